What follows belongs to an exercise in optimizing a design on an open flow for small area; a production flow would make more cautious choices.
In this exercise RTL edits were held to simulation tests only and were not proved equivalent to the original.
Runs are listed by start time; runs that overlapped did not see each other's results, and the first one shown may already differ from the original design.
The series may have gaps, and a smaller design here may also do less where the tests do not look.
No activity file was given, so power comes from the tool's default toggle rates.

<file path="flow/run.sh">
#!/bin/bash
# synth_recipe.tcl (not shown) runs the flow's synth.tcl, then flattens the netlist and writes it again
# the make line also repeats each setting of config.mk as NAME=value (left out here)
make -C /OpenROAD-flow-scripts/flow DESIGN_CONFIG=/design/flow/config.mk WORK_HOME=/design/flow/orfs CLKGATE_MAP_FILE= SYNTH_SCRIPT=/design/flow/synth_recipe.tcl finish
</file>
<file path="flow/config.mk">
export PLATFORM = sky130hd
export DESIGN_NAME = adsb_encoder
export DESIGN_NICKNAME = adsb_encoder
export VERILOG_FILES = /design/flow/design.v
export SDC_FILE = /design/flow/constraint.sdc
export NUM_CORES = 4
export LEC_CHECK = 0
export CAP_MARGIN = 20
export CORE_MARGIN = 2
export CORE_UTILIZATION = 40
export PLACE_DENSITY = 0.6
export SLEW_MARGIN = 20
</file>
<file path="flow/constraint.sdc">
create_clock -name core_clock -period 34.0 [get_ports {clk}]
set_input_delay 6.8000 -clock core_clock [delete_from_list [all_inputs] [get_ports {clk}]]
set_output_delay 6.8000 -clock core_clock [all_outputs]
set_load 0.01 [all_outputs]
</file>
<file path="flow/design.v">
module adsb_nl (
    input  wire [31:0] lat,
    output reg  [5:0]  nl
);
    localparam [31:0] LAT_87 = 32'd1037950430;   
    function [31:0] nl_threshold(input [5:0] k);
        case (k)
      6'd3: nl_threshold = 32'd1032407177;
      6'd4: nl_threshold = 32'd1023101966;
      6'd5: nl_threshold = 32'd1012796976;
      6'd6: nl_threshold = 32'd1002060437;
      6'd7: nl_threshold = 32'd991087498;
      6'd8: nl_threshold = 32'd979963238;
      6'd9: nl_threshold = 32'd968730034;
      6'd10: nl_threshold = 32'd957410632;
      6'd11: nl_threshold = 32'd946017636;
      6'd12: nl_threshold = 32'd934557930;
      6'd13: nl_threshold = 32'd923034936;
      6'd14: nl_threshold = 32'd911449850;
      6'd15: nl_threshold = 32'd899802360;
      6'd16: nl_threshold = 32'd888091077;
      6'd17: nl_threshold = 32'd876313802;
      6'd18: nl_threshold = 32'd864467698;
      6'd19: nl_threshold = 32'd852549394;
      6'd20: nl_threshold = 32'd840555054;
      6'd21: nl_threshold = 32'd828480416;
      6'd22: nl_threshold = 32'd816320814;
      6'd23: nl_threshold = 32'd804071180;
      6'd24: nl_threshold = 32'd791726040;
      6'd25: nl_threshold = 32'd779279499;
      6'd26: nl_threshold = 32'd766725216;
      6'd27: nl_threshold = 32'd754056370;
      6'd28: nl_threshold = 32'd741265620;
      6'd29: nl_threshold = 32'd728345060;
      6'd30: nl_threshold = 32'd715286153;
      6'd31: nl_threshold = 32'd702079665;
      6'd32: nl_threshold = 32'd688715585;
      6'd33: nl_threshold = 32'd675183027;
      6'd34: nl_threshold = 32'd661470113;
      6'd35: nl_threshold = 32'd647563848;
      6'd36: nl_threshold = 32'd633449950;
      6'd37: nl_threshold = 32'd619112672;
      6'd38: nl_threshold = 32'd604534562;
      6'd39: nl_threshold = 32'd589696198;
      6'd40: nl_threshold = 32'd574575848;
      6'd41: nl_threshold = 32'd559149056;
      6'd42: nl_threshold = 32'd543388133;
      6'd43: nl_threshold = 32'd527261513;
      6'd44: nl_threshold = 32'd510732935;
      6'd45: nl_threshold = 32'd493760396;
      6'd46: nl_threshold = 32'd476294774;
      6'd47: nl_threshold = 32'd458278008;
      6'd48: nl_threshold = 32'd439640620;
      6'd49: nl_threshold = 32'd420298293;
      6'd50: nl_threshold = 32'd400147003;
      6'd51: nl_threshold = 32'd379055882;
      6'd52: nl_threshold = 32'd356856387;
      6'd53: nl_threshold = 32'd333325099;
      6'd54: nl_threshold = 32'd308154920;
      6'd55: nl_threshold = 32'd280903326;
      6'd56: nl_threshold = 32'd250890454;
      6'd57: nl_threshold = 32'd216970575;
      6'd58: nl_threshold = 32'd176907011;
      6'd59: nl_threshold = 32'd124917588;
            default: nl_threshold = 32'd0;
        endcase
    endfunction
    wire [31:0] alat = lat[31] ? (~lat + 32'd1) : lat;
    integer k;
    always @* begin
        if (alat >= LAT_87) begin
            nl = 6'd1;
        end else begin
            nl = 6'd2;
            for (k = 3; k <= 59; k = k + 1)
                if (alat <= nl_threshold(k[5:0]))
                    nl = k[5:0];
        end
    end
endmodule
module adsb_cpr (
    input  wire [31:0] lat,
    input  wire [31:0] lon,
    input  wire        p,
    input  wire        surface,
    output wire [16:0] yz,
    output wire [16:0] xz
);
    wire [5:0] nz = p ? 6'd59 : 6'd60;
    wire [5:0] nl;
    adsb_nl u_nl (.lat(lat), .nl(nl));
    wire [5:0] nlon = (nl > {5'd0, p}) ? (nl - {5'd0, p}) : 6'd1;
    wire [31:0] lat_frac = lat * {26'd0, nz};
    wire [31:0] lon_frac = lon * {26'd0, nlon};
    function [16:0] cpr_round(input [31:0] frac, input surf);
        reg [31:0] t;
        begin
            if (!surf) begin
                t = frac + 32'h0000_4000;
                cpr_round = t[31:15];
            end else begin
                t = {frac[29:0], 2'b00} + 32'h0000_1000;
                cpr_round = t[29:13];
            end
        end
    endfunction
    assign yz = cpr_round(lat_frac, surface);
    assign xz = cpr_round(lon_frac, surface);
endmodule
module adsb_encoder (
    input  wire         clk,
    input  wire         rst,
    input  wire         in_valid,
    output wire         in_ready,
    input  wire [1:0]   op,
    input  wire [23:0]  icao,
    input  wire [2:0]   ca,
    input  wire [4:0]   tc,
    input  wire [1:0]   ss,
    input  wire         nicsb,
    input  wire         tbit,
    input  wire         surface,
    input  wire [31:0]  alt,       
    input  wire [31:0]  lat,       
    input  wire [31:0]  lon,       
    input  wire [63:0]  name,      
    input  wire [87:0]  msg,       
    output wire         out_valid,
    input  wire         out_ready,
    output wire [111:0] frame_e,   
    output wire [111:0] frame_o,
    output wire [7:0]   diag,
    output wire [23:0]  crc,
    output wire         err
);
    localparam [1:0] OP_POS = 2'd0, OP_ID = 2'd1, OP_CRC = 2'd2;
    localparam [1:0] S_IDLE = 2'd0, S_CALC = 2'd1, S_CRC = 2'd2, S_DONE = 2'd3;
    localparam [23:0] GEN = 24'hFFF409;    
    localparam [2:0]  EC  = 3'd0;
    reg [1:0] state;
    reg [1:0]  op_r;
    reg [23:0] icao_r;
    reg [2:0]  ca_r;
    reg [4:0]  tc_r;
    reg [1:0]  ss_r;
    reg        nicsb_r, tbit_r, surface_r;
    reg [31:0] alt_r, lat_r, lon_r;
    reg [63:0] name_r;
    reg [87:0] msg_r;
    assign in_ready = (state == S_IDLE);
    always @(posedge clk) begin
        if (in_valid && in_ready) begin
            op_r      <= op;
            icao_r    <= icao;
            ca_r      <= ca;
            tc_r      <= tc;
            ss_r      <= ss;
            nicsb_r   <= nicsb;
            tbit_r    <= tbit;
            surface_r <= surface;
            alt_r     <= alt;
            lat_r     <= lat;
            lon_r     <= lon;
            name_r    <= name;
            msg_r     <= msg;
        end
    end
    wire signed [32:0] alt_ofs = $signed({alt_r[31], alt_r}) + 33'sd1000;
    wire signed [32:0] alt_q   = alt_ofs / 33'sd25;
    wire signed [32:0] alt_rem = alt_ofs - alt_q * 33'sd25;
    wire signed [32:0] alt_fl  = (alt_rem < 0) ? alt_q - 33'sd1 : alt_q;
    wire [11:0] alt_n  = alt_fl[11:0];
    wire [12:0] altcode = {alt_n[10:5], 1'b0, alt_n[4], 1'b1, alt_n[3:0]};
    wire [11:0] alt12  = altcode[11:0];
    wire [16:0] yz_e, xz_e, yz_o, xz_o;
    adsb_cpr u_cpr_e (.lat(lat_r), .lon(lon_r), .p(1'b0), .surface(surface_r),
                      .yz(yz_e), .xz(xz_e));
    adsb_cpr u_cpr_o (.lat(lat_r), .lon(lon_r), .p(1'b1), .surface(surface_r),
                      .yz(yz_o), .xz(xz_o));
    wire [87:0] pos_e = {5'd17, ca_r, icao_r, tc_r, ss_r, nicsb_r, alt12,
                         tbit_r, 1'b0, yz_e, xz_e};
    wire [87:0] pos_o = {5'd17, ca_r, icao_r, tc_r, ss_r, nicsb_r, alt12,
                         tbit_r, 1'b1, yz_o, xz_o};
    function [6:0] char_code(input [7:0] ch);
        begin
            if (ch >= 8'h30 && ch <= 8'h39)
                char_code = {1'b0, ch[5:0]};
            else if (ch >= 8'h41 && ch <= 8'h5A)
                char_code = {1'b0, ch[5:0]};           
            else if (ch >= 8'h61 && ch <= 8'h7A)
                char_code = {2'b00, ch[4:0]};          
            else if (ch == 8'h5F)
                char_code = {1'b0, 6'd32};
            else
                char_code = {1'b1, 6'd32};
        end
    endfunction
    reg [47:0] id_chars;
    reg [7:0]  id_diag;
    integer i;
    always @* begin
        for (i = 0; i < 8; i = i + 1) begin
            {id_diag[i], id_chars[47 - 6*i -: 6]} = char_code(name_r[63 - 8*i -: 8]);
        end
    end
    wire [87:0] id_msg = {5'd17, ca_r, icao_r, 5'd1, EC, id_chars};
    reg [87:0] msg_e, msg_o;       
    reg [87:0] sh_e, sh_o;         
    reg [23:0] crc_e, crc_o;
    reg [6:0]  bit_cnt;
    reg [7:0]  diag_r;
    reg        err_r;
    function [23:0] crc_step(input [23:0] r, input b);
        begin
            crc_step = {r[22:0], 1'b0} ^ ((b ^ r[23]) ? GEN : 24'd0);
        end
    endfunction
    always @(posedge clk) begin
        if (rst) begin
            state <= S_IDLE;
        end else begin
            case (state)
                S_IDLE: begin
                    if (in_valid)
                        state <= S_CALC;
                end
                S_CALC: begin
                    case (op_r)
                        OP_POS:  msg_e <= pos_e;
                        OP_ID:   msg_e <= id_msg;
                        default: msg_e <= msg_r;
                    endcase
                    case (op_r)
                        OP_POS:  sh_e <= pos_e;
                        OP_ID:   sh_e <= id_msg;
                        default: sh_e <= msg_r;
                    endcase
                    msg_o   <= pos_o;
                    sh_o    <= pos_o;
                    crc_e   <= 24'd0;
                    crc_o   <= 24'd0;
                    bit_cnt <= 7'd0;
                    diag_r  <= id_diag;
                    err_r   <= (op_r == 2'd3);
                    state   <= S_CRC;
                end
                S_CRC: begin
                    crc_e   <= crc_step(crc_e, sh_e[87]);
                    crc_o   <= crc_step(crc_o, sh_o[87]);
                    sh_e    <= {sh_e[86:0], 1'b0};
                    sh_o    <= {sh_o[86:0], 1'b0};
                    bit_cnt <= bit_cnt + 7'd1;
                    if (bit_cnt == 7'd87)
                        state <= S_DONE;
                end
                S_DONE: begin
                    if (out_ready)
                        state <= S_IDLE;
                end
            endcase
        end
    end
    assign out_valid = (state == S_DONE);
    assign frame_e   = {msg_e, crc_e};
    assign frame_o   = {msg_o, crc_o};
    assign crc       = crc_e;
    assign diag      = diag_r;
    assign err       = err_r;
endmodule
</file>
==> results.sh, run 1 <==
export IMPL_worstPathMaxFanout=17
export IMPL_fin_skew_ns=0.0790
export IMPL_cts_root_buffer="clkbuf_16"
export IMPL_instances_no_fill=8458
export IMPL_max_freq_mhz=33.1
export IMPL_synth_ff_type="edfxtp_1"
export IMPL_grt_start_max_net_pins=164
export IMPL_setup_ws_ns=3.81
export IMPL_finalCritPeriodShare=0.888
export IMPL_cp_start_kind="flip-flop"
export IMPL_cp_required_ns=34.49
export IMPL_synth_area_mux_share=0.0482
export IMPL_max_slew_margin_rel=0.196
export IMPL_vias=50300
export IMPL_antenna_found_initial=12
export IMPL_layout_drive_gt1_share=0.0945
export IMPL_syn_cell_area_um2=59800
export IMPL_avgSynthCellArea_um2=10.0
export IMPL_synth_xor_area_share=0.0529
export IMPL_status="complete, no violations"
export IMPL_worstSetupPathType="flip-flop to flip-flop"
export IMPL_seq_area_frac_synth=0.349
export IMPL_worstSetupEndpointType="flip-flop"
export IMPL_start_util=0.404
export IMPL_grt_first_pass_wirelength_mm=328
export IMPL_holdPathStages=0
export IMPL_r2r_slack_ns=3.81
export IMPL_wl_mm=223
export IMPL_syn_inst=5976
export IMPL_slowest_delay_ns=0.78
export IMPL_cts_buffer_depth=3
export IMPL_die_area_um2=153000
export IMPL_final_nets=7432
export IMPL_synth_top_area_frac=0.349
export IMPL_async_flop_share=0
export IMPL_clock_sinks=697
export IMPL_arrival_ns=30.67
export IMPL_drt_wirelength_per_cell_um=26.3
export IMPL_cts_tree="built"
export IMPL_dp_cells=8308
export IMPL_tns_ns=0
export IMPL_rsz0062_at_grt="no"
export IMPL_worstHoldStart="ca_r[2]$_DFFE_PP_"
export IMPL_fin_util=0.475
export IMPL_synth_adder_area_share=0.190
export IMPL_maxCapViolCount=0
export IMPL_floorplan_rows=141
export IMPL_dieWidth_um=391
export IMPL_drt_iter0_drc=4992
export IMPL_die_h_um=391
export IMPL_clock_latency_ns=0.74
export IMPL_cts_setup_buffers=0
export IMPL_place_hpwl_mm=170
export IMPL_via_per_inst=5.94
export IMPL_synth_compound_area_share=0.146
export IMPL_synth_comb_area_leader="adder cells"
export IMPL_cts_made_buffers=81
export IMPL_rr_worst_depth=108
export IMPL_cts_hold_buf=0
export IMPL_io_pins=550
export IMPL_ys_ff_latch=697
export IMPL_synth_distinct_cells=136
export IMPL_hold_violations=0
export IMPL_setup_viol=0
export IMPL_firstDrtPassIters=9
export IMPL_htree_levels=3
export IMPL_grt_usage=0.286
export IMPL_synth_area_top_cells="edfxtp_1, fa_1, ha_1"
export IMPL_cts_resized=0
export IMPL_synthToLayoutAreaGrowth_pct=17.6
export IMPL_port_buffers=541
export IMPL_synth_edff_count=695
export IMPL_core_area_um2=148000
export IMPL_synth_simple_area_share=0.163
export IMPL_overflow=0
export IMPL_hold_path_class="flip-flop to flip-flop"
export IMPL_ant_nets=0
export IMPL_ys_warn_count=3
export IMPL_r2r_start="alt_r[3]$_DFFE_PP_"
export IMPL_dp_slack_ns=4.27
export IMPL_gp_congestion=1.09
export IMPL_tightest_slew_ns=1.21
export IMPL_grt_pass1_vias=49800
export IMPL_period_minus_slack_ns=30.19
export IMPL_netlist_top_cell_by_area="edfxtp_1"
export IMPL_r2r_end="sh_o[43]$_DFFE_PP_"
export IMPL_min_to="frame_o[106]$_DFFE_PP_"
export IMPL_clkTransAtPathRegs_ns=0.06
export IMPL_slowest_stage="xor2_1"
export IMPL_cpMostUsedCell="a21oi_1"
export IMPL_maxSlewViolCount=0
export IMPL_drc=0
through the flow:
stage / area, um^2 / hold WS [ns]
3_5_place_dp: 67600 / 0.459
4_1_cts: 70300 / 0.469
2_1_floorplan: 59900 / 0.440
3_3_place_gp: 67600 / 0.457
6_report: 70400 / 0.470
5_1_grt: 70300 / 0.489
cells in the final DEF, fill, tap and decap left out, types with 32 or more instances in the layout:
master,instances
a21o_1,43
nor2b_1,63
o21ai_0,267
nor4_1,63
nand3_1,122
a31oi_1,59
fa_1,377
clkbuf_16,81
mux2i_1,57
o211ai_1,41
and2_1,130
o31ai_1,34
nand2_1,615
buf_4,112
clkdlybuf4s50_1,541
nor3_1,179
a21oi_1,287
nand2b_1,43
mux2_2,199
a211oi_1,36
nand4_1,72
edfxtp_1,695
or2_2,32
xnor2_1,223
inv_1,486
o21a_1,75
nor2_1,395
or3_1,37
xor2_1,97
ha_1,301
and3_1,61
sequential cells by signal, summed over array words and instances (netlist names), 3 cells and up:
signal / cells
msg_e: 88
msg_r: 88
sh_e: 88
sh_o: 88
frame_o: 80
name_r: 64
alt_r: 32
lat_r: 32
lon_r: 32
crc_e: 24
crc_o: 24
icao_r: 24
diag_r: 8
bit_cnt: 7
tc_r: 5
ca_r: 3
per-layer routing:
layer	GRT usage	wire length, um
met1	0.381	92200
met2	0.455	102000
met3	0.0699	19400
met4	0.0991	8910
met5	0	104
worst max-delay path, delay by kind of cell, from the launching register on:
kind / cells / cell delay, ns
muxes: 2 / 0.67
DFF: 1 / 0.57
AOI/OAI and AO/OA: 56 / 16.49
and+or+nand+nor: 27 / 4.91
adders and majority gates: 7 / 2.52
buffers and inverters: 7 / 0.82
xor gates and xnor gates: 9 / 3.94
worst max path at each step:
stage,start,to,slack (ns),cells after the start
finish,alt_r[3]$_DFFE_PP_,sh_o[43]$_DFFE_PP_,3.81,108
global route,alt_r[3]$_DFFE_PP_,sh_o[43]$_DFFE_PP_,1.52,108
CTS,alt_r[3]$_DFFE_PP_,sh_o[43]$_DFFE_PP_,4.16,108
detailed placement,alt_r[3]$_DFFE_PP_,sh_o[43]$_DFFE_PP_,4.27,108
global placement,alt_r[3]$_DFFE_PP_,sh_o[43]$_DFFE_PP_,4.47,108
floorplan,alt_r[8]$_DFFE_PP_,sh_e[46]$_DFFE_PP_,9.24,117
area by class of cell:
type / count / area [um^2]
Timing Repair Buffer: 655 / 6280
Sequential cell: 697 / 20900
Antenna cell: 2 / 5.00
Inverter: 486 / 1820
Tap cell: 1930 / 2410
Clock inverter: 49 / 577
Clock buffer: 98 / 2090
Fill cell: 13800 / 77800
Multi-Input combinational cell: 4541 / 36200
synth_stat cells, types with 57 or more instances:
cell,instances
edfxtp_1,695
nand2_1,615
inv_1,486
nor2_1,399
fa_1,377
ha_1,302
a21oi_1,287
o21ai_0,272
xnor2_1,246
mux2_2,199
clkbuf_1,180
nor3_1,179
and2_1,131
nand3_1,122
xor2_1,99
o21a_1,75
nand4_1,72
nor2b_1,67
nor4_1,65
and3_1,61
a31oi_1,59
mux2i_1,57
cells by family (layout without fill, tap and decap cells):
| family | after synthesis | count (layout) |
|---|---|---|
| simple gates | 1969 | 1969 |
| buf+inv | 744 | 1288 |
| flops | 697 | 697 |
| fa+ha+maj | 686 | 686 |
| other cells | 2 | 10 |
| xor+xnor | 353 | 353 |
| compound gates | 1263 | 1263 |
| mux | 262 | 262 |
Power of run 1 is left out: the tool's default activity adds up to more than one toggle a clock period on the data nets, which glitch-free logic cannot reach.
==> run 2, diff against run 1 <==
==> flow/design.v (replaced) <==
module adsb_nl (
    input  wire [5:0] k,
    input  wire [4:0] i,
    output wire       t
);
    wire [31:0] thr =
        (k == 6'd1) ? 32'd1037950429 :
        (k == 6'd2) ? 32'd1037950429 :
        (k == 6'd3) ? 32'd1032407177 :
        (k == 6'd4) ? 32'd1023101966 :
        (k == 6'd5) ? 32'd1012796976 :
        (k == 6'd6) ? 32'd1002060437 :
        (k == 6'd7) ? 32'd991087498 :
        (k == 6'd8) ? 32'd979963238 :
        (k == 6'd9) ? 32'd968730034 :
        (k == 6'd10) ? 32'd957410632 :
        (k == 6'd11) ? 32'd946017636 :
        (k == 6'd12) ? 32'd934557930 :
        (k == 6'd13) ? 32'd923034936 :
        (k == 6'd14) ? 32'd911449850 :
        (k == 6'd15) ? 32'd899802360 :
        (k == 6'd16) ? 32'd888091077 :
        (k == 6'd17) ? 32'd876313802 :
        (k == 6'd18) ? 32'd864467698 :
        (k == 6'd19) ? 32'd852549394 :
        (k == 6'd20) ? 32'd840555054 :
        (k == 6'd21) ? 32'd828480416 :
        (k == 6'd22) ? 32'd816320814 :
        (k == 6'd23) ? 32'd804071180 :
        (k == 6'd24) ? 32'd791726040 :
        (k == 6'd25) ? 32'd779279499 :
        (k == 6'd26) ? 32'd766725216 :
        (k == 6'd27) ? 32'd754056370 :
        (k == 6'd28) ? 32'd741265620 :
        (k == 6'd29) ? 32'd728345060 :
        (k == 6'd30) ? 32'd715286153 :
        (k == 6'd31) ? 32'd702079665 :
        (k == 6'd32) ? 32'd688715585 :
        (k == 6'd33) ? 32'd675183027 :
        (k == 6'd34) ? 32'd661470113 :
        (k == 6'd35) ? 32'd647563848 :
        (k == 6'd36) ? 32'd633449950 :
        (k == 6'd37) ? 32'd619112672 :
        (k == 6'd38) ? 32'd604534562 :
        (k == 6'd39) ? 32'd589696198 :
        (k == 6'd40) ? 32'd574575848 :
        (k == 6'd41) ? 32'd559149056 :
        (k == 6'd42) ? 32'd543388133 :
        (k == 6'd43) ? 32'd527261513 :
        (k == 6'd44) ? 32'd510732935 :
        (k == 6'd45) ? 32'd493760396 :
        (k == 6'd46) ? 32'd476294774 :
        (k == 6'd47) ? 32'd458278008 :
        (k == 6'd48) ? 32'd439640620 :
        (k == 6'd49) ? 32'd420298293 :
        (k == 6'd50) ? 32'd400147003 :
        (k == 6'd51) ? 32'd379055882 :
        (k == 6'd52) ? 32'd356856387 :
        (k == 6'd53) ? 32'd333325099 :
        (k == 6'd54) ? 32'd308154920 :
        (k == 6'd55) ? 32'd280903326 :
        (k == 6'd56) ? 32'd250890454 :
        (k == 6'd57) ? 32'd216970575 :
        (k == 6'd58) ? 32'd176907011 :
        (k == 6'd59) ? 32'd124917588 :
        (k == 6'd0) ? 32'd1037950429 :
        32'd0;
    assign t = thr[i];
endmodule
module adsb_cpr (
    input  wire       clk,
    input  wire       active,
    input  wire       x,
    input  wire [5:0] m,
    input  wire       rnd,
    input  wire       sub_en,
    output wire       p,
    output wire       q
);
    reg  [5:0] acc;
    reg        bw;
    wire [6:0] s  = {1'b0, acc} + (x ? {1'b0, m} : 7'd0) + {6'd0, rnd};
    wire       xs = x & sub_en;
    assign p = s[0];
    assign q = p ^ xs ^ bw;
    wire   bw_n = (~p & xs) | (~p & bw) | (xs & bw);
    always @(posedge clk) begin
        acc <= active ? s[6:1] : 6'd0;
        bw  <= active & bw_n;
    end
endmodule
module adsb_encoder (
    input  wire         clk,
    input  wire         rst,
    input  wire         in_valid,
    output wire         in_ready,
    input  wire [1:0]   op,
    input  wire [23:0]  icao,
    input  wire [2:0]   ca,
    input  wire [4:0]   tc,
    input  wire [1:0]   ss,
    input  wire         nicsb,
    input  wire         tbit,
    input  wire         surface,
    input  wire [31:0]  alt,       
    input  wire [31:0]  lat,       
    input  wire [31:0]  lon,       
    input  wire [63:0]  name,      
    input  wire [87:0]  msg,       
    output wire         out_valid,
    input  wire         out_ready,
    output wire [111:0] frame_e,   
    output wire [111:0] frame_o,
    output wire [7:0]   diag,
    output wire [23:0]  crc,
    output wire         err
);
    localparam [1:0] S_IDLE = 2'd0, S_RUN = 2'd1, S_DONE = 2'd2;
    localparam [2:0] P_SAR = 3'd0, P_ALT = 3'd1, P_XZ = 3'd2, P_YZ = 3'd3, P_CRC = 3'd4;
    localparam [7:0]  CRC_LAST = 8'd225;         
    localparam [23:0] G1   = 24'hFFFA04;         
    localparam [23:0] CINJ = 24'h9A8044;         
    reg [1:0]   state;
    reg [2:0]   phase;
    reg [7:0]   step;
    reg [1:0]   op_r;
    reg         surf, sgn;
    reg [5:0]   C;           
    reg [4:0]   A;           
    reg [1:0]   nc;          
    reg         nbw;         
    reg         st;          
    reg [106:24] E;
    reg [57:24]  O;
    reg [23:0]   CE, CO;
    assign in_ready = (state == S_IDLE);
    wire accept = in_valid & in_ready;
    wire run = (state == S_RUN);
    wire pS = run & (phase == P_SAR);
    wire pA = run & (phase == P_ALT);
    wire pX = run & (phase == P_XZ);
    wire pY = run & (phase == P_YZ);
    wire pC = run & (phase == P_CRC);
    wire is_op0 = (op_r == 2'd0);
    wire s_le16 = (step <= 8'd16);
    wire s_le33 = (step <= 8'd33);
    wire s_le82 = (step <= 8'd82);
    wire s_le87 = (step <= 8'd87);
    wire [7:0] f8 = step - 8'd36;
    wire [3:0] f  = f8[3:0];
    wire in_alt = (step >= 8'd36) & (step <= 8'd47);
    wire nstep  = pA & in_alt & (step != 8'd40) & (step != 8'd42);
    wire e_rot = pA | pX | pY | (pC & s_le82);
    wire o_rot = ((pS | pX | pY | pC) & s_le33)
               | (pA & (step >= 8'd36) & (step <= 8'd71) & (step != 8'd40) & (step != 8'd42))
               | (pC & (op_r == 2'd2) & ~s_le82 & s_le87);
    wire aux_rot = pS | (pY & (step >= (surf ? 8'd6 : 8'd2)) & s_le33);
    wire clr     = pY & ~s_le33;
    wire wr = is_op0 & (nstep | (pX & s_le16) | (pY & (step >= 8'd17) & s_le33));
    wire mact = (pA & (step >= 8'd68)) | (pX & s_le16) | (pY & (step >= 8'd2) & s_le33);
    wire kl4  = (pA & (step <= 8'd71)) | (pY & (step <= 8'd5));
    wire xraw = pY ? CE[0] : (surf ? E[35] : E[39]);
    wire xm   = xraw & ~(surf & kl4);
    wire rnd  = (pA & (step == 8'd82)) | (pY & (step == 8'd16));
    wire [5:0] mm = pY ? 6'd60 : C;
    wire sub_en = pY | (C != 6'd1);
    wire mp, mq;
    adsb_cpr u_cpr (.clk(clk), .active(mact), .x(xm), .m(mm), .rnd(rnd),
                    .sub_en(sub_en), .p(mp), .q(mq));
    wire [4:0] bi = step[4:0];
    wire thr_bit;
    adsb_nl u_nl (.k(C), .i(bi), .t(thr_bit));
    wire a_bit = CE[0] ^ sgn;              
    wire st_p  = (bi == 5'd0) ? ~sgn : st;  
    wire st_n  = (a_bit ^ thr_bit) ? thr_bit : st_p;
    wire acc_ok = (st_n & ~(&C[5:2])) | (C == 6'd1);   
    wire [2:0] bpos = 3'd5 - step[7:5];
    localparam [159:0] W25 = 160'h161861b8f0410416cecb92635be1861b8f041041;
    wire [4:0] w25 = W25[5*bi +: 5];
    wire [5:0] a_sum = {1'b0, (step == 8'd0) ? 5'd0 : A} + (O[24] ? {1'b0, w25} : 6'd0);
    wire [5:0] a_red = (a_sum >= 6'd25) ? a_sum - 6'd25 : a_sum;
    wire r_bit = (f == 4'd0) ? A[0] : (f == 4'd1) ? A[1] : (f == 4'd2) ? A[2] :
                 (f == 4'd3) ? A[3] : (f == 4'd5) ? A[4] : 1'b0;
    wire first = (f == 4'd0);
    wire nbw_p = ~first & nbw;
    wire [1:0] nc_p = first ? 2'd0 : nc;
    wire u_bit = O[24] ^ r_bit ^ nbw_p;
    wire nbw_n = (~O[24] & (r_bit | nbw_p)) | (r_bit & nbw_p);
    wire u3  = (f >= 4'd3) & O[55];
    wire u5  = (f >= 4'd7) & O[53];
    wire k40 = (f == 4'd3) | (f == 4'd7);
    wire [2:0] n_sum = {2'b00, u_bit} + {2'b00, u3} + {2'b00, u5} + {2'b00, k40} + {1'b0, nc_p};
    wire n_bit = n_sum[0];
    wire df   = (step == 8'd83) | (step == 8'd87);
    wire b_e  = s_le82 ? E[24] : s_le87 ? ((op_r == 2'd2) ? O[24] : df) : 1'b0;
    wire b_o  = s_le33 ? O[24] : (step == 8'd34) ? 1'b1 : s_le82 ? E[24] : s_le87 ? df : 1'b0;
    wire [23:0] ce_l = {1'b0, CE[23:1]} ^ (CE[0] ? G1 : 24'd0) ^ (b_e ? CINJ : 24'd0);
    wire [23:0] co_l = {1'b0, CO[23:1]} ^ (CO[0] ? G1 : 24'd0) ^ (b_o ? CINJ : 24'd0);
    reg [47:0] id_chars;
    reg [7:0]  id_bad;
    integer ci;
    reg [7:0] ch;
    reg letter, digit;
    always @* begin
        for (ci = 0; ci < 8; ci = ci + 1) begin
            ch = name[63 - 8*ci -: 8];
            letter = (ch[7:6] == 2'b01) & (ch[4:0] != 5'd0) & (ch[4:0] <= 5'd26);
            digit  = (ch[7:4] == 4'b0011) & (ch[3:0] <= 4'd9);
            id_chars[47 - 6*ci -: 6] = {~letter, ch[4:0] & {5{letter | digit}}};
            id_bad[ci] = ~(letter | digit | (ch == 8'h5F));
        end
    end
    wire [82:0] ld_pos = {ca, icao, tc, ss, nicsb,
                          id_chars[47:43], 1'b0, id_chars[41], 1'b1, id_chars[39:36],
                          tbit, 1'b0, id_chars[33:32], lon};
    wire [82:0] ld_id  = {ca, icao, 8'b00001000, id_chars};
    wire [82:0] ld_e   = op[1] ? msg[82:0] : op[0] ? ld_id : ld_pos;
    wire [33:0] ld_o   = {2'b00, alt[31:8],
                          op[0] ? id_bad[7:5] : alt[7:5],
                          op[0] ? id_bad[4:0] : op[1] ? msg[87:83] : alt[4:0]};
    wire last = pS ? (step == 8'd191) : pC ? (step == CRC_LAST) : (step == 8'd82);
    always @(posedge clk) begin
        if (rst) begin
            state <= S_IDLE;
        end else begin
            case (state)
                S_IDLE: if (in_valid) state <= (op == 2'd3) ? S_DONE : S_RUN;
                S_RUN:  if (pC & last) state <= S_DONE;
                default: if (out_ready) state <= S_IDLE;
            endcase
        end
    end
    always @(posedge clk) begin
        if (accept) begin
            phase <= P_SAR;
            step  <= 8'd0;
        end else if (run) begin
            if (last) begin
                phase <= phase + 3'd1;
                step  <= 8'd0;
            end else begin
                step <= step + 8'd1;
            end
        end
    end
    integer j;
    always @(posedge clk) begin
        if (accept) begin
            op_r <= op;
            surf <= surface;
            sgn  <= lat[31];
            C    <= 6'b100000;
        end
        if (pS) begin
            st <= st_n;
            if (bi == 5'd31)
                for (j = 0; j < 6; j = j + 1)
                    if (j == bpos) C[j] <= acc_ok;
                    else if (j + 1 == bpos) C[j] <= 1'b1;
        end
        if (pS & (step < 8'd32))
            A <= a_red[4:0];
        if (nstep) begin
            nbw <= nbw_n;
            nc  <= n_sum[2:1];
        end
    end
    always @(posedge clk) begin
        if (accept)
            E <= ld_e;
        else if (e_rot)
            E <= {wr ? (pA ? n_bit : mp) : E[24], E[106:25]};
        if (accept)
            O <= ld_o;
        else if (o_rot)
            O <= {wr ? (pA ? u_bit : mq) : O[24], O[57:25]};
        if (accept) begin
            CE <= lat[23:0];
            CO[7:0] <= lat[31:24];
        end else if (pC) begin
            CE <= ce_l;
            CO <= co_l;
        end else if (aux_rot) begin
            CE <= {CO[0], CE[23:1]};
            CO[7:0] <= {CE[0], CO[7:1]};
        end else if (clr) begin
            CE <= {CO[0], CE[23:1]};
            CO <= {1'b0, CO[23:1]};
        end
    end
    assign out_valid = (state == S_DONE);
    assign frame_e   = {5'b10001, E, CE};
    assign frame_o   = {5'b10001, E[106:59], 1'b1, O, CO};
    assign crc       = CE;
    assign diag      = O[31:24];
    assign err       = (op_r == 2'd3);
endmodule
==> run 2 against run 1 <==
Against the previous run: worst hold slack worse by 0.017 ns; critical endpoint is now E[46]$_DFFE_PP_; die area is 72% lower; design area is 69% lower; clock skew is 0.060 ns lower; critical path depth is 101 lower; highest routed layer unchanged; register-to-register slack better by 26 ns; cell count is 66% lower; via count is 65% lower.
==> results.sh, run 2 <==
export IMPL_synth_xor_area_share=0.0291
export IMPL_yosysMostFrequentCell="nand2_1"
export IMPL_port_buffers=538
export IMPL_peakVddDrop_mv=0.0353
export IMPL_tightest_slew_ns=0.977
export IMPL_status="complete, no violations"
export IMPL_ys_ff_latch=204
export IMPL_wl_mm=81.7
export IMPL_grt_pass1_vias=16300
export IMPL_synth_simple_area_share=0.206
export IMPL_gp_congestion=0.989
export IMPL_die_area_um2=42200
export IMPL_worstPathMaxFanout=22
export IMPL_cts_setup_buffers=0
export IMPL_grt_first_pass_wirelength_mm=115
export IMPL_largest_register_ff_count=83
export IMPL_cts_hold_buf=0
export IMPL_cts_root_buffer="clkbuf_16"
export IMPL_final_nets=2611
export IMPL_layout_drive_gt1_share=0.0467
export IMPL_rsz0062_at_grt="no"
export IMPL_fin_skew_ns=0.0195
export IMPL_setup_viol=0
export IMPL_cts_buffer_depth=3
export IMPL_drt_wirelength_per_cell_um=28.8
export IMPL_avgSynthCellArea_um2=8.40
export IMPL_dieWidth_um=205
export IMPL_maxCapViolCount=0
export IMPL_cp_required_ns=34.35
export IMPL_max_freq_mhz=112
export IMPL_tns_ns=0
export IMPL_setup_ws_ns=25.04
export IMPL_top_regs="E: 83 flops, O: 34 flops"
export IMPL_dp_slack_ns=24.49
export IMPL_cts_resized=0
export IMPL_top_register="E"
export IMPL_async_flop_share=0
export IMPL_overflow=0
export IMPL_antenna_found_initial=30
export IMPL_grt_start_max_net_pins=102
export IMPL_hold_path_class="flip-flop to flip-flop"
export IMPL_cellLeakagePower_nw=7.99
export IMPL_clock_sinks=204
export IMPL_synth_comb_area_leader="compound AO/OA/AOI/OAI gates"
export IMPL_core_area_um2=39900
export IMPL_hold_violations=0
export IMPL_r2r_slack_ns=29.37
export IMPL_synth_edff_count=176
export IMPL_die_h_um=205
export IMPL_worstSetupEndpointType="flip-flop"
export IMPL_synth_area_mux_share=0.0259
export IMPL_seq_area_frac_synth=0.360
export IMPL_finalCritPeriodShare=0.264
export IMPL_drc=0
export IMPL_syn_cell_area_um2=16200
export IMPL_fillers=3641
export IMPL_clkTransAtPathRegs_ns=0.07
export IMPL_grt_usage=0.372
export IMPL_via_per_inst=6.19
export IMPL_cp_start_kind="input port"
export IMPL_final_cell_mix="clkdlybuf4s50_1, nand2_1, o21ai_0, edfxtp_1, a21oi_1"
export IMPL_clock_latency_ns=0.54
export IMPL_floorplan_rows=73
export IMPL_drt_iter0_drc=2526
export IMPL_io_pins=550
export IMPL_cts_tree="built"
export IMPL_synth_top_area_frac=0.326
export IMPL_cts_made_buffers=23
export IMPL_ys_warn_count=2
export IMPL_arrival_ns=9.32
export IMPL_place_hpwl_mm=62.6
export IMPL_final_common_cell="clkdlybuf4s50_1"
export IMPL_maxSlewViolCount=0
export IMPL_firstDrtPassIters=9
export IMPL_syn_inst=1931
export IMPL_synth_area_top_cells="edfxtp_1, nand2_1, o21ai_0"
export IMPL_ant_nets=0
export IMPL_start_util=0.407
export IMPL_htree_levels=1
export IMPL_synth_distinct_cells=93
export IMPL_netlist_top_cell_by_area="edfxtp_1"
export IMPL_synthToLayoutAreaGrowth_pct=34.5
export IMPL_synth_compound_area_share=0.238
export IMPL_synth_commonest_cells="nand2_1, o21ai_0, edfxtp_1, a21oi_1, nor2_1"
export IMPL_period_minus_slack_ns=8.96
export IMPL_synth_ff_type="edfxtp_1"
export IMPL_p_per_area_nw_per_um2=45.0
export IMPL_synth_adder_area_share=0.0376
export IMPL_worstSetupPathType="input port to flip-flop"
export IMPL_vias=17600
export IMPL_max_slew_margin_rel=0.347
-- run 2: changes by cell type after synthesis, sizes merged, moves of 116 or more --
| cell | previous run | this run |
|---|---|---|
| inv | 486 | 40 |
| mux2 | 202 | 8 |
| xnor2 | 252 | 39 |
| edfxtp | 695 | 176 |
| nand2 | 618 | 310 |
| fa | 377 | 8 |
| a21oi | 297 | 129 |
| nor3 | 185 | 29 |
| nor2 | 402 | 133 |
| ha | 302 | 36 |
| o21ai | 300 | 184 |
-- run 2: cell families (layout without fill, tap and decap cells) --
| group | Yosys count | after routing |
|---|---|---|
| DFF | 204 | 204 |
| AOI/OAI and AO/OA | 587 | 587 |
| other | 2 | 35 |
| muxes | 41 | 41 |
| xor gates and xnor gates | 54 | 54 |
| buffers and inverters | 293 | 646 |
| and+or+nand+nor | 706 | 706 |
| adders and majority gates | 44 | 44 |
-- run 2: path summary, 6_finish.rpt --
path                         to  cells after the start            startpoint
max reg2reg  O[57]$_SDFFE_PP0P_                     16  step[3]$_SDFFE_PP0P_
max             E[46]$_DFFE_PP_                      7                 op[0]
min             CO[8]$_DFFE_PP_                      0       CO[9]$_DFFE_PP_
min reg2reg     CO[8]$_DFFE_PP_                      0       CO[9]$_DFFE_PP_
-- run 2: layout make-up --
type | count | area [um^2] | share of cell area
inverter | 43 | 161 | 0.00739
timing repair buffer | 561 | 5560 | 0.255
tap | 525 | 657 | 0.0301
multi-input combinational | 1443 | 8760 | 0.401
sequential | 204 | 5860 | 0.268
clock buffer | 24 | 579 | 0.0265
clock inverter | 18 | 195 | 0.00894
antenna | 24 | 60.1 | 0.00275
-- run 2: through the flow --
step	total power [mW]	util	instances	cell area, um^2	hold WS, ns
5_1_grt	1.02	0.547	2837	21800	0.462
2_1_floorplan	0.533	-	1940	16300	0.428
6_report	0.982	0.547	2842	21800	0.453
4_1_cts	0.980	0.545	2818	21800	0.462
3_5_place_dp	0.718	0.526	2776	21000	0.435
3_3_place_gp	0.716	0.526	2776	21000	0.437
-- run 2: layer usage --
metal / up-vias / track usage / routed length (um)
li1: 7733 / - / -
met1: 8476 / 0.450 / 29400
met2: 1161 / 0.624 / 39800
met3: 206 / 0.0725 / 7530
met4: 4 / 0.202 / 4940
met5: - / 0 / 18
-- run 2: report_power, final --
group / switching (mW) / leakage [nW] / internal (mW)
logic: 0.174 / 5.69 / 0.168
clock network: 0.113 / 0.371 / 0.149
registers: 0.0462 / 1.93 / 0.332
total: 0.334 / 7.99 / 0.648
-- run 2: worst max-delay path, stage by stage --
cell and delay [ns]:
clkdlybuf4s50_1 0.48, buf_4 0.32, inv_1 0.32, nor2_1 0.67, and2_1 0.36, a222oi_1 0.10
o21ai_0 0.25
==> run 3, diff against run 2 <==
--- a/flow/design.v
+++ b/flow/design.v
@@ -4,7 +4,7 @@
     output wire       t
 );
     wire [31:0] thr =
-        (k == 6'd1) ? 32'd1037950429 :
+        (k == 6'd1) ? 32'hFFFFFFFF :
         (k == 6'd2) ? 32'd1037950429 :
         (k == 6'd3) ? 32'd1032407177 :
         (k == 6'd4) ? 32'd1023101966 :
@@ -63,13 +63,13 @@
         (k == 6'd57) ? 32'd216970575 :
         (k == 6'd58) ? 32'd176907011 :
         (k == 6'd59) ? 32'd124917588 :
-        (k == 6'd0) ? 32'd1037950429 :
         32'd0;
     assign t = thr[i];
 endmodule
 module adsb_cpr (
     input  wire       clk,
     input  wire       active,
+    input  wire       hold,
     input  wire       x,
     input  wire [5:0] m,
     input  wire       rnd,
@@ -85,8 +85,10 @@
     assign q = p ^ xs ^ bw;
     wire   bw_n = (~p & xs) | (~p & bw) | (xs & bw);
     always @(posedge clk) begin
-        acc <= active ? s[6:1] : 6'd0;
-        bw  <= active & bw_n;
+        if (~hold) begin
+            acc <= active ? s[6:1] : 6'd0;
+            bw  <= active & bw_n;
+        end
     end
 endmodule
 module adsb_encoder (
@@ -127,7 +129,6 @@
     reg         surf, sgn;
     reg [5:0]   C;           
     reg [4:0]   A;           
-    reg [1:0]   nc;          
     reg         nbw;         
     reg         st;          
     reg [106:24] E;
@@ -142,30 +143,40 @@
     wire pY = run & (phase == P_YZ);
     wire pC = run & (phase == P_CRC);
     wire is_op0 = (op_r == 2'd0);
-    wire s_le16 = (step <= 8'd16);
-    wire s_le33 = (step <= 8'd33);
-    wire s_le82 = (step <= 8'd82);
-    wire s_le87 = (step <= 8'd87);
-    wire [7:0] f8 = step - 8'd36;
-    wire [3:0] f  = f8[3:0];
-    wire in_alt = (step >= 8'd36) & (step <= 8'd47);
+    function ge(input [7:0] v, input [7:0] k);
+        integer b;
+        reg r;
+        begin
+            r = 1'b1;
+            for (b = 0; b < 8; b = b + 1)
+                r = k[b] ? (v[b] & r) : (v[b] | r);
+            ge = r;
+        end
+    endfunction
+    wire s_le16 = ~ge(step, 8'd17);
+    wire s_le33 = ~ge(step, 8'd34);
+    wire s_le82 = ~ge(step, 8'd83);
+    wire s_le87 = ~ge(step, 8'd88);
+    wire [1:0] f_hi = step[3:2] - 2'd1;
+    wire [3:0] f = {f_hi, step[1:0]};
+    wire in_alt = ge(step, 8'd36) & ~ge(step, 8'd48);
     wire nstep  = pA & in_alt & (step != 8'd40) & (step != 8'd42);
     wire e_rot = pA | pX | pY | (pC & s_le82);
     wire o_rot = ((pS | pX | pY | pC) & s_le33)
-               | (pA & (step >= 8'd36) & (step <= 8'd71) & (step != 8'd40) & (step != 8'd42))
+               | (pA & ge(step, 8'd36) & ~ge(step, 8'd72) & (step != 8'd40) & (step != 8'd42))
                | (pC & (op_r == 2'd2) & ~s_le82 & s_le87);
-    wire aux_rot = pS | (pY & (step >= (surf ? 8'd6 : 8'd2)) & s_le33);
+    wire aux_rot = pS | (pY & (surf ? ge(step, 8'd6) : ge(step, 8'd2)) & s_le33);
     wire clr     = pY & ~s_le33;
-    wire wr = is_op0 & (nstep | (pX & s_le16) | (pY & (step >= 8'd17) & s_le33));
-    wire mact = (pA & (step >= 8'd68)) | (pX & s_le16) | (pY & (step >= 8'd2) & s_le33);
-    wire kl4  = (pA & (step <= 8'd71)) | (pY & (step <= 8'd5));
+    wire wr = is_op0 & (nstep | (pX & s_le16) | (pY & ge(step, 8'd17) & s_le33));
+    wire mact = (pA & ge(step, 8'd68)) | (pA & in_alt) | (pX & s_le16) | (pY & ge(step, 8'd2) & s_le33);
+    wire kl4  = (pA & ~ge(step, 8'd72)) | (pY & ~ge(step, 8'd6));
     wire xraw = pY ? CE[0] : (surf ? E[35] : E[39]);
-    wire xm   = xraw & ~(surf & kl4);
-    wire rnd  = (pA & (step == 8'd82)) | (pY & (step == 8'd16));
-    wire [5:0] mm = pY ? 6'd60 : C;
+    wire xm   = (pA & in_alt) ? u_bit : xraw & ~(surf & kl4);
+    wire rnd  = (pA & ((step == 8'd82) | (step == 8'd39) | (step == 8'd43))) | (pY & (step == 8'd16));
+    wire [5:0] mm = pY ? 6'd60 : (pA & in_alt) ? 6'd41 : C;
     wire sub_en = pY | (C != 6'd1);
     wire mp, mq;
-    adsb_cpr u_cpr (.clk(clk), .active(mact), .x(xm), .m(mm), .rnd(rnd),
+    adsb_cpr u_cpr (.clk(clk), .active(mact), .hold(pA & ((step == 8'd40) | (step == 8'd42))), .x(xm), .m(mm), .rnd(rnd),
                     .sub_en(sub_en), .p(mp), .q(mq));
     wire [4:0] bi = step[4:0];
     wire thr_bit;
@@ -173,24 +184,19 @@
     wire a_bit = CE[0] ^ sgn;              
     wire st_p  = (bi == 5'd0) ? ~sgn : st;  
     wire st_n  = (a_bit ^ thr_bit) ? thr_bit : st_p;
-    wire acc_ok = (st_n & ~(&C[5:2])) | (C == 6'd1);   
+    wire acc_ok = st_n & ~(&C[5:2]);       
     wire [2:0] bpos = 3'd5 - step[7:5];
-    localparam [159:0] W25 = 160'h161861b8f0410416cecb92635be1861b8f041041;
-    wire [4:0] w25 = W25[5*bi +: 5];
-    wire [5:0] a_sum = {1'b0, (step == 8'd0) ? 5'd0 : A} + (O[24] ? {1'b0, w25} : 6'd0);
+    wire [4:0] a_p  = (step == 8'd0) ? 5'd0 : A;
+    wire [5:0] a_h6 = {1'b0, a_p} + (a_p[0] ? 6'd25 : 6'd0);
+    wire [4:0] a_h  = a_h6[5:1];
+    wire [5:0] a_sum = {1'b0, a_h} + (O[24] ? ((bi == 5'd31) ? 6'd2 : 6'd23) : 6'd0);
     wire [5:0] a_red = (a_sum >= 6'd25) ? a_sum - 6'd25 : a_sum;
     wire r_bit = (f == 4'd0) ? A[0] : (f == 4'd1) ? A[1] : (f == 4'd2) ? A[2] :
                  (f == 4'd3) ? A[3] : (f == 4'd5) ? A[4] : 1'b0;
     wire first = (f == 4'd0);
     wire nbw_p = ~first & nbw;
-    wire [1:0] nc_p = first ? 2'd0 : nc;
     wire u_bit = O[24] ^ r_bit ^ nbw_p;
     wire nbw_n = (~O[24] & (r_bit | nbw_p)) | (r_bit & nbw_p);
-    wire u3  = (f >= 4'd3) & O[55];
-    wire u5  = (f >= 4'd7) & O[53];
-    wire k40 = (f == 4'd3) | (f == 4'd7);
-    wire [2:0] n_sum = {2'b00, u_bit} + {2'b00, u3} + {2'b00, u5} + {2'b00, k40} + {1'b0, nc_p};
-    wire n_bit = n_sum[0];
     wire df   = (step == 8'd83) | (step == 8'd87);
     wire b_e  = s_le82 ? E[24] : s_le87 ? ((op_r == 2'd2) ? O[24] : df) : 1'b0;
     wire b_o  = s_le33 ? O[24] : (step == 8'd34) ? 1'b1 : s_le82 ? E[24] : s_le87 ? df : 1'b0;
@@ -214,10 +220,22 @@
                           id_chars[47:43], 1'b0, id_chars[41], 1'b1, id_chars[39:36],
                           tbit, 1'b0, id_chars[33:32], lon};
     wire [82:0] ld_id  = {ca, icao, 8'b00001000, id_chars};
-    wire [82:0] ld_e   = op[1] ? msg[82:0] : op[0] ? ld_id : ld_pos;
-    wire [33:0] ld_o   = {2'b00, alt[31:8],
-                          op[0] ? id_bad[7:5] : alt[7:5],
-                          op[0] ? id_bad[4:0] : op[1] ? msg[87:83] : alt[4:0]};
+    wire s_msg = accept & op[1];
+    wire s_id  = accept & ~op[1] & op[0];
+    wire s_pos = accept & ~op[1] & ~op[0];
+    wire s_keep = ~accept;
+    wire [82:0] e_ring = {wr ? mp : E[24], E[106:25]};
+    wire [82:0] e_next = ({83{s_msg}} & msg[82:0]) | ({83{s_id}} & ld_id)
+                       | ({83{s_pos}} & ld_pos) | ({83{s_keep}} & e_ring);
+    wire s_oalt = accept & ~op[0] & ~op[1];
+    wire s_obad = accept & op[0];
+    wire s_omsg = accept & ~op[0] & op[1];
+    wire [33:0] o_ring = {(wr & ~pA) ? mq : O[24], O[57:25]};
+    wire [33:0] o_next = ({34{accept}} & {2'b00, alt[31:8], 8'd0})
+                       | ({34{s_oalt}} & {26'd0, alt[7:0]})
+                       | ({34{s_obad}} & {26'd0, id_bad})
+                       | ({34{s_omsg}} & {29'd0, msg[87:83]})
+                       | ({34{s_keep}} & o_ring);
     wire last = pS ? (step == 8'd191) : pC ? (step == CRC_LAST) : (step == 8'd82);
     always @(posedge clk) begin
         if (rst) begin
@@ -258,22 +276,17 @@
                     if (j == bpos) C[j] <= acc_ok;
                     else if (j + 1 == bpos) C[j] <= 1'b1;
         end
-        if (pS & (step < 8'd32))
+        if (pS & (step[7:5] == 3'd0))
             A <= a_red[4:0];
         if (nstep) begin
             nbw <= nbw_n;
-            nc  <= n_sum[2:1];
         end
     end
     always @(posedge clk) begin
-        if (accept)
-            E <= ld_e;
-        else if (e_rot)
-            E <= {wr ? (pA ? n_bit : mp) : E[24], E[106:25]};
-        if (accept)
-            O <= ld_o;
-        else if (o_rot)
-            O <= {wr ? (pA ? u_bit : mq) : O[24], O[57:25]};
+        if (accept | e_rot)
+            E <= e_next;
+        if (accept | o_rot)
+            O <= o_next;
         if (accept) begin
             CE <= lat[23:0];
             CO[7:0] <= lat[31:24];
==> flow/flow/run.sh (new file) <==
#!/bin/bash
# The standard layout (standard.sh), with the smallest buffer cell
# (sky130_fd_sc_hd__buf_1) as the buffer that buffer_ports puts on every
# input and output port. Its output goes to standard.log.
export BUFFER_PORTS_ARGS="-buffer_cell sky130_fd_sc_hd__buf_1"
bash standard.sh > standard.log 2>&1
==> flow/standard.sh (new file) <==
#!/bin/bash
# synth_recipe.tcl (not shown) runs the flow's synth.tcl, then flattens the netlist and writes it again
# the make line also repeats each setting of config.mk as NAME=value (left out here)
make -C /OpenROAD-flow-scripts/flow DESIGN_CONFIG=/design/flow/config.mk WORK_HOME=/design/flow/orfs CLKGATE_MAP_FILE= SYNTH_SCRIPT=/design/flow/synth_recipe.tcl "${@:-finish}"
--- a/flow/config.mk
+++ b/flow/config.mk
@@ -8,5 +8,6 @@
 export CAP_MARGIN = 20
 export CORE_MARGIN = 2
 export CORE_UTILIZATION = 40
+export CTS_BUF_LIST = sky130_fd_sc_hd__clkbuf_4
 export PLACE_DENSITY = 0.6
 export SLEW_MARGIN = 20
removed: flow/run.sh
==> run 3 against run 2 <==
Against the previous run: still clean on timing, DRC and antenna; clock power shrank 9.9%; sequential power fell by 8.7%; synthesized cell count decreased by 3.7%; clock skew is 0.052 ns higher; design area is 18% lower; sequential cell count shrank 2; critical path type unchanged; largest power group unchanged.
==> results.sh, run 3 <==
export IMPL_status="complete, no violations"
export IMPL_async_flop_share=0
export IMPL_cts_buffer_depth=3
export IMPL_netlist_top_cell_by_area="edfxtp_1"
export IMPL_seq_area_frac_synth=0.376
export IMPL_cts_root_buffer="clkbuf_4"
export IMPL_max_slew_margin_rel=0.284
export IMPL_final_nets=2585
export IMPL_p_per_area_nw_per_um2=42.9
export IMPL_max_freq_mhz=112
export IMPL_ys_ff_latch=202
export IMPL_fin_skew_ns=0.0717
export IMPL_clock_sinks=202
export IMPL_hold_violations=0
export IMPL_top_regs="E: 83 flops, O: 34 flops"
export IMPL_ys_warn_count=2
export IMPL_tightest_slew_ns=1.07
export IMPL_arrival_ns=9.48
export IMPL_hold_path_class="flip-flop to flip-flop"
export IMPL_fillers=3975
export IMPL_vias=16400
export IMPL_yosysMostFrequentCell="nand2_1"
export IMPL_instances_no_fill=2837
export IMPL_cts_tree="built"
export IMPL_gp_congestion=1.00
export IMPL_worstPathMaxFanout=104
export IMPL_synthToLayoutAreaGrowth_pct=15.0
export IMPL_whs_ns=0.419
export IMPL_floorplan_rows=72
export IMPL_via_per_inst=5.79
export IMPL_avgSynthCellArea_um2=8.40
export IMPL_cp_start_kind="input port"
export IMPL_design_area_um2=18000
export IMPL_die_h_um=202
export IMPL_htree_levels=2
export IMPL_synth_area_top_cells="edfxtp_1, nand2_1, o21ai_0"
export IMPL_overflow=0
export IMPL_place_area_um2=17200
export IMPL_synth_commonest_cells="nand2_1, o21ai_0, edfxtp_1, nor2_1, buf_4"
export IMPL_dp_slack_ns=24.35
export IMPL_synth_edff_count=183
export IMPL_finalCritPeriodShare=0.263
export IMPL_io_pins=550
export IMPL_peakVddDrop_mv=0.0268
export IMPL_worstSetupEndpointType="flip-flop"
export IMPL_grt_start_max_net_pins=105
export IMPL_setup_viol=0
export IMPL_grt_usage=0.319
export IMPL_ant_nets=0
export IMPL_port_buffers=538
export IMPL_drt_iter0_drc=1747
export IMPL_maxCapViolCount=0
export IMPL_period_minus_slack_ns=8.93
export IMPL_firstDrtPassIters=6
export IMPL_clkTransAtPathRegs_ns=0.06
export IMPL_die_area_um2=40600
export IMPL_syn_cell_area_um2=15600
export IMPL_antenna_found_initial=20
export IMPL_setup_ws_ns=25.07
export IMPL_cts_hold_buf=0
export IMPL_rsz0062_at_grt="no"
export IMPL_clock_latency_ns=0.79
export IMPL_fin_util=0.466
export IMPL_worstSetupPathType="input port to flip-flop"
export IMPL_dieWidth_um=202
export IMPL_final_common_cell="buf_1"
export IMPL_top_register="E"
export IMPL_dp_cells=2718
export IMPL_cellLeakagePower_nw=6.39
export IMPL_core_area_um2=38600
export IMPL_largest_register_ff_count=83
export IMPL_cts_made_buffers=58
export IMPL_grt_pass1_vias=15600
export IMPL_tns_ns=0
export IMPL_syn_inst=1859
export IMPL_final_cell_mix="buf_1, nand2_1, o21ai_0, edfxtp_1, nor2_1"
export IMPL_cp_required_ns=34.55
export IMPL_wl_mm=67.1
export IMPL_synth_distinct_cells=92
export IMPL_cts_setup_buffers=0
export IMPL_synth_top_area_frac=0.352
export IMPL_maxSlewViolCount=0
export IMPL_synth_ff_type="edfxtp_1"
export IMPL_power_uw=769
export IMPL_grt_first_pass_wirelength_mm=98.4
export IMPL_drt_wirelength_per_cell_um=23.6
export IMPL_layout_drive_gt1_share=0.0741
export IMPL_start_util=0.405
export IMPL_place_hpwl_mm=49.6
export IMPL_drc=0
export IMPL_cts_resized=0
run 3: final timing paths:
| kind | cells past startpoint | startpoint | endpoint | slack, ns |
|---|---|---|---|---|
| worst min-delay path | 0 | CO[9]$_DFFE_PP_ | CO[8]$_DFFE_PP_ | 0.42 |
| worst max-delay path | 7 | in_valid | E[44]$_DFFE_PP_ | 25.07 |
| worst max register to register | 18 | step[1]$_SDFFE_PP0P_ | A[4]$_DFFE_PP_ | 29.08 |
| worst min register to register | 0 | CO[9]$_DFFE_PP_ | CO[8]$_DFFE_PP_ | 0.42 |
run 3: final cells by class:
| class | instances | area, um^2 | share of cell area |
|---|---|---|---|
| Tap cell | 518 | 648 | 0.0361 |
| Timing Repair Buffer | 564 | 2220 | 0.124 |
| Inverter | 39 | 149 | 0.00829 |
| Clock inverter | 15 | 70.1 | 0.00390 |
| Multi-Input combinational cell | 1395 | 8260 | 0.460 |
| Sequential cell | 202 | 5890 | 0.328 |
| Clock buffer | 92 | 691 | 0.0385 |
| Antenna cell | 12 | 30.0 | 0.00167 |
run 3: worst max-delay path: stages:
cell	delay [ns]
buf_1	0.22
nand2_4	0.54
buf_4	0.61
nor3b_2	0.78
and2_1	0.32
nand2_1	0.07
o21ai_0	0.10
run 3: metal layers:
metal,part of all wire,routed length [um],vias to the layer above,GRT usage
met5,0,0,-,0
met4,0.044,2970,0,0.153
met3,0.083,5560,174,0.0526
met2,0.48,31900,877,0.519
met1,0.40,26600,7816,0.413
li1,-,-,7558,-
run 3: cell families (layout without fill, tap and decap cells):
logic type      after synthesis  count (layout)  synth area share
compound gates              566             566             0.233
other cells                   2              23          0.000481
xor+xnor                     54              54            0.0303
fa+ha+maj                    34              34            0.0296
buf+inv                     271             710            0.0994
simple gates                694             694             0.207
flops                       202             202             0.376
mux                          36              36            0.0232
run 3: power by group:
group / internal [mW] / switching (mW) / leakage, nW / total [mW]
clock: 0.123 / 0.114 / 0.458 / 0.236
sequential: 0.314 / 0.0305 / 1.94 / 0.345
combinational: 0.0637 / 0.125 / 3.99 / 0.189
==> run 4, diff against run 3 <==
--- a/flow/design.v
+++ b/flow/design.v
@@ -162,7 +162,7 @@
     wire in_alt = ge(step, 8'd36) & ~ge(step, 8'd48);
     wire nstep  = pA & in_alt & (step != 8'd40) & (step != 8'd42);
     wire e_rot = pA | pX | pY | (pC & s_le82);
-    wire o_rot = ((pS | pX | pY | pC) & s_le33)
+    wire o_rot = ((pS | pY | pC) & s_le33) | (pX & ~ge(step, 8'd68))
                | (pA & ge(step, 8'd36) & ~ge(step, 8'd72) & (step != 8'd40) & (step != 8'd42))
                | (pC & (op_r == 2'd2) & ~s_le82 & s_le87);
     wire aux_rot = pS | (pY & (surf ? ge(step, 8'd6) : ge(step, 8'd2)) & s_le33);
@@ -202,39 +202,45 @@
     wire b_o  = s_le33 ? O[24] : (step == 8'd34) ? 1'b1 : s_le82 ? E[24] : s_le87 ? df : 1'b0;
     wire [23:0] ce_l = {1'b0, CE[23:1]} ^ (CE[0] ? G1 : 24'd0) ^ (b_e ? CINJ : 24'd0);
     wire [23:0] co_l = {1'b0, CO[23:1]} ^ (CO[0] ? G1 : 24'd0) ^ (b_o ? CINJ : 24'd0);
-    reg [47:0] id_chars;
-    reg [7:0]  id_bad;
-    integer ci;
-    reg [7:0] ch;
-    reg letter, digit;
-    always @* begin
-        for (ci = 0; ci < 8; ci = ci + 1) begin
-            ch = name[63 - 8*ci -: 8];
-            letter = (ch[7:6] == 2'b01) & (ch[4:0] != 5'd0) & (ch[4:0] <= 5'd26);
-            digit  = (ch[7:4] == 4'b0011) & (ch[3:0] <= 4'd9);
-            id_chars[47 - 6*ci -: 6] = {~letter, ch[4:0] & {5{letter | digit}}};
-            id_bad[ci] = ~(letter | digit | (ch == 8'h5F));
-        end
-    end
+    wire [47:0] raw_chars;
+    wire [33:0] ld_o_id;
+    genvar gi;
+    generate
+        for (gi = 0; gi < 8; gi = gi + 1) begin : g_chr
+            assign raw_chars[6*gi +: 6] = name[8*gi +: 6];
+        end
+    endgenerate
+    assign ld_o_id = {1'b0, 1'b0, name[46], name[47], 1'b0, 1'b0, 1'b0, 1'b0, name[38], name[39], 1'b0, 1'b0, 1'b0, 1'b0, name[30], name[31], 1'b0, 1'b0, 1'b0, 1'b0, name[22], name[23], 1'b0, 1'b0, name[62], name[63], name[14], name[15], 1'b0, 1'b0, name[54], name[55], name[6], name[7]};
+    wire [5:0] cw = E[29:24];
+    wire c_letter = ~O[24] & O[25] & (cw[4:0] != 5'd0) & (cw[4:0] <= 5'd26);
+    wire c_digit  = ~O[24] & ~O[25] & cw[5] & cw[4] & (cw[3:0] <= 4'd9);
+    wire c_valid  = c_letter | c_digit;
+    wire c_bad    = ~(c_valid | ({O[24], O[25], cw} == 8'h5F));
+    reg  [2:0] m6;           
+    reg        c_vr, c_lr;   
+    wire c_b0 = (m6 == 3'd0);
+    wire c_b5 = (m6 == 3'd5);
+    wire c_code = c_b5 ? ~c_lr : (E[24] & (c_b0 ? c_valid : c_vr));
+    wire wrc = (op_r == 2'd1) & pX & ~ge(step, 8'd48);
     wire [82:0] ld_pos = {ca, icao, tc, ss, nicsb,
-                          id_chars[47:43], 1'b0, id_chars[41], 1'b1, id_chars[39:36],
-                          tbit, 1'b0, id_chars[33:32], lon};
-    wire [82:0] ld_id  = {ca, icao, 8'b00001000, id_chars};
+                          raw_chars[47:43], 1'b0, raw_chars[41], 1'b1, raw_chars[39:36],
+                          tbit, 1'b0, raw_chars[33:32], lon};
+    wire [82:0] ld_id  = {ca, icao, 8'b00001000, raw_chars};
     wire s_msg = accept & op[1];
     wire s_id  = accept & ~op[1] & op[0];
     wire s_pos = accept & ~op[1] & ~op[0];
     wire s_keep = ~accept;
-    wire [82:0] e_ring = {wr ? mp : E[24], E[106:25]};
+    wire [82:0] e_ring = {wr ? mp : wrc ? c_code : E[24], E[106:25]};
     wire [82:0] e_next = ({83{s_msg}} & msg[82:0]) | ({83{s_id}} & ld_id)
                        | ({83{s_pos}} & ld_pos) | ({83{s_keep}} & e_ring);
-    wire s_oalt = accept & ~op[0] & ~op[1];
-    wire s_obad = accept & op[0];
-    wire s_omsg = accept & ~op[0] & op[1];
-    wire [33:0] o_ring = {(wr & ~pA) ? mq : O[24], O[57:25]};
-    wire [33:0] o_next = ({34{accept}} & {2'b00, alt[31:8], 8'd0})
-                       | ({34{s_oalt}} & {26'd0, alt[7:0]})
-                       | ({34{s_obad}} & {26'd0, id_bad})
-                       | ({34{s_omsg}} & {29'd0, msg[87:83]})
+    localparam [33:0] O_ID  = 34'b00_0011000011000011000011001111001111;
+    localparam [33:0] O_MSG = 34'b00_0000000000000000000000000000011111;
+    localparam [33:0] O_ALT = ~(O_ID | O_MSG);
+    wire [33:0] o_ring = {(wr & ~pA) ? mq : (wrc & c_b0) ? c_bad : O[24], O[57:25]};
+    wire [33:0] o_next = ({34{accept}} & O_ALT & {2'b00, alt})
+                       | ({34{s_pos}} & ~O_ALT & {2'b00, alt})
+                       | ({34{s_id}} & ld_o_id)
+                       | ({34{s_msg}} & {29'd0, msg[87:83]})
                        | ({34{s_keep}} & o_ring);
     wire last = pS ? (step == 8'd191) : pC ? (step == CRC_LAST) : (step == 8'd82);
     always @(posedge clk) begin
@@ -278,6 +284,11 @@
         end
         if (pS & (step[7:5] == 3'd0))
             A <= a_red[4:0];
+        if (pX & c_b0) begin
+            c_vr <= c_valid;
+            c_lr <= c_letter;
+        end
+        m6 <= (pX & ~c_b5) ? m6 + 3'd1 : 3'd0;
         if (nstep) begin
             nbw <= nbw_n;
         end
@@ -305,6 +316,6 @@
     assign frame_e   = {5'b10001, E, CE};
     assign frame_o   = {5'b10001, E[106:59], 1'b1, O, CO};
     assign crc       = CE;
-    assign diag      = O[31:24];
+    assign diag      = {O[24], O[30], O[36], O[42], O[48], O[54], O[26], O[32]};
     assign err       = (op_r == 2'd3);
 endmodule
==> flow/flow/run.sh (replaced) <==
#!/bin/bash
# The standard layout (standard.sh) with three changes to how it is made:
#  - Yosys maps the logic with flow/abc_map.script, an area-oriented ABC
#    script, in place of ORFS's delay-oriented abc_speed.script (a copy of
#    ORFS's scripts folder with only that file replaced); the synthesis is
#    otherwise ORFS's, as synth_recipe.tcl runs it;
#  - buffer_ports buffers every input and output port with
#    sky130_fd_sc_hd__buf_1, the smallest buffer;
#  - clock tree synthesis clusters up to 12 registers per leaf buffer
#    (sky130_fd_sc_hd__clkbuf_8) and adds no dummy loads.
# Each tool's output stays in ORFS's own logs; standard.sh's output goes to
# standard.log.
set -e
rm -rf scripts_area
cp -r "$FLOW_HOME/scripts" scripts_area
cp flow/abc_map.script scripts_area/abc_speed.script
export SCRIPTS_DIR="$PWD/scripts_area"
export BUFFER_PORTS_ARGS="-buffer_cell sky130_fd_sc_hd__buf_1"
export CTS_ARGS="-sink_clustering_enable -repair_clock_nets -sink_clustering_size 12 -sink_clustering_max_diameter 50 -buf_list sky130_fd_sc_hd__clkbuf_8 -dont_use_dummy_load"
bash standard.sh > standard.log 2>&1
==> flow/flow/abc_map.script (new file) <==
&get -n
&dch
&nf -R 1000
&st
&dch
&nf -R 1000
&put
dnsize -c
--- a/flow/config.mk
+++ b/flow/config.mk
@@ -7,7 +7,6 @@
 export LEC_CHECK = 0
 export CAP_MARGIN = 20
 export CORE_MARGIN = 2
-export CORE_UTILIZATION = 40
-export CTS_BUF_LIST = sky130_fd_sc_hd__clkbuf_4
-export PLACE_DENSITY = 0.6
+export CORE_UTILIZATION = 30
+export PLACE_DENSITY = 0.5
 export SLEW_MARGIN = 20
==> run 4 against run 3 <==
Against the previous run: clock skew up 0.080 ns; highest routed layer is now met5; sequential power rose by 6%; still clean on timing, DRC and antenna; worst hold slack gained 0.024 ns; non-clock buffer count rose by 1.
==> results.sh, run 4 <==
export IMPL_status="complete, no violations"
export IMPL_cellLeakagePower_nw=6.11
export IMPL_wl_mm=84.6
export IMPL_worstPathMaxFanout=52
export IMPL_top_regs="E: 83 flops, O: 34 flops"
export IMPL_worstSetupPathType="input port to flip-flop"
export IMPL_hold_violations=0
export IMPL_synth_ff_type="edfxtp_1"
export IMPL_dp_cells=2616
export IMPL_dieWidth_um=216
export IMPL_async_flop_share=0
export IMPL_setup_viol=0
export IMPL_finalCritPeriodShare=0.270
export IMPL_max_freq_mhz=109
export IMPL_arrival_ns=9.69
export IMPL_maxSlewViolCount=0
export IMPL_vias=15400
export IMPL_final_nets=2382
export IMPL_cts_made_buffers=28
export IMPL_seq_area_frac_synth=0.443
export IMPL_synth_distinct_cells=55
export IMPL_r2r_start="C[3]$_DFF_P_"
export IMPL_max_slew_margin_rel=0.302
export IMPL_drt_iter0_drc=1923
export IMPL_final_cell_mix="buf_1, nand2_1, edfxtp_1, nor2_1, o21ai_0"
export IMPL_dr_wl_met2_mm=41.7
export IMPL_highest_layer="met5"
export IMPL_maxCapViolCount=0
export IMPL_hold_path_class="flip-flop to flip-flop"
export IMPL_synth_edff_count=185
export IMPL_rsz0062_at_grt="no"
export IMPL_r2r_slack_ns=28.26
export IMPL_largest_register_ff_count=83
export IMPL_met3_length_mm=5.30
export IMPL_cts_tree="built"
export IMPL_grt_usage=0.348
export IMPL_cts_hold_buf=0
export IMPL_antenna_found_initial=25
export IMPL_die_area_um2=46800
export IMPL_p_per_area_nw_per_um2=46.3
export IMPL_cp_required_ns=34.52
export IMPL_syn_cell_area_um2=13500
export IMPL_peakVddDrop_mv=0.0298
export IMPL_period_minus_slack_ns=9.17
export IMPL_cp_start_kind="input port"
export IMPL_htree_levels=1
export IMPL_cts_setup_buffers=0
export IMPL_instances_no_fill=2658
export IMPL_fin_skew_ns=0.151
export IMPL_port_buffers=538
export IMPL_netlist_top_cell_by_area="edfxtp_1"
export IMPL_ys_warn_count=2
export IMPL_worstSetupEndpointType="flip-flop"
export IMPL_grt_first_pass_wirelength_mm=115
export IMPL_layout_drive_gt1_share=0.0312
export IMPL_gp_congestion=0.975
export IMPL_cts_root_buffer="clkbuf_8"
export IMPL_synthToLayoutAreaGrowth_pct=20.1
export IMPL_avgSynthCellArea_um2=8.73
export IMPL_die_h_um=216
export IMPL_ys_ff_latch=207
export IMPL_floorplan_rows=77
export IMPL_syn_inst=1549
export IMPL_cts_buffer_depth=3
export IMPL_start_util=0.305
export IMPL_r2r_end="C[2]$_DFF_P_"
export IMPL_grt_start_max_net_pins=89
export IMPL_rr_worst_depth=19
export IMPL_crit_end="E[42]$_DFFE_PP_"
export IMPL_via_per_inst=5.78
export IMPL_io_pins=550
export IMPL_drc=0
export IMPL_tns_ns=0
export IMPL_drt_wirelength_per_cell_um=31.8
export IMPL_wl_met1_mm=30.4
export IMPL_core_area_um2=44300
export IMPL_grt_pass1_vias=15000
export IMPL_synth_commonest_cells="nand2_1, edfxtp_1, nor2_1, buf_4, o21ai_0"
export IMPL_tightest_slew_ns=1.05
export IMPL_startpoint="in_valid"
export IMPL_cts_resized=0
export IMPL_overflow=0
export IMPL_clkTransAtPathRegs_ns=0.07
export IMPL_top_register="E"
export IMPL_ant_nets=0
export IMPL_synth_area_top_cells="edfxtp_1, nand2_1, buf_4"
export IMPL_synth_top_area_frac=0.411
export IMPL_place_hpwl_mm=68.1
export IMPL_firstDrtPassIters=10
export IMPL_yosysMostFrequentCell="nand2_1"
export IMPL_final_common_cell="buf_1"
export IMPL_clock_latency_ns=0.65
export IMPL_clock_sinks=207
==> run 4: power by group <==
group | switching, mW | internal (mW)
clock network | 0.0928 | 0.0723
logic | 0.149 | 0.0747
registers | 0.0388 | 0.326
==> run 4: area by class of cell <==
class	instances	area, um^2
Fill cell	4822	28100
Tap cell	592	741
Clock buffer	28	385
Sequential cell	207	6000
Timing Repair Buffer	565	2230
Inverter	38	143
Antenna cell	14	35.0
Multi-Input combinational cell	1214	6720
==> run 4: cell families after synthesis <==
kind of cell | after synthesis | synth area share
other | 2 | 0.000555
buffers and inverters | 137 | 0.0655
multiplexers | 2 | 0.00148
XOR/XNOR | 46 | 0.0298
AO/OA/AOI/OAI | 307 | 0.159
adder cells (fa/ha/maj) | 37 | 0.0370
AND/OR/NAND/NOR | 811 | 0.263
flip-flops | 207 | 0.443
==> run 4: per-stage QoR <==
step	setup slack, ns	area [um^2]	hold slack, ns	power (mW)	util
2_1_floorplan	18.28	13600	0.428	0.499	-
3_3_place_gp	24.22	15800	0.443	0.586	0.357
3_5_place_dp	24.19	15800	0.438	0.588	0.357
4_1_cts	24.89	16200	0.448	0.753	0.366
5_1_grt	24.65	16200	0.471	0.785	0.366
6_report	24.83	16200	0.443	0.753	0.367
==> run 4: critical path, stage by stage <==
cell      delay, ns
buf_1          0.14
nand2_4        0.32
buf_4          0.44
nor2_4         0.81
and2_2         0.27
buf_4          0.49
a222oi_1       0.19
nand2_1        0.13
==> run 4: per-layer routing <==
layer / vias to the layer above / track usage
li1: 6671 / -
met1: 7572 / 0.393
met2: 888 / 0.599
met3: 217 / 0.0508
met4: 2 / 0.253
met5: - / 0
==> run 4: worst min path at each step <==
stage | startpoint | depth (start not counted) | to | slack, ns
after floorplan | CO[11]$_DFFE_PP_ | 0 | CO[10]$_DFFE_PP_ | 0.43
after global placement | CO[11]$_DFFE_PP_ | 0 | CO[10]$_DFFE_PP_ | 0.44
after detailed placement | CO[11]$_DFFE_PP_ | 0 | CO[10]$_DFFE_PP_ | 0.44
after CTS | CO[11]$_DFFE_PP_ | 0 | CO[10]$_DFFE_PP_ | 0.45
after global routing | CO[11]$_DFFE_PP_ | 0 | CO[10]$_DFFE_PP_ | 0.47
final | CO[11]$_DFFE_PP_ | 0 | CO[10]$_DFFE_PP_ | 0.44
==> run 5, diff against run 4 <==
--- a/flow/design.v
+++ b/flow/design.v
@@ -118,10 +118,11 @@
     output wire         err
 );
     localparam [1:0] S_IDLE = 2'd0, S_RUN = 2'd1, S_DONE = 2'd2;
-    localparam [2:0] P_SAR = 3'd0, P_ALT = 3'd1, P_XZ = 3'd2, P_YZ = 3'd3, P_CRC = 3'd4;
-    localparam [7:0]  CRC_LAST = 8'd225;         
+    localparam [2:0] P_SAR = 3'd0, P_ALT = 3'd1, P_XZ = 3'd2, P_YZ = 3'd3,
+                     P_CRCO = 3'd4, P_XFER = 3'd5, P_CRCE = 3'd6;
+    localparam [7:0]  CRC_LAST = 8'd124;         
     localparam [23:0] G1   = 24'hFFFA04;         
-    localparam [23:0] CINJ = 24'h9A8044;         
+    localparam [23:0] CINJ = 24'h2BCE14;         
     reg [1:0]   state;
     reg [2:0]   phase;
     reg [7:0]   step;
@@ -141,7 +142,10 @@
     wire pA = run & (phase == P_ALT);
     wire pX = run & (phase == P_XZ);
     wire pY = run & (phase == P_YZ);
-    wire pC = run & (phase == P_CRC);
+    wire pCo = run & (phase == P_CRCO);
+    wire pXf = run & (phase == P_XFER);
+    wire pCe = run & (phase == P_CRCE);
+    wire pC  = pCo | pCe;
     wire is_op0 = (op_r == 2'd0);
     function ge(input [7:0] v, input [7:0] k);
         integer b;
@@ -162,11 +166,11 @@
     wire in_alt = ge(step, 8'd36) & ~ge(step, 8'd48);
     wire nstep  = pA & in_alt & (step != 8'd40) & (step != 8'd42);
     wire e_rot = pA | pX | pY | (pC & s_le82);
-    wire o_rot = ((pS | pY | pC) & s_le33) | (pX & ~ge(step, 8'd68))
+    wire o_rot = ((pS | pY | pCo) & s_le33) | (pX & ~ge(step, 8'd68))
                | (pA & ge(step, 8'd36) & ~ge(step, 8'd72) & (step != 8'd40) & (step != 8'd42))
-               | (pC & (op_r == 2'd2) & ~s_le82 & s_le87);
+               | (pCe & (op_r == 2'd2) & ~s_le82 & s_le87);
     wire aux_rot = pS | (pY & (surf ? ge(step, 8'd6) : ge(step, 8'd2)) & s_le33);
-    wire clr     = pY & ~s_le33;
+    wire clr     = (pY & ~s_le33) | pXf;
     wire wr = is_op0 & (nstep | (pX & s_le16) | (pY & ge(step, 8'd17) & s_le33));
     wire mact = (pA & ge(step, 8'd68)) | (pA & in_alt) | (pX & s_le16) | (pY & ge(step, 8'd2) & s_le33);
     wire kl4  = (pA & ~ge(step, 8'd72)) | (pY & ~ge(step, 8'd6));
@@ -200,8 +204,8 @@
     wire df   = (step == 8'd83) | (step == 8'd87);
     wire b_e  = s_le82 ? E[24] : s_le87 ? ((op_r == 2'd2) ? O[24] : df) : 1'b0;
     wire b_o  = s_le33 ? O[24] : (step == 8'd34) ? 1'b1 : s_le82 ? E[24] : s_le87 ? df : 1'b0;
-    wire [23:0] ce_l = {1'b0, CE[23:1]} ^ (CE[0] ? G1 : 24'd0) ^ (b_e ? CINJ : 24'd0);
-    wire [23:0] co_l = {1'b0, CO[23:1]} ^ (CO[0] ? G1 : 24'd0) ^ (b_o ? CINJ : 24'd0);
+    wire b_in = pCo ? b_o : b_e;
+    wire [23:0] ce_l = {1'b0, CE[23:1]} ^ (CE[0] ? G1 : 24'd0) ^ (b_in ? CINJ : 24'd0);
     wire [47:0] raw_chars;
     wire [33:0] ld_o_id;
     genvar gi;
@@ -242,14 +246,14 @@
                        | ({34{s_id}} & ld_o_id)
                        | ({34{s_msg}} & {29'd0, msg[87:83]})
                        | ({34{s_keep}} & o_ring);
-    wire last = pS ? (step == 8'd191) : pC ? (step == CRC_LAST) : (step == 8'd82);
+    wire last = pS ? (step == 8'd191) : pC ? (step == CRC_LAST) : pXf ? (step == 8'd23) : (step == 8'd82);
     always @(posedge clk) begin
         if (rst) begin
             state <= S_IDLE;
         end else begin
             case (state)
                 S_IDLE: if (in_valid) state <= (op == 2'd3) ? S_DONE : S_RUN;
-                S_RUN:  if (pC & last) state <= S_DONE;
+                S_RUN:  if (pCe & last) state <= S_DONE;
                 default: if (out_ready) state <= S_IDLE;
             endcase
         end
@@ -303,13 +307,12 @@
             CO[7:0] <= lat[31:24];
         end else if (pC) begin
             CE <= ce_l;
-            CO <= co_l;
         end else if (aux_rot) begin
             CE <= {CO[0], CE[23:1]};
             CO[7:0] <= {CE[0], CO[7:1]};
         end else if (clr) begin
-            CE <= {CO[0], CE[23:1]};
-            CO <= {1'b0, CO[23:1]};
+            CE <= {1'b0, CE[23:1]};
+            if (pXf) CO <= {CE[0], CO[23:1]};
         end
     end
     assign out_valid = (state == S_DONE);
==> flow/flow/abc_map.script (replaced) <==
&get -n
&st
&dch
&nf -R 1000
&st
&dch
&nf -R 1000
&st
&dch
&nf -R 1000
&put
dnsize -c
--- a/flow/config.mk
+++ b/flow/config.mk
@@ -6,7 +6,9 @@
 export NUM_CORES = 4
 export LEC_CHECK = 0
 export CAP_MARGIN = 20
+export CELL_PAD_IN_SITES_DETAIL_PLACEMENT = 1
+export CELL_PAD_IN_SITES_GLOBAL_PLACEMENT = 1
 export CORE_MARGIN = 2
-export CORE_UTILIZATION = 30
-export PLACE_DENSITY = 0.5
+export CORE_UTILIZATION = 25
+export PLACE_DENSITY = 0.45
 export SLEW_MARGIN = 20
==> run 5 against run 4 <==
Against the previous run: design area increased by 0.76%; count of clock-buffer cells in the layout increased by 9; first-iteration DRC count decreased by 19%; cell count increased by 2.4%; register-to-register slack improved by 0.31 ns; worst hold slack got worse by 0.064 ns; synthesized cell count decreased by 2.9%; clock power increased by 21%; non-clock buffer count increased by 6; power increased by 84%; critical path type unchanged.
==> results.sh, run 5 <==
export IMPL_status="complete, no violations"
export IMPL_io_pins=550
export IMPL_clkTransAtPathRegs_ns=0.07
export IMPL_instances_no_fill=2723
export IMPL_synth_area_top_cells="edfxtp_1, nand2_1, buf_4"
export IMPL_crit_family="buffers and inverters"
export IMPL_syn_inst=1504
export IMPL_floorplan_rows=84
export IMPL_setup_viol=0
export IMPL_wl_met1_mm=33.9
export IMPL_maxSlewViolCount=0
export IMPL_cts_made_buffers=37
export IMPL_dr_wl_met2_mm=36.5
export IMPL_seq_area_frac_synth=0.450
export IMPL_cpMostUsedCell="buf_4"
export IMPL_synth_distinct_cells=56
export IMPL_top_regs="E: 83 flops, O: 34 flops"
export IMPL_grt_usage=0.273
export IMPL_cp_required_ns=34.16
export IMPL_max_slew_margin_rel=0.163
export IMPL_cp_cell_sequence="buf_1 -> nand2_4 -> inv_2 -> buf_4 -> a21oi_1 -> nand4_1 -> buf_4 -> buf_4"
export IMPL_synth_edff_count=185
export IMPL_grt_start_max_net_pins=81
export IMPL_rr_worst_depth=19
export IMPL_cellLeakagePower_nw=5.96
export IMPL_tightest_slew_ns=1.22
export IMPL_ant_nets=0
export IMPL_cts_resized=0
export IMPL_drc=0
export IMPL_htree_levels=2
export IMPL_setup_ws_ns=24.75
export IMPL_worstPathMaxFanout=59
export IMPL_hold_violations=0
export IMPL_dp_cells=2681
export IMPL_slowest_stage="buf_4"
export IMPL_drt_iter0_drc=1563
export IMPL_start_util=0.253
export IMPL_cts_root_buffer="clkbuf_8"
export IMPL_peakVddDrop_mv=0.0435
export IMPL_clock_latency_ns=0.61
export IMPL_gp_congestion=0.997
export IMPL_finalCritPeriodShare=0.272
export IMPL_synthToLayoutAreaGrowth_pct=22.8
export IMPL_synth_ff_type="edfxtp_1"
export IMPL_met3_length_mm=5.51
export IMPL_worstSetupPathType="input port to flip-flop"
export IMPL_worstHoldStart="CO[10]$_DFFE_PP_"
export IMPL_highest_layer="met5"
export IMPL_final_cell_mix="buf_1, nand2_1, edfxtp_1, nor2_1, a222oi_1"
export IMPL_ys_ff_latch=207
export IMPL_ys_warn_count=2
export IMPL_crit_end="E[28]$_DFFE_PP_"
export IMPL_drt_wirelength_per_cell_um=28.8
export IMPL_largest_register_ff_count=83
export IMPL_cts_buffer_depth=3
export IMPL_firstDrtPassIters=8
export IMPL_top_register="E"
export IMPL_rsz0062_at_grt="no"
export IMPL_vias=14900
export IMPL_netlist_top_cell_by_area="edfxtp_1"
export IMPL_final_common_cell="buf_1"
export IMPL_synth_top_area_frac=0.417
export IMPL_path_depth=8
export IMPL_r2r_start="C[0]$_DFF_P_"
export IMPL_dp_slack_ns=24.09
export IMPL_syn_cell_area_um2=13300
export IMPL_power_mw=1.39
export IMPL_wl_mm=78.4
export IMPL_worstSetupEndpointType="flip-flop"
export IMPL_cts_tree="built"
export IMPL_startpoint="in_valid"
export IMPL_grt_pass1_vias=14900
export IMPL_path_buf_inv=5
export IMPL_synth_commonest_cells="nand2_1, edfxtp_1, nor2_1, buf_4, a222oi_1"
export IMPL_r2r_end="C[2]$_DFF_P_"
export IMPL_p_per_area_nw_per_um2=84.8
export IMPL_layout_drive_gt1_share=0.0389
export IMPL_place_hpwl_mm=62.5
export IMPL_yosysMostFrequentCell="nand2_1"
export IMPL_period_minus_slack_ns=9.25
export IMPL_r2r_slack_ns=28.57
export IMPL_fin_skew_ns=0.0785
export IMPL_core_area_um2=52700
export IMPL_cp_start_kind="input port"
export IMPL_tns_ns=0
export IMPL_port_buffers=538
export IMPL_dieWidth_um=235
export IMPL_grt_first_pass_wirelength_mm=110
export IMPL_arrival_ns=9.41
export IMPL_async_flop_share=0
export IMPL_clock_sinks=207
export IMPL_whs_ns=0.379
export IMPL_cts_setup_buffers=0
export IMPL_antenna_found_initial=22
export IMPL_slowest_delay_ns=0.63
export IMPL_die_area_um2=55200
export IMPL_max_freq_mhz=108
export IMPL_hold_path_class="flip-flop to flip-flop"
export IMPL_die_h_um=235
export IMPL_via_per_inst=5.48
export IMPL_cts_hold_buf=0
export IMPL_final_nets=2359
export IMPL_avgSynthCellArea_um2=8.86
export IMPL_overflow=0
export IMPL_maxCapViolCount=0
[run 5: cell types whose count changed after synthesis, sizes merged, moves of 5 or more]
cell,before,now
a22oi,59,34
nor4,37,26
buf,99,91
nor3,43,56
nand4,30,39
a222oi,45,68
nor2,146,169
nand2,427,339
xor2,20,13
clkinv,38,64
or3,2,7
xnor2,26,13
[run 5: worst min path at each step]
| stage | to | cells past startpoint | slack [ns] |
|---|---|---|---|
| floorplan | m6[0]$_SDFF_PN0_ | 1 | 0.44 |
| global placement | CO[22]$_DFFE_PP_ | 0 | 0.43 |
| detailed placement | CO[20]$_DFFE_PP_ | 0 | 0.44 |
| CTS | CO[9]$_DFFE_PP_ | 0 | 0.38 |
| global route | CO[9]$_DFFE_PP_ | 0 | 0.40 |
| finish | CO[9]$_DFFE_PP_ | 0 | 0.38 |
[run 5: cells by family after synthesis]
kind of cell	synth area share
flip-flops	0.450
XOR/XNOR	0.0171
other	0.000563
AND/OR/NAND/NOR	0.258
adder cells (fa/ha/maj)	0.0366
buffers and inverters	0.0693
AO/OA/AOI/OAI	0.168
[run 5: power breakdown]
group	total, mW	leakage [nW]	switching, mW	internal [mW]
Clock	0.200	0.266	0.104	0.0958
Sequential	0.563	1.99	0.113	0.450
Combinational	0.625	3.71	0.420	0.205
[run 5: metal layers]
layer | global-route usage | vias up
met5 | 0 | -
met3 | 0.0500 | 139
met1 | 0.366 | 7439
met4 | 0.0840 | 2
met2 | 0.445 | 728
li1 | - | 6603
[run 5: layout make-up]
type,count,area [um^2]
Clock buffer,37,509
Fill cell,6482,36300
Timing Repair Buffer,571,2270
Multi-Input combinational cell,1151,6480
Inverter,64,240
Antenna cell,5,12.5
Sequential cell,207,6000
Tap cell,688,861
[run 5: per-stage QoR]
stage           util  instance area, um^2
2_1_floorplan      -                13400
3_3_place_gp   0.301                15800
3_5_place_dp   0.301                15800
4_1_cts        0.311                16400
5_1_grt        0.311                16400
6_report       0.311                16400
==> run 6, diff against run 5 <==
--- a/flow/flow/run.sh
+++ b/flow/flow/run.sh
@@ -6,7 +6,7 @@
 #    otherwise ORFS's, as synth_recipe.tcl runs it;
 #  - buffer_ports buffers every input and output port with
 #    sky130_fd_sc_hd__buf_1, the smallest buffer;
-#  - clock tree synthesis clusters up to 12 registers per leaf buffer
+#  - clock tree synthesis clusters up to 14 registers per leaf buffer
 #    (sky130_fd_sc_hd__clkbuf_8) and adds no dummy loads.
 # Each tool's output stays in ORFS's own logs; standard.sh's output goes to
 # standard.log.
@@ -16,5 +16,5 @@
 cp flow/abc_map.script scripts_area/abc_speed.script
 export SCRIPTS_DIR="$PWD/scripts_area"
 export BUFFER_PORTS_ARGS="-buffer_cell sky130_fd_sc_hd__buf_1"
-export CTS_ARGS="-sink_clustering_enable -repair_clock_nets -sink_clustering_size 12 -sink_clustering_max_diameter 50 -buf_list sky130_fd_sc_hd__clkbuf_8 -dont_use_dummy_load"
+export CTS_ARGS="-sink_clustering_enable -repair_clock_nets -sink_clustering_size 14 -sink_clustering_max_diameter 60 -buf_list sky130_fd_sc_hd__clkbuf_8 -dont_use_dummy_load"
 bash standard.sh > standard.log 2>&1
==> flow/config.mk (replaced) <==
export PLATFORM = sky130hd
export DESIGN_NAME = adsb_encoder
export DESIGN_NICKNAME = adsb_encoder
export VERILOG_FILES = /design/flow/design.v
export SDC_FILE = /design/flow/constraint.sdc
export NUM_CORES = 4
export LEC_CHECK = 0
export CAP_MARGIN = 20
export CORE_MARGIN = 2
export CORE_UTILIZATION = 30
export PLACE_DENSITY = 0.5
export SLEW_MARGIN = 20
==> run 6 against run 5 <==
Against the previous run: design area down 1.6%; critical endpoint is now CE[22]$_DFFE_PP_; power down 3.1%; largest cell class unchanged; area after synthesis unchanged; synthesized cell count unchanged; largest power group unchanged; wire length down 0.17%.
==> results.sh, run 6 <==
export IMPL_status="complete, no violations"
export IMPL_cp_required_ns=34.15
export IMPL_ys_warn_count=2
export IMPL_firstDrtPassIters=7
export IMPL_r2r_slack_ns=28.74
export IMPL_worstHoldStart="CO[9]$_DFFE_PP_"
export IMPL_avgSynthCellArea_um2=8.86
export IMPL_rsz0062_at_grt="no"
export IMPL_synth_simple_area_share=0.258
export IMPL_use_met1=0.398
export IMPL_syn_cell_area_um2=13300
export IMPL_core_area_um2=44000
export IMPL_p_per_area_nw_per_um2=83.5
export IMPL_tns_ns=0
export IMPL_worstSetupPathType="input port to flip-flop"
export IMPL_final_nets=2348
export IMPL_p_int_uw=716
export IMPL_die_area_um2=46100
export IMPL_synth_edff_count=185
export IMPL_grt_first_pass_wirelength_mm=108
export IMPL_die_h_um=215
export IMPL_seq_area_frac_synth=0.450
export IMPL_top_register="E"
export IMPL_clkTransAtPathRegs_ns=0.06
export IMPL_cellLeakagePower_nw=5.88
export IMPL_antenna_found_initial=18
export IMPL_synthToLayoutAreaGrowth_pct=20.8
export IMPL_synth_commonest_cells="nand2_1, edfxtp_1, nor2_1, buf_4, a222oi_1"
export IMPL_synth_ff_type="edfxtp_1"
export IMPL_io_pins=550
export IMPL_cts_setup_buffers=0
export IMPL_largest_register_ff_count=83
export IMPL_top_regs="E: 83 flops, O: 34 flops"
export IMPL_worstSetupEndpointType="flip-flop"
export IMPL_hold_path_class="flip-flop to flip-flop"
export IMPL_drt_iter0_drc=2013
export IMPL_power_share_switching=0.467
export IMPL_final_common_cell="buf_1"
export IMPL_port_buffers=538
export IMPL_min_to="CO[8]$_DFFE_PP_"
export IMPL_cts_made_buffers=23
export IMPL_ys_ff_latch=207
export IMPL_holdPathStages=0
export IMPL_r2r_end="C[2]$_DFF_P_"
export IMPL_busiest_layer="met2"
export IMPL_p_clk_frac=0.109
export IMPL_via_per_inst=5.79
export IMPL_maxSlewViolCount=0
export IMPL_grt_start_max_net_pins=65
export IMPL_period_minus_slack_ns=10.14
export IMPL_gp_congestion=1.01
export IMPL_syn_inst=1504
export IMPL_synth_area_mux_share=0
export IMPL_setup_viol=0
export IMPL_cts_root_buffer="clkbuf_8"
export IMPL_drc=0
export IMPL_async_flop_share=0
export IMPL_fin_util=0.366
export IMPL_final_cell_mix="buf_1, nand2_1, edfxtp_1, nor2_1, a222oi_1"
export IMPL_layout_drive_gt1_share=0.0332
export IMPL_r2r_start="C[0]$_DFF_P_"
export IMPL_grt_usage=0.325
export IMPL_cts_resized=0
export IMPL_start_util=0.303
export IMPL_hold_violations=0
export IMPL_grt_pass1_vias=14400
export IMPL_max_slew_margin_rel=0.306
export IMPL_clock_sinks=207
export IMPL_netlist_top_cell_by_area="edfxtp_1"
export IMPL_finalCritPeriodShare=0.298
export IMPL_cp_start_kind="input port"
export IMPL_synth_comb_area_leader="simple AND/OR/NAND/NOR gates"
export IMPL_drt_wirelength_per_cell_um=29.8
export IMPL_p_switching_uw=629
export IMPL_yosysMostFrequentCell="nand2_1"
export IMPL_synth_distinct_cells=56
export IMPL_synth_adder_area_share=0.0366
export IMPL_pwr_share_seq=0.424
export IMPL_vias=15200
export IMPL_htree_levels=1
export IMPL_dieWidth_um=215
export IMPL_fin_skew_ns=0.111
export IMPL_overflow=0
export IMPL_cts_tree="built"
export IMPL_grt_util_met2=0.521
export IMPL_maxCapViolCount=0
export IMPL_arrival_ns=10.29
export IMPL_cts_hold_buf=0
export IMPL_rr_worst_depth=19
export IMPL_wl_mm=78.3
export IMPL_synth_top_area_frac=0.417
export IMPL_synth_compound_area_share=0.168
export IMPL_worstPathMaxFanout=63
export IMPL_cts_buffer_depth=3
export IMPL_place_hpwl_mm=62.8
export IMPL_max_freq_mhz=98.6
export IMPL_whs_ns=0.454
export IMPL_clock_latency_ns=0.60
export IMPL_ant_nets=0
export IMPL_pwr_share_comb=0.467
export IMPL_fillers=4798
export IMPL_peakVddDrop_mv=0.0414
export IMPL_tightest_slew_ns=1.02
export IMPL_synth_area_top_cells="edfxtp_1, nand2_1, buf_4"
export IMPL_floorplan_rows=77
export IMPL_synth_xor_area_share=0.0171
export IMPL_grt_util_met3=0.0480
-- run 6: cell counts after synthesis --
No cell type changed its count.
-- run 6: logic make-up after synthesis --
logic type | count (synthesis)
adder cells (fa/ha/maj) | 36
XOR/XNOR | 26
other | 2
flip-flops | 207
AND/OR/NAND/NOR | 767
buffers and inverters | 155
AO/OA/AOI/OAI | 311
-- run 6: layout make-up --
| cell class | count | area (um^2) | share of cell area |
|---|---|---|---|
| Multi-Input combinational cell | 1151 | 6480 | 0.403 |
| Sequential cell | 207 | 6000 | 0.372 |
| Timing Repair Buffer | 574 | 2290 | 0.142 |
| Tap cell | 592 | 741 | 0.0460 |
| Clock buffer | 23 | 317 | 0.0197 |
| Inverter | 64 | 240 | 0.0149 |
| Antenna cell | 14 | 35.0 | 0.00218 |
-- run 6: per-stage QoR --
step	cell area, um^2	instances	total power [mW]	setup slack [ns]
3_3_place_gp	15700	2588	1.19	23.34
2_1_floorplan	13400	1513	0.967	18.75
3_5_place_dp	15700	2588	1.19	23.24
5_1_grt	16100	2621	1.42	23.69
4_1_cts	16100	2611	1.34	23.80
6_report	16100	2625	1.35	23.86
-- run 6: worst max-delay path: stages --
cell and delay (ns):
buf_1 0.13, nand2_4 0.49, buf_4 0.62, buf_4 0.66, inv_2 0.07, buf_4 0.36
or4_2 1.10
-- run 6: worst max path at each step --
stage,endpoint,from,slack (ns)
CTS,CE[22]$_DFFE_PP_,in_valid,23.80
global route,CE[22]$_DFFE_PP_,in_valid,23.69
detailed placement,CE[0]$_DFFE_PP_,in_valid,23.24
floorplan,E[100]$_DFFE_PP_,in_valid,18.75
global placement,CE[18]$_DFFE_PP_,in_valid,23.34
finish,CE[22]$_DFFE_PP_,in_valid,23.86
-- run 6: power groups by stage --
| stage | sequential, mW | clock (mW) | combinational, mW |
|---|---|---|---|
| floorplan | 0.568 | 0 | 0.399 |
| global placement | 0.570 | 0 | 0.620 |
| detailed placement | 0.569 | 0 | 0.624 |
| CTS | 0.567 | 0.151 | 0.625 |
| global route | 0.577 | 0.157 | 0.683 |
| finish | 0.570 | 0.147 | 0.628 |
-- run 6: metal layers --
metal	share of wire	wire, um	vias up
met2	0.46	36100	1066
met4	0.083	6530	0
met3	0.085	6670	216
met5	0	0	-
li1	-	-	6604
met1	0.37	29000	7300
==> run 7, diff against run 6 <==
--- a/flow/design.v
+++ b/flow/design.v
@@ -221,10 +221,9 @@
     wire c_valid  = c_letter | c_digit;
     wire c_bad    = ~(c_valid | ({O[24], O[25], cw} == 8'h5F));
     reg  [2:0] m6;           
-    reg        c_vr, c_lr;   
     wire c_b0 = (m6 == 3'd0);
     wire c_b5 = (m6 == 3'd5);
-    wire c_code = c_b5 ? ~c_lr : (E[24] & (c_b0 ? c_valid : c_vr));
+    wire c_code = c_b5 ? ~nbw : (E[24] & (c_b0 ? c_valid : st));   
     wire wrc = (op_r == 2'd1) & pX & ~ge(step, 8'd48);
     wire [82:0] ld_pos = {ca, icao, tc, ss, nicsb,
                           raw_chars[47:43], 1'b0, raw_chars[41], 1'b1, raw_chars[39:36],
@@ -289,8 +288,8 @@
         if (pS & (step[7:5] == 3'd0))
             A <= a_red[4:0];
         if (pX & c_b0) begin
-            c_vr <= c_valid;
-            c_lr <= c_letter;
+            st  <= c_valid;
+            nbw <= c_letter;
         end
         m6 <= (pX & ~c_b5) ? m6 + 3'd1 : 3'd0;
         if (nstep) begin
--- a/flow/flow/run.sh
+++ b/flow/flow/run.sh
@@ -6,7 +6,7 @@
 #    otherwise ORFS's, as synth_recipe.tcl runs it;
 #  - buffer_ports buffers every input and output port with
 #    sky130_fd_sc_hd__buf_1, the smallest buffer;
-#  - clock tree synthesis clusters up to 14 registers per leaf buffer
+#  - clock tree synthesis clusters up to 16 registers per leaf buffer
 #    (sky130_fd_sc_hd__clkbuf_8) and adds no dummy loads.
 # Each tool's output stays in ORFS's own logs; standard.sh's output goes to
 # standard.log.
@@ -16,5 +16,5 @@
 cp flow/abc_map.script scripts_area/abc_speed.script
 export SCRIPTS_DIR="$PWD/scripts_area"
 export BUFFER_PORTS_ARGS="-buffer_cell sky130_fd_sc_hd__buf_1"
-export CTS_ARGS="-sink_clustering_enable -repair_clock_nets -sink_clustering_size 14 -sink_clustering_max_diameter 60 -buf_list sky130_fd_sc_hd__clkbuf_8 -dont_use_dummy_load"
+export CTS_ARGS="-sink_clustering_enable -repair_clock_nets -sink_clustering_size 16 -sink_clustering_max_diameter 60 -buf_list sky130_fd_sc_hd__clkbuf_8 -dont_use_dummy_load"
 bash standard.sh > standard.log 2>&1
--- a/flow/config.mk
+++ b/flow/config.mk
@@ -7,6 +7,6 @@
 export LEC_CHECK = 0
 export CAP_MARGIN = 20
 export CORE_MARGIN = 2
-export CORE_UTILIZATION = 30
-export PLACE_DENSITY = 0.5
+export CORE_UTILIZATION = 38
+export PLACE_DENSITY = 0.58
 export SLEW_MARGIN = 20
==> run 7 against run 6 <==
Against the previous run: sequential power hardly changed; first-iteration DRC count is 22% higher; count of clock-buffer cells in the layout is 1 higher.
==> results.sh, run 7 <==
export IMPL_gp_congestion=1.08
export IMPL_r2r_slack_ns=28.74
export IMPL_die_h_um=191
export IMPL_synth_edff_count=183
export IMPL_drt_iter0_drc=2465
export IMPL_core_area_um2=34500
export IMPL_grt_pass1_vias=14600
export IMPL_htree_levels=1
export IMPL_synth_distinct_cells=59
export IMPL_p_per_area_nw_per_um2=84.9
export IMPL_cp_required_ns=34.17
export IMPL_async_flop_share=0
export IMPL_hold_path_class="flip-flop to flip-flop"
export IMPL_final_cell_mix="buf_1, nand2_1, edfxtp_1, nor2_1, a222oi_1"
export IMPL_dp_slack_ns=23.85
export IMPL_worstPathMaxFanout=83
export IMPL_finalCritPeriodShare=0.278
export IMPL_grt_start_max_net_pins=84
export IMPL_tightest_slew_ns=1.08
export IMPL_avgSynthCellArea_um2=8.84
export IMPL_tns_ns=0
export IMPL_io_pins=550
export IMPL_start_util=0.384
export IMPL_dieWidth_um=191
export IMPL_clkTransAtPathRegs_ns=0.07
export IMPL_firstDrtPassIters=8
export IMPL_maxCapViolCount=0
export IMPL_final_common_cell="buf_1"
export IMPL_overflow=0
export IMPL_cts_root_buffer="clkbuf_8"
export IMPL_r2r_end="C[2]$_DFF_P_"
export IMPL_max_slew_margin_rel=0.281
export IMPL_cp_cell_sequence="buf_1 -> nand2_4 -> inv_2 -> nor4_1 -> o21ai_4 -> buf_6"
export IMPL_syn_cell_area_um2=13200
export IMPL_peakVddDrop_mv=0.0865
export IMPL_final_nets=2339
export IMPL_worstSetupPathType="input port to flip-flop"
export IMPL_yosysMostFrequentCell="nand2_1"
export IMPL_cp_start_kind="input port"
export IMPL_cts_resized=0
export IMPL_via_per_inst=6.28
export IMPL_drt_wirelength_per_cell_um=31.8
export IMPL_wl_mm=78.9
export IMPL_synth_commonest_cells="nand2_1, edfxtp_1, nor2_1, buf_4, a222oi_1"
export IMPL_arrival_ns=9.64
export IMPL_setup_viol=0
export IMPL_place_hpwl_mm=62.7
export IMPL_holdPathStages=0
export IMPL_port_buffers=538
export IMPL_ant_nets=0
export IMPL_drc=0
export IMPL_slowest_delay_ns=1.03
export IMPL_netlist_top_cell_by_area="edfxtp_1"
export IMPL_min_to="CO[20]$_DFFE_PP_"
export IMPL_clock_sinks=205
export IMPL_rr_worst_depth=14
export IMPL_worstSetupEndpointType="flip-flop"
export IMPL_vias=15600
export IMPL_status="complete, no violations"
export IMPL_grt_usage=0.419
export IMPL_layout_drive_gt1_share=0.0333
export IMPL_ys_ff_latch=205
export IMPL_synth_top_area_frac=0.415
export IMPL_synth_area_top_cells="edfxtp_1, nand2_1, a222oi_1"
export IMPL_maxSlewViolCount=0
export IMPL_synth_ff_type="edfxtp_1"
export IMPL_slowest_stage="inv_2"
export IMPL_setup_ws_ns=24.54
export IMPL_hold_violations=0
export IMPL_cts_made_buffers=24
export IMPL_rsz0062_at_grt="no"
export IMPL_power_mw=1.35
export IMPL_worstHoldStart="CO[21]$_DFFE_PP_"
export IMPL_die_area_um2=36400
export IMPL_seq_area_frac_synth=0.448
export IMPL_cts_setup_buffers=0
export IMPL_ys_warn_count=2
export IMPL_cts_hold_buf=0
export IMPL_period_minus_slack_ns=9.46
export IMPL_clock_latency_ns=0.59
export IMPL_max_freq_mhz=106
export IMPL_syn_inst=1498
export IMPL_fin_skew_ns=0.116
export IMPL_antenna_found_initial=18
export IMPL_cts_tree="built"
export IMPL_top_regs="E: 83 flops, O: 34 flops"
export IMPL_largest_register_ff_count=83
export IMPL_top_register="E"
export IMPL_cts_buffer_depth=3
export IMPL_grt_first_pass_wirelength_mm=107
export IMPL_cellLeakagePower_nw=5.98
export IMPL_r2r_start="C[2]$_DFF_P_"
export IMPL_synthToLayoutAreaGrowth_pct=19.8
export IMPL_floorplan_rows=68
## run 7: cell types whose count changed after synthesis, sizes merged, moves of 4 or more
cell    before  now
or3          7    1
nor2       169  136
nand3       45   54
nand4       39   30
nor3        56   47
nand2b      16   11
nand2      339  379
o211ai       7   11
nor4        26   39
o31ai        5    1
## run 7: per-layer routing
metal / GRT usage / vias up / share of wire
met5: 0 / - / 0.00016
met4: 0.408 / 2 / 0.11
met3: 0.0867 / 251 / 0.099
met2: 0.643 / 1238 / 0.45
met1: 0.482 / 7506 / 0.34
li1: - / 6580 / -
## run 7: report_power, final
group | leakage, nW | total, mW | internal, mW | switching (mW)
Combinational | 3.84 | 0.628 | 0.205 | 0.423
Clock | 0.173 | 0.150 | 0.0625 | 0.0875
Sequential | 1.97 | 0.569 | 0.451 | 0.118
Total | 5.98 | 1.35 | 0.718 | 0.629
## run 7: cells by family after synthesis
group                      count (synthesis)  synth area share
and+or+nand+nor                          770             0.259
AOI/OAI and AO/OA                        302             0.166
DFF                                      205             0.448
buffers and inverters                    153            0.0692
adders and majority gates                 36            0.0368
xor gates and xnor gates                  28            0.0185
other                                      2          0.000567
muxes                                      2           0.00161
## run 7: critical path: cells and delay by family
family | cells | cell delay [ns]
AO/OA/AOI/OAI | 1 | 0.12
AND/OR/NAND/NOR | 2 | 0.70
buffers and inverters | 3 | 1.83
## run 7: layout make-up
type	count	area (um^2)
sequential	205	5940
inverter	62	233
fill	3525	18600
tap	455	569
antenna	17	42.5
multi-input combinational	1149	6490
clock buffer	24	330
timing repair buffer	570	2260
## run 7: through the flow
step	area [um^2]	cells	hold WS, ns	utilization
3_5_place_dp	15500	2441	0.444	0.449
4_1_cts	15800	2465	0.454	0.459
5_1_grt	15900	2481	0.460	0.460
6_report	15900	2482	0.449	0.460
2_1_floorplan	13300	1507	0.437	-
3_3_place_gp	15500	2441	0.430	0.449
## run 7: worst max-delay path by stage
stage / cells after the start / start / end
floorplan: 4 / in_valid / E[100]$_DFFE_PP_
finish: 6 / in_valid / E[79]$_DFFE_PP_
detailed placement: 6 / in_valid / E[25]$_DFFE_PP_
global route: 6 / in_valid / E[79]$_DFFE_PP_
CTS: 6 / in_valid / E[79]$_DFFE_PP_
global placement: 6 / in_valid / E[29]$_DFFE_PP_
==> run 8, diff against run 7 <==
--- a/flow/flow/run.sh
+++ b/flow/flow/run.sh
@@ -6,7 +6,7 @@
 #    otherwise ORFS's, as synth_recipe.tcl runs it;
 #  - buffer_ports buffers every input and output port with
 #    sky130_fd_sc_hd__buf_1, the smallest buffer;
-#  - clock tree synthesis clusters up to 16 registers per leaf buffer
+#  - clock tree synthesis clusters up to 17 registers per leaf buffer
 #    (sky130_fd_sc_hd__clkbuf_8) and adds no dummy loads.
 # Each tool's output stays in ORFS's own logs; standard.sh's output goes to
 # standard.log.
@@ -16,5 +16,5 @@
 cp flow/abc_map.script scripts_area/abc_speed.script
 export SCRIPTS_DIR="$PWD/scripts_area"
 export BUFFER_PORTS_ARGS="-buffer_cell sky130_fd_sc_hd__buf_1"
-export CTS_ARGS="-sink_clustering_enable -repair_clock_nets -sink_clustering_size 16 -sink_clustering_max_diameter 60 -buf_list sky130_fd_sc_hd__clkbuf_8 -dont_use_dummy_load"
+export CTS_ARGS="-sink_clustering_enable -repair_clock_nets -sink_clustering_size 17 -sink_clustering_max_diameter 70 -buf_list sky130_fd_sc_hd__clkbuf_8 -dont_use_dummy_load"
 bash standard.sh > standard.log 2>&1
--- a/flow/config.mk
+++ b/flow/config.mk
@@ -7,6 +7,6 @@
 export LEC_CHECK = 0
 export CAP_MARGIN = 20
 export CORE_MARGIN = 2
-export CORE_UTILIZATION = 38
-export PLACE_DENSITY = 0.58
+export CORE_UTILIZATION = 30
+export PLACE_DENSITY = 0.5
 export SLEW_MARGIN = 20
==> run 8 against run 7 <==
Against the previous run: sequential share of layout area is 0.16 points lower; clock skew is 0.0061 ns lower; count of clock-buffer cells in the layout is 2 lower; core utilization is 9.3 points lower; via count is 3.6% lower; register-to-register slack worse by 0.05 ns; synthesized cell count stayed put.
==> results.sh, run 8 <==
export IMPL_max_slew_margin_rel=0.257
export IMPL_cts_resized=0
export IMPL_syn_inst=1498
export IMPL_vias=15000
export IMPL_cts_made_buffers=22
export IMPL_cts_setup_buffers=0
export IMPL_cp_start_kind="input port"
export IMPL_floorplan_rows=76
export IMPL_syn_cell_area_um2=13200
export IMPL_drc=0
export IMPL_start_util=0.305
export IMPL_ant_nets=0
export IMPL_tightest_slew_ns=1.11
export IMPL_via_per_inst=5.79
export IMPL_wl_mm=78.6
export IMPL_yosysMostFrequentCell="nand2_1"
export IMPL_io_pins=550
export IMPL_top_register="E"
export IMPL_firstDrtPassIters=9
export IMPL_core_area_um2=43400
export IMPL_overflow=0
export IMPL_synth_distinct_cells=59
export IMPL_cellLeakagePower_nw=5.94
export IMPL_final_nets=2332
export IMPL_max_freq_mhz=117
export IMPL_cp_required_ns=34.41
export IMPL_drt_wirelength_per_cell_um=30.3
export IMPL_path_buf_inv=2
export IMPL_grt_first_pass_wirelength_mm=109
export IMPL_fin_skew_ns=0.110
export IMPL_cts_tree="built"
export IMPL_multi_input_area_um2=6490
export IMPL_cp_cell_sequence="buf_1 -> nand2_4 -> nor2_4 -> buf_4 -> and2_4 -> a222oi_1 -> nand2_1"
export IMPL_clock_sinks=205
export IMPL_cts_root_buffer="clkbuf_8"
export IMPL_die_area_um2=45800
export IMPL_ys_ff_latch=205
export IMPL_largest_register_ff_count=83
export IMPL_async_flop_share=0
export IMPL_synth_area_top_cells="edfxtp_1, nand2_1, a222oi_1"
export IMPL_ff_latch_area_um2=5940
export IMPL_final_common_cell="buf_1"
export IMPL_port_buffers=538
export IMPL_fillers=4807
export IMPL_crit_family="simple AND/OR/NAND/NOR gates"
export IMPL_cts_buffer_depth=3
export IMPL_fin_util=0.367
export IMPL_top_regs="E: 83 flops, O: 34 flops"
export IMPL_peakVddDrop_mv=0.0389
export IMPL_worstSetupPathType="input port to flip-flop"
export IMPL_maxCapViolCount=0
export IMPL_final_cell_mix="buf_1, nand2_1, edfxtp_1, nor2_1, a222oi_1"
export IMPL_cts_hold_buf=0
export IMPL_htree_levels=1
export IMPL_period_minus_slack_ns=8.56
export IMPL_grt_usage=0.327
export IMPL_worstSetupEndpointType="flip-flop"
export IMPL_slowest_delay_ns=0.67
export IMPL_hold_path_class="flip-flop to flip-flop"
export IMPL_synthToLayoutAreaGrowth_pct=20.3
export IMPL_hold_violations=0
export IMPL_antenna_found_initial=14
export IMPL_netlist_top_cell_by_area="edfxtp_1"
export IMPL_layout_drive_gt1_share=0.0305
export IMPL_gp_congestion=1.01
export IMPL_setup_viol=0
export IMPL_tns_ns=0
export IMPL_place_hpwl_mm=62.9
export IMPL_avgSynthCellArea_um2=8.84
export IMPL_synth_top_area_frac=0.415
export IMPL_slowest_stage="and2_4"
export IMPL_rsz0062_at_grt="no"
export IMPL_finalCritPeriodShare=0.252
export IMPL_p_per_area_nw_per_um2=84.4
export IMPL_worstPathMaxFanout=52
export IMPL_grt_start_max_net_pins=89
export IMPL_drt_iter0_drc=1929
export IMPL_ys_warn_count=2
export IMPL_synth_commonest_cells="nand2_1, edfxtp_1, nor2_1, buf_4, a222oi_1"
export IMPL_design_area_um2=15900
export IMPL_grt_pass1_vias=14400
export IMPL_synth_ff_type="edfxtp_1"
export IMPL_place_area_um2=15600
export IMPL_synth_edff_count=183
export IMPL_clock_latency_ns=0.60
export IMPL_die_h_um=214
export IMPL_seq_area_frac_synth=0.448
export IMPL_clkTransAtPathRegs_ns=0.09
export IMPL_dieWidth_um=214
export IMPL_maxSlewViolCount=0
export IMPL_status="complete, no violations"
export IMPL_arrival_ns=8.97
-- run 8: layout make-up --
class / instances / share of cell area
Timing Repair Buffer: 565 / 0.139
Tap cell: 585 / 0.0459
Sequential cell: 205 / 0.373
Multi-Input combinational cell: 1149 / 0.407
Clock buffer: 22 / 0.0190
Inverter: 62 / 0.0146
Antenna cell: 6 / 0.000943
-- run 8: logic make-up (layout without fill, tap and decap cells) --
kind of cell / Yosys count / in the layout / synth area share
muxes: 2 / 2 / 0.00161
and+or+nand+nor: 770 / 770 / 0.259
adders and majority gates: 36 / 36 / 0.0368
buffers and inverters: 153 / 649 / 0.0692
xor gates and xnor gates: 28 / 28 / 0.0185
other: 2 / 17 / 0.000567
DFF: 205 / 205 / 0.448
AOI/OAI and AO/OA: 302 / 302 / 0.166
-- run 8: final timing paths --
path                            depth (start not counted)  slack, ns        startpoint                to
worst max register to register                         15      28.69      C[1]$_DFF_P_      C[2]$_DFF_P_
worst max-delay path                                    7      25.44          in_valid   E[33]$_DFFE_PP_
worst min register to register                          0       0.46  CO[13]$_DFFE_PP_  CO[12]$_DFFE_PP_
worst min-delay path                                    0       0.46  CO[13]$_DFFE_PP_  CO[12]$_DFFE_PP_
-- run 8: per-layer routing --
layer,GRT usage,wire length (um),vias to the layer above
met2,0.532,35900,952
met1,0.421,31600,7359
met4,0.166,4760,2
met5,0,9,-
met3,0.0540,6350,158
li1,-,-,6546
-- run 8: metrics by stage --
step / hold WS [ns] / cells / worst slack [ns] / power (mW)
floorplan: 0.437 / 1507 / 18.36 / 0.977
finish: 0.464 / 2594 / 25.44 / 1.34
global placement: 0.435 / 2566 / 24.61 / 1.19
global route: 0.468 / 2593 / 25.32 / 1.42
detailed placement: 0.435 / 2566 / 24.51 / 1.20
CTS: 0.452 / 2588 / 25.10 / 1.35
-- run 8: power breakdown --
group | switching [mW] | leakage (nW) | total, mW | internal, mW
Sequential | 0.121 | 1.97 | 0.572 | 0.451
Combinational | 0.423 | 3.82 | 0.627 | 0.204
Clock | 0.0870 | 0.158 | 0.145 | 0.0577
Total | 0.631 | 5.94 | 1.34 | 0.712
==> run 9, diff against run 8 <==
==> flow/flow/run.sh (replaced) <==
#!/bin/bash
# The standard layout (standard.sh) with three changes to how it is made:
#  - Yosys maps the logic with flow/abc_map.script, an area-oriented ABC
#    script, in place of ORFS's delay-oriented abc_speed.script (a copy of
#    ORFS's scripts folder with only that file replaced); the synthesis is
#    otherwise ORFS's, as synth_recipe.tcl runs it;
#  - buffer_ports buffers every input and output port with
#    sky130_fd_sc_hd__buf_1, the smallest buffer;
#  - clock tree synthesis clusters up to 30 registers per leaf buffer
#    (sky130_fd_sc_hd__clkbuf_16) and adds no dummy loads.
# Each tool's output stays in ORFS's own logs; standard.sh's output goes to
# standard.log.
set -e
rm -rf scripts_area
cp -r "$FLOW_HOME/scripts" scripts_area
cp flow/abc_map.script scripts_area/abc_speed.script
export SCRIPTS_DIR="$PWD/scripts_area"
export BUFFER_PORTS_ARGS="-buffer_cell sky130_fd_sc_hd__buf_1"
export CTS_ARGS="-sink_clustering_enable -repair_clock_nets -sink_clustering_size 30 -sink_clustering_max_diameter 100 -buf_list sky130_fd_sc_hd__clkbuf_16 -dont_use_dummy_load"
bash standard.sh > standard.log 2>&1
==> run 9 against run 8 <==
Against the previous run: clock power up 3%; count of clock-buffer cells in the layout down 10; die area unchanged; sequential power about the same; critical path depth unchanged; design area about the same; worst hold slack worse by 0.033 ns; via count down 0.93%; first-iteration DRC count down 6.4%; sequential cell count unchanged; largest power group unchanged; highest routed layer unchanged.
==> results.sh, run 9 <==
export IMPL_drt_iter0_drc=1805
export IMPL_die_area_um2=45800
export IMPL_start_util=0.305
export IMPL_dieWidth_um=214
export IMPL_antenna_found_initial=14
export IMPL_netlist_top_cell_by_area="edfxtp_1"
export IMPL_rsz0062_at_grt="no"
export IMPL_slowest_stage="and2_4"
export IMPL_top_regs="E: 83 flops, O: 34 flops"
export IMPL_period_minus_slack_ns=8.61
export IMPL_arrival_ns=8.95
export IMPL_final_common_cell="buf_1"
export IMPL_synth_edff_count=183
export IMPL_ys_warn_count=2
export IMPL_worstSetupPathType="input port to flip-flop"
export IMPL_top_register="E"
export IMPL_cts_setup_buffers=0
export IMPL_seq_area_frac_synth=0.448
export IMPL_worstHoldStart="CO[13]$_DFFE_PP_"
export IMPL_htree_levels=1
export IMPL_synth_ff_type="edfxtp_1"
export IMPL_drc=0
export IMPL_cts_root_buffer="clkbuf_16"
export IMPL_cp_cell_sequence="buf_1 -> nand2_4 -> nor2_4 -> buf_4 -> and2_4 -> a222oi_1 -> nand2_1"
export IMPL_max_freq_mhz=116
export IMPL_firstDrtPassIters=7
export IMPL_maxSlewViolCount=0
export IMPL_grt_usage=0.326
export IMPL_synthToLayoutAreaGrowth_pct=20.3
export IMPL_layout_drive_gt1_share=0.0256
export IMPL_synth_commonest_cells="nand2_1, edfxtp_1, nor2_1, buf_4, a222oi_1"
export IMPL_cts_hold_buf=0
export IMPL_grt_pass1_vias=14400
export IMPL_slowest_delay_ns=0.65
export IMPL_setup_viol=0
export IMPL_gp_congestion=1.01
export IMPL_ant_nets=0
export IMPL_synth_area_top_cells="edfxtp_1, nand2_1, a222oi_1"
export IMPL_clkTransAtPathRegs_ns=0.11
export IMPL_ys_ff_latch=205
export IMPL_core_area_um2=43400
export IMPL_status="complete, no violations"
export IMPL_clock_sinks=205
export IMPL_cts_resized=0
export IMPL_worstPathMaxFanout=52
export IMPL_hold_violations=0
export IMPL_rr_worst_depth=16
export IMPL_fillers=4796
export IMPL_cellLeakagePower_nw=5.93
export IMPL_syn_cell_area_um2=13200
export IMPL_max_slew_margin_rel=0.263
export IMPL_synth_distinct_cells=59
export IMPL_fin_skew_ns=0.0705
export IMPL_yosysMostFrequentCell="nand2_1"
export IMPL_drt_wirelength_per_cell_um=30.3
export IMPL_hold_path_class="flip-flop to flip-flop"
export IMPL_async_flop_share=0
export IMPL_avgSynthCellArea_um2=8.84
export IMPL_grt_start_max_net_pins=89
export IMPL_die_h_um=214
export IMPL_cp_required_ns=34.34
export IMPL_setup_ws_ns=25.39
export IMPL_via_per_inst=5.76
export IMPL_floorplan_rows=76
export IMPL_tns_ns=0
export IMPL_io_pins=550
export IMPL_cts_made_buffers=12
export IMPL_cts_buffer_depth=3
export IMPL_worstSetupEndpointType="flip-flop"
export IMPL_cp_start_kind="input port"
export IMPL_wl_mm=78.3
export IMPL_startpoint="in_valid"
export IMPL_final_cell_mix="buf_1, nand2_1, edfxtp_1, nor2_1, a222oi_1"
export IMPL_port_buffers=538
export IMPL_syn_inst=1498
export IMPL_finalCritPeriodShare=0.253
export IMPL_peakVddDrop_mv=0.0394
export IMPL_dp_slack_ns=24.51
export IMPL_clock_latency_ns=0.51
export IMPL_maxCapViolCount=0
export IMPL_overflow=0
export IMPL_grt_first_pass_wirelength_mm=108
export IMPL_tightest_slew_ns=1.10
export IMPL_r2r_start="C[3]$_DFF_P_"
export IMPL_p_per_area_nw_per_um2=84.5
export IMPL_final_nets=2322
export IMPL_holdPathStages=0
export IMPL_cts_tree="built"
export IMPL_place_hpwl_mm=62.9
export IMPL_synth_top_area_frac=0.415
export IMPL_vias=14900
export IMPL_largest_register_ff_count=83
-- run 9: kinds of logic (layout without fill, tap and decap cells) --
family / after synthesis / in the layout / synth area share
flip-flops: 205 / 205 / 0.448
AO/OA/AOI/OAI: 302 / 302 / 0.166
multiplexers: 2 / 2 / 0.00161
adder cells (fa/ha/maj): 36 / 36 / 0.0368
XOR/XNOR: 28 / 28 / 0.0185
AND/OR/NAND/NOR: 770 / 770 / 0.259
other: 2 / 17 / 0.000567
buffers and inverters: 153 / 639 / 0.0692
-- run 9: per-layer routing --
| metal | vias up | part of all wire | track usage |
|---|---|---|---|
| li1 | 6523 | - | - |
| met2 | 914 | 0.46 | 0.524 |
| met5 | - | 0.000089 | 0 |
| met3 | 145 | 0.080 | 0.0533 |
| met1 | 7294 | 0.40 | 0.420 |
| met4 | 2 | 0.061 | 0.178 |
-- run 9: final cells by class --
type | count | area [um^2] | area share
timing repair buffer | 565 | 2220 | 0.140
clock buffer | 12 | 300 | 0.0189
antenna | 6 | 15.0 | 0.000943
sequential | 205 | 5940 | 0.373
tap | 585 | 732 | 0.0460
inverter | 62 | 233 | 0.0146
multi-input combinational | 1149 | 6490 | 0.407
-- run 9: path summary, 6_finish.rpt --
check | endpoint | slack, ns
hold reg to reg | CO[12]$_DFFE_PP_ | 0.43
setup / recovery | E[33]$_DFFE_PP_ | 25.39
hold / removal | CO[12]$_DFFE_PP_ | 0.43
setup reg to reg | C[2]$_DFF_P_ | 28.75
-- run 9: worst max-delay path: cells and delay by family --
family,cells,cell delay (ns)
and+or+nand+nor,4,1.27
buffers and inverters,2,0.60
AOI/OAI and AO/OA,1,0.22
-- run 9: metrics by stage --
step	hold slack [ns]	cells	area [um^2]	power, mW	utilization
after floorplan	0.437	1507	13300	0.977	-
after global placement	0.435	2566	15600	1.19	0.360
after detailed placement	0.435	2566	15600	1.20	0.360
after CTS	0.422	2578	15900	1.35	0.367
after global routing	0.436	2584	15900	1.42	0.367
final	0.431	2584	15900	1.35	0.367
-- run 9: report_power, final --
part,switching (mW),internal (mW),total [mW],leakage (nW)
logic,0.423,0.204,0.627,3.82
clock network,0.0847,0.0638,0.149,0.148
registers,0.120,0.450,0.570,1.97
total,0.628,0.718,1.35,5.93
==> run 10, diff against run 9 <==
--- a/flow/design.v
+++ b/flow/design.v
@@ -127,11 +127,12 @@
     reg [2:0]   phase;
     reg [7:0]   step;
     reg [1:0]   op_r;
-    reg         surf, sgn;
-    reg [5:0]   C;           
-    reg [4:0]   A;           
-    reg         nbw;         
-    reg         st;          
+    wire [5:0]  C    = CO[13:8];   
+    wire [4:0]  A    = CO[18:14];  
+    wire        sgn  = CO[19];     
+    wire        surf = CO[20];     
+    wire        st   = CO[21];     
+    wire        nbw  = CO[22];     
     reg [106:24] E;
     reg [57:24]  O;
     reg [23:0]   CE, CO;
@@ -189,7 +190,6 @@
     wire st_p  = (bi == 5'd0) ? ~sgn : st;  
     wire st_n  = (a_bit ^ thr_bit) ? thr_bit : st_p;
     wire acc_ok = st_n & ~(&C[5:2]);       
-    wire [2:0] bpos = 3'd5 - step[7:5];
     wire [4:0] a_p  = (step == 8'd0) ? 5'd0 : A;
     wire [5:0] a_h6 = {1'b0, a_p} + (a_p[0] ? 6'd25 : 6'd0);
     wire [4:0] a_h  = a_h6[5:1];
@@ -270,32 +270,12 @@
             end
         end
     end
-    integer j;
     always @(posedge clk) begin
-        if (accept) begin
+        if (accept)
             op_r <= op;
-            surf <= surface;
-            sgn  <= lat[31];
-            C    <= 6'b100000;
-        end
-        if (pS) begin
-            st <= st_n;
-            if (bi == 5'd31)
-                for (j = 0; j < 6; j = j + 1)
-                    if (j == bpos) C[j] <= acc_ok;
-                    else if (j + 1 == bpos) C[j] <= 1'b1;
-        end
-        if (pS & (step[7:5] == 3'd0))
-            A <= a_red[4:0];
-        if (pX & c_b0) begin
-            st  <= c_valid;
-            nbw <= c_letter;
-        end
         m6 <= (pX & ~c_b5) ? m6 + 3'd1 : 3'd0;
-        if (nstep) begin
-            nbw <= nbw_n;
-        end
     end
+    integer j;
     always @(posedge clk) begin
         if (accept | e_rot)
             E <= e_next;
@@ -311,7 +291,30 @@
             CO[7:0] <= {CE[0], CO[7:1]};
         end else if (clr) begin
             CE <= {1'b0, CE[23:1]};
-            if (pXf) CO <= {CE[0], CO[23:1]};
+        end
+        if (pXf) begin
+            CO <= {CE[0], CO[23:1]};
+        end else begin
+            if (accept) begin
+                CO[13:8] <= 6'b100000;
+                CO[19]   <= lat[31];
+                CO[20]   <= surface;
+            end
+            if (pS) begin
+                CO[21] <= st_n;
+                if (bi == 5'd31)
+                    for (j = 0; j < 6; j = j + 1)
+                        if (step[7:5] == 5 - j) CO[8 + j] <= acc_ok;           
+                        else if (step[7:5] == 4 - j) CO[8 + j] <= 1'b1;   
+            end
+            if (pS & (step[7:5] == 3'd0))
+                CO[18:14] <= a_red[4:0];
+            if (pX & c_b0) begin
+                CO[21] <= c_valid;
+                CO[22] <= c_letter;
+            end
+            if (nstep)
+                CO[22] <= nbw_n;
         end
     end
     assign out_valid = (state == S_DONE);
==> flow/flow/run.sh (replaced) <==
#!/bin/bash
# The standard layout (standard.sh) with three changes to how it is made:
#  - Yosys maps the logic with flow/abc_map.script, an area-oriented ABC
#    script, in place of ORFS's delay-oriented abc_speed.script (a copy of
#    ORFS's scripts folder with only that file replaced); the synthesis is
#    otherwise ORFS's, as synth_recipe.tcl runs it;
#  - buffer_ports buffers every input and output port with
#    sky130_fd_sc_hd__buf_1, the smallest buffer;
#  - clock tree synthesis clusters up to 17 registers per leaf buffer
#    (sky130_fd_sc_hd__clkbuf_8) and adds no dummy loads.
# Each tool's output stays in ORFS's own logs; standard.sh's output goes to
# standard.log.
set -e
rm -rf scripts_area
cp -r "$FLOW_HOME/scripts" scripts_area
cp flow/abc_map.script scripts_area/abc_speed.script
export SCRIPTS_DIR="$PWD/scripts_area"
export BUFFER_PORTS_ARGS="-buffer_cell sky130_fd_sc_hd__buf_1"
export CTS_ARGS="-sink_clustering_enable -repair_clock_nets -sink_clustering_size 17 -sink_clustering_max_diameter 70 -buf_list sky130_fd_sc_hd__clkbuf_8 -dont_use_dummy_load"
bash standard.sh > standard.log 2>&1
==> run 10 against run 9 <==
Against the previous run: still clean; first-iteration DRC count grew 31%; via count rose by 3.4%; clock skew decreased by 0.036 ns; non-clock buffer count increased by 7; power is 9.7% lower; combinational power fell by 8.0%; worst hold slack gained 0.058 ns; core utilization shrank 0.41 points; fmax is 9.5% lower.
==> results.sh, run 10 <==
export IMPL_floorplan_rows=76
export IMPL_overflow=0
export IMPL_p_switching_uw=579
export IMPL_htree_levels=4
export IMPL_finalCritPeriodShare=0.280
export IMPL_hold_path_class="flip-flop to flip-flop"
export IMPL_setup_ws_ns=24.49
export IMPL_cts_root_buffer="clkbuf_8"
export IMPL_wl_mm=88.2
export IMPL_synth_commonest_cells="nand2_1, edfxtp_1, nor2_1, buf_4, a21oi_1"
export IMPL_place_hpwl_mm=71.6
export IMPL_ant_nets=0
export IMPL_setup_viol=0
export IMPL_fillers=4703
export IMPL_peakVddDrop_mv=0.0464
export IMPL_max_slew_margin_rel=0.131
export IMPL_clkTransAtPathRegs_ns=0.08
export IMPL_synth_ff_type="edfxtp_1"
export IMPL_die_area_um2=44700
export IMPL_worstSetupEndpointType="flip-flop"
export IMPL_status="complete, no violations"
export IMPL_dp_slack_ns=23.97
export IMPL_arrival_ns=9.88
export IMPL_cp_required_ns=34.37
export IMPL_largest_register_ff_count=83
export IMPL_synth_distinct_cells=57
export IMPL_antenna_found_initial=34
export IMPL_ys_ff_latch=190
export IMPL_rsz0062_at_grt="no"
export IMPL_final_nets=2352
export IMPL_final_common_cell="buf_1"
export IMPL_drt_wirelength_per_cell_um=34.0
export IMPL_firstDrtPassIters=9
export IMPL_final_cell_mix="buf_1, nand2_1, edfxtp_1, nor2_1, a21oi_1"
export IMPL_dieWidth_um=212
export IMPL_p_clk_frac=0.102
export IMPL_p_per_area_nw_per_um2=78.2
export IMPL_dr_wl_met2_mm=42.3
export IMPL_drt_iter0_drc=2360
export IMPL_top_regs="E: 83 flops, O: 34 flops"
export IMPL_cts_tree="built"
export IMPL_grt_usage=0.385
export IMPL_maxCapViolCount=0
export IMPL_pwr_share_seq=0.423
export IMPL_async_flop_share=0
export IMPL_syn_cell_area_um2=12900
export IMPL_clock_latency_ns=0.53
export IMPL_clock_sinks=190
export IMPL_top_register="E"
export IMPL_wl_met1_mm=30.7
export IMPL_layout_drive_gt1_share=0.0296
export IMPL_cp_start_kind="input port"
export IMPL_avgSynthCellArea_um2=8.48
export IMPL_cts_hold_buf=0
export IMPL_dp_cells=2554
export IMPL_worstSetupPathType="input port to flip-flop"
export IMPL_highest_layer="met5"
export IMPL_cts_buffer_depth=2
export IMPL_p_int_uw=636
export IMPL_cellLeakagePower_nw=5.69
export IMPL_worstPathMaxFanout=51
export IMPL_grt_first_pass_wirelength_mm=117
export IMPL_die_h_um=212
export IMPL_power_share_switching=0.476
export IMPL_synth_top_area_frac=0.390
export IMPL_ys_warn_count=2
export IMPL_period_minus_slack_ns=9.51
export IMPL_netlist_top_cell_by_area="edfxtp_1"
export IMPL_pwr_share_comb=0.475
export IMPL_met3_length_mm=6.11
export IMPL_synthToLayoutAreaGrowth_pct=20.3
export IMPL_instances_no_fill=2594
export IMPL_maxSlewViolCount=0
export IMPL_gp_congestion=1.05
export IMPL_synth_area_top_cells="edfxtp_1, nand2_1, buf_4"
export IMPL_vias=15400
export IMPL_tightest_slew_ns=1.27
export IMPL_syn_inst=1523
export IMPL_io_pins=550
export IMPL_port_buffers=538
export IMPL_core_area_um2=42800
export IMPL_fin_skew_ns=0.0347
export IMPL_max_freq_mhz=105
export IMPL_grt_start_max_net_pins=79
export IMPL_seq_area_frac_synth=0.425
export IMPL_tns_ns=0
export IMPL_start_util=0.302
export IMPL_grt_pass1_vias=14600
export IMPL_hold_violations=0
export IMPL_cts_made_buffers=17
export IMPL_cts_setup_buffers=0
export IMPL_via_per_inst=5.93
export IMPL_cts_resized=0
export IMPL_synth_edff_count=168
export IMPL_yosysMostFrequentCell="nand2_1"
export IMPL_drc=0
==> run 10: changes by cell type after synthesis, moves of 8 or more <==
| cell | change |
|---|---|
| nor2_1 | +31 |
| edfxtp_1 | -15 |
| o21ai_0 | +8 |
| nand3_1 | -9 |
| a21oi_1 | +16 |
==> run 10: area by class of cell <==
| class | count | area, um^2 | share of cell area |
|---|---|---|---|
| Clock buffer | 17 | 234 | 0.0151 |
| Antenna cell | 22 | 55.1 | 0.00354 |
| Multi-Input combinational cell | 1189 | 6600 | 0.424 |
| Timing Repair Buffer | 572 | 2270 | 0.146 |
| Inverter | 58 | 218 | 0.0140 |
| Sequential cell | 190 | 5490 | 0.353 |
| Tap cell | 546 | 683 | 0.0440 |
==> run 10: power groups by stage <==
| stage | clock network, mW | logic, mW | registers [mW] |
|---|---|---|---|
| final | 0.124 | 0.577 | 0.514 |
| after CTS | 0.126 | 0.574 | 0.511 |
| after detailed placement | 0 | 0.572 | 0.513 |
| after global routing | 0.132 | 0.629 | 0.520 |
| after global placement | 0 | 0.568 | 0.515 |
| after floorplan | 0 | 0.361 | 0.512 |
==> run 10: per-stage QoR <==
stage	total power [mW]	cell area (um^2)	hold slack [ns]	utilization
finish	1.22	15500	0.489	0.363
floorplan	0.874	13000	0.437	-
CTS	1.21	15500	0.484	0.362
global placement	1.08	15200	0.455	0.356
global route	1.28	15500	0.490	0.363
detailed placement	1.08	15200	0.465	0.356
==> run 10: path summary, 6_finish.rpt <==
check | from | to | slack (ns) | cells past startpoint
setup / recovery | in_valid | E[27]$_DFFE_PP_ | 24.49 | 6
setup reg to reg | CO[9]$_DFF_P_ | CO[13]$_DFF_P_ | 28.28 | 15
hold / removal | m6[0]$_SDFF_PN0_ | m6[0]$_SDFF_PN0_ | 0.49 | 1
hold reg to reg | m6[0]$_SDFF_PN0_ | m6[0]$_SDFF_PN0_ | 0.49 | 1
==> run 10: routing by layer <==
layer,vias to the layer above,track usage
met2,939,0.631
met3,248,0.0676
li1,6610,-
met4,4,0.366
met5,-,0
met1,7582,0.423
==> run 10: worst max-delay path: stages <==
cell      delay, ns
buf_1          0.35
nand2_4        0.42
nor2_4         0.87
and2_2         1.02
a222oi_1       0.23
nand2_1        0.13
==> run 10: cells by family (layout without fill, tap and decap cells) <==
group | Yosys count | in the layout | share of synthesized area
flops | 190 | 190 | 0.425
compound gates | 324 | 324 | 0.177
xor+xnor | 29 | 29 | 0.0197
simple gates | 792 | 792 | 0.271
fa+ha+maj | 33 | 33 | 0.0349
buf+inv | 153 | 647 | 0.0720
other cells | 2 | 33 | 0.000581
==> run 11, diff against run 10 <==
--- a/flow/config.mk
+++ b/flow/config.mk
@@ -5,8 +5,9 @@
 export SDC_FILE = /design/flow/constraint.sdc
 export NUM_CORES = 4
 export LEC_CHECK = 0
-export CAP_MARGIN = 20
+export CAP_MARGIN = 10
 export CORE_MARGIN = 2
 export CORE_UTILIZATION = 30
+export GPL_TIMING_DRIVEN = 0
 export PLACE_DENSITY = 0.5
-export SLEW_MARGIN = 20
+export SLEW_MARGIN = 10
==> run 11 against run 10 <==
Against the previous run: fmax down 2.9%; wire length grew 0.30%; combinational power is 14% higher; clock skew increased by 0.010 ns; count of clock-buffer cells in the layout unchanged; synthesized cell count did not move; non-clock buffer count up 81; area after synthesis unchanged; design area is 5.2% higher; sequential power is essentially flat; sequential share of layout area fell by 1.7 points; highest routed layer is now met4.
==> results.sh, run 11 <==
export IMPL_place_hpwl_mm=72.7
export IMPL_tns_ns=0
export IMPL_synthToLayoutAreaGrowth_pct=26.6
export IMPL_top_register="E"
export IMPL_power_share_switching=0.461
export IMPL_cts_buffer_depth=2
export IMPL_drt_iter0_drc=2168
export IMPL_netlist_top_cell_by_area="edfxtp_1"
export IMPL_rr_worst_depth=15
export IMPL_cp_cell_sequence="buf_1 -> nand2_4 -> buf_16 -> buf_16 -> clkinv_2 -> buf_12 -> nor2_1 -> clkinv_1 -> o21ai_0"
export IMPL_clock_sinks=190
export IMPL_p_per_area_nw_per_um2=79.4
export IMPL_finalCritPeriodShare=0.288
export IMPL_yosysMostFrequentCell="nand2_1"
export IMPL_avgSynthCellArea_um2=8.48
export IMPL_final_cell_mix="buf_1, nand2_1, edfxtp_1, nor2_1, buf_4"
export IMPL_worstSetupEndpointType="flip-flop"
export IMPL_r2r_slack_ns=27.82
export IMPL_max_slew_margin_rel=0.174
export IMPL_synth_distinct_cells=57
export IMPL_core_area_um2=42800
export IMPL_gp_congestion=1.03
export IMPL_grt_start_max_net_pins=69
export IMPL_port_buffers=538
export IMPL_vias=15600
export IMPL_ant_nets=0
export IMPL_crit_family="buffers and inverters"
export IMPL_dieWidth_um=212
export IMPL_worstPathMaxFanout=68
export IMPL_hold_violations=0
export IMPL_rsz0062_at_grt="no"
export IMPL_fillers=4687
export IMPL_drc=0
export IMPL_hold_path_class="flip-flop to flip-flop"
export IMPL_final_common_cell="buf_1"
export IMPL_cpMostUsedCell="buf_16"
export IMPL_cts_root_buffer="clkbuf_8"
export IMPL_arrival_ns=10.12
export IMPL_period_minus_slack_ns=9.79
export IMPL_firstDrtPassIters=9
export IMPL_seq_area_frac_synth=0.425
export IMPL_drt_wirelength_per_cell_um=33.1
export IMPL_ys_warn_count=2
export IMPL_cts_setup_buffers=0
export IMPL_slowest_stage="nor2_1"
export IMPL_overflow=0
export IMPL_ys_ff_latch=190
export IMPL_maxSlewViolCount=0
export IMPL_cts_tree="built"
export IMPL_pwr_share_seq=0.396
export IMPL_p_int_uw=699
export IMPL_holdPathStages=1
export IMPL_start_util=0.302
export IMPL_path_buf_inv=6
export IMPL_tightest_slew_ns=1.23
export IMPL_final_nets=2433
export IMPL_setup_viol=0
export IMPL_largest_register_ff_count=83
export IMPL_r2r_end="CO[13]$_DFF_P_"
export IMPL_die_area_um2=44700
export IMPL_synth_area_top_cells="edfxtp_1, nand2_1, buf_4"
export IMPL_floorplan_rows=76
export IMPL_peakVddDrop_mv=0.0444
export IMPL_cp_start_kind="input port"
export IMPL_antenna_found_initial=30
export IMPL_synth_ff_type="edfxtp_1"
export IMPL_p_clk_frac=0.098
export IMPL_multi_input_area_um2=6620
export IMPL_fin_skew_ns=0.0451
export IMPL_async_flop_share=0
export IMPL_cts_resized=0
export IMPL_htree_levels=4
export IMPL_grt_pass1_vias=14700
export IMPL_pwr_share_comb=0.507
export IMPL_layout_drive_gt1_share=0.0683
export IMPL_synth_commonest_cells="nand2_1, edfxtp_1, nor2_1, buf_4, a21oi_1"
export IMPL_cellLeakagePower_nw=6.15
export IMPL_p_switching_uw=599
export IMPL_grt_first_pass_wirelength_mm=118
export IMPL_cts_made_buffers=17
export IMPL_cts_hold_buf=0
export IMPL_via_per_inst=5.84
export IMPL_cp_required_ns=34.32
export IMPL_path_depth=9
export IMPL_syn_inst=1523
export IMPL_syn_cell_area_um2=12900
export IMPL_status="complete, no violations"
export IMPL_clkTransAtPathRegs_ns=0.12
export IMPL_maxCapViolCount=0
export IMPL_ff_latch_area_um2=5490
export IMPL_top_regs="E: 83 flops, O: 34 flops"
export IMPL_max_freq_mhz=102
export IMPL_die_h_um=212
export IMPL_r2r_start="CO[8]$_DFF_P_"
export IMPL_worstSetupPathType="input port to flip-flop"
export IMPL_min_to="m6[0]$_SDFF_PN0_"
export IMPL_clock_latency_ns=0.57
export IMPL_synth_top_area_frac=0.390
export IMPL_fin_util=0.382
export IMPL_grt_usage=0.387
export IMPL_synth_edff_count=168
export IMPL_worstHoldStart="m6[0]$_SDFF_PN0_"
export IMPL_wl_mm=88.4
export IMPL_slowest_delay_ns=0.55
export IMPL_io_pins=550
==> run 11: cell count changes in the layout (fill, tap and decap cells not counted), moves of 3 or more <==
cell    before  now
buf_4       33  102
buf_8        0    3
buf_16       0    4
buf_12       0    6
==> run 11: cell type report <==
type                            instances  area share
Antenna cell                           22     0.00337
Buffer                                 95      0.0436
Clock buffer                           17      0.0143
Inverter                               58      0.0134
Multi-Input combinational cell       1189       0.405
Sequential cell                       190       0.336
Tap cell                              546      0.0418
Timing Repair Buffer                  558       0.144
==> run 11: cell families (layout without fill, tap and decap cells) <==
group                      Yosys count  count (layout)  synth area share
adders and majority gates           33              33            0.0349
xor gates and xnor gates            29              29            0.0197
buffers and inverters              153             728            0.0720
and+or+nand+nor                    792             792             0.271
AOI/OAI and AO/OA                  324             324             0.177
DFF                                190             190             0.425
other                                2              33          0.000581
==> run 11: how the worst max path moves through the flow <==
| stage | startpoint | end | slack (ns) |
|---|---|---|---|
| final | in_valid | CO[7]$_DFFE_PP_ | 24.21 |
| after global routing | in_valid | CO[7]$_DFFE_PP_ | 24.08 |
| after CTS | in_valid | CO[7]$_DFFE_PP_ | 24.20 |
| after detailed placement | in_valid | CO[7]$_DFFE_PP_ | 23.57 |
| after global placement | in_valid | E[82]$_DFFE_PP_ | 12.25 |
| after floorplan | in_valid | E[100]$_DFFE_PP_ | 18.55 |
==> run 11: metrics by stage <==
stage / hold slack (ns) / power [mW] / setup WS (ns) / instances / cell area [um^2]
after floorplan: 0.437 / 0.874 / 18.55 / 1532 / 13000
after global placement: 0.452 / 1.16 / 12.25 / 2616 / 15700
after detailed placement: 0.470 / 1.16 / 23.57 / 2636 / 16100
after CTS: 0.492 / 1.29 / 24.20 / 2653 / 16300
after global routing: 0.531 / 1.37 / 24.08 / 2673 / 16300
final: 0.490 / 1.30 / 24.21 / 2675 / 16400
==> run 11: layer usage <==
layer | global-route usage | share of wire | up-vias
li1 | - | - | 6777
met1 | 0.421 | 0.35 | 7730
met2 | 0.629 | 0.48 | 887
met3 | 0.0760 | 0.067 | 232
met4 | 0.379 | 0.11 | 0
met5 | 0 | 0 | -
==> run 11: power groups by stage <==
stage / sequential, mW / combinational, mW / clock, mW
3_3_place_gp: 0.530 / 0.626 / 0
5_1_grt: 0.520 / 0.713 / 0.134
2_1_floorplan: 0.512 / 0.361 / 0
4_1_cts: 0.510 / 0.654 / 0.128
6_report: 0.514 / 0.658 / 0.127
3_5_place_dp: 0.512 / 0.650 / 0
==> run 12, diff against run 11 <==
--- a/flow/flow/run.sh
+++ b/flow/flow/run.sh
@@ -6,7 +6,7 @@
 #    otherwise ORFS's, as synth_recipe.tcl runs it;
 #  - buffer_ports buffers every input and output port with
 #    sky130_fd_sc_hd__buf_1, the smallest buffer;
-#  - clock tree synthesis clusters up to 17 registers per leaf buffer
+#  - clock tree synthesis clusters up to 14 registers per leaf buffer
 #    (sky130_fd_sc_hd__clkbuf_8) and adds no dummy loads.
 # Each tool's output stays in ORFS's own logs; standard.sh's output goes to
 # standard.log.
@@ -16,5 +16,5 @@
 cp flow/abc_map.script scripts_area/abc_speed.script
 export SCRIPTS_DIR="$PWD/scripts_area"
 export BUFFER_PORTS_ARGS="-buffer_cell sky130_fd_sc_hd__buf_1"
-export CTS_ARGS="-sink_clustering_enable -repair_clock_nets -sink_clustering_size 17 -sink_clustering_max_diameter 70 -buf_list sky130_fd_sc_hd__clkbuf_8 -dont_use_dummy_load"
+export CTS_ARGS="-sink_clustering_enable -repair_clock_nets -sink_clustering_size 14 -sink_clustering_max_diameter 60 -buf_list sky130_fd_sc_hd__clkbuf_8 -dont_use_dummy_load"
 bash standard.sh > standard.log 2>&1
==> flow/config.mk (replaced) <==
export PLATFORM = sky130hd
export DESIGN_NAME = adsb_encoder
export DESIGN_NICKNAME = adsb_encoder
export VERILOG_FILES = /design/flow/design.v
export SDC_FILE = /design/flow/constraint.sdc
export NUM_CORES = 4
export LEC_CHECK = 0
export CAP_MARGIN = 20
export CORE_MARGIN = 2
export CORE_UTILIZATION = 30
export PLACE_DENSITY = 0.5
export SLEW_MARGIN = 20
==> run 12 against run 11 <==
Against the previous run: still clean; worst setup slack better by 0.29 ns; synthesized cell count unchanged; worst hold slack got worse by 0.0015 ns; critical path type unchanged; critical endpoint is now E[27]$_DFFE_PP_; highest routed layer is now met5.
==> results.sh, run 12 <==
export IMPL_status="complete, no violations"
export IMPL_r2r_start="CO[9]$_DFF_P_"
export IMPL_vias=15400
export IMPL_cts_root_buffer="clkbuf_8"
export IMPL_slowest_stage="and2_2"
export IMPL_worstHoldStart="m6[0]$_SDFF_PN0_"
export IMPL_max_slew_margin_rel=0.131
export IMPL_ys_ff_latch=190
export IMPL_largest_register_ff_count=83
export IMPL_via_per_inst=5.93
export IMPL_slowest_delay_ns=1.02
export IMPL_hold_violations=0
export IMPL_synth_ff_type="edfxtp_1"
export IMPL_rr_worst_depth=15
export IMPL_cts_resized=0
export IMPL_netlist_top_cell_by_area="edfxtp_1"
export IMPL_drc=0
export IMPL_yosysMostFrequentCell="nand2_1"
export IMPL_p_per_area_nw_per_um2=78.2
export IMPL_ant_nets=0
export IMPL_top_regs="E: 83 flops, O: 34 flops"
export IMPL_start_util=0.302
export IMPL_synth_distinct_cells=57
export IMPL_synth_edff_count=168
export IMPL_clock_latency_ns=0.53
export IMPL_r2r_slack_ns=28.28
export IMPL_cts_tree="built"
export IMPL_worstSetupEndpointType="flip-flop"
export IMPL_tightest_slew_ns=1.27
export IMPL_period_minus_slack_ns=9.51
export IMPL_die_area_um2=44700
export IMPL_dp_cells=2554
export IMPL_syn_inst=1523
export IMPL_final_common_cell="buf_1"
export IMPL_maxCapViolCount=0
export IMPL_maxSlewViolCount=0
export IMPL_synth_top_area_frac=0.390
export IMPL_grt_first_pass_wirelength_mm=117
export IMPL_cts_hold_buf=0
export IMPL_drt_wirelength_per_cell_um=34.0
export IMPL_synth_commonest_cells="nand2_1, edfxtp_1, nor2_1, buf_4, a21oi_1"
export IMPL_tns_ns=0
export IMPL_cp_required_ns=34.37
export IMPL_drt_iter0_drc=2360
export IMPL_instances_no_fill=2594
export IMPL_cp_cell_sequence="buf_1 -> nand2_4 -> nor2_4 -> and2_2 -> a222oi_1 -> nand2_1"
export IMPL_synthToLayoutAreaGrowth_pct=20.3
export IMPL_cellLeakagePower_nw=5.69
export IMPL_core_area_um2=42800
export IMPL_rsz0062_at_grt="no"
export IMPL_top_register="E"
export IMPL_cts_setup_buffers=0
export IMPL_place_hpwl_mm=71.6
export IMPL_layout_drive_gt1_share=0.0296
export IMPL_fin_util=0.363
export IMPL_floorplan_rows=76
export IMPL_p_int_uw=636
export IMPL_cp_start_kind="input port"
export IMPL_p_switching_uw=579
export IMPL_path_buf_inv=1
export IMPL_worstSetupPathType="input port to flip-flop"
export IMPL_worstPathMaxFanout=51
export IMPL_die_h_um=212
export IMPL_final_cell_mix="buf_1, nand2_1, edfxtp_1, nor2_1, a21oi_1"
export IMPL_cts_made_buffers=17
export IMPL_arrival_ns=9.88
export IMPL_hold_path_class="flip-flop to flip-flop"
export IMPL_clkTransAtPathRegs_ns=0.08
export IMPL_ys_warn_count=2
export IMPL_pwr_share_comb=0.475
export IMPL_clock_sinks=190
export IMPL_dieWidth_um=212
export IMPL_port_buffers=538
export IMPL_finalCritPeriodShare=0.280
export IMPL_cts_buffer_depth=2
export IMPL_final_nets=2352
export IMPL_async_flop_share=0
export IMPL_setup_viol=0
export IMPL_design_area_um2=15500
export IMPL_fin_skew_ns=0.0347
export IMPL_overflow=0
export IMPL_gp_congestion=1.05
export IMPL_synth_area_top_cells="edfxtp_1, nand2_1, buf_4"
export IMPL_grt_pass1_vias=14600
export IMPL_syn_cell_area_um2=12900
export IMPL_seq_area_frac_synth=0.425
export IMPL_antenna_found_initial=34
export IMPL_max_freq_mhz=105
export IMPL_peakVddDrop_mv=0.0464
export IMPL_min_to="m6[0]$_SDFF_PN0_"
export IMPL_p_clk_frac=0.102
export IMPL_grt_start_max_net_pins=79
export IMPL_pwr_share_seq=0.423
export IMPL_holdPathStages=1
export IMPL_io_pins=550
export IMPL_htree_levels=4
export IMPL_avgSynthCellArea_um2=8.48
export IMPL_r2r_end="CO[13]$_DFF_P_"
export IMPL_power_share_switching=0.476
export IMPL_grt_usage=0.385
export IMPL_place_area_um2=15200
export IMPL_wl_mm=88.2
export IMPL_firstDrtPassIters=9
export IMPL_crit_family="simple AND/OR/NAND/NOR gates"
[run 12: cell counts after synthesis]
Identical to the previous run, type by type.
[run 12: worst max path at each step]
stage / start / endpoint / slack (ns) / cells after the start
floorplan: in_valid / E[100]$_DFFE_PP_ / 18.55 / 4
global placement: in_valid / E[27]$_DFFE_PP_ / 24.02 / 6
detailed placement: in_valid / E[27]$_DFFE_PP_ / 23.97 / 6
CTS: in_valid / E[27]$_DFFE_PP_ / 24.50 / 6
global route: in_valid / E[27]$_DFFE_PP_ / 24.36 / 6
finish: in_valid / E[27]$_DFFE_PP_ / 24.49 / 6
[run 12: cells by family (layout without fill, tap and decap cells)]
family,count (synthesis),after routing,share of synthesized area
DFF,190,190,0.425
buffers and inverters,153,647,0.0720
xor gates and xnor gates,29,29,0.0197
adders and majority gates,33,33,0.0349
other,2,33,0.000581
and+or+nand+nor,792,792,0.271
AOI/OAI and AO/OA,324,324,0.177
[run 12: layer usage]
metal	track usage	wire, um
met5	0	27
met4	0.366	9090
met1	0.423	30700
met2	0.631	42300
met3	0.0676	6110
[run 12: layout make-up]
| class | instances | area (um^2) |
|---|---|---|
| clock buffers | 17 | 234 |
| repair buffers | 572 | 2270 |
| fillers | 4703 | 27200 |
| multi-input cells | 1189 | 6600 |
| diodes | 22 | 55.1 |
| flip-flops and latches | 190 | 5490 |
| inverters | 58 | 218 |
| well taps | 546 | 683 |
[run 12: power by group through the flow]
stage | clock network [mW] | registers [mW] | logic, mW
after detailed placement | 0 | 0.513 | 0.572
after floorplan | 0 | 0.512 | 0.361
after global routing | 0.132 | 0.520 | 0.629
final | 0.124 | 0.514 | 0.577
after CTS | 0.126 | 0.511 | 0.574
after global placement | 0 | 0.515 | 0.568
[run 12: stage by stage]
stage               total power, mW  setup slack [ns]  hold slack, ns
floorplan                     0.874             18.55           0.437
global placement               1.08             24.02           0.455
detailed placement             1.08             23.97           0.465
CTS                            1.21             24.50           0.484
global route                   1.28             24.36           0.490
finish                         1.22             24.49           0.489
==> run 13, diff against run 12 <==
==> flow/flow/run.sh (replaced) <==
#!/bin/bash
# The standard layout (standard.sh) with three changes to how it is made:
#  - Yosys maps the logic with flow/abc_map.script, an area-oriented ABC
#    script, in place of ORFS's delay-oriented abc_speed.script (a copy of
#    ORFS's scripts folder with only that file replaced); the synthesis is
#    otherwise ORFS's, as synth_recipe.tcl runs it;
#  - buffer_ports buffers every input and output port with
#    sky130_fd_sc_hd__buf_1, the smallest buffer;
#  - clock tree synthesis clusters up to 8 registers per leaf buffer
#    (sky130_fd_sc_hd__clkbuf_4 or _8) and adds no dummy loads.
# Each tool's output stays in ORFS's own logs; standard.sh's output goes to
# standard.log.
set -e
rm -rf scripts_area
cp -r "$FLOW_HOME/scripts" scripts_area
cp flow/abc_map.script scripts_area/abc_speed.script
export SCRIPTS_DIR="$PWD/scripts_area"
export BUFFER_PORTS_ARGS="-buffer_cell sky130_fd_sc_hd__buf_1"
export CTS_ARGS="-sink_clustering_enable -repair_clock_nets -sink_clustering_size 8 -sink_clustering_max_diameter 40 -buf_list {sky130_fd_sc_hd__clkbuf_4 sky130_fd_sc_hd__clkbuf_8} -dont_use_dummy_load"
bash standard.sh > standard.log 2>&1
==> run 13 against run 12 <==
Against the previous run: still clean; sequential cell count did not move; combinational power about the same; die area is the same; wire length unchanged; global-route usage did not move; count of clock-buffer cells in the layout stayed put; sequential share of layout area did not move; register-to-register slack about the same; sequential power hardly changed; largest cell class unchanged; first-iteration DRC count is the same; design area did not move; worst setup slack unchanged.
==> results.sh, run 13 <==
export IMPL_maxCapViolCount=0
export IMPL_rsz0062_at_grt="no"
export IMPL_die_h_um=212
export IMPL_grt_start_max_net_pins=79
export IMPL_synth_ff_type="edfxtp_1"
export IMPL_tns_ns=0
export IMPL_core_area_um2=42800
export IMPL_hold_violations=0
export IMPL_drc=0
export IMPL_power_share_switching=0.476
export IMPL_synth_top_area_frac=0.390
export IMPL_maxSlewViolCount=0
export IMPL_setup_ws_ns=24.49
export IMPL_worstSetupPathType="input port to flip-flop"
export IMPL_antenna_found_initial=34
export IMPL_ant_nets=0
export IMPL_pwr_share_seq=0.423
export IMPL_r2r_end="CO[13]$_DFF_P_"
export IMPL_clock_latency_ns=0.53
export IMPL_instances_no_fill=2594
export IMPL_drt_iter0_drc=2360
export IMPL_arrival_ns=9.88
export IMPL_syn_cell_area_um2=12900
export IMPL_floorplan_rows=76
export IMPL_worstPathMaxFanout=51
export IMPL_fillers=4703
export IMPL_period_minus_slack_ns=9.51
export IMPL_max_freq_mhz=105
export IMPL_syn_inst=1523
export IMPL_p_int_uw=636
export IMPL_drt_wirelength_per_cell_um=34.0
export IMPL_worstSetupEndpointType="flip-flop"
export IMPL_wl_mm=88.2
export IMPL_yosysMostFrequentCell="nand2_1"
export IMPL_p_switching_uw=579
export IMPL_layout_drive_gt1_share=0.0296
export IMPL_clock_sinks=190
export IMPL_dp_slack_ns=23.97
export IMPL_ys_warn_count=2
export IMPL_io_pins=550
export IMPL_grt_first_pass_wirelength_mm=117
export IMPL_overflow=0
export IMPL_final_nets=2352
export IMPL_vias=15400
export IMPL_pwr_share_comb=0.475
export IMPL_cts_hold_buf=0
export IMPL_grt_pass1_vias=14600
export IMPL_cts_tree="built"
export IMPL_avgSynthCellArea_um2=8.48
export IMPL_r2r_start="CO[9]$_DFF_P_"
export IMPL_min_to="m6[0]$_SDFF_PN0_"
export IMPL_holdPathStages=1
export IMPL_top_register="E"
export IMPL_ys_ff_latch=190
export IMPL_cts_resized=0
export IMPL_dp_cells=2554
export IMPL_largest_register_ff_count=83
export IMPL_cts_root_buffer="clkbuf_8"
export IMPL_seq_area_frac_synth=0.425
export IMPL_final_cell_mix="buf_1, nand2_1, edfxtp_1, nor2_1, a21oi_1"
export IMPL_top_regs="E: 83 flops, O: 34 flops"
export IMPL_cp_required_ns=34.37
export IMPL_die_area_um2=44700
export IMPL_hold_path_class="flip-flop to flip-flop"
export IMPL_netlist_top_cell_by_area="edfxtp_1"
export IMPL_synth_area_top_cells="edfxtp_1, nand2_1, buf_4"
export IMPL_setup_viol=0
export IMPL_r2r_slack_ns=28.28
export IMPL_cellLeakagePower_nw=5.69
export IMPL_peakVddDrop_mv=0.0464
export IMPL_gp_congestion=1.05
export IMPL_start_util=0.302
export IMPL_via_per_inst=5.93
export IMPL_final_common_cell="buf_1"
export IMPL_grt_usage=0.385
export IMPL_p_per_area_nw_per_um2=78.2
export IMPL_p_clk_frac=0.102
export IMPL_worstHoldStart="m6[0]$_SDFF_PN0_"
export IMPL_status="complete, no violations"
export IMPL_clkTransAtPathRegs_ns=0.08
export IMPL_rr_worst_depth=15
export IMPL_synth_distinct_cells=57
export IMPL_tightest_slew_ns=1.27
export IMPL_cts_setup_buffers=0
export IMPL_synth_commonest_cells="nand2_1, edfxtp_1, nor2_1, buf_4, a21oi_1"
export IMPL_async_flop_share=0
export IMPL_htree_levels=4
export IMPL_firstDrtPassIters=9
export IMPL_synth_edff_count=168
export IMPL_fin_skew_ns=0.0347
export IMPL_port_buffers=538
export IMPL_synthToLayoutAreaGrowth_pct=20.3
export IMPL_cts_buffer_depth=2
export IMPL_place_hpwl_mm=71.6
export IMPL_max_slew_margin_rel=0.131
export IMPL_startpoint="in_valid"
export IMPL_finalCritPeriodShare=0.280
export IMPL_dieWidth_um=212
export IMPL_cp_start_kind="input port"
export IMPL_cts_made_buffers=17
==> run 13: cell counts after synthesis <==
Identical to the previous run, type by type.
==> run 13: worst max path at each step <==
stage,endpoint,slack (ns),depth (start not counted)
floorplan,E[100]$_DFFE_PP_,18.55,4
global placement,E[27]$_DFFE_PP_,24.02,6
detailed placement,E[27]$_DFFE_PP_,23.97,6
CTS,E[27]$_DFFE_PP_,24.50,6
global route,E[27]$_DFFE_PP_,24.36,6
finish,E[27]$_DFFE_PP_,24.49,6
==> run 13: logic make-up after synthesis <==
kind of cell,synth area share
AOI/OAI and AO/OA,0.177
xor gates and xnor gates,0.0197
adders and majority gates,0.0349
buffers and inverters,0.0720
DFF,0.425
other,0.000581
and+or+nand+nor,0.271
==> run 13: worst max-delay path: stages <==
cell and delay, ns:
buf_1 0.35, nand2_4 0.42, nor2_4 0.87, and2_2 1.02, a222oi_1 0.23, nand2_1 0.13
==> run 13: area by class of cell <==
type	instances	area, um^2	area share
multi-input cells	1189	6600	0.424
diodes	22	55.1	0.00354
clock buffers	17	234	0.0151
well taps	546	683	0.0440
repair buffers	572	2270	0.146
inverters	58	218	0.0140
flip-flops and latches	190	5490	0.353
==> run 13: power by group through the flow <==
| stage | Clock [mW] | Combinational (mW) | Sequential (mW) |
|---|---|---|---|
| final | 0.124 | 0.577 | 0.514 |
| after global routing | 0.132 | 0.629 | 0.520 |
| after CTS | 0.126 | 0.574 | 0.511 |
| after detailed placement | 0 | 0.572 | 0.513 |
| after global placement | 0 | 0.568 | 0.515 |
| after floorplan | 0 | 0.361 | 0.512 |
==> run 13: through the flow <==
stage	instance area [um^2]	utilization	power [mW]	hold slack, ns
5_1_grt	15500	0.363	1.28	0.490
6_report	15500	0.363	1.22	0.489
3_3_place_gp	15200	0.356	1.08	0.455
3_5_place_dp	15200	0.356	1.08	0.465
2_1_floorplan	13000	-	0.874	0.437
4_1_cts	15500	0.362	1.21	0.484
==> run 13: metal layers <==
metal	vias up	wire length, um	global-route usage
met4	4	9090	0.366
met2	939	42300	0.631
met3	248	6110	0.0676
met5	-	27	0
met1	7582	30700	0.423
li1	6610	-	-
==> run 14, diff against run 13 <==
--- a/flow/design.v
+++ b/flow/design.v
@@ -69,7 +69,6 @@
 module adsb_cpr (
     input  wire       clk,
     input  wire       active,
-    input  wire       hold,
     input  wire       x,
     input  wire [5:0] m,
     input  wire       rnd,
@@ -85,10 +84,8 @@
     assign q = p ^ xs ^ bw;
     wire   bw_n = (~p & xs) | (~p & bw) | (xs & bw);
     always @(posedge clk) begin
-        if (~hold) begin
-            acc <= active ? s[6:1] : 6'd0;
-            bw  <= active & bw_n;
-        end
+        acc <= active ? s[6:1] : 6'd0;
+        bw  <= active & bw_n;
     end
 endmodule
 module adsb_encoder (
@@ -133,6 +130,7 @@
     wire        surf = CO[20];     
     wire        st   = CO[21];     
     wire        nbw  = CO[22];     
+    wire [2:0]  m6   = CO[16:14];  
     reg [106:24] E;
     reg [57:24]  O;
     reg [23:0]   CE, CO;
@@ -162,26 +160,25 @@
     wire s_le33 = ~ge(step, 8'd34);
     wire s_le82 = ~ge(step, 8'd83);
     wire s_le87 = ~ge(step, 8'd88);
-    wire [1:0] f_hi = step[3:2] - 2'd1;
-    wire [3:0] f = {f_hi, step[1:0]};
     wire in_alt = ge(step, 8'd36) & ~ge(step, 8'd48);
-    wire nstep  = pA & in_alt & (step != 8'd40) & (step != 8'd42);
+    wire nwr    = pA & in_alt & (step != 8'd40) & (step != 8'd42);
+    wire nrun   = pA & ge(step, 8'd36) & ~ge(step, 8'd46);
     wire e_rot = pA | pX | pY | (pC & s_le82);
     wire o_rot = ((pS | pY | pCo) & s_le33) | (pX & ~ge(step, 8'd68))
-               | (pA & ge(step, 8'd36) & ~ge(step, 8'd72) & (step != 8'd40) & (step != 8'd42))
+               | (pA & ge(step, 8'd36) & ~ge(step, 8'd70))
                | (pCe & (op_r == 2'd2) & ~s_le82 & s_le87);
     wire aux_rot = pS | (pY & (surf ? ge(step, 8'd6) : ge(step, 8'd2)) & s_le33);
     wire clr     = (pY & ~s_le33) | pXf;
-    wire wr = is_op0 & (nstep | (pX & s_le16) | (pY & ge(step, 8'd17) & s_le33));
-    wire mact = (pA & ge(step, 8'd68)) | (pA & in_alt) | (pX & s_le16) | (pY & ge(step, 8'd2) & s_le33);
+    wire wr = is_op0 & (nwr | (pX & s_le16) | (pY & ge(step, 8'd17) & s_le33));
+    wire mact = (pA & ge(step, 8'd68)) | nrun | (pX & s_le16) | (pY & ge(step, 8'd2) & s_le33);
     wire kl4  = (pA & ~ge(step, 8'd72)) | (pY & ~ge(step, 8'd6));
     wire xraw = pY ? CE[0] : (surf ? E[35] : E[39]);
-    wire xm   = (pA & in_alt) ? u_bit : xraw & ~(surf & kl4);
-    wire rnd  = (pA & ((step == 8'd82) | (step == 8'd39) | (step == 8'd43))) | (pY & (step == 8'd16));
-    wire [5:0] mm = pY ? 6'd60 : (pA & in_alt) ? 6'd41 : C;
+    wire xm   = nrun ? u_bit : xraw & ~(surf & kl4);
+    wire rnd  = (pA & ((step == 8'd82) | (step == 8'd39) | (step == 8'd41))) | (pY & (step == 8'd16));
+    wire [5:0] mm = pY ? 6'd60 : nrun ? 6'd41 : C;
     wire sub_en = pY | (C != 6'd1);
     wire mp, mq;
-    adsb_cpr u_cpr (.clk(clk), .active(mact), .hold(pA & ((step == 8'd40) | (step == 8'd42))), .x(xm), .m(mm), .rnd(rnd),
+    adsb_cpr u_cpr (.clk(clk), .active(mact), .x(xm), .m(mm), .rnd(rnd),
                     .sub_en(sub_en), .p(mp), .q(mq));
     wire [4:0] bi = step[4:0];
     wire thr_bit;
@@ -195,9 +192,12 @@
     wire [4:0] a_h  = a_h6[5:1];
     wire [5:0] a_sum = {1'b0, a_h} + (O[24] ? ((bi == 5'd31) ? 6'd2 : 6'd23) : 6'd0);
     wire [5:0] a_red = (a_sum >= 6'd25) ? a_sum - 6'd25 : a_sum;
-    wire r_bit = (f == 4'd0) ? A[0] : (f == 4'd1) ? A[1] : (f == 4'd2) ? A[2] :
-                 (f == 4'd3) ? A[3] : (f == 4'd5) ? A[4] : 1'b0;
-    wire first = (f == 4'd0);
+    wire r_bit = (step[3:0] == 4'd4) ? A[0] : (step[3:0] == 4'd5) ? A[1] :
+                 (step[3:0] == 4'd6) ? A[2] : (step[3:0] == 4'd7) ? A[3] :
+                 (step[3:0] == 4'd8) ? A[4] : 1'b0;
+    wire first = (step[3:0] == 4'd4);
+    reg  n_d1, n_d2;
+    wire n_bit = ~ge(step, 8'd40) ? mp : (step == 8'd41) ? n_d1 : n_d2;
     wire nbw_p = ~first & nbw;
     wire u_bit = O[24] ^ r_bit ^ nbw_p;
     wire nbw_n = (~O[24] & (r_bit | nbw_p)) | (r_bit & nbw_p);
@@ -220,7 +220,6 @@
     wire c_digit  = ~O[24] & ~O[25] & cw[5] & cw[4] & (cw[3:0] <= 4'd9);
     wire c_valid  = c_letter | c_digit;
     wire c_bad    = ~(c_valid | ({O[24], O[25], cw} == 8'h5F));
-    reg  [2:0] m6;           
     wire c_b0 = (m6 == 3'd0);
     wire c_b5 = (m6 == 3'd5);
     wire c_code = c_b5 ? ~nbw : (E[24] & (c_b0 ? c_valid : st));   
@@ -233,11 +232,11 @@
     wire s_id  = accept & ~op[1] & op[0];
     wire s_pos = accept & ~op[1] & ~op[0];
     wire s_keep = ~accept;
-    wire [82:0] e_ring = {wr ? mp : wrc ? c_code : E[24], E[106:25]};
+    wire [82:0] e_ring = {wr ? (pA ? n_bit : mp) : wrc ? c_code : E[24], E[106:25]};
     wire [82:0] e_next = ({83{s_msg}} & msg[82:0]) | ({83{s_id}} & ld_id)
                        | ({83{s_pos}} & ld_pos) | ({83{s_keep}} & e_ring);
-    localparam [33:0] O_ID  = 34'b00_0011000011000011000011001111001111;
-    localparam [33:0] O_MSG = 34'b00_0000000000000000000000000000011111;
+    localparam [33:0] O_ID  = 34'b0011000011000011000011001111001111;
+    localparam [33:0] O_MSG = 34'b0000000000000000000000000000011111;
     localparam [33:0] O_ALT = ~(O_ID | O_MSG);
     wire [33:0] o_ring = {(wr & ~pA) ? mq : (wrc & c_b0) ? c_bad : O[24], O[57:25]};
     wire [33:0] o_next = ({34{accept}} & O_ALT & {2'b00, alt})
@@ -273,7 +272,8 @@
     always @(posedge clk) begin
         if (accept)
             op_r <= op;
-        m6 <= (pX & ~c_b5) ? m6 + 3'd1 : 3'd0;
+        n_d1 <= mp;
+        n_d2 <= n_d1;
     end
     integer j;
     always @(posedge clk) begin
@@ -313,8 +313,12 @@
                 CO[21] <= c_valid;
                 CO[22] <= c_letter;
             end
-            if (nstep)
+            if (nrun)
                 CO[22] <= nbw_n;
+            if (pX)
+                CO[16:14] <= c_b5 ? 3'd0 : m6 + 3'd1;
+            else if (pA & last)
+                CO[16:14] <= 3'd0;
         end
     end
     assign out_valid = (state == S_DONE);
==> flow/flow/run.sh (replaced) <==
#!/bin/bash
# The standard layout (standard.sh) with three changes to how it is made:
#  - Yosys maps the logic with flow/abc_map.script, an area-oriented ABC
#    script, in place of ORFS's delay-oriented abc_speed.script (a copy of
#    ORFS's scripts folder with only that file replaced); the synthesis is
#    otherwise ORFS's, as synth_recipe.tcl runs it;
#  - buffer_ports buffers every input and output port with
#    sky130_fd_sc_hd__buf_1, the smallest buffer;
#  - clock tree synthesis clusters up to 14 registers per leaf buffer
#    (sky130_fd_sc_hd__clkbuf_8) and adds no dummy loads.
# Each tool's output stays in ORFS's own logs; standard.sh's output goes to
# standard.log.
set -e
rm -rf scripts_area
cp -r "$FLOW_HOME/scripts" scripts_area
cp flow/abc_map.script scripts_area/abc_speed.script
export SCRIPTS_DIR="$PWD/scripts_area"
export BUFFER_PORTS_ARGS="-buffer_cell sky130_fd_sc_hd__buf_1"
export CTS_ARGS="-sink_clustering_enable -repair_clock_nets -sink_clustering_size 14 -sink_clustering_max_diameter 60 -buf_list sky130_fd_sc_hd__clkbuf_8 -dont_use_dummy_load"
bash standard.sh > standard.log 2>&1
==> run 14 against run 13 <==
Against the previous run: still clean on timing, DRC and antenna; fmax increased by 0.68%; global-route usage down 0.94 points; area after synthesis fell by 0.33%; wire length fell by 3.0%; power shrank 12%; core utilization rose by 0.39 points; first-iteration DRC count decreased by 0.68%; critical path type unchanged.
==> results.sh, run 14 <==
export IMPL_clkTransAtPathRegs_ns=0.08
export IMPL_floorplan_rows=75
export IMPL_drt_wirelength_per_cell_um=33.2
export IMPL_place_hpwl_mm=69.1
export IMPL_cts_made_buffers=17
export IMPL_clock_sinks=189
export IMPL_firstDrtPassIters=11
export IMPL_synth_edff_count=161
export IMPL_grt_pass1_vias=14500
export IMPL_arrival_ns=9.60
export IMPL_netlist_top_cell_by_area="edfxtp_1"
export IMPL_cts_resized=0
export IMPL_grt_start_max_net_pins=84
export IMPL_p_per_area_nw_per_um2=69.5
export IMPL_top_register="E"
export IMPL_hold_path_class="flip-flop to flip-flop"
export IMPL_gp_congestion=1.01
export IMPL_ff_latch_area_um2=5400
export IMPL_drt_iter0_drc=2344
export IMPL_ys_ff_latch=189
export IMPL_ys_warn_count=2
export IMPL_die_area_um2=44600
export IMPL_core_area_um2=42100
export IMPL_period_minus_slack_ns=9.44
export IMPL_maxSlewViolCount=0
export IMPL_top_regs="E: 83 flops, O: 34 flops"
export IMPL_worstSetupPathType="input port to flip-flop"
export IMPL_clock_latency_ns=0.56
export IMPL_max_freq_mhz=106
export IMPL_grt_first_pass_wirelength_mm=115
export IMPL_drc=0
export IMPL_synth_distinct_cells=56
export IMPL_cp_required_ns=34.16
export IMPL_startpoint="in_valid"
export IMPL_wl_mm=85.5
export IMPL_synth_area_top_cells="edfxtp_1, nand2_1, a222oi_1"
export IMPL_seq_area_frac_synth=0.419
export IMPL_rsz0062_at_grt="no"
export IMPL_final_cell_mix="buf_1, nand2_1, edfxtp_1, nor2_1, a222oi_1"
export IMPL_worstHoldStart="n_d1$_DFF_P_"
export IMPL_cts_buffer_depth=2
export IMPL_peakVddDrop_mv=0.0445
export IMPL_multi_input_area_um2=6600
export IMPL_overflow=0
export IMPL_via_per_inst=6.00
export IMPL_tightest_slew_ns=1.12
export IMPL_antenna_found_initial=38
export IMPL_cts_hold_buf=0
export IMPL_setup_viol=0
export IMPL_max_slew_margin_rel=0.246
export IMPL_tns_ns=0
export IMPL_worstSetupEndpointType="flip-flop"
export IMPL_final_nets=2338
export IMPL_cts_root_buffer="clkbuf_8"
export IMPL_syn_cell_area_um2=12900
export IMPL_dp_cells=2537
export IMPL_synthToLayoutAreaGrowth_pct=20.1
export IMPL_htree_levels=4
export IMPL_cellLeakagePower_nw=5.73
export IMPL_status="complete, no violations"
export IMPL_avgSynthCellArea_um2=8.50
export IMPL_cp_cell_sequence="buf_1 -> nand2_4 -> buf_4 -> inv_2 -> buf_4 -> or4_4 -> buf_6"
export IMPL_cpMostUsedCell="buf_4"
export IMPL_start_util=0.306
export IMPL_worstPathMaxFanout=83
export IMPL_synth_commonest_cells="nand2_1, edfxtp_1, nor2_1, buf_4, a222oi_1"
export IMPL_finalCritPeriodShare=0.278
export IMPL_cp_start_kind="input port"
export IMPL_die_h_um=211
export IMPL_layout_drive_gt1_share=0.0293
export IMPL_maxCapViolCount=0
export IMPL_whs_ns=0.358
export IMPL_hold_violations=0
export IMPL_final_common_cell="buf_1"
export IMPL_slowest_stage="buf_6"
export IMPL_async_flop_share=0
export IMPL_vias=15500
export IMPL_port_buffers=538
export IMPL_dieWidth_um=211
export IMPL_ant_nets=0
export IMPL_yosysMostFrequentCell="nand2_1"
export IMPL_slowest_delay_ns=0.62
export IMPL_cts_tree="built"
export IMPL_r2r_start="CO[13]$_DFF_P_"
export IMPL_largest_register_ff_count=83
export IMPL_fin_skew_ns=0.0390
export IMPL_fillers=4613
export IMPL_synth_top_area_frac=0.375
export IMPL_instances_no_fill=2578
export IMPL_grt_usage=0.376
export IMPL_cts_setup_buffers=0
export IMPL_syn_inst=1515
export IMPL_io_pins=550
export IMPL_synth_ff_type="edfxtp_1"
==> run 14: final cells by class <==
type                       count  share of cell area
clock buffer                  17              0.0151
inverter                      67              0.0163
multi-input combinational   1173               0.427
sequential                   189               0.349
timing repair buffer         569               0.146
tap                          539              0.0436
antenna                       24             0.00388
==> run 14: cell families after synthesis <==
logic type | share of synthesized area
AO/OA/AOI/OAI | 0.187
other | 0.000583
adder cells (fa/ha/maj) | 0.0321
flip-flops | 0.419
AND/OR/NAND/NOR | 0.264
multiplexers | 0.00233
buffers and inverters | 0.0749
XOR/XNOR | 0.0197
==> run 14: metrics by stage <==
stage               worst slack, ns   util  total power, mW  cell area, um^2
finish                        24.56  0.367             1.07            15500
global route                  24.46  0.367             1.13            15500
CTS                           24.39  0.366             1.07            15400
detailed placement            23.81  0.360            0.942            15200
global placement              23.86  0.360            0.939            15200
floorplan                     20.30      -            0.770            12900
==> run 14: worst paths after layout <==
kind,endpoint,slack (ns),depth (start not counted)
max,E[50]$_DFFE_PP_,24.56,7
min reg2reg,n_d2$_DFF_P_,0.36,0
min,n_d2$_DFF_P_,0.36,0
max reg2reg,CO[10]$_DFF_P_,28.59,16
==> run 14: report_power, final <==
part / internal (mW) / switching, mW
Combinational: 0.174 / 0.326
Clock: 0.0442 / 0.0826
Sequential: 0.365 / 0.0828
Total: 0.583 / 0.491
==> run 14: critical path: cells and delay by family <==
family	cells	cell delay, ns
buf+inv	5	2.11
simple gates	2	0.57
==> run 14: routing by layer <==
layer  vias to the layer above  part of all wire  GRT usage
li1                       6624                 -          -
met2                      1045              0.45      0.570
met4                         4             0.071      0.262
met1                      7609              0.39      0.479
met5                         -           0.00030          0
met3                       193             0.088     0.0764
==> run 15, diff against run 14 <==
==> flow/flow/run.sh (replaced) <==
#!/bin/bash
# The standard layout (standard.sh) with five changes to how it is made:
#  - Yosys maps the logic with flow/abc_map.script, an area-oriented ABC
#    script, in place of ORFS's delay-oriented abc_speed.script (a copy of
#    ORFS's scripts folder with only that file replaced); the synthesis is
#    otherwise ORFS's, as synth_recipe.tcl runs it;
#  - ADDER_MAP_FILE is empty, so Yosys leaves adders to ABC instead of
#    extracting full and half adder cells first;
#  - SYNTH_OPERATIONS_ARGS names an empty techmap file (flow/no_extra_map.v)
#    in place of ORFS's default Kogge-Stone carry-lookahead map;
#  - buffer_ports buffers every input and output port with
#    sky130_fd_sc_hd__buf_1, the smallest buffer;
#  - clock tree synthesis clusters up to 14 registers per leaf buffer
#    (sky130_fd_sc_hd__clkbuf_8) and adds no dummy loads.
# Each tool's output stays in ORFS's own logs; standard.sh's output goes to
# standard.log.
set -e
rm -rf scripts_area
cp -r "$FLOW_HOME/scripts" scripts_area
cp flow/abc_map.script scripts_area/abc_speed.script
export SCRIPTS_DIR="$PWD/scripts_area"
export ADDER_MAP_FILE=
export SYNTH_OPERATIONS_ARGS="-extra-map $PWD/flow/no_extra_map.v"
export BUFFER_PORTS_ARGS="-buffer_cell sky130_fd_sc_hd__buf_1"
export CTS_ARGS="-sink_clustering_enable -repair_clock_nets -sink_clustering_size 14 -sink_clustering_max_diameter 60 -buf_list sky130_fd_sc_hd__clkbuf_8 -dont_use_dummy_load"
bash standard.sh > standard.log 2>&1
==> flow/flow/no_extra_map.v (new file) <==
// Empty techmap library: passed as Yosys synth's -extra-map in place of
// ORFS's default Kogge-Stone carry-lookahead map, so adders keep Yosys's
// plain ripple carry for ABC to map.
==> run 15 against run 14 <==
Against the previous run: combinational power increased by 3%; worst setup slack lost 0.45 ns; sequential cell count unchanged; critical path depth did not move; sequential power rose by 14%; critical path type unchanged.
==> results.sh, run 15 <==
export IMPL_synth_xor_area_share=0.0264
export IMPL_synth_area_top_cells="edfxtp_1, nand2_1, buf_4"
export IMPL_grt_start_max_net_pins=89
export IMPL_drc=0
export IMPL_final_common_cell="buf_1"
export IMPL_grt_usage=0.339
export IMPL_clock_sinks=189
export IMPL_cp_cell_sequence="buf_1 -> nand2_4 -> buf_4 -> clkinv_1 -> buf_4 -> a21oi_1 -> nand3_2"
export IMPL_clock_latency_ns=0.56
export IMPL_arrival_ns=9.88
export IMPL_cpMostUsedCell="buf_4"
export IMPL_grt_pass1_vias=14300
export IMPL_p_per_area_nw_per_um2=75.6
export IMPL_yosysMostFrequentCell="nand2_1"
export IMPL_cellLeakagePower_nw=5.60
export IMPL_antenna_found_initial=14
export IMPL_fillers=4556
export IMPL_whs_ns=0.344
export IMPL_avgSynthCellArea_um2=8.33
export IMPL_hold_path_class="flip-flop to flip-flop"
export IMPL_grt_first_pass_wirelength_mm=106
export IMPL_die_h_um=209
export IMPL_final_cell_mix="buf_1, nand2_1, edfxtp_1, nor2_1, a21oi_1"
export IMPL_finalCritPeriodShare=0.291
export IMPL_top_register="E"
export IMPL_core_area_um2=41800
export IMPL_max_freq_mhz=101
export IMPL_cts_made_buffers=17
export IMPL_synth_edff_count=161
export IMPL_syn_inst=1516
export IMPL_start_util=0.302
export IMPL_place_hpwl_mm=60.1
export IMPL_maxSlewViolCount=0
export IMPL_netlist_top_cell_by_area="edfxtp_1"
export IMPL_clkTransAtPathRegs_ns=0.10
export IMPL_cp_start_kind="input port"
export IMPL_cts_buffer_depth=2
export IMPL_dp_slack_ns=23.56
export IMPL_wl_mm=76.5
export IMPL_ant_nets=0
export IMPL_worstSetupEndpointType="flip-flop"
export IMPL_synth_area_mux_share=0.00317
export IMPL_max_slew_margin_rel=0.239
export IMPL_overflow=0
export IMPL_peakVddDrop_mv=0.0463
export IMPL_cts_hold_buf=0
export IMPL_drt_wirelength_per_cell_um=29.8
export IMPL_setup_viol=0
export IMPL_status="complete, no violations"
export IMPL_via_per_inst=5.94
export IMPL_synth_distinct_cells=60
export IMPL_cts_setup_buffers=0
export IMPL_firstDrtPassIters=9
export IMPL_seq_area_frac_synth=0.427
export IMPL_gp_congestion=1.01
export IMPL_synth_compound_area_share=0.189
export IMPL_cts_resized=0
export IMPL_io_pins=550
export IMPL_cts_tree="built"
export IMPL_worstPathMaxFanout=49
export IMPL_slowest_stage="nand3_2"
export IMPL_period_minus_slack_ns=9.89
export IMPL_ys_warn_count=2
export IMPL_rsz0062_at_grt="no"
export IMPL_largest_register_ff_count=83
export IMPL_top_regs="E: 83 flops, O: 34 flops"
export IMPL_die_area_um2=43800
export IMPL_vias=15200
export IMPL_ys_ff_latch=189
export IMPL_cp_required_ns=33.98
export IMPL_synth_ff_type="edfxtp_1"
export IMPL_slowest_delay_ns=0.75
export IMPL_cts_root_buffer="clkbuf_8"
export IMPL_synth_top_area_frac=0.383
export IMPL_synth_commonest_cells="nand2_1, edfxtp_1, nor2_1, buf_4, a21oi_1"
export IMPL_port_buffers=538
export IMPL_dieWidth_um=209
export IMPL_synth_adder_area_share=0.00238
export IMPL_setup_ws_ns=24.11
export IMPL_htree_levels=4
export IMPL_hold_violations=0
export IMPL_drt_iter0_drc=2159
export IMPL_tightest_slew_ns=1.13
export IMPL_layout_drive_gt1_share=0.0263
export IMPL_synth_comb_area_leader="simple AND/OR/NAND/NOR gates"
export IMPL_maxCapViolCount=0
export IMPL_tns_ns=0
export IMPL_fin_skew_ns=0.0374
export IMPL_syn_cell_area_um2=12600
export IMPL_floorplan_rows=75
export IMPL_synthToLayoutAreaGrowth_pct=20.2
export IMPL_final_nets=2307
export IMPL_async_flop_share=0
export IMPL_synth_simple_area_share=0.280
export IMPL_worstSetupPathType="input port to flip-flop"
run 15: report_power, final:
| group | internal [mW] | switching [mW] |
|---|---|---|
| combinational | 0.171 | 0.343 |
| clock | 0.0442 | 0.0807 |
| sequential | 0.392 | 0.116 |
run 15: area by class of cell:
cell class	count	area, um^2	area share
Antenna cell	13	32.5	0.00214
Multi-Input combinational cell	1193	6420	0.423
Tap cell	539	674	0.0444
Clock buffer	17	234	0.0154
Inverter	48	180	0.0119
Sequential cell	189	5400	0.356
Timing Repair Buffer	567	2240	0.147
run 15: metrics by stage:
step	cell area [um^2]	std cells	power [mW]	utilization
finish	15200	2566	1.15	0.363
global route	15200	2564	1.21	0.363
CTS	15100	2553	1.14	0.363
detailed placement	14900	2536	1.02	0.357
global placement	14900	2536	1.01	0.357
floorplan	12700	1525	0.827	-
run 15: cell families after synthesis:
group | count (synthesis)
muxes | 4
and+or+nand+nor | 799
buffers and inverters | 143
adders and majority gates | 3
DFF | 189
xor gates and xnor gates | 38
other | 2
AOI/OAI and AO/OA | 338
run 15: final timing paths:
path	slack, ns	from	cells past startpoint	to
worst max-delay path	24.11	in_valid	7	O[43]$_DFFE_PP_
worst min-delay path	0.34	n_d1$_DFF_P_	0	n_d2$_DFF_P_
worst max register to register	28.54	CO[13]$_DFF_P_	18	CO[10]$_DFF_P_
worst min register to register	0.34	n_d1$_DFF_P_	0	n_d2$_DFF_P_
run 15: layer usage:
metal	part of all wire	global-route usage	vias up
li1	-	-	6595
met1	0.40	0.439	7536
met2	0.47	0.551	936
met3	0.086	0.0717	161
met4	0.041	0.134	4
met5	0.00034	0	-
run 15: critical path: cells and delay by family:
kind	cells	cell delay, ns
buffers and inverters	4	1.57
and+or+nand+nor	2	1.22
AOI/OAI and AO/OA	1	0.23
==> run 16, diff against run 15 <==
==> flow/flow/run.sh (replaced) <==
#!/bin/bash
# The standard layout (standard.sh) with four changes to how it is made:
#  - Yosys maps the logic with flow/abc_map.script, an area-oriented ABC
#    script, in place of ORFS's delay-oriented abc_speed.script (a copy of
#    ORFS's scripts folder with only that file replaced); the synthesis is
#    otherwise ORFS's, as synth_recipe.tcl runs it;
#  - ADDER_MAP_FILE is empty, so Yosys leaves adders to ABC instead of
#    extracting full and half adder cells first;
#  - buffer_ports buffers every input and output port with
#    sky130_fd_sc_hd__buf_1, the smallest buffer;
#  - clock tree synthesis clusters up to 14 registers per leaf buffer
#    (sky130_fd_sc_hd__clkbuf_8) and adds no dummy loads.
# Each tool's output stays in ORFS's own logs; standard.sh's output goes to
# standard.log.
set -e
rm -rf scripts_area
cp -r "$FLOW_HOME/scripts" scripts_area
cp flow/abc_map.script scripts_area/abc_speed.script
export SCRIPTS_DIR="$PWD/scripts_area"
export ADDER_MAP_FILE=
export BUFFER_PORTS_ARGS="-buffer_cell sky130_fd_sc_hd__buf_1"
export CTS_ARGS="-sink_clustering_enable -repair_clock_nets -sink_clustering_size 14 -sink_clustering_max_diameter 60 -buf_list sky130_fd_sc_hd__clkbuf_8 -dont_use_dummy_load"
bash standard.sh > standard.log 2>&1
removed: flow/flow/no_extra_map.v
==> run 16 against run 15 <==
Against the previous run: still clean; clock skew grew 0.0085 ns; power shrank 9.7%; sequential power shrank 8.3%; clock power is essentially flat; count of clock-buffer cells in the layout is the same; fmax shrank 4.2%; largest power group is now registers.
==> results.sh, run 16 <==
export IMPL_slowest_delay_ns=0.92
export IMPL_worstSetupEndpointType="flip-flop"
export IMPL_worstPathMaxFanout=98
export IMPL_p_per_area_nw_per_um2=68.4
export IMPL_largest_register_ff_count=83
export IMPL_synth_area_top_cells="edfxtp_1, nand2_1, a222oi_1"
export IMPL_ys_ff_latch=189
export IMPL_cp_cell_sequence="buf_1 -> nand2_4 -> buf_4 -> inv_2 -> buf_4 -> nor2_1 -> nand3_1 -> a211o_1"
export IMPL_avgSynthCellArea_um2=8.38
export IMPL_gp_congestion=1.07
export IMPL_synth_adder_area_share=0.00159
export IMPL_synth_compound_area_share=0.194
export IMPL_peakVddDrop_mv=0.0368
export IMPL_max_freq_mhz=96.8
export IMPL_drt_wirelength_per_cell_um=29.8
export IMPL_power_mw=1.04
export IMPL_final_nets=2297
export IMPL_cts_root_buffer="clkbuf_8"
export IMPL_arrival_ns=10.44
export IMPL_io_pins=550
export IMPL_hold_violations=0
export IMPL_synth_simple_area_share=0.277
export IMPL_grt_first_pass_wirelength_mm=106
export IMPL_grt_pass1_vias=14300
export IMPL_cellLeakagePower_nw=5.33
export IMPL_top_register="E"
export IMPL_cpMostUsedCell="buf_4"
export IMPL_seq_area_frac_synth=0.429
export IMPL_design_area_um2=15100
export IMPL_fin_skew_ns=0.0459
export IMPL_final_cell_mix="buf_1, nand2_1, nor2_1, edfxtp_1, a222oi_1"
export IMPL_tightest_slew_ns=1.10
export IMPL_maxCapViolCount=0
export IMPL_synth_comb_area_leader="simple AND/OR/NAND/NOR gates"
export IMPL_syn_inst=1503
export IMPL_dieWidth_um=209
export IMPL_slowest_stage="buf_4"
export IMPL_htree_levels=4
export IMPL_clkTransAtPathRegs_ns=0.09
export IMPL_synthToLayoutAreaGrowth_pct=20.3
export IMPL_cp_required_ns=34.11
export IMPL_clock_latency_ns=0.52
export IMPL_synth_area_mux_share=0
export IMPL_layout_drive_gt1_share=0.0279
export IMPL_synth_distinct_cells=54
export IMPL_synth_edff_count=161
export IMPL_syn_cell_area_um2=12600
export IMPL_drc=0
export IMPL_period_minus_slack_ns=10.33
export IMPL_antenna_found_initial=15
export IMPL_firstDrtPassIters=8
export IMPL_dp_cells=2526
export IMPL_yosysMostFrequentCell="nand2_1"
export IMPL_cts_buffer_depth=2
export IMPL_rsz0062_at_grt="no"
export IMPL_floorplan_rows=75
export IMPL_cts_resized=0
export IMPL_netlist_top_cell_by_area="edfxtp_1"
export IMPL_wl_mm=76.0
export IMPL_instances_no_fill=2553
export IMPL_maxSlewViolCount=0
export IMPL_final_common_cell="buf_1"
export IMPL_core_area_um2=41700
export IMPL_cts_setup_buffers=0
export IMPL_status="complete, no violations"
export IMPL_ant_nets=0
export IMPL_worstSetupPathType="input port to flip-flop"
export IMPL_fillers=4653
export IMPL_async_flop_share=0
export IMPL_vias=15100
export IMPL_via_per_inst=5.93
export IMPL_drt_iter0_drc=2285
export IMPL_max_slew_margin_rel=0.268
export IMPL_grt_start_max_net_pins=99
export IMPL_overflow=0
export IMPL_cp_start_kind="input port"
export IMPL_synth_xor_area_share=0.0264
export IMPL_start_util=0.302
export IMPL_die_area_um2=43600
export IMPL_port_buffers=538
export IMPL_top_regs="E: 83 flops, O: 34 flops"
export IMPL_ys_warn_count=2
export IMPL_tns_ns=0
export IMPL_synth_top_area_frac=0.384
export IMPL_grt_usage=0.338
export IMPL_cts_tree="built"
export IMPL_fin_util=0.363
export IMPL_place_area_um2=14900
export IMPL_setup_viol=0
export IMPL_cts_hold_buf=0
export IMPL_place_hpwl_mm=59.7
export IMPL_cts_made_buffers=17
export IMPL_finalCritPeriodShare=0.304
export IMPL_hold_path_class="flip-flop to flip-flop"
export IMPL_clock_sinks=189
export IMPL_die_h_um=209
export IMPL_synth_commonest_cells="nand2_1, nor2_1, edfxtp_1, buf_4, a222oi_1"
export IMPL_synth_ff_type="edfxtp_1"
[run 16: cell types whose count changed after synthesis, sizes merged, moves of 5 or more]
cell,delta
a2111oi,+5
a21oi,-12
nand2,-41
nor2,+33
a22oi,-6
o31ai,+6
nand3,-7
[run 16: cell families (layout without fill, tap and decap cells)]
logic type               Yosys count  count (layout)
adder cells (fa/ha/maj)            2               2
XOR/XNOR                          38              38
AO/OA/AOI/OAI                    343             343
other                              2              21
AND/OR/NAND/NOR                  785             785
flip-flops                       189             189
buffers and inverters            144             636
[run 16: cell type report]
| cell class | count | area (um^2) | area share |
|---|---|---|---|
| clock buffers | 17 | 234 | 0.0155 |
| inverters | 49 | 184 | 0.0121 |
| repair buffers | 570 | 2260 | 0.149 |
| diodes | 10 | 25.0 | 0.00165 |
| multi-input cells | 1179 | 6370 | 0.421 |
| well taps | 539 | 674 | 0.0445 |
| flip-flops and latches | 189 | 5400 | 0.356 |
[run 16: per-stage QoR]
stage          worst slack (ns)  hold WS (ns)
6_report                  23.67         0.351
4_1_cts                   23.72         0.354
3_3_place_gp              23.29         0.338
3_5_place_dp              23.13         0.338
5_1_grt                   23.40         0.362
2_1_floorplan             20.09         0.326
[run 16: path summary, 6_finish.rpt]
check	startpoint	to	slack, ns	depth (start not counted)
max	in_valid	CE[17]$_DFFE_PP_	23.67	8
min	n_d1$_DFF_P_	n_d2$_DFF_P_	0.35	0
max reg2reg	CO[11]$_DFF_P_	CO[8]$_DFF_P_	28.46	17
min reg2reg	n_d1$_DFF_P_	n_d2$_DFF_P_	0.35	0
[run 16: layer usage]
| metal | GRT usage | share of wire |
|---|---|---|
| met5 | 0 | 0.00016 |
| met3 | 0.0643 | 0.085 |
| met1 | 0.452 | 0.41 |
| met2 | 0.537 | 0.46 |
| met4 | 0.136 | 0.043 |
[run 16: critical path, delay by kind of cell]
| family | cells | cell delay [ns] |
|---|---|---|
| AOI/OAI and AO/OA | 1 | 0.79 |
| and+or+nand+nor | 3 | 1.31 |
| buffers and inverters | 4 | 1.41 |
[run 16: power breakdown]
group	internal, mW	switching [mW]
Clock	0.0443	0.0793
Combinational	0.152	0.295
Sequential	0.367	0.0991
==> run 17, diff against run 16 <==
--- a/flow/config.mk
+++ b/flow/config.mk
@@ -5,8 +5,8 @@
 export SDC_FILE = /design/flow/constraint.sdc
 export NUM_CORES = 4
 export LEC_CHECK = 0
-export CAP_MARGIN = 20
+export CAP_MARGIN = 0
 export CORE_MARGIN = 2
 export CORE_UTILIZATION = 30
 export PLACE_DENSITY = 0.5
-export SLEW_MARGIN = 20
+export SLEW_MARGIN = 0
==> run 17 against run 16 <==
Against the previous run: count of clock-buffer cells in the layout is the same; core utilization is essentially flat; power is essentially flat; largest power group unchanged; fmax shrank 0.21%; non-clock buffer count is the same; highest routed layer unchanged.
==> results.sh, run 17 <==
export IMPL_cts_buffer_depth=2
export IMPL_dieWidth_um=209
export IMPL_finalCritPeriodShare=0.304
export IMPL_final_common_cell="buf_1"
export IMPL_crit_end="CE[17]$_DFFE_PP_"
export IMPL_worstPathMaxFanout=98
export IMPL_busiest_layer="met2"
export IMPL_cts_resized=0
export IMPL_path_depth=8
export IMPL_p_per_area_nw_per_um2=68.4
export IMPL_cts_tree="built"
export IMPL_grt_util_met2=0.537
export IMPL_max_slew_margin_rel=0.206
export IMPL_drc=0
export IMPL_cts_root_buffer="clkbuf_8"
export IMPL_maxSlewViolCount=0
export IMPL_power_mw=1.04
export IMPL_die_h_um=209
export IMPL_async_flop_share=0
export IMPL_final_cell_mix="buf_1, nand2_1, nor2_1, edfxtp_1, a222oi_1"
export IMPL_worstSetupPathType="input port to flip-flop"
export IMPL_path_buf_inv=4
export IMPL_overflow=0
export IMPL_synth_commonest_cells="nand2_1, nor2_1, edfxtp_1, buf_4, a222oi_1"
export IMPL_htree_levels=4
export IMPL_design_area_um2=15100
export IMPL_cp_start_kind="input port"
export IMPL_die_area_um2=43600
export IMPL_synth_area_top_cells="edfxtp_1, nand2_1, a222oi_1"
export IMPL_wl_mm=76.0
export IMPL_grt_pass1_vias=14300
export IMPL_arrival_ns=10.46
export IMPL_synth_edff_count=161
export IMPL_slowest_delay_ns=0.92
export IMPL_hold_path_class="flip-flop to flip-flop"
export IMPL_floorplan_rows=75
export IMPL_place_area_um2=14900
export IMPL_max_freq_mhz=96.6
export IMPL_avgSynthCellArea_um2=8.38
export IMPL_synth_top_area_frac=0.384
export IMPL_tightest_slew_ns=1.19
export IMPL_worstSetupEndpointType="flip-flop"
export IMPL_yosysMostFrequentCell="nand2_1"
export IMPL_grt_usage=0.338
export IMPL_io_pins=550
export IMPL_r2r_start="CO[10]$_DFF_P_"
export IMPL_netlist_top_cell_by_area="edfxtp_1"
export IMPL_synthToLayoutAreaGrowth_pct=20.3
export IMPL_via_per_inst=5.91
export IMPL_peakVddDrop_mv=0.0370
export IMPL_port_buffers=538
export IMPL_use_met1=0.452
export IMPL_top_regs="E: 83 flops, O: 34 flops"
export IMPL_period_minus_slack_ns=10.35
export IMPL_slowest_stage="buf_4"
export IMPL_gp_congestion=1.07
export IMPL_synth_ff_type="edfxtp_1"
export IMPL_vias=15100
export IMPL_tns_ns=0
export IMPL_r2r_end="CO[8]$_DFF_P_"
export IMPL_ys_warn_count=2
export IMPL_clock_sinks=189
export IMPL_setup_viol=0
export IMPL_antenna_found_initial=15
export IMPL_final_nets=2297
export IMPL_status="complete, no violations"
export IMPL_grt_start_max_net_pins=99
export IMPL_hold_violations=0
export IMPL_synth_distinct_cells=54
export IMPL_cts_made_buffers=17
export IMPL_syn_cell_area_um2=12600
export IMPL_rr_worst_depth=17
export IMPL_cts_hold_buf=0
export IMPL_cp_cell_sequence="buf_1 -> nand2_4 -> buf_4 -> inv_2 -> buf_4 -> nor2_1 -> nand3_1 -> a211o_1"
export IMPL_drt_iter0_drc=2296
export IMPL_largest_register_ff_count=83
export IMPL_grt_first_pass_wirelength_mm=106
export IMPL_clock_latency_ns=0.52
export IMPL_place_hpwl_mm=59.7
export IMPL_rsz0062_at_grt="no"
export IMPL_cp_required_ns=34.11
export IMPL_ys_ff_latch=189
export IMPL_seq_area_frac_synth=0.429
export IMPL_fin_skew_ns=0.0463
export IMPL_cpMostUsedCell="buf_4"
export IMPL_ant_nets=0
export IMPL_crit_family="buffers and inverters"
export IMPL_drt_wirelength_per_cell_um=29.8
export IMPL_layout_drive_gt1_share=0.0279
export IMPL_top_register="E"
export IMPL_syn_inst=1503
export IMPL_cts_setup_buffers=0
export IMPL_grt_util_met3=0.0643
export IMPL_startpoint="in_valid"
export IMPL_maxCapViolCount=0
export IMPL_core_area_um2=41700
export IMPL_clkTransAtPathRegs_ns=0.09
export IMPL_cellLeakagePower_nw=5.33
export IMPL_r2r_slack_ns=28.46
export IMPL_start_util=0.302
export IMPL_firstDrtPassIters=13
==> run 17: worst min path at each step <==
stage | slack (ns) | startpoint | depth (start not counted) | to
floorplan | 0.33 | n_d1$_DFF_P_ | 0 | n_d2$_DFF_P_
global placement | 0.34 | n_d1$_DFF_P_ | 0 | n_d2$_DFF_P_
detailed placement | 0.34 | n_d1$_DFF_P_ | 0 | n_d2$_DFF_P_
CTS | 0.35 | n_d1$_DFF_P_ | 0 | n_d2$_DFF_P_
global route | 0.36 | n_d1$_DFF_P_ | 0 | n_d2$_DFF_P_
finish | 0.35 | n_d1$_DFF_P_ | 0 | n_d2$_DFF_P_
==> run 17: power by group <==
group          internal [mW]  switching [mW]  leakage [nW]
Clock                 0.0443          0.0796         0.122
Combinational          0.152           0.295          3.42
Sequential             0.367          0.0990          1.79
==> run 17: cells by family (layout without fill, tap and decap cells) <==
logic type / Yosys count / after routing / synth area share
AOI/OAI and AO/OA: 343 / 343 / 0.194
xor gates and xnor gates: 38 / 38 / 0.0264
adders and majority gates: 2 / 2 / 0.00159
buffers and inverters: 144 / 636 / 0.0713
DFF: 189 / 189 / 0.429
other: 2 / 21 / 0.000597
and+or+nand+nor: 785 / 785 / 0.277
==> run 17: stage by stage <==
| step | hold slack [ns] | std cells | utilization | setup slack, ns |
|---|---|---|---|---|
| after floorplan | 0.326 | 1512 | - | 20.09 |
| after global placement | 0.338 | 2526 | 0.357 | 23.29 |
| after detailed placement | 0.338 | 2526 | 0.357 | 23.13 |
| after CTS | 0.354 | 2543 | 0.363 | 23.72 |
| after global routing | 0.362 | 2552 | 0.363 | 23.40 |
| final | 0.351 | 2553 | 0.363 | 23.65 |
==> run 17: cell type report <==
cell class	count	area, um^2
multi-input cells	1179	6370
clock buffers	17	234
diodes	10	25.0
flip-flops and latches	189	5400
inverters	49	184
well taps	539	674
repair buffers	570	2260
fillers	4654	26500
==> run 17: per-layer routing <==
metal  vias up  wire, um
met1      7340     31200
met3       173      6720
met2      1010     34800
li1       6573         -
met5         -        12
met4         2      3330
==> run 18, diff against run 17 <==
==> flow/config.mk (replaced) <==
export PLATFORM = sky130hd
export DESIGN_NAME = adsb_encoder
export DESIGN_NICKNAME = adsb_encoder
export VERILOG_FILES = /design/flow/design.v
export SDC_FILE = /design/flow/constraint.sdc
export NUM_CORES = 4
export LEC_CHECK = 0
export CAP_MARGIN = 20
export CORE_MARGIN = 2
export CORE_UTILIZATION = 35
export PLACE_DENSITY = 0.55
export SLEW_MARGIN = 20
==> run 18 against run 17 <==
Against the previous run: count of clock-buffer cells in the layout stayed put; power is 0.38% higher; largest power group unchanged; highest routed layer is now met4; sequential power hardly changed; non-clock buffer count is 3 lower; critical path depth is 1 lower.
==> results.sh, run 18 <==
export IMPL_grt_pass1_vias=14200
export IMPL_drt_iter0_drc=2399
export IMPL_final_nets=2294
export IMPL_grt_start_max_net_pins=102
export IMPL_start_util=0.355
export IMPL_max_slew_margin_rel=0.188
export IMPL_p_per_area_nw_per_um2=69.3
export IMPL_core_area_um2=35500
export IMPL_p_switching_uw=478
export IMPL_htree_levels=4
export IMPL_largest_register_ff_count=83
export IMPL_layout_drive_gt1_share=0.0265
export IMPL_hold_violations=0
export IMPL_pwr_share_seq=0.449
export IMPL_gp_congestion=1.07
export IMPL_tns_ns=0
export IMPL_netlist_top_cell_by_area="edfxtp_1"
export IMPL_cts_resized=0
export IMPL_power_share_switching=0.460
export IMPL_final_common_cell="buf_1"
export IMPL_r2r_start="CO[8]$_DFF_P_"
export IMPL_place_hpwl_mm=57.7
export IMPL_synth_area_top_cells="edfxtp_1, nand2_1, a222oi_1"
export IMPL_die_h_um=194
export IMPL_io_pins=550
export IMPL_status="complete, no violations"
export IMPL_grt_first_pass_wirelength_mm=102
export IMPL_worstPathMaxFanout=58
export IMPL_slowest_stage="a211o_1"
export IMPL_peakVddDrop_mv=0.0539
export IMPL_synth_commonest_cells="nand2_1, nor2_1, edfxtp_1, buf_4, a222oi_1"
export IMPL_finalCritPeriodShare=0.285
export IMPL_cts_root_buffer="clkbuf_8"
export IMPL_power_mw=1.04
export IMPL_clock_sinks=189
export IMPL_cp_required_ns=34.11
export IMPL_fin_skew_ns=0.0395
export IMPL_cts_tree="built"
export IMPL_clock_latency_ns=0.51
export IMPL_setup_ws_ns=24.32
export IMPL_maxSlewViolCount=0
export IMPL_slowest_delay_ns=0.90
export IMPL_synth_ff_type="edfxtp_1"
export IMPL_ys_ff_latch=189
export IMPL_avgSynthCellArea_um2=8.38
export IMPL_ys_warn_count=2
export IMPL_grt_usage=0.373
export IMPL_p_int_uw=562
export IMPL_rsz0062_at_grt="no"
export IMPL_final_cell_mix="buf_1, nand2_1, nor2_1, edfxtp_1, a222oi_1"
export IMPL_cp_cell_sequence="buf_1 -> nand2_4 -> inv_2 -> buf_4 -> nor2_1 -> nand3_1 -> a211o_1"
export IMPL_synth_top_area_frac=0.384
export IMPL_cts_hold_buf=0
export IMPL_seq_area_frac_synth=0.429
export IMPL_drc=0
export IMPL_via_per_inst=6.23
export IMPL_syn_inst=1503
export IMPL_cp_start_kind="input port"
export IMPL_startpoint="in_valid"
export IMPL_fin_util=0.423
export IMPL_worstSetupEndpointType="flip-flop"
export IMPL_async_flop_share=0
export IMPL_synth_edff_count=161
export IMPL_arrival_ns=9.78
export IMPL_clkTransAtPathRegs_ns=0.10
export IMPL_die_area_um2=37500
export IMPL_dp_cells=2445
export IMPL_synthToLayoutAreaGrowth_pct=19.3
export IMPL_firstDrtPassIters=10
export IMPL_crit_family="simple AND/OR/NAND/NOR gates"
export IMPL_top_regs="E: 83 flops, O: 34 flops"
export IMPL_vias=15400
export IMPL_p_clk_frac=0.119
export IMPL_wl_mm=73.0
export IMPL_path_buf_inv=3
export IMPL_cts_made_buffers=17
export IMPL_antenna_found_initial=13
export IMPL_maxCapViolCount=0
export IMPL_fillers=3750
export IMPL_setup_viol=0
export IMPL_dieWidth_um=194
export IMPL_cellLeakagePower_nw=5.32
export IMPL_worstSetupPathType="input port to flip-flop"
export IMPL_worstHoldStart="n_d1$_DFF_P_"
export IMPL_port_buffers=538
export IMPL_floorplan_rows=69
export IMPL_synth_distinct_cells=54
export IMPL_overflow=0
export IMPL_pwr_share_comb=0.432
export IMPL_hold_path_class="flip-flop to flip-flop"
export IMPL_period_minus_slack_ns=9.68
export IMPL_drt_wirelength_per_cell_um=29.6
export IMPL_cts_setup_buffers=0
export IMPL_syn_cell_area_um2=12600
export IMPL_cts_buffer_depth=2
export IMPL_yosysMostFrequentCell="nand2_1"
export IMPL_tightest_slew_ns=1.21
export IMPL_top_register="E"
export IMPL_max_freq_mhz=103
export IMPL_instances_no_fill=2469
export IMPL_ant_nets=0
export IMPL_dp_slack_ns=23.95
run 18: path summary, 6_finish.rpt:
path	to	slack [ns]	depth (start not counted)
min	n_d2$_DFF_P_	0.36	0
min reg2reg	n_d2$_DFF_P_	0.36	0
max	CE[23]$_DFFE_PP_	24.32	7
max reg2reg	CO[8]$_DFF_P_	28.40	17
run 18: power groups by stage:
stage | logic (mW) | registers [mW] | clock network, mW
after floorplan | 0.284 | 0.460 | 0
after global placement | 0.437 | 0.464 | 0
after detailed placement | 0.443 | 0.464 | 0
after CTS | 0.443 | 0.461 | 0.125
after global routing | 0.490 | 0.470 | 0.132
final | 0.450 | 0.467 | 0.124
run 18: worst reg2reg max path, delay by kind of cell (launching register included):
kind	cells	cell delay, ns
AND/OR/NAND/NOR	8	2.25
AO/OA/AOI/OAI	7	1.99
flip-flops	1	0.50
adder cells (fa/ha/maj)	1	0.41
buffers and inverters	1	0.37
run 18: stage by stage:
stage	hold WS, ns	area [um^2]
floorplan	0.326	12600
detailed placement	0.339	14800
global route	0.372	15000
CTS	0.359	15000
global placement	0.333	14800
finish	0.359	15000
run 18: logic make-up after synthesis:
group | synth area share
flip-flops | 0.429
XOR/XNOR | 0.0264
AO/OA/AOI/OAI | 0.194
other | 0.000597
adder cells (fa/ha/maj) | 0.00159
buffers and inverters | 0.0713
AND/OR/NAND/NOR | 0.277
run 18: cell type report:
type	instances	area, um^2	share of cell area
multi-input cells	1179	6370	0.424
flip-flops and latches	189	5400	0.359
repair buffers	567	2240	0.149
well taps	461	577	0.0384
clock buffers	17	234	0.0156
inverters	49	184	0.0122
diodes	7	17.5	0.00117
run 18: per-layer routing:
layer / GRT usage / vias to the layer above / wire length [um]
met2: 0.568 / 1104 / 32100
met1: 0.516 / 7524 / 30100
met5: 0 / - / 0
met3: 0.0703 / 187 / 7330
li1: - / 6575 / -
met4: 0.165 / 0 / 3510

-- static timing again, ports no longer ideal --
The flow's constraints put no driver on any port. The routed layouts listed below were extracted and timed again, unchanged, in two steps.
Step 1 sets driving cells, clkbuf_16 on the clock port and buf_2 on the other inputs (assumed; they add their load-dependent delay and slew).
Step 2 times the ports against the registers' clock, not the clock port: input delays grow and output delays shrink by t, the midpoint of the rising clock arrivals with the driver on.
a / b / c = no drivers / after step 1 / after step 2; a / b = the first two.
run	shift t [ns]	slack for setup (ns)	cell pins on the clock port's net
run 1	0.778	3.815 / 3.815 / 3.815	1
run 2	0.594	25.036 / 25.044 / 24.450	1
run 3	0.805	25.067 / 25.066 / 24.261	1
run 4	0.638	24.828 / 24.845 / 24.207	1
run 5	0.626	24.745 / 24.746 / 24.120	1
run 6	0.594	23.857 / 23.888 / 23.295	1
run 7	0.587	24.536 / 24.565 / 23.979	1
run 8	0.595	25.443 / 25.400 / 24.805	1
run 9	0.530	25.391 / 25.344 / 24.813	1
run 10	0.567	24.491 / 24.518 / 23.952	1
run 11	0.607	24.206 / 24.225 / 23.619	1
run 12	0.567	24.491 / 24.518 / 23.952	1
run 13	0.567	24.491 / 24.518 / 23.952	1
run 14	0.599	24.555 / 24.560 / 23.961	1
run 15	0.589	24.105 / 24.131 / 23.542	1
run 16	0.549	23.673 / 23.693 / 23.144	1
run 17	0.549	23.652 / 23.671 / 23.121	1
run 18	0.541	24.323 / 24.343 / 23.802	1
After both steps every run listed still meets setup and hold. For run 3, which loses most, drivers alone change the setup slack by -0.001 ns; drivers and shift together by -0.806 ns.
